This is an optimization exercise on Yosys and OpenROAD, whose aim is small area and few clock cycles per item, not a production implementation. RTL that was checked went through simulation tests only; none was proved equivalent to the original. The runs stand in the order in which they began. Some may have run side by side, so a run need not build on the results above it, and the first need not be the original design. The series may have gaps, and a smaller design here may also do less where the tests do not look. For run 1, only the layout was checked, not whether the RTL still works.

==> design/flow/design.v <==
module fp_add (
    input  wire [31:0] a,
    input  wire [31:0] b,
    input  wire        sub,
    output reg  [31:0] y
);
    wire        sa = a[31];
    wire        sb = b[31] ^ sub;
    wire [7:0]  ea = a[30:23];
    wire [7:0]  eb = b[30:23];
    wire [22:0] fa = a[22:0];
    wire [22:0] fb = b[22:0];
    wire a_nan = (ea == 8'hFF) && (fa != 23'd0);
    wire b_nan = (eb == 8'hFF) && (fb != 23'd0);
    wire a_inf = (ea == 8'hFF) && (fa == 23'd0);
    wire b_inf = (eb == 8'hFF) && (fb == 23'd0);
    wire        a_ge = a[30:0] >= b[30:0];
    wire        sx = a_ge ? sa : sb;
    wire        sz = a_ge ? sb : sa;
    wire [7:0]  ex = a_ge ? ea : eb;
    wire [7:0]  ez = a_ge ? eb : ea;
    wire [22:0] fx = a_ge ? fa : fb;
    wire [22:0] fz = a_ge ? fb : fa;
    wire [7:0]  ex_eff = (ex == 8'h00) ? 8'd1 : ex;
    wire [7:0]  ez_eff = (ez == 8'h00) ? 8'd1 : ez;
    wire [23:0] mx = {ex != 8'h00, fx};
    wire [23:0] mz = {ez != 8'h00, fz};
    wire [7:0]  d   = ex_eff - ez_eff;
    wire [4:0]  dd  = (d > 8'd30) ? 5'd30 : d[4:0];
    wire [56:0] ext = {mz, 3'b000, 30'd0} >> dd;
    wire [26:0] al  = {ext[56:31], ext[30] | (|ext[29:0])};
    wire [26:0] xe  = {mx, 3'b000};
    wire        eff_sub = sx ^ sz;
    wire [27:0] sum = eff_sub ? ({1'b0, xe} - {1'b0, al}) : ({1'b0, xe} + {1'b0, al});
    reg [4:0] lz;
    integer i;
    always @* begin
        lz = 5'd27;
        for (i = 0; i < 27; i = i + 1)
            if (sum[i]) lz = 5'd26 - i[4:0];
    end
    wire [7:0]  lim = ex_eff - 8'd1;
    wire [7:0]  nsh = ({3'b000, lz} < lim) ? {3'b000, lz} : lim;
    reg  [26:0] sn;
    reg  [8:0]  en;
    always @* begin
        if (sum[27]) begin
            sn = {sum[27:2], sum[1] | sum[0]};
            en = {1'b0, ex_eff} + 9'd1;
        end else begin
            sn = sum[26:0] << nsh;
            en = {1'b0, ex_eff} - {1'b0, nsh};
        end
    end
    wire [23:0] m   = sn[26:3];
    wire        g   = sn[2];
    wire        r   = sn[1];
    wire        st  = sn[0];
    wire        rnd = g & (r | st | m[0]);
    wire [7:0]  efield = sn[26] ? en[7:0] : 8'd0;
    wire [30:0] mag    = {efield, m[22:0]} + {30'd0, rnd};
    always @* begin
        if (a_nan || b_nan || (a_inf && b_inf && (sa != sb)))
            y = 32'h7FC00000;
        else if (a_inf)
            y = {sa, 8'hFF, 23'd0};
        else if (b_inf)
            y = {sb, 8'hFF, 23'd0};
        else if (sum == 28'd0)
            y = {sa & sb, 31'd0};
        else if (en >= 9'd255)
            y = {sx, 8'hFF, 23'd0};
        else
            y = {sx, mag};
    end
endmodule
module fp_mul (
    input  wire [31:0] a,
    input  wire [31:0] b,
    output reg  [31:0] y
);
    wire        sa = a[31];
    wire        sb = b[31];
    wire [7:0]  ea = a[30:23];
    wire [7:0]  eb = b[30:23];
    wire [22:0] fa = a[22:0];
    wire [22:0] fb = b[22:0];
    wire        s  = sa ^ sb;
    wire a_nan  = (ea == 8'hFF) && (fa != 23'd0);
    wire b_nan  = (eb == 8'hFF) && (fb != 23'd0);
    wire a_inf  = (ea == 8'hFF) && (fa == 23'd0);
    wire b_inf  = (eb == 8'hFF) && (fb == 23'd0);
    wire a_zero = (ea == 8'h00) && (fa == 23'd0);
    wire b_zero = (eb == 8'h00) && (fb == 23'd0);
    wire [23:0] ma = {ea != 8'h00, fa};
    wire [23:0] mb = {eb != 8'h00, fb};
    wire [7:0]  ea_eff = (ea == 8'h00) ? 8'd1 : ea;
    wire [7:0]  eb_eff = (eb == 8'h00) ? 8'd1 : eb;
    wire [47:0] p = ma * mb;
    reg [5:0] lz;
    integer i;
    always @* begin
        lz = 6'd48;
        for (i = 0; i < 48; i = i + 1)
            if (p[i]) lz = 6'd47 - i[5:0];
    end
    wire [47:0] pn = p << lz;
    wire signed [10:0] e = $signed({3'b000, ea_eff}) + $signed({3'b000, eb_eff})
                         - 11'sd126 - $signed({5'b00000, lz});
    wire signed [10:0] sh_s = 11'sd1 - e;
    wire [5:0]  sh = (e >= 11'sd1) ? 6'd0 :
                     (sh_s > 11'sd50) ? 6'd50 : sh_s[5:0];
    wire [95:0] ext = {pn, 48'd0} >> sh;
    wire [47:0] q   = ext[95:48];
    wire        st_lo = |ext[47:0];
    wire [23:0] m   = q[47:24];
    wire        g   = q[23];
    wire        st  = (|q[22:0]) | st_lo;
    wire        rnd = g & (st | m[0]);
    wire [7:0]  efield = (e >= 11'sd1) ? e[7:0] : 8'd0;
    wire [30:0] mag    = {efield, m[22:0]} + {30'd0, rnd};
    always @* begin
        if (a_nan || b_nan || (a_inf && b_zero) || (b_inf && a_zero))
            y = 32'h7FC00000;
        else if (a_inf || b_inf)
            y = {s, 8'hFF, 23'd0};
        else if (a_zero || b_zero)
            y = {s, 31'd0};
        else if (e >= 11'sd255)
            y = {s, 8'hFF, 23'd0};
        else
            y = {s, mag};
    end
endmodule
module flanger_dp (
    input  wire        clk,
    input  wire        rst_n,
    input  wire        in_valid,
    output wire        in_ready,
    input  wire [31:0] tap_a,
    input  wire [31:0] tap_b,
    input  wire [31:0] frac,
    input  wire [31:0] dry,
    input  wire [31:0] feedback,
    input  wire [31:0] mix,
    output wire        out_valid,
    output wire [31:0] wet,
    output wire [31:0] out
);
    localparam [31:0] ONE = 32'h3F800000;
    assign in_ready = 1'b1;
    reg [7:1] v;
    always @(posedge clk) begin
        if (!rst_n) v <= 7'd0;
        else        v <= {v[6:1], in_valid};
    end
    wire [31:0] diff_ba, one_m;
    fp_add u_sub_ba (.a(tap_b), .b(tap_a), .sub(1'b1), .y(diff_ba));
    fp_add u_sub_1m (.a(ONE),   .b(mix),   .sub(1'b1), .y(one_m));
    reg [31:0] s1_a, s1_fr, s1_diff, s1_dry, s1_fb, s1_m, s1_om;
    always @(posedge clk) begin
        s1_a    <= tap_a;
        s1_fr   <= frac;
        s1_diff <= diff_ba;
        s1_dry  <= dry;
        s1_fb   <= feedback;
        s1_m    <= mix;
        s1_om   <= one_m;
    end
    wire [31:0] fr_diff, dry_om;
    fp_mul u_mul_fr (.a(s1_fr),  .b(s1_diff), .y(fr_diff));
    fp_mul u_mul_dr (.a(s1_dry), .b(s1_om),   .y(dry_om));
    reg [31:0] s2_a, s2_frd, s2_dry, s2_fb, s2_m, s2_dom;
    always @(posedge clk) begin
        s2_a   <= s1_a;
        s2_frd <= fr_diff;
        s2_dry <= s1_dry;
        s2_fb  <= s1_fb;
        s2_m   <= s1_m;
        s2_dom <= dry_om;
    end
    wire [31:0] delayed;
    fp_add u_add_d (.a(s2_a), .b(s2_frd), .sub(1'b0), .y(delayed));
    reg [31:0] s3_d, s3_dry, s3_fb, s3_m, s3_dom;
    always @(posedge clk) begin
        s3_d   <= delayed;
        s3_dry <= s2_dry;
        s3_fb  <= s2_fb;
        s3_m   <= s2_m;
        s3_dom <= s2_dom;
    end
    wire [31:0] d_fb;
    fp_mul u_mul_fb (.a(s3_d), .b(s3_fb), .y(d_fb));
    reg [31:0] s4_dfb, s4_dry, s4_m, s4_dom;
    always @(posedge clk) begin
        s4_dfb <= d_fb;
        s4_dry <= s3_dry;
        s4_m   <= s3_m;
        s4_dom <= s3_dom;
    end
    wire [31:0] wet_w;
    fp_add u_add_w (.a(s4_dry), .b(s4_dfb), .sub(1'b0), .y(wet_w));
    reg [31:0] s5_wet, s5_m, s5_dom;
    always @(posedge clk) begin
        s5_wet <= wet_w;
        s5_m   <= s4_m;
        s5_dom <= s4_dom;
    end
    wire [31:0] wet_m;
    fp_mul u_mul_wm (.a(s5_wet), .b(s5_m), .y(wet_m));
    reg [31:0] s6_wet, s6_wm, s6_dom;
    always @(posedge clk) begin
        s6_wet <= s5_wet;
        s6_wm  <= wet_m;
        s6_dom <= s5_dom;
    end
    wire [31:0] out_w;
    fp_add u_add_o (.a(s6_wm), .b(s6_dom), .sub(1'b0), .y(out_w));
    reg [31:0] s7_wet, s7_out;
    always @(posedge clk) begin
        s7_wet <= s6_wet;
        s7_out <= out_w;
    end
    assign out_valid = v[7];
    assign wet       = s7_wet;
    assign out       = s7_out;
endmodule
==> design/flow/run.sh <==
#!/bin/bash
# synth_recipe.tcl (not shown) runs the flow's synth.tcl, then flattens the netlist and writes it again
# the make line also repeats each setting of config.mk as NAME=value (left out here)
make -C /OpenROAD-flow-scripts/flow DESIGN_CONFIG=/design/flow/config.mk WORK_HOME=/design/flow/orfs CLKGATE_MAP_FILE= SYNTH_SCRIPT=/design/flow/synth_recipe.tcl finish
==> design/flow/config.mk <==
export PLATFORM = sky130hd
export DESIGN_NAME = flanger_dp
export DESIGN_NICKNAME = flanger_dp
export VERILOG_FILES = /design/flow/design.v
export SDC_FILE = /design/flow/constraint.sdc
export NUM_CORES = 4
export LEC_CHECK = 0
export CAP_MARGIN = 20
export CORE_MARGIN = 2
export CORE_UTILIZATION = 30
export SLEW_MARGIN = 20
==> design/flow/constraint.sdc <==
create_clock -name core_clock -period 21.0 [get_ports {clk}]
set_input_delay 4.2000 -clock core_clock [delete_from_list [all_inputs] [get_ports {clk}]]
set_output_delay 4.2000 -clock core_clock [all_outputs]
set_load 0.01 [all_outputs]
==> results.sh, run 1 <==
export IMPL_outcome="finished clean"
export IMPL_synth_top_area_share=0.208
export IMPL_ys_warn_count=3
export IMPL_multi_input_area_um2=153000
export IMPL_max_freq_ghz=0.0506
export IMPL_syn_avg_cell_area_um2=7.64
export IMPL_synth_area_um2=188000
export IMPL_drc=0
export IMPL_hpwl_mm=569
export IMPL_start_util=0.301
export IMPL_layout_nets=27700
export IMPL_first_iter_violations=19600
export IMPL_clock_sinks=967
export IMPL_synthArstFlopShare=0
export IMPL_wl_mm=729
export IMPL_fin_crit_ns=19.75
export IMPL_cts_tree="built"
export IMPL_ys_flop_type="dfxtp_1"
export IMPL_yosys_top_cells_area="fa_1, dfxtp_1, ha_1"
export IMPL_ctsHoldBuffers=0
export IMPL_clkTransAtPathRegs_ns=0.06
export IMPL_start_kind="input pin"
export IMPL_grt_max_degree=87
export IMPL_clk_path_buf_depth=4
export IMPL_grt_pass1_vias=185000
export IMPL_cts_resized=0
export IMPL_finalWeightedCongestion=1.00
export IMPL_layout_drive_gt1_share=0.0658
export IMPL_tightestPinTransition_ns=1.24
export IMPL_grt_use_total=0.222
export IMPL_fin_crit_sh=0.940
export IMPL_syn_to_final_growth_pct=9.59
export IMPL_maxSlewViolCount=0
export IMPL_hold_class="flop to flop"
export IMPL_regArea_um2=19400
export IMPL_drtAntennaViolNets=0
export IMPL_synth_cell_types=150
export IMPL_fp_dieW_um=795
export IMPL_grt_pass1_wl_mm=1120
export IMPL_antenna_found_initial=45
export IMPL_drtPass1Iterations=10
export IMPL_ys_seq_area_frac=0.103
export IMPL_setup_viol=0
export IMPL_yosysMostFrequentCell="nand2_1"
export IMPL_synth_area_leader_cell="fa_1"
export IMPL_row_count=290
export IMPL_crit_arrival_ns=20.58
export IMPL_clk_latency_ns=1.00
export IMPL_core_um2=624000
export IMPL_io_pins=261
export IMPL_ys_top_cells_by_count="nand2_1, inv_1, fa_1"
export IMPL_cap_violations=0
export IMPL_io_buffer_count=259
export IMPL_viasPerCell=5.73
export IMPL_cp_slowest_cell="clkdlybuf4s50_1"
export IMPL_end_kind="flop"
export IMPL_max_slew_margin=0.171
export IMPL_root_buffer="clkbuf_16"
export IMPL_die_area_um2=633000
export IMPL_finClkSkew_ns=0.132
export IMPL_cpPeakStageDelay_ns=0.62
export IMPL_rrSetupSlack_ns=1.33
export IMPL_synth_edf_count=0
export IMPL_wire_per_inst_um=22.3
export IMPL_rsz0062_at_grt="false"
export IMPL_post_cts_setup_buffers=0
export IMPL_overflow=0
export IMPL_finalHoldViolCount=0
export IMPL_worstSetupPathType="input pin to flop"
export IMPL_synthCells=24600
export IMPL_crit_fanout=20
export IMPL_die_height_um=795
export IMPL_required_ns=21.84
export IMPL_ys_ff_latch=967
export IMPL_cts_buffers=122
export IMPL_fin_tns_setup_ns=0
export IMPL_nFillCells=66200
export IMPL_vias=188000
export IMPL_cts_max_level=3
==> critical path: cells and delay by family <==
| family | cells | cell delay (ns) |
|---|---|---|
| fa+ha+maj | 7 | 2.07 |
| xor+xnor | 1 | 0.11 |
| mux | 1 | 0.30 |
| simple gates | 17 | 3.52 |
| buf+inv | 12 | 2.44 |
| compound gates | 36 | 7.94 |
==> area by class of cell <==
class,instances,area share
Sequential cell,967,0.0941
Tap cell,8322,0.0506
Timing Repair Buffer,1061,0.0420
Inverter,2764,0.0504
Multi-Input combinational cell,19400,0.741
Antenna cell,22,0.000267
Clock buffer,147,0.0159
Clock inverter,76,0.00574
==> cells by family (layout without fill, tap and decap cells) <==
group / Yosys count / after routing / share of synthesized area
compound gates: 6112 / 6112 / 0.223
other cells: 1 / 25 / 0.0000200
xor+xnor: 631 / 631 / 0.0295
mux: 642 / 642 / 0.0372
buf+inv: 4218 / 4048 / 0.0864
simple gates: 8791 / 8791 / 0.228
flops: 967 / 967 / 0.103
fa+ha+maj: 3223 / 3223 / 0.293
==> final timing paths <==
path                                           start                endpoint  depth (start not counted)
worst max-delay path                       tap_a[20]  s1_diff[20]$_SDFF_PP0_                         74
worst min-delay path               s2_dry[3]$_DFF_P_       s3_dry[3]$_DFF_P_                          0
worst max register to register  s4_dfb[2]$_SDFF_PP0_   s5_wet[29]$_SDFF_PP1_                         68
worst min register to register     s2_dry[3]$_DFF_P_       s3_dry[3]$_DFF_P_                          0
==> per-layer routing <==
| metal | part of all wire | global-route usage |
|---|---|---|
| met1 | 0.43 | 0.300 |
| met2 | 0.45 | 0.357 |
| met3 | 0.081 | 0.0351 |
| met4 | 0.043 | 0.0824 |
| met5 | 0.00025 | 0 |
==> stage by stage <==
| stage | hold WS, ns | setup slack [ns] | instances | util | area, µm² |
|---|---|---|---|---|---|
| floorplan | 0.310 | 1.62 | 24600 | - | 188000 |
| global placement | 0.310 | 0.538 | 32500 | 0.323 | 201000 |
| detailed placement | 0.312 | 0.635 | 32500 | 0.323 | 201000 |
| CTS | 0.217 | 1.52 | 32700 | 0.330 | 206000 |
| global route | 0.224 | 0.143 | 32700 | 0.330 | 206000 |
| finish | 0.256 | 1.25 | 32800 | 0.330 | 206000 |
==> cells in the final DEF, fill, tap and decap left out, drive strengths merged, types with 146 or more instances in the layout <==
| master | count |
|---|---|
| a21o | 313 |
| o21bai | 146 |
| clkbuf | 147 |
| nand2b | 160 |
| o21ai | 1155 |
| xnor2 | 438 |
| nor4 | 290 |
| a211oi | 358 |
| o22ai | 223 |
| fa | 1950 |
| a22oi | 174 |
| nand2 | 2850 |
| inv | 2780 |
| nor2 | 1713 |
| nand4 | 294 |
| nand3 | 769 |
| o31ai | 166 |
| nor3 | 657 |
| dfxtp | 967 |
| a31oi | 222 |
| xor2 | 193 |
| mux2i | 459 |
| a21oi | 1305 |
| mux2 | 154 |
| and2 | 1210 |
| o211ai | 380 |
| and3 | 165 |
| or3 | 155 |
| buf | 803 |
| clkdlybuf4s50 | 258 |
| ha | 1271 |
Power of run 1 is not shown: default switching activity piles up to over one toggle a cycle in this logic, so the estimate is an artifact.
==> run 2, diff against run 1 <==
==> design/flow/design.v (replaced) <==
module fp_add (
    input  wire [31:0] a,
    input  wire [31:0] b,
    input  wire        sub,
    output reg  [31:0] y
);
    wire        sa = a[31];
    wire        sb = b[31] ^ sub;
    wire [7:0]  ea = a[30:23];
    wire [7:0]  eb = b[30:23];
    wire a_em = (ea == 8'hFF);
    wire b_em = (eb == 8'hFF);
    wire a_fz = (a[22:0] == 23'd0);
    wire b_fz = (b[22:0] == 23'd0);
    wire a_nan = a_em & ~a_fz;
    wire b_nan = b_em & ~b_fz;
    wire a_inf = a_em & a_fz;
    wire b_inf = b_em & b_fz;
    wire        a_ge;
    wire [30:0] cmp_s;
    bk_add #(31) u_cmp (.a(a[30:0]), .b(~b[30:0]), .ci(1'b1), .s(cmp_s), .co(a_ge));
    wire        sx = a_ge ? sa : sb;
    wire [30:0] x  = a_ge ? a[30:0] : b[30:0];
    wire [30:0] z  = a_ge ? b[30:0] : a[30:0];
    wire        x_ez = (x[30:23] == 8'h00);
    wire        z_ez = (z[30:23] == 8'h00);
    wire [7:0]  ex_eff = {x[30:24], x[23] | x_ez};
    wire [7:0]  ez_eff = {z[30:24], z[23] | z_ez};
    wire [7:0]  d   = ex_eff - ez_eff;
    wire        big = (d[7:5] != 3'd0);
    wire [25:0] a0  = big ? 26'd0 : {~z_ez, z[22:0], 2'b00};
    wire        t0  = big & ~(z_ez & (z[22:0] == 23'd0));
    wire [25:0] a1  = d[4] ? {16'd0, a0[25:16]} : a0;
    wire        t1  = t0 | (d[4] & (a0[15:0] != 16'd0));
    wire [25:0] a2  = d[3] ? {8'd0, a1[25:8]} : a1;
    wire        t2  = t1 | (d[3] & (a1[7:0] != 8'd0));
    wire [25:0] a3  = d[2] ? {4'd0, a2[25:4]} : a2;
    wire        t3  = t2 | (d[2] & (a2[3:0] != 4'd0));
    wire [25:0] a4  = d[1] ? {2'd0, a3[25:2]} : a3;
    wire        t4  = t3 | (d[1] & (a3[1:0] != 2'd0));
    wire [25:0] a5  = d[0] ? {1'd0, a4[25:1]} : a4;
    wire        t5  = t4 | (d[0] & a4[0]);
    wire [26:0] al  = {a5, t5};
    wire        eff_sub = sa ^ sb;
    wire [27:0] sum;
    bk_add #(28) u_sum (.a({1'b0, ~x_ez, x[22:0], 3'b000}), .b({1'b0, al} ^ {28{eff_sub}}), .ci(eff_sub), .s(sum), .co());
    wire [7:0]  lim = ex_eff - 8'd1;
    reg  [26:0] mark;
    integer i;
    always @* begin
        for (i = 0; i < 27; i = i + 1)
            mark[i] = (lim == 26 - i);
    end
    wire [26:0] t = sum[26:0] | mark;
    reg  [4:0]  lz;
    always @* begin
        lz = 5'd0;
        for (i = 0; i < 27; i = i + 1)
            if (t[i]) lz = 5'd26 - i[4:0];
    end
    wire [26:0] sl = sum[26:0] << lz;
    wire [26:0] sn = sum[27] ? {sum[27:2], sum[1] | sum[0]} : sl;
    wire [7:0]  en = sum[27] ? ex_eff + 8'd1 : ex_eff - {3'b000, lz};
    wire        rnd = sn[2] & (sn[1] | sn[0] | sn[3]);
    wire [7:0]  efield = sn[26] ? en : 8'd0;
    wire [30:0] mag;
    bk_add #(31) u_rnd (.a({efield, sn[25:3]}), .b(31'd0), .ci(rnd), .s(mag), .co());
    wire        ovf  = sum[27] & (x[30:23] == 8'hFE);
    wire        zero = (sum == 28'd0);
    always @* begin
        if (a_nan || b_nan || (a_inf && b_inf && (sa != sb)))
            y = 32'h7FC00000;
        else if (a_inf)
            y = {sa, 8'hFF, 23'd0};
        else if (b_inf)
            y = {sb, 8'hFF, 23'd0};
        else if (zero)
            y = {sa & sb, 31'd0};
        else if (ovf)
            y = {sx, 8'hFF, 23'd0};
        else
            y = {sx, mag};
    end
endmodule
module bk_add #(parameter W = 8) (
    input  wire [W-1:0] a,
    input  wire [W-1:0] b,
    input  wire         ci,
    output wire [W-1:0] s,
    output wire         co
);
    reg [W-1:0] p, g;
    integer i, j;
    always @* begin
        p = a ^ b;
        g = a & b;
        g[0] = g[0] | (p[0] & ci);
        for (i = 1; (1 << i) <= W; i = i + 1)
            for (j = (1 << i) - 1; j < W; j = j + (1 << i)) begin
                g[j] = g[j] | (p[j] & g[j - (1 << (i - 1))]);
                p[j] = p[j] & p[j - (1 << (i - 1))];
            end
        for (i = 16; i > 0; i = i - 1)
            if ((1 << i) <= 2 * W)
                for (j = (1 << i) + (1 << (i - 1)) - 1; j < W; j = j + (1 << i)) begin
                    g[j] = g[j] | (p[j] & g[j - (1 << (i - 1))]);
                    p[j] = p[j] & p[j - (1 << (i - 1))];
                end
    end
    assign s  = a ^ b ^ {g[W-2:0], ci};
    assign co = g[W-1];
endmodule
module fp_mul (
    input  wire [31:0] a,
    input  wire [31:0] b,
    output reg  [31:0] y
);
    wire        s  = a[31] ^ b[31];
    wire [7:0]  ea = a[30:23];
    wire [7:0]  eb = b[30:23];
    wire [22:0] fa = a[22:0];
    wire [22:0] fb = b[22:0];
    wire a_ez = (ea == 8'h00);
    wire b_ez = (eb == 8'h00);
    wire a_em = (ea == 8'hFF);
    wire b_em = (eb == 8'hFF);
    wire a_fz = (fa == 23'd0);
    wire b_fz = (fb == 23'd0);
    wire a_nan  = a_em & ~a_fz;
    wire b_nan  = b_em & ~b_fz;
    wire a_inf  = a_em & a_fz;
    wire b_inf  = b_em & b_fz;
    wire a_zero = a_ez & a_fz;
    wire b_zero = b_ez & b_fz;
    wire [23:0] mx = a_ez ? {1'b0, fa} : {~b_ez, fb};
    wire [23:0] my = {1'b1, a_ez ? fb : fa};
    wire [4:0]  lz;
    wire [23:0] n0 = mx;
    assign lz[4] = (n0[23:8] == 16'd0);
    wire [23:0] n1 = lz[4] ? {n0[7:0], 16'd0} : n0;
    assign lz[3] = (n1[23:16] == 8'd0);
    wire [23:0] n2 = lz[3] ? {n1[15:0], 8'd0} : n1;
    assign lz[2] = (n2[23:20] == 4'd0);
    wire [23:0] n3 = lz[2] ? {n2[19:0], 4'd0} : n2;
    assign lz[1] = (n3[23:22] == 2'd0);
    wire [23:0] n4 = lz[1] ? {n3[21:0], 2'd0} : n3;
    assign lz[0] = ~n4[23];
    wire [23:0] mxn = lz[0] ? {n4[22:0], 1'b0} : n4;
    wire [47:0] p;
    mul24 u_mul (.a(mxn), .b(my), .p(p));
    wire [9:0] esum = {2'b00, ea[7:1], ea[0] | a_ez} + {2'b00, eb[7:1], eb[0] | b_ez}
                    + {9'd0, p[47]} - {5'd0, lz} - 10'd127;
    wire       e_neg = esum[9];                  
    wire       e_pos = ~e_neg & (esum != 10'd0);  
    wire       e_ovf = ~e_neg & (esum[8] | (esum[7:0] == 8'hFF));
    wire [23:0] m0 = p[47] ? p[47:24] : p[46:23];
    wire        g0 = p[47] ? p[23] : p[22];
    wire        s0 = (|p[21:0]) | (p[47] & p[22]);
    wire [9:0]  shn = 10'd1 - esum;
    wire [4:0]  sh  = e_pos ? 5'd0 : ((shn[9:5] != 5'd0) ? 5'd31 : shn[4:0]);
    wire [24:0] v   = {m0, g0};
    wire [24:0] vs  = v >> sh;
    reg  [24:0] mask;
    integer i;
    always @* begin
        for (i = 0; i < 25; i = i + 1)
            mask[i] = (i < sh);
    end
    wire        st  = s0 | (|(v & mask));
    wire [23:0] m   = vs[24:1];
    wire        g   = vs[0];
    wire        rnd = g & (st | m[0]);
    wire [7:0]  efield = e_pos ? esum[7:0] : 8'd0;
    wire [30:0] mag;
    bk_add #(31) u_rnd (.a({efield, m[22:0]}), .b(31'd0), .ci(rnd), .s(mag), .co());
    always @* begin
        if (a_nan || b_nan || (a_inf && b_zero) || (b_inf && a_zero))
            y = 32'h7FC00000;
        else if (a_inf || b_inf)
            y = {s, 8'hFF, 23'd0};
        else if (a_zero || b_zero || (a_ez && b_ez))
            y = {s, 31'd0};
        else if (e_ovf)
            y = {s, 8'hFF, 23'd0};
        else
            y = {s, mag};
    end
endmodule
module mul24 (input wire [23:0] a, input wire [23:0] b, output wire [47:0] p);
    wire w1;
    wire w2;
    wire w3;
    wire w4;
    wire w5;
    wire w6;
    wire w7;
    wire w8;
    wire w9;
    wire w10;
    wire w11;
    wire w12;
    wire w13;
    wire w14;
    wire w15;
    wire w16;
    wire w17;
    wire w18;
    wire w19;
    wire w20;
    wire w21;
    wire w22;
    wire w23;
    wire w24;
    wire w25;
    wire w26;
    wire w27;
    wire w28;
    wire w29;
    wire w30;
    wire w31;
    wire w32;
    wire w33;
    wire w34;
    wire w35;
    wire w36;
    wire w37;
    wire w38;
    wire w39;
    wire w40;
    wire w41;
    wire w42;
    wire w43;
    wire w44;
    wire w45;
    wire w46;
    wire w47;
    wire w48;
    wire w49;
    wire w50;
    wire w51;
    wire w52;
    wire w53;
    wire w54;
    wire w55;
    wire w56;
    wire w57;
    wire w58;
    wire w59;
    wire w60;
    wire w61;
    wire w62;
    wire w63;
    wire w64;
    wire w65;
    wire w66;
    wire w67;
    wire w68;
    wire w69;
    wire w70;
    wire w71;
    wire w72;
    wire w73;
    wire w74;
    wire w75;
    wire w76;
    wire w77;
    wire w78;
    wire w79;
    wire w80;
    wire w81;
    wire w82;
    wire w83;
    wire w84;
    wire w85;
    wire w86;
    wire w87;
    wire w88;
    wire w89;
    wire w90;
    wire w91;
    wire w92;
    wire w93;
    wire w94;
    wire w95;
    wire w96;
    wire w97;
    wire w98;
    wire w99;
    wire w100;
    wire w101;
    wire w102;
    wire w103;
    wire w104;
    wire w105;
    wire w106;
    wire w107;
    wire w108;
    wire w109;
    wire w110;
    wire w111;
    wire w112;
    wire w113;
    wire w114;
    wire w115;
    wire w116;
    wire w117;
    wire w118;
    wire w119;
    wire w120;
    wire w121;
    wire w122;
    wire w123;
    wire w124;
    wire w125;
    wire w126;
    wire w127;
    wire w128;
    wire w129;
    wire w130;
    wire w131;
    wire w132;
    wire w133;
    wire w134;
    wire w135;
    wire w136;
    wire w137;
    wire w138;
    wire w139;
    wire w140;
    wire w141;
    wire w142;
    wire w143;
    wire w144;
    wire w145;
    wire w146;
    wire w147;
    wire w148;
    wire w149;
    wire w150;
    wire w151;
    wire w152;
    wire w153;
    wire w154;
    wire w155;
    wire w156;
    wire w157;
    wire w158;
    wire w159;
    wire w160;
    wire w161;
    wire w162;
    wire w163;
    wire w164;
    wire w165;
    wire w166;
    wire w167;
    wire w168;
    wire w169;
    wire w170;
    wire w171;
    wire w172;
    wire w173;
    wire w174;
    wire w175;
    wire w176;
    wire w177;
    wire w178;
    wire w179;
    wire w180;
    wire w181;
    wire w182;
    wire w183;
    wire w184;
    wire w185;
    wire w186;
    wire w187;
    wire w188;
    wire w189;
    wire w190;
    wire w191;
    wire w192;
    wire w193;
    wire w194;
    wire w195;
    wire w196;
    wire w197;
    wire w198;
    wire w199;
    wire w200;
    wire w201;
    wire w202;
    wire w203;
    wire w204;
    wire w205;
    wire w206;
    wire w207;
    wire w208;
    wire w209;
    wire w210;
    wire w211;
    wire w212;
    wire w213;
    wire w214;
    wire w215;
    wire w216;
    wire w217;
    wire w218;
    wire w219;
    wire w220;
    wire w221;
    wire w222;
    wire w223;
    wire w224;
    wire w225;
    wire w226;
    wire w227;
    wire w228;
    wire w229;
    wire w230;
    wire w231;
    wire w232;
    wire w233;
    wire w234;
    wire w235;
    wire w236;
    wire w237;
    wire w238;
    wire w239;
    wire w240;
    wire w241;
    wire w242;
    wire w243;
    wire w244;
    wire w245;
    wire w246;
    wire w247;
    wire w248;
    wire w249;
    wire w250;
    wire w251;
    wire w252;
    wire w253;
    wire w254;
    wire w255;
    wire w256;
    wire w257;
    wire w258;
    wire w259;
    wire w260;
    wire w261;
    wire w262;
    wire w263;
    wire w264;
    wire w265;
    wire w266;
    wire w267;
    wire w268;
    wire w269;
    wire w270;
    wire w271;
    wire w272;
    wire w273;
    wire w274;
    wire w275;
    wire w276;
    wire w277;
    wire w278;
    wire w279;
    wire w280;
    wire w281;
    wire w282;
    wire w283;
    wire w284;
    wire w285;
    wire w286;
    wire w287;
    wire w288;
    wire w289;
    wire w290;
    wire w291;
    wire w292;
    wire w293;
    wire w294;
    wire w295;
    wire w296;
    wire w297;
    wire w298;
    wire w299;
    wire w300;
    wire w301;
    wire w302;
    wire w303;
    wire w304;
    wire w305;
    wire w306;
    wire w307;
    wire w308;
    wire w309;
    wire w310;
    wire w311;
    wire w312;
    wire w313;
    wire w314;
    wire w315;
    wire w316;
    wire w317;
    wire w318;
    wire w319;
    wire w320;
    wire w321;
    wire w322;
    wire w323;
    wire w324;
    wire w325;
    wire w326;
    wire w327;
    wire w328;
    wire w329;
    wire w330;
    wire w331;
    wire w332;
    wire w333;
    wire w334;
    wire w335;
    wire w336;
    wire w337;
    wire w338;
    wire w339;
    wire w340;
    wire w341;
    wire w342;
    wire w343;
    wire w344;
    wire w345;
    wire w346;
    wire w347;
    wire w348;
    wire w349;
    wire w350;
    wire w351;
    wire w352;
    wire w353;
    wire w354;
    wire w355;
    wire w356;
    wire w357;
    wire w358;
    wire w359;
    wire w360;
    wire w361;
    wire w362;
    wire w363;
    wire w364;
    wire w365;
    wire w366;
    wire w367;
    wire w368;
    wire w369;
    wire w370;
    wire w371;
    wire w372;
    wire w373;
    wire w374;
    wire w375;
    wire w376;
    wire w377;
    wire w378;
    wire w379;
    wire w380;
    wire w381;
    wire w382;
    wire w383;
    wire w384;
    wire w385;
    wire w386;
    wire w387;
    wire w388;
    wire w389;
    wire w390;
    wire w391;
    wire w392;
    wire w393;
    wire w394;
    wire w395;
    wire w396;
    wire w397;
    wire w398;
    wire w399;
    wire w400;
    wire w401;
    wire w402;
    wire w403;
    wire w404;
    wire w405;
    wire w406;
    wire w407;
    wire w408;
    wire w409;
    wire w410;
    wire w411;
    wire w412;
    wire w413;
    wire w414;
    wire w415;
    wire w416;
    wire w417;
    wire w418;
    wire w419;
    wire w420;
    wire w421;
    wire w422;
    wire w423;
    wire w424;
    wire w425;
    wire w426;
    wire w427;
    wire w428;
    wire w429;
    wire w430;
    wire w431;
    wire w432;
    wire w433;
    wire w434;
    wire w435;
    wire w436;
    wire w437;
    wire w438;
    wire w439;
    wire w440;
    wire w441;
    wire w442;
    wire w443;
    wire w444;
    wire w445;
    wire w446;
    wire w447;
    wire w448;
    wire w449;
    wire w450;
    wire w451;
    wire w452;
    wire w453;
    wire w454;
    wire w455;
    wire w456;
    wire w457;
    wire w458;
    wire w459;
    wire w460;
    wire w461;
    wire w462;
    wire w463;
    wire w464;
    wire w465;
    wire w466;
    wire w467;
    wire w468;
    wire w469;
    wire w470;
    wire w471;
    wire w472;
    wire w473;
    wire w474;
    wire w475;
    wire w476;
    wire w477;
    wire w478;
    wire w479;
    wire w480;
    wire w481;
    wire w482;
    wire w483;
    wire w484;
    wire w485;
    wire w486;
    wire w487;
    wire w488;
    wire w489;
    wire w490;
    wire w491;
    wire w492;
    wire w493;
    wire w494;
    wire w495;
    wire w496;
    wire w497;
    wire w498;
    wire w499;
    wire w500;
    wire w501;
    wire w502;
    wire w503;
    wire w504;
    wire w505;
    wire w506;
    wire w507;
    wire w508;
    wire w509;
    wire w510;
    wire w511;
    wire w512;
    wire w513;
    wire w514;
    wire w515;
    wire w516;
    wire w517;
    wire w518;
    wire w519;
    wire w520;
    wire w521;
    wire w522;
    wire w523;
    wire w524;
    wire w525;
    wire w526;
    wire w527;
    wire w528;
    wire w529;
    wire w530;
    wire w531;
    wire w532;
    wire w533;
    wire w534;
    wire w535;
    wire w536;
    wire w537;
    wire w538;
    wire w539;
    wire w540;
    wire w541;
    wire w542;
    wire w543;
    wire w544;
    wire w545;
    wire w546;
    wire w547;
    wire w548;
    wire w549;
    wire w550;
    wire w551;
    wire w552;
    wire w553;
    wire w554;
    wire w555;
    wire w556;
    wire w557;
    wire w558;
    wire w559;
    wire w560;
    wire w561;
    wire w562;
    wire w563;
    wire w564;
    wire w565;
    wire w566;
    wire w567;
    wire w568;
    wire w569;
    wire w570;
    wire w571;
    wire w572;
    wire w573;
    wire w574;
    wire w575;
    wire w576;
    wire w577;
    wire w578;
    wire w579;
    wire w580;
    wire w581;
    wire w582;
    wire w583;
    wire w584;
    wire w585;
    wire w586;
    wire w587;
    wire w588;
    wire w589;
    wire w590;
    wire w591;
    wire w592;
    wire w593;
    wire w594;
    wire w595;
    wire w596;
    wire w597;
    wire w598;
    wire w599;
    wire w600;
    wire w601;
    wire w602;
    wire w603;
    wire w604;
    wire w605;
    wire w606;
    wire w607;
    wire w608;
    wire w609;
    wire w610;
    wire w611;
    wire w612;
    wire w613;
    wire w614;
    wire w615;
    wire w616;
    wire w617;
    wire w618;
    wire w619;
    wire w620;
    wire w621;
    wire w622;
    wire w623;
    wire w624;
    wire w625;
    wire w626;
    wire w627;
    wire w628;
    wire w629;
    wire w630;
    wire w631;
    wire w632;
    wire w633;
    wire w634;
    wire w635;
    wire w636;
    wire w637;
    wire w638;
    wire w639;
    wire w640;
    wire w641;
    wire w642;
    wire w643;
    wire w644;
    wire w645;
    wire w646;
    wire w647;
    wire w648;
    wire w649;
    wire w650;
    wire w651;
    wire w652;
    wire w653;
    wire w654;
    wire w655;
    wire w656;
    wire w657;
    wire w658;
    wire w659;
    wire w660;
    wire w661;
    wire w662;
    wire w663;
    wire w664;
    wire w665;
    wire w666;
    wire w667;
    wire w668;
    wire w669;
    wire w670;
    wire w671;
    wire w672;
    wire w673;
    wire w674;
    wire w675;
    wire w676;
    wire w677;
    wire w678;
    wire w679;
    wire w680;
    wire w681;
    wire w682;
    wire w683;
    wire w684;
    wire w685;
    wire w686;
    wire w687;
    wire w688;
    wire w689;
    wire w690;
    wire w691;
    wire w692;
    wire w693;
    wire w694;
    wire w695;
    wire w696;
    wire w697;
    wire w698;
    wire w699;
    wire w700;
    wire w701;
    wire w702;
    wire w703;
    wire w704;
    wire w705;
    wire w706;
    wire w707;
    wire w708;
    wire w709;
    wire w710;
    wire w711;
    wire w712;
    wire w713;
    wire w714;
    wire w715;
    wire w716;
    wire w717;
    wire w718;
    wire w719;
    wire w720;
    wire w721;
    wire w722;
    wire w723;
    wire w724;
    wire w725;
    wire w726;
    wire w727;
    wire w728;
    wire w729;
    wire w730;
    wire w731;
    wire w732;
    wire w733;
    wire w734;
    wire w735;
    wire w736;
    wire w737;
    wire w738;
    wire w739;
    wire w740;
    wire w741;
    wire w742;
    wire w743;
    wire w744;
    wire w745;
    wire w746;
    wire w747;
    wire w748;
    wire w749;
    wire w750;
    wire w751;
    wire w752;
    wire w753;
    wire w754;
    wire w755;
    wire w756;
    wire w757;
    wire w758;
    wire w759;
    wire w760;
    wire w761;
    wire w762;
    wire w763;
    wire w764;
    wire w765;
    wire w766;
    wire w767;
    wire w768;
    wire w769;
    wire w770;
    wire w771;
    wire w772;
    wire w773;
    wire w774;
    wire w775;
    wire w776;
    wire w777;
    wire w778;
    wire w779;
    wire w780;
    wire w781;
    wire w782;
    wire w783;
    wire w784;
    wire w785;
    wire w786;
    wire w787;
    wire w788;
    wire w789;
    wire w790;
    wire w791;
    wire w792;
    wire w793;
    wire w794;
    wire w795;
    wire w796;
    wire w797;
    wire w798;
    wire w799;
    wire w800;
    wire w801;
    wire w802;
    wire w803;
    wire w804;
    wire w805;
    wire w806;
    wire w807;
    wire w808;
    wire w809;
    wire w810;
    wire w811;
    wire w812;
    wire w813;
    wire w814;
    wire w815;
    wire w816;
    wire w817;
    wire w818;
    wire w819;
    wire w820;
    wire w821;
    wire w822;
    wire w823;
    wire w824;
    wire w825;
    wire w826;
    wire w827;
    wire w828;
    wire w829;
    wire w830;
    wire w831;
    wire w832;
    wire w833;
    wire w834;
    wire w835;
    wire w836;
    wire w837;
    wire w838;
    wire w839;
    wire w840;
    wire w841;
    wire w842;
    wire w843;
    wire w844;
    wire w845;
    wire w846;
    wire w847;
    wire w848;
    wire w849;
    wire w850;
    wire w851;
    wire w852;
    wire w853;
    wire w854;
    wire w855;
    wire w856;
    wire w857;
    wire w858;
    wire w859;
    wire w860;
    wire w861;
    wire w862;
    wire w863;
    wire w864;
    wire w865;
    wire w866;
    wire w867;
    wire w868;
    wire w869;
    wire w870;
    wire w871;
    wire w872;
    wire w873;
    wire w874;
    wire w875;
    wire w876;
    wire w877;
    wire w878;
    wire w879;
    wire w880;
    wire w881;
    wire w882;
    wire w883;
    wire w884;
    wire w885;
    wire w886;
    wire w887;
    wire w888;
    wire w889;
    wire w890;
    wire w891;
    wire w892;
    wire w893;
    wire w894;
    wire w895;
    wire w896;
    wire w897;
    wire w898;
    wire w899;
    wire w900;
    wire w901;
    wire w902;
    wire w903;
    wire w904;
    wire w905;
    wire w906;
    wire w907;
    wire w908;
    wire w909;
    wire w910;
    wire w911;
    wire w912;
    wire w913;
    wire w914;
    wire w915;
    wire w916;
    wire w917;
    wire w918;
    wire w919;
    wire w920;
    wire w921;
    wire w922;
    wire w923;
    wire w924;
    wire w925;
    wire w926;
    wire w927;
    wire w928;
    wire w929;
    wire w930;
    wire w931;
    wire w932;
    wire one0 = b[0] ^ 1'b0;
    wire two0 = (b[1] & ~b[0] & ~1'b0) | (~b[1] & b[0] & 1'b0);
    wire neg0 = b[1];
    assign w1 = (one0 & a[0]) ^ neg0;
    assign w2 = ((one0 & a[1]) | (two0 & a[0])) ^ neg0;
    assign w3 = ((one0 & a[2]) | (two0 & a[1])) ^ neg0;
    assign w4 = ((one0 & a[3]) | (two0 & a[2])) ^ neg0;
    assign w5 = ((one0 & a[4]) | (two0 & a[3])) ^ neg0;
    assign w6 = ((one0 & a[5]) | (two0 & a[4])) ^ neg0;
    assign w7 = ((one0 & a[6]) | (two0 & a[5])) ^ neg0;
    assign w8 = ((one0 & a[7]) | (two0 & a[6])) ^ neg0;
    assign w9 = ((one0 & a[8]) | (two0 & a[7])) ^ neg0;
    assign w10 = ((one0 & a[9]) | (two0 & a[8])) ^ neg0;
    assign w11 = ((one0 & a[10]) | (two0 & a[9])) ^ neg0;
    assign w12 = ((one0 & a[11]) | (two0 & a[10])) ^ neg0;
    assign w13 = ((one0 & a[12]) | (two0 & a[11])) ^ neg0;
    assign w14 = ((one0 & a[13]) | (two0 & a[12])) ^ neg0;
    assign w15 = ((one0 & a[14]) | (two0 & a[13])) ^ neg0;
    assign w16 = ((one0 & a[15]) | (two0 & a[14])) ^ neg0;
    assign w17 = ((one0 & a[16]) | (two0 & a[15])) ^ neg0;
    assign w18 = ((one0 & a[17]) | (two0 & a[16])) ^ neg0;
    assign w19 = ((one0 & a[18]) | (two0 & a[17])) ^ neg0;
    assign w20 = ((one0 & a[19]) | (two0 & a[18])) ^ neg0;
    assign w21 = ((one0 & a[20]) | (two0 & a[19])) ^ neg0;
    assign w22 = ((one0 & a[21]) | (two0 & a[20])) ^ neg0;
    assign w23 = ((one0 & a[22]) | (two0 & a[21])) ^ neg0;
    assign w24 = ((one0 & a[23]) | (two0 & a[22])) ^ neg0;
    assign w25 = (two0 & a[23]) ^ neg0;
    assign w26 = ~neg0;
    wire one1 = b[2] ^ b[1];
    wire two1 = (b[3] & ~b[2] & ~b[1]) | (~b[3] & b[2] & b[1]);
    wire neg1 = b[3];
    assign w27 = (one1 & a[0]) ^ neg1;
    assign w28 = ((one1 & a[1]) | (two1 & a[0])) ^ neg1;
    assign w29 = ((one1 & a[2]) | (two1 & a[1])) ^ neg1;
    assign w30 = ((one1 & a[3]) | (two1 & a[2])) ^ neg1;
    assign w31 = ((one1 & a[4]) | (two1 & a[3])) ^ neg1;
    assign w32 = ((one1 & a[5]) | (two1 & a[4])) ^ neg1;
    assign w33 = ((one1 & a[6]) | (two1 & a[5])) ^ neg1;
    assign w34 = ((one1 & a[7]) | (two1 & a[6])) ^ neg1;
    assign w35 = ((one1 & a[8]) | (two1 & a[7])) ^ neg1;
    assign w36 = ((one1 & a[9]) | (two1 & a[8])) ^ neg1;
    assign w37 = ((one1 & a[10]) | (two1 & a[9])) ^ neg1;
    assign w38 = ((one1 & a[11]) | (two1 & a[10])) ^ neg1;
    assign w39 = ((one1 & a[12]) | (two1 & a[11])) ^ neg1;
    assign w40 = ((one1 & a[13]) | (two1 & a[12])) ^ neg1;
    assign w41 = ((one1 & a[14]) | (two1 & a[13])) ^ neg1;
    assign w42 = ((one1 & a[15]) | (two1 & a[14])) ^ neg1;
    assign w43 = ((one1 & a[16]) | (two1 & a[15])) ^ neg1;
    assign w44 = ((one1 & a[17]) | (two1 & a[16])) ^ neg1;
    assign w45 = ((one1 & a[18]) | (two1 & a[17])) ^ neg1;
    assign w46 = ((one1 & a[19]) | (two1 & a[18])) ^ neg1;
    assign w47 = ((one1 & a[20]) | (two1 & a[19])) ^ neg1;
    assign w48 = ((one1 & a[21]) | (two1 & a[20])) ^ neg1;
    assign w49 = ((one1 & a[22]) | (two1 & a[21])) ^ neg1;
    assign w50 = ((one1 & a[23]) | (two1 & a[22])) ^ neg1;
    assign w51 = (two1 & a[23]) ^ neg1;
    assign w52 = ~neg1;
    wire one2 = b[4] ^ b[3];
    wire two2 = (b[5] & ~b[4] & ~b[3]) | (~b[5] & b[4] & b[3]);
    wire neg2 = b[5];
    assign w53 = (one2 & a[0]) ^ neg2;
    assign w54 = ((one2 & a[1]) | (two2 & a[0])) ^ neg2;
    assign w55 = ((one2 & a[2]) | (two2 & a[1])) ^ neg2;
    assign w56 = ((one2 & a[3]) | (two2 & a[2])) ^ neg2;
    assign w57 = ((one2 & a[4]) | (two2 & a[3])) ^ neg2;
    assign w58 = ((one2 & a[5]) | (two2 & a[4])) ^ neg2;
    assign w59 = ((one2 & a[6]) | (two2 & a[5])) ^ neg2;
    assign w60 = ((one2 & a[7]) | (two2 & a[6])) ^ neg2;
    assign w61 = ((one2 & a[8]) | (two2 & a[7])) ^ neg2;
    assign w62 = ((one2 & a[9]) | (two2 & a[8])) ^ neg2;
    assign w63 = ((one2 & a[10]) | (two2 & a[9])) ^ neg2;
    assign w64 = ((one2 & a[11]) | (two2 & a[10])) ^ neg2;
    assign w65 = ((one2 & a[12]) | (two2 & a[11])) ^ neg2;
    assign w66 = ((one2 & a[13]) | (two2 & a[12])) ^ neg2;
    assign w67 = ((one2 & a[14]) | (two2 & a[13])) ^ neg2;
    assign w68 = ((one2 & a[15]) | (two2 & a[14])) ^ neg2;
    assign w69 = ((one2 & a[16]) | (two2 & a[15])) ^ neg2;
    assign w70 = ((one2 & a[17]) | (two2 & a[16])) ^ neg2;
    assign w71 = ((one2 & a[18]) | (two2 & a[17])) ^ neg2;
    assign w72 = ((one2 & a[19]) | (two2 & a[18])) ^ neg2;
    assign w73 = ((one2 & a[20]) | (two2 & a[19])) ^ neg2;
    assign w74 = ((one2 & a[21]) | (two2 & a[20])) ^ neg2;
    assign w75 = ((one2 & a[22]) | (two2 & a[21])) ^ neg2;
    assign w76 = ((one2 & a[23]) | (two2 & a[22])) ^ neg2;
    assign w77 = (two2 & a[23]) ^ neg2;
    assign w78 = ~neg2;
    wire one3 = b[6] ^ b[5];
    wire two3 = (b[7] & ~b[6] & ~b[5]) | (~b[7] & b[6] & b[5]);
    wire neg3 = b[7];
    assign w79 = (one3 & a[0]) ^ neg3;
    assign w80 = ((one3 & a[1]) | (two3 & a[0])) ^ neg3;
    assign w81 = ((one3 & a[2]) | (two3 & a[1])) ^ neg3;
    assign w82 = ((one3 & a[3]) | (two3 & a[2])) ^ neg3;
    assign w83 = ((one3 & a[4]) | (two3 & a[3])) ^ neg3;
    assign w84 = ((one3 & a[5]) | (two3 & a[4])) ^ neg3;
    assign w85 = ((one3 & a[6]) | (two3 & a[5])) ^ neg3;
    assign w86 = ((one3 & a[7]) | (two3 & a[6])) ^ neg3;
    assign w87 = ((one3 & a[8]) | (two3 & a[7])) ^ neg3;
    assign w88 = ((one3 & a[9]) | (two3 & a[8])) ^ neg3;
    assign w89 = ((one3 & a[10]) | (two3 & a[9])) ^ neg3;
    assign w90 = ((one3 & a[11]) | (two3 & a[10])) ^ neg3;
    assign w91 = ((one3 & a[12]) | (two3 & a[11])) ^ neg3;
    assign w92 = ((one3 & a[13]) | (two3 & a[12])) ^ neg3;
    assign w93 = ((one3 & a[14]) | (two3 & a[13])) ^ neg3;
    assign w94 = ((one3 & a[15]) | (two3 & a[14])) ^ neg3;
    assign w95 = ((one3 & a[16]) | (two3 & a[15])) ^ neg3;
    assign w96 = ((one3 & a[17]) | (two3 & a[16])) ^ neg3;
    assign w97 = ((one3 & a[18]) | (two3 & a[17])) ^ neg3;
    assign w98 = ((one3 & a[19]) | (two3 & a[18])) ^ neg3;
    assign w99 = ((one3 & a[20]) | (two3 & a[19])) ^ neg3;
    assign w100 = ((one3 & a[21]) | (two3 & a[20])) ^ neg3;
    assign w101 = ((one3 & a[22]) | (two3 & a[21])) ^ neg3;
    assign w102 = ((one3 & a[23]) | (two3 & a[22])) ^ neg3;
    assign w103 = (two3 & a[23]) ^ neg3;
    assign w104 = ~neg3;
    wire one4 = b[8] ^ b[7];
    wire two4 = (b[9] & ~b[8] & ~b[7]) | (~b[9] & b[8] & b[7]);
    wire neg4 = b[9];
    assign w105 = (one4 & a[0]) ^ neg4;
    assign w106 = ((one4 & a[1]) | (two4 & a[0])) ^ neg4;
    assign w107 = ((one4 & a[2]) | (two4 & a[1])) ^ neg4;
    assign w108 = ((one4 & a[3]) | (two4 & a[2])) ^ neg4;
    assign w109 = ((one4 & a[4]) | (two4 & a[3])) ^ neg4;
    assign w110 = ((one4 & a[5]) | (two4 & a[4])) ^ neg4;
    assign w111 = ((one4 & a[6]) | (two4 & a[5])) ^ neg4;
    assign w112 = ((one4 & a[7]) | (two4 & a[6])) ^ neg4;
    assign w113 = ((one4 & a[8]) | (two4 & a[7])) ^ neg4;
    assign w114 = ((one4 & a[9]) | (two4 & a[8])) ^ neg4;
    assign w115 = ((one4 & a[10]) | (two4 & a[9])) ^ neg4;
    assign w116 = ((one4 & a[11]) | (two4 & a[10])) ^ neg4;
    assign w117 = ((one4 & a[12]) | (two4 & a[11])) ^ neg4;
    assign w118 = ((one4 & a[13]) | (two4 & a[12])) ^ neg4;
    assign w119 = ((one4 & a[14]) | (two4 & a[13])) ^ neg4;
    assign w120 = ((one4 & a[15]) | (two4 & a[14])) ^ neg4;
    assign w121 = ((one4 & a[16]) | (two4 & a[15])) ^ neg4;
    assign w122 = ((one4 & a[17]) | (two4 & a[16])) ^ neg4;
    assign w123 = ((one4 & a[18]) | (two4 & a[17])) ^ neg4;
    assign w124 = ((one4 & a[19]) | (two4 & a[18])) ^ neg4;
    assign w125 = ((one4 & a[20]) | (two4 & a[19])) ^ neg4;
    assign w126 = ((one4 & a[21]) | (two4 & a[20])) ^ neg4;
    assign w127 = ((one4 & a[22]) | (two4 & a[21])) ^ neg4;
    assign w128 = ((one4 & a[23]) | (two4 & a[22])) ^ neg4;
    assign w129 = (two4 & a[23]) ^ neg4;
    assign w130 = ~neg4;
    wire one5 = b[10] ^ b[9];
    wire two5 = (b[11] & ~b[10] & ~b[9]) | (~b[11] & b[10] & b[9]);
    wire neg5 = b[11];
    assign w131 = (one5 & a[0]) ^ neg5;
    assign w132 = ((one5 & a[1]) | (two5 & a[0])) ^ neg5;
    assign w133 = ((one5 & a[2]) | (two5 & a[1])) ^ neg5;
    assign w134 = ((one5 & a[3]) | (two5 & a[2])) ^ neg5;
    assign w135 = ((one5 & a[4]) | (two5 & a[3])) ^ neg5;
    assign w136 = ((one5 & a[5]) | (two5 & a[4])) ^ neg5;
    assign w137 = ((one5 & a[6]) | (two5 & a[5])) ^ neg5;
    assign w138 = ((one5 & a[7]) | (two5 & a[6])) ^ neg5;
    assign w139 = ((one5 & a[8]) | (two5 & a[7])) ^ neg5;
    assign w140 = ((one5 & a[9]) | (two5 & a[8])) ^ neg5;
    assign w141 = ((one5 & a[10]) | (two5 & a[9])) ^ neg5;
    assign w142 = ((one5 & a[11]) | (two5 & a[10])) ^ neg5;
    assign w143 = ((one5 & a[12]) | (two5 & a[11])) ^ neg5;
    assign w144 = ((one5 & a[13]) | (two5 & a[12])) ^ neg5;
    assign w145 = ((one5 & a[14]) | (two5 & a[13])) ^ neg5;
    assign w146 = ((one5 & a[15]) | (two5 & a[14])) ^ neg5;
    assign w147 = ((one5 & a[16]) | (two5 & a[15])) ^ neg5;
    assign w148 = ((one5 & a[17]) | (two5 & a[16])) ^ neg5;
    assign w149 = ((one5 & a[18]) | (two5 & a[17])) ^ neg5;
    assign w150 = ((one5 & a[19]) | (two5 & a[18])) ^ neg5;
    assign w151 = ((one5 & a[20]) | (two5 & a[19])) ^ neg5;
    assign w152 = ((one5 & a[21]) | (two5 & a[20])) ^ neg5;
    assign w153 = ((one5 & a[22]) | (two5 & a[21])) ^ neg5;
    assign w154 = ((one5 & a[23]) | (two5 & a[22])) ^ neg5;
    assign w155 = (two5 & a[23]) ^ neg5;
    assign w156 = ~neg5;
    wire one6 = b[12] ^ b[11];
    wire two6 = (b[13] & ~b[12] & ~b[11]) | (~b[13] & b[12] & b[11]);
    wire neg6 = b[13];
    assign w157 = (one6 & a[0]) ^ neg6;
    assign w158 = ((one6 & a[1]) | (two6 & a[0])) ^ neg6;
    assign w159 = ((one6 & a[2]) | (two6 & a[1])) ^ neg6;
    assign w160 = ((one6 & a[3]) | (two6 & a[2])) ^ neg6;
    assign w161 = ((one6 & a[4]) | (two6 & a[3])) ^ neg6;
    assign w162 = ((one6 & a[5]) | (two6 & a[4])) ^ neg6;
    assign w163 = ((one6 & a[6]) | (two6 & a[5])) ^ neg6;
    assign w164 = ((one6 & a[7]) | (two6 & a[6])) ^ neg6;
    assign w165 = ((one6 & a[8]) | (two6 & a[7])) ^ neg6;
    assign w166 = ((one6 & a[9]) | (two6 & a[8])) ^ neg6;
    assign w167 = ((one6 & a[10]) | (two6 & a[9])) ^ neg6;
    assign w168 = ((one6 & a[11]) | (two6 & a[10])) ^ neg6;
    assign w169 = ((one6 & a[12]) | (two6 & a[11])) ^ neg6;
    assign w170 = ((one6 & a[13]) | (two6 & a[12])) ^ neg6;
    assign w171 = ((one6 & a[14]) | (two6 & a[13])) ^ neg6;
    assign w172 = ((one6 & a[15]) | (two6 & a[14])) ^ neg6;
    assign w173 = ((one6 & a[16]) | (two6 & a[15])) ^ neg6;
    assign w174 = ((one6 & a[17]) | (two6 & a[16])) ^ neg6;
    assign w175 = ((one6 & a[18]) | (two6 & a[17])) ^ neg6;
    assign w176 = ((one6 & a[19]) | (two6 & a[18])) ^ neg6;
    assign w177 = ((one6 & a[20]) | (two6 & a[19])) ^ neg6;
    assign w178 = ((one6 & a[21]) | (two6 & a[20])) ^ neg6;
    assign w179 = ((one6 & a[22]) | (two6 & a[21])) ^ neg6;
    assign w180 = ((one6 & a[23]) | (two6 & a[22])) ^ neg6;
    assign w181 = (two6 & a[23]) ^ neg6;
    assign w182 = ~neg6;
    wire one7 = b[14] ^ b[13];
    wire two7 = (b[15] & ~b[14] & ~b[13]) | (~b[15] & b[14] & b[13]);
    wire neg7 = b[15];
    assign w183 = (one7 & a[0]) ^ neg7;
    assign w184 = ((one7 & a[1]) | (two7 & a[0])) ^ neg7;
    assign w185 = ((one7 & a[2]) | (two7 & a[1])) ^ neg7;
    assign w186 = ((one7 & a[3]) | (two7 & a[2])) ^ neg7;
    assign w187 = ((one7 & a[4]) | (two7 & a[3])) ^ neg7;
    assign w188 = ((one7 & a[5]) | (two7 & a[4])) ^ neg7;
    assign w189 = ((one7 & a[6]) | (two7 & a[5])) ^ neg7;
    assign w190 = ((one7 & a[7]) | (two7 & a[6])) ^ neg7;
    assign w191 = ((one7 & a[8]) | (two7 & a[7])) ^ neg7;
    assign w192 = ((one7 & a[9]) | (two7 & a[8])) ^ neg7;
    assign w193 = ((one7 & a[10]) | (two7 & a[9])) ^ neg7;
    assign w194 = ((one7 & a[11]) | (two7 & a[10])) ^ neg7;
    assign w195 = ((one7 & a[12]) | (two7 & a[11])) ^ neg7;
    assign w196 = ((one7 & a[13]) | (two7 & a[12])) ^ neg7;
    assign w197 = ((one7 & a[14]) | (two7 & a[13])) ^ neg7;
    assign w198 = ((one7 & a[15]) | (two7 & a[14])) ^ neg7;
    assign w199 = ((one7 & a[16]) | (two7 & a[15])) ^ neg7;
    assign w200 = ((one7 & a[17]) | (two7 & a[16])) ^ neg7;
    assign w201 = ((one7 & a[18]) | (two7 & a[17])) ^ neg7;
    assign w202 = ((one7 & a[19]) | (two7 & a[18])) ^ neg7;
    assign w203 = ((one7 & a[20]) | (two7 & a[19])) ^ neg7;
    assign w204 = ((one7 & a[21]) | (two7 & a[20])) ^ neg7;
    assign w205 = ((one7 & a[22]) | (two7 & a[21])) ^ neg7;
    assign w206 = ((one7 & a[23]) | (two7 & a[22])) ^ neg7;
    assign w207 = (two7 & a[23]) ^ neg7;
    assign w208 = ~neg7;
    wire one8 = b[16] ^ b[15];
    wire two8 = (b[17] & ~b[16] & ~b[15]) | (~b[17] & b[16] & b[15]);
    wire neg8 = b[17];
    assign w209 = (one8 & a[0]) ^ neg8;
    assign w210 = ((one8 & a[1]) | (two8 & a[0])) ^ neg8;
    assign w211 = ((one8 & a[2]) | (two8 & a[1])) ^ neg8;
    assign w212 = ((one8 & a[3]) | (two8 & a[2])) ^ neg8;
    assign w213 = ((one8 & a[4]) | (two8 & a[3])) ^ neg8;
    assign w214 = ((one8 & a[5]) | (two8 & a[4])) ^ neg8;
    assign w215 = ((one8 & a[6]) | (two8 & a[5])) ^ neg8;
    assign w216 = ((one8 & a[7]) | (two8 & a[6])) ^ neg8;
    assign w217 = ((one8 & a[8]) | (two8 & a[7])) ^ neg8;
    assign w218 = ((one8 & a[9]) | (two8 & a[8])) ^ neg8;
    assign w219 = ((one8 & a[10]) | (two8 & a[9])) ^ neg8;
    assign w220 = ((one8 & a[11]) | (two8 & a[10])) ^ neg8;
    assign w221 = ((one8 & a[12]) | (two8 & a[11])) ^ neg8;
    assign w222 = ((one8 & a[13]) | (two8 & a[12])) ^ neg8;
    assign w223 = ((one8 & a[14]) | (two8 & a[13])) ^ neg8;
    assign w224 = ((one8 & a[15]) | (two8 & a[14])) ^ neg8;
    assign w225 = ((one8 & a[16]) | (two8 & a[15])) ^ neg8;
    assign w226 = ((one8 & a[17]) | (two8 & a[16])) ^ neg8;
    assign w227 = ((one8 & a[18]) | (two8 & a[17])) ^ neg8;
    assign w228 = ((one8 & a[19]) | (two8 & a[18])) ^ neg8;
    assign w229 = ((one8 & a[20]) | (two8 & a[19])) ^ neg8;
    assign w230 = ((one8 & a[21]) | (two8 & a[20])) ^ neg8;
    assign w231 = ((one8 & a[22]) | (two8 & a[21])) ^ neg8;
    assign w232 = ((one8 & a[23]) | (two8 & a[22])) ^ neg8;
    assign w233 = (two8 & a[23]) ^ neg8;
    assign w234 = ~neg8;
    wire one9 = b[18] ^ b[17];
    wire two9 = (b[19] & ~b[18] & ~b[17]) | (~b[19] & b[18] & b[17]);
    wire neg9 = b[19];
    assign w235 = (one9 & a[0]) ^ neg9;
    assign w236 = ((one9 & a[1]) | (two9 & a[0])) ^ neg9;
    assign w237 = ((one9 & a[2]) | (two9 & a[1])) ^ neg9;
    assign w238 = ((one9 & a[3]) | (two9 & a[2])) ^ neg9;
    assign w239 = ((one9 & a[4]) | (two9 & a[3])) ^ neg9;
    assign w240 = ((one9 & a[5]) | (two9 & a[4])) ^ neg9;
    assign w241 = ((one9 & a[6]) | (two9 & a[5])) ^ neg9;
    assign w242 = ((one9 & a[7]) | (two9 & a[6])) ^ neg9;
    assign w243 = ((one9 & a[8]) | (two9 & a[7])) ^ neg9;
    assign w244 = ((one9 & a[9]) | (two9 & a[8])) ^ neg9;
    assign w245 = ((one9 & a[10]) | (two9 & a[9])) ^ neg9;
    assign w246 = ((one9 & a[11]) | (two9 & a[10])) ^ neg9;
    assign w247 = ((one9 & a[12]) | (two9 & a[11])) ^ neg9;
    assign w248 = ((one9 & a[13]) | (two9 & a[12])) ^ neg9;
    assign w249 = ((one9 & a[14]) | (two9 & a[13])) ^ neg9;
    assign w250 = ((one9 & a[15]) | (two9 & a[14])) ^ neg9;
    assign w251 = ((one9 & a[16]) | (two9 & a[15])) ^ neg9;
    assign w252 = ((one9 & a[17]) | (two9 & a[16])) ^ neg9;
    assign w253 = ((one9 & a[18]) | (two9 & a[17])) ^ neg9;
    assign w254 = ((one9 & a[19]) | (two9 & a[18])) ^ neg9;
    assign w255 = ((one9 & a[20]) | (two9 & a[19])) ^ neg9;
    assign w256 = ((one9 & a[21]) | (two9 & a[20])) ^ neg9;
    assign w257 = ((one9 & a[22]) | (two9 & a[21])) ^ neg9;
    assign w258 = ((one9 & a[23]) | (two9 & a[22])) ^ neg9;
    assign w259 = (two9 & a[23]) ^ neg9;
    assign w260 = ~neg9;
    wire one10 = b[20] ^ b[19];
    wire two10 = (b[21] & ~b[20] & ~b[19]) | (~b[21] & b[20] & b[19]);
    wire neg10 = b[21];
    assign w261 = (one10 & a[0]) ^ neg10;
    assign w262 = ((one10 & a[1]) | (two10 & a[0])) ^ neg10;
    assign w263 = ((one10 & a[2]) | (two10 & a[1])) ^ neg10;
    assign w264 = ((one10 & a[3]) | (two10 & a[2])) ^ neg10;
    assign w265 = ((one10 & a[4]) | (two10 & a[3])) ^ neg10;
    assign w266 = ((one10 & a[5]) | (two10 & a[4])) ^ neg10;
    assign w267 = ((one10 & a[6]) | (two10 & a[5])) ^ neg10;
    assign w268 = ((one10 & a[7]) | (two10 & a[6])) ^ neg10;
    assign w269 = ((one10 & a[8]) | (two10 & a[7])) ^ neg10;
    assign w270 = ((one10 & a[9]) | (two10 & a[8])) ^ neg10;
    assign w271 = ((one10 & a[10]) | (two10 & a[9])) ^ neg10;
    assign w272 = ((one10 & a[11]) | (two10 & a[10])) ^ neg10;
    assign w273 = ((one10 & a[12]) | (two10 & a[11])) ^ neg10;
    assign w274 = ((one10 & a[13]) | (two10 & a[12])) ^ neg10;
    assign w275 = ((one10 & a[14]) | (two10 & a[13])) ^ neg10;
    assign w276 = ((one10 & a[15]) | (two10 & a[14])) ^ neg10;
    assign w277 = ((one10 & a[16]) | (two10 & a[15])) ^ neg10;
    assign w278 = ((one10 & a[17]) | (two10 & a[16])) ^ neg10;
    assign w279 = ((one10 & a[18]) | (two10 & a[17])) ^ neg10;
    assign w280 = ((one10 & a[19]) | (two10 & a[18])) ^ neg10;
    assign w281 = ((one10 & a[20]) | (two10 & a[19])) ^ neg10;
    assign w282 = ((one10 & a[21]) | (two10 & a[20])) ^ neg10;
    assign w283 = ((one10 & a[22]) | (two10 & a[21])) ^ neg10;
    assign w284 = ((one10 & a[23]) | (two10 & a[22])) ^ neg10;
    assign w285 = (two10 & a[23]) ^ neg10;
    assign w286 = ~neg10;
    wire one11 = b[22] ^ b[21];
    wire two11 = (b[23] & ~b[22] & ~b[21]) | (~b[23] & b[22] & b[21]);
    wire neg11 = b[23];
    assign w287 = (one11 & a[0]) ^ neg11;
    assign w288 = ((one11 & a[1]) | (two11 & a[0])) ^ neg11;
    assign w289 = ((one11 & a[2]) | (two11 & a[1])) ^ neg11;
    assign w290 = ((one11 & a[3]) | (two11 & a[2])) ^ neg11;
    assign w291 = ((one11 & a[4]) | (two11 & a[3])) ^ neg11;
    assign w292 = ((one11 & a[5]) | (two11 & a[4])) ^ neg11;
    assign w293 = ((one11 & a[6]) | (two11 & a[5])) ^ neg11;
    assign w294 = ((one11 & a[7]) | (two11 & a[6])) ^ neg11;
    assign w295 = ((one11 & a[8]) | (two11 & a[7])) ^ neg11;
    assign w296 = ((one11 & a[9]) | (two11 & a[8])) ^ neg11;
    assign w297 = ((one11 & a[10]) | (two11 & a[9])) ^ neg11;
    assign w298 = ((one11 & a[11]) | (two11 & a[10])) ^ neg11;
    assign w299 = ((one11 & a[12]) | (two11 & a[11])) ^ neg11;
    assign w300 = ((one11 & a[13]) | (two11 & a[12])) ^ neg11;
    assign w301 = ((one11 & a[14]) | (two11 & a[13])) ^ neg11;
    assign w302 = ((one11 & a[15]) | (two11 & a[14])) ^ neg11;
    assign w303 = ((one11 & a[16]) | (two11 & a[15])) ^ neg11;
    assign w304 = ((one11 & a[17]) | (two11 & a[16])) ^ neg11;
    assign w305 = ((one11 & a[18]) | (two11 & a[17])) ^ neg11;
    assign w306 = ((one11 & a[19]) | (two11 & a[18])) ^ neg11;
    assign w307 = ((one11 & a[20]) | (two11 & a[19])) ^ neg11;
    assign w308 = ((one11 & a[21]) | (two11 & a[20])) ^ neg11;
    assign w309 = ((one11 & a[22]) | (two11 & a[21])) ^ neg11;
    assign w310 = ((one11 & a[23]) | (two11 & a[22])) ^ neg11;
    assign w311 = (two11 & a[23]) ^ neg11;
    assign w312 = ~neg11;
    assign w313 = a[0] & b[23];
    assign w314 = a[1] & b[23];
    assign w315 = a[2] & b[23];
    assign w316 = a[3] & b[23];
    assign w317 = a[4] & b[23];
    assign w318 = a[5] & b[23];
    assign w319 = a[6] & b[23];
    assign w320 = a[7] & b[23];
    assign w321 = a[8] & b[23];
    assign w322 = a[9] & b[23];
    assign w323 = a[10] & b[23];
    assign w324 = a[11] & b[23];
    assign w325 = a[12] & b[23];
    assign w326 = a[13] & b[23];
    assign w327 = a[14] & b[23];
    assign w328 = a[15] & b[23];
    assign w329 = a[16] & b[23];
    assign w330 = a[17] & b[23];
    assign w331 = a[18] & b[23];
    assign w332 = a[19] & b[23];
    assign w333 = a[20] & b[23];
    assign w334 = a[21] & b[23];
    assign w335 = a[22] & b[23];
    assign w336 = a[23] & b[23];
    assign w337 = 1'b1 ^ w26;
    assign w338 = 1'b1 & w26;
    assign w339 = 1'b1 ^ w51;
    assign w340 = 1'b1 & w51;
    assign w341 = w17 ^ w41;
    assign w342 = w17 & w41;
    assign w343 = w18 ^ w42;
    assign w344 = w18 & w42;
    assign w345 = w19 ^ w43 ^ w67;
    assign w346 = (w19 & w43) | (w19 & w67) | (w43 & w67);
    assign w347 = w91 ^ w115;
    assign w348 = w91 & w115;
    assign w349 = w20 ^ w44 ^ w68;
    assign w350 = (w20 & w44) | (w20 & w68) | (w44 & w68);
    assign w351 = w92 ^ w116;
    assign w352 = w92 & w116;
    assign w353 = w21 ^ w45 ^ w69;
    assign w354 = (w21 & w45) | (w21 & w69) | (w45 & w69);
    assign w355 = w93 ^ w117 ^ w141;
    assign w356 = (w93 & w117) | (w93 & w141) | (w117 & w141);
    assign w357 = w165 ^ w189;
    assign w358 = w165 & w189;
    assign w359 = w22 ^ w46 ^ w70;
    assign w360 = (w22 & w46) | (w22 & w70) | (w46 & w70);
    assign w361 = w94 ^ w118 ^ w142;
    assign w362 = (w94 & w118) | (w94 & w142) | (w118 & w142);
    assign w363 = w166 ^ w190;
    assign w364 = w166 & w190;
    assign w365 = w23 ^ w47 ^ w71;
    assign w366 = (w23 & w47) | (w23 & w71) | (w47 & w71);
    assign w367 = w95 ^ w119 ^ w143;
    assign w368 = (w95 & w119) | (w95 & w143) | (w119 & w143);
    assign w369 = w167 ^ w191 ^ w215;
    assign w370 = (w167 & w191) | (w167 & w215) | (w191 & w215);
    assign w371 = w239 ^ w263;
    assign w372 = w239 & w263;
    assign w373 = w24 ^ w48 ^ w72;
    assign w374 = (w24 & w48) | (w24 & w72) | (w48 & w72);
    assign w375 = w96 ^ w120 ^ w144;
    assign w376 = (w96 & w120) | (w96 & w144) | (w120 & w144);
    assign w377 = w168 ^ w192 ^ w216;
    assign w378 = (w168 & w192) | (w168 & w216) | (w192 & w216);
    assign w379 = w240 ^ w264;
    assign w380 = w240 & w264;
    assign w381 = w25 ^ w49 ^ w73;
    assign w382 = (w25 & w49) | (w25 & w73) | (w49 & w73);
    assign w383 = w97 ^ w121 ^ w145;
    assign w384 = (w97 & w121) | (w97 & w145) | (w121 & w145);
    assign w385 = w169 ^ w193 ^ w217;
    assign w386 = (w169 & w193) | (w169 & w217) | (w193 & w217);
    assign w387 = w241 ^ w265 ^ w289;
    assign w388 = (w241 & w265) | (w241 & w289) | (w265 & w289);
    assign w389 = w337 ^ w50 ^ w74;
    assign w390 = (w337 & w50) | (w337 & w74) | (w50 & w74);
    assign w391 = w98 ^ w122 ^ w146;
    assign w392 = (w98 & w122) | (w98 & w146) | (w122 & w146);
    assign w393 = w170 ^ w194 ^ w218;
    assign w394 = (w170 & w194) | (w170 & w218) | (w194 & w218);
    assign w395 = w242 ^ w266 ^ w290;
    assign w396 = (w242 & w266) | (w242 & w290) | (w266 & w290);
    assign w397 = w338 ^ w339 ^ w75;
    assign w398 = (w338 & w339) | (w338 & w75) | (w339 & w75);
    assign w399 = w99 ^ w123 ^ w147;
    assign w400 = (w99 & w123) | (w99 & w147) | (w123 & w147);
    assign w401 = w171 ^ w195 ^ w219;
    assign w402 = (w171 & w195) | (w171 & w219) | (w195 & w219);
    assign w403 = w243 ^ w267 ^ w291;
    assign w404 = (w243 & w267) | (w243 & w291) | (w267 & w291);
    assign w405 = w340 ^ w52 ^ w76;
    assign w406 = (w340 & w52) | (w340 & w76) | (w52 & w76);
    assign w407 = w100 ^ w124 ^ w148;
    assign w408 = (w100 & w124) | (w100 & w148) | (w124 & w148);
    assign w409 = w172 ^ w196 ^ w220;
    assign w410 = (w172 & w196) | (w172 & w220) | (w196 & w220);
    assign w411 = w244 ^ w268 ^ w292;
    assign w412 = (w244 & w268) | (w244 & w292) | (w268 & w292);
    assign w413 = 1'b1 ^ w77 ^ w101;
    assign w414 = (1'b1 & w77) | (1'b1 & w101) | (w77 & w101);
    assign w415 = w125 ^ w149 ^ w173;
    assign w416 = (w125 & w149) | (w125 & w173) | (w149 & w173);
    assign w417 = w197 ^ w221 ^ w245;
    assign w418 = (w197 & w221) | (w197 & w245) | (w221 & w245);
    assign w419 = w269 ^ w293;
    assign w420 = w269 & w293;
    assign w421 = w78 ^ w102 ^ w126;
    assign w422 = (w78 & w102) | (w78 & w126) | (w102 & w126);
    assign w423 = w150 ^ w174 ^ w198;
    assign w424 = (w150 & w174) | (w150 & w198) | (w174 & w198);
    assign w425 = w222 ^ w246 ^ w270;
    assign w426 = (w222 & w246) | (w222 & w270) | (w246 & w270);
    assign w427 = 1'b1 ^ w103 ^ w127;
    assign w428 = (1'b1 & w103) | (1'b1 & w127) | (w103 & w127);
    assign w429 = w151 ^ w175 ^ w199;
    assign w430 = (w151 & w175) | (w151 & w199) | (w175 & w199);
    assign w431 = w223 ^ w247;
    assign w432 = w223 & w247;
    assign w433 = w104 ^ w128 ^ w152;
    assign w434 = (w104 & w128) | (w104 & w152) | (w128 & w152);
    assign w435 = w176 ^ w200 ^ w224;
    assign w436 = (w176 & w200) | (w176 & w224) | (w200 & w224);
    assign w437 = 1'b1 ^ w129 ^ w153;
    assign w438 = (1'b1 & w129) | (1'b1 & w153) | (w129 & w153);
    assign w439 = w177 ^ w201;
    assign w440 = w177 & w201;
    assign w441 = w130 ^ w154 ^ w178;
    assign w442 = (w130 & w154) | (w130 & w178) | (w154 & w178);
    assign w443 = 1'b1 ^ w155;
    assign w444 = 1'b1 & w155;
    assign w445 = w11 ^ w35;
    assign w446 = w11 & w35;
    assign w447 = w12 ^ w36;
    assign w448 = w12 & w36;
    assign w449 = w13 ^ w37 ^ w61;
    assign w450 = (w13 & w37) | (w13 & w61) | (w37 & w61);
    assign w451 = w85 ^ w109;
    assign w452 = w85 & w109;
    assign w453 = w14 ^ w38 ^ w62;
    assign w454 = (w14 & w38) | (w14 & w62) | (w38 & w62);
    assign w455 = w86 ^ w110;
    assign w456 = w86 & w110;
    assign w457 = w15 ^ w39 ^ w63;
    assign w458 = (w15 & w39) | (w15 & w63) | (w39 & w63);
    assign w459 = w87 ^ w111 ^ w135;
    assign w460 = (w87 & w111) | (w87 & w135) | (w111 & w135);
    assign w461 = w159 ^ w183;
    assign w462 = w159 & w183;
    assign w463 = w16 ^ w40 ^ w64;
    assign w464 = (w16 & w40) | (w16 & w64) | (w40 & w64);
    assign w465 = w88 ^ w112 ^ w136;
    assign w466 = (w88 & w112) | (w88 & w136) | (w112 & w136);
    assign w467 = w160 ^ w184;
    assign w468 = w160 & w184;
    assign w469 = w341 ^ w65 ^ w89;
    assign w470 = (w341 & w65) | (w341 & w89) | (w65 & w89);
    assign w471 = w113 ^ w137 ^ w161;
    assign w472 = (w113 & w137) | (w113 & w161) | (w137 & w161);
    assign w473 = w185 ^ w209 ^ neg8;
    assign w474 = (w185 & w209) | (w185 & neg8) | (w209 & neg8);
    assign w475 = w342 ^ w343 ^ w66;
    assign w476 = (w342 & w343) | (w342 & w66) | (w343 & w66);
    assign w477 = w90 ^ w114 ^ w138;
    assign w478 = (w90 & w114) | (w90 & w138) | (w114 & w138);
    assign w479 = w162 ^ w186 ^ w210;
    assign w480 = (w162 & w186) | (w162 & w210) | (w186 & w210);
    assign w481 = w344 ^ w345 ^ w347;
    assign w482 = (w344 & w345) | (w344 & w347) | (w345 & w347);
    assign w483 = w139 ^ w163 ^ w187;
    assign w484 = (w139 & w163) | (w139 & w187) | (w163 & w187);
    assign w485 = w211 ^ w235 ^ neg9;
    assign w486 = (w211 & w235) | (w211 & neg9) | (w235 & neg9);
    assign w487 = w346 ^ w348 ^ w349;
    assign w488 = (w346 & w348) | (w346 & w349) | (w348 & w349);
    assign w489 = w351 ^ w140 ^ w164;
    assign w490 = (w351 & w140) | (w351 & w164) | (w140 & w164);
    assign w491 = w188 ^ w212 ^ w236;
    assign w492 = (w188 & w212) | (w188 & w236) | (w212 & w236);
    assign w493 = w350 ^ w352 ^ w353;
    assign w494 = (w350 & w352) | (w350 & w353) | (w352 & w353);
    assign w495 = w355 ^ w357 ^ w213;
    assign w496 = (w355 & w357) | (w355 & w213) | (w357 & w213);
    assign w497 = w237 ^ w261 ^ neg10;
    assign w498 = (w237 & w261) | (w237 & neg10) | (w261 & neg10);
    assign w499 = w354 ^ w356 ^ w358;
    assign w500 = (w354 & w356) | (w354 & w358) | (w356 & w358);
    assign w501 = w359 ^ w361 ^ w363;
    assign w502 = (w359 & w361) | (w359 & w363) | (w361 & w363);
    assign w503 = w214 ^ w238 ^ w262;
    assign w504 = (w214 & w238) | (w214 & w262) | (w238 & w262);
    assign w505 = w360 ^ w362 ^ w364;
    assign w506 = (w360 & w362) | (w360 & w364) | (w362 & w364);
    assign w507 = w365 ^ w367 ^ w369;
    assign w508 = (w365 & w367) | (w365 & w369) | (w367 & w369);
    assign w509 = w371 ^ w287 ^ neg11;
    assign w510 = (w371 & w287) | (w371 & neg11) | (w287 & neg11);
    assign w511 = w366 ^ w368 ^ w370;
    assign w512 = (w366 & w368) | (w366 & w370) | (w368 & w370);
    assign w513 = w372 ^ w373 ^ w375;
    assign w514 = (w372 & w373) | (w372 & w375) | (w373 & w375);
    assign w515 = w377 ^ w379 ^ w288;
    assign w516 = (w377 & w379) | (w377 & w288) | (w379 & w288);
    assign w517 = w374 ^ w376 ^ w378;
    assign w518 = (w374 & w376) | (w374 & w378) | (w376 & w378);
    assign w519 = w380 ^ w381 ^ w383;
    assign w520 = (w380 & w381) | (w380 & w383) | (w381 & w383);
    assign w521 = w385 ^ w387 ^ w313;
    assign w522 = (w385 & w387) | (w385 & w313) | (w387 & w313);
    assign w523 = w382 ^ w384 ^ w386;
    assign w524 = (w382 & w384) | (w382 & w386) | (w384 & w386);
    assign w525 = w388 ^ w389 ^ w391;
    assign w526 = (w388 & w389) | (w388 & w391) | (w389 & w391);
    assign w527 = w393 ^ w395 ^ w314;
    assign w528 = (w393 & w395) | (w393 & w314) | (w395 & w314);
    assign w529 = w390 ^ w392 ^ w394;
    assign w530 = (w390 & w392) | (w390 & w394) | (w392 & w394);
    assign w531 = w396 ^ w397 ^ w399;
    assign w532 = (w396 & w397) | (w396 & w399) | (w397 & w399);
    assign w533 = w401 ^ w403 ^ w315;
    assign w534 = (w401 & w403) | (w401 & w315) | (w403 & w315);
    assign w535 = w398 ^ w400 ^ w402;
    assign w536 = (w398 & w400) | (w398 & w402) | (w400 & w402);
    assign w537 = w404 ^ w405 ^ w407;
    assign w538 = (w404 & w405) | (w404 & w407) | (w405 & w407);
    assign w539 = w409 ^ w411 ^ w316;
    assign w540 = (w409 & w411) | (w409 & w316) | (w411 & w316);
    assign w541 = w406 ^ w408 ^ w410;
    assign w542 = (w406 & w408) | (w406 & w410) | (w408 & w410);
    assign w543 = w412 ^ w413 ^ w415;
    assign w544 = (w412 & w413) | (w412 & w415) | (w413 & w415);
    assign w545 = w417 ^ w419 ^ w317;
    assign w546 = (w417 & w419) | (w417 & w317) | (w419 & w317);
    assign w547 = w414 ^ w416 ^ w418;
    assign w548 = (w414 & w416) | (w414 & w418) | (w416 & w418);
    assign w549 = w420 ^ w421 ^ w423;
    assign w550 = (w420 & w421) | (w420 & w423) | (w421 & w423);
    assign w551 = w425 ^ w294 ^ w318;
    assign w552 = (w425 & w294) | (w425 & w318) | (w294 & w318);
    assign w553 = w422 ^ w424 ^ w426;
    assign w554 = (w422 & w424) | (w422 & w426) | (w424 & w426);
    assign w555 = w427 ^ w429 ^ w431;
    assign w556 = (w427 & w429) | (w427 & w431) | (w429 & w431);
    assign w557 = w271 ^ w295 ^ w319;
    assign w558 = (w271 & w295) | (w271 & w319) | (w295 & w319);
    assign w559 = w428 ^ w430 ^ w432;
    assign w560 = (w428 & w430) | (w428 & w432) | (w430 & w432);
    assign w561 = w433 ^ w435 ^ w248;
    assign w562 = (w433 & w435) | (w433 & w248) | (w435 & w248);
    assign w563 = w272 ^ w296 ^ w320;
    assign w564 = (w272 & w296) | (w272 & w320) | (w296 & w320);
    assign w565 = w434 ^ w436 ^ w437;
    assign w566 = (w434 & w436) | (w434 & w437) | (w436 & w437);
    assign w567 = w439 ^ w225 ^ w249;
    assign w568 = (w439 & w225) | (w439 & w249) | (w225 & w249);
    assign w569 = w273 ^ w297 ^ w321;
    assign w570 = (w273 & w297) | (w273 & w321) | (w297 & w321);
    assign w571 = w438 ^ w440 ^ w441;
    assign w572 = (w438 & w440) | (w438 & w441) | (w440 & w441);
    assign w573 = w202 ^ w226 ^ w250;
    assign w574 = (w202 & w226) | (w202 & w250) | (w226 & w250);
    assign w575 = w274 ^ w298 ^ w322;
    assign w576 = (w274 & w298) | (w274 & w322) | (w298 & w322);
    assign w577 = w442 ^ w443 ^ w179;
    assign w578 = (w442 & w443) | (w442 & w179) | (w443 & w179);
    assign w579 = w203 ^ w227 ^ w251;
    assign w580 = (w203 & w227) | (w203 & w251) | (w227 & w251);
    assign w581 = w275 ^ w299 ^ w323;
    assign w582 = (w275 & w299) | (w275 & w323) | (w299 & w323);
    assign w583 = w444 ^ w156 ^ w180;
    assign w584 = (w444 & w156) | (w444 & w180) | (w156 & w180);
    assign w585 = w204 ^ w228 ^ w252;
    assign w586 = (w204 & w228) | (w204 & w252) | (w228 & w252);
    assign w587 = w276 ^ w300 ^ w324;
    assign w588 = (w276 & w300) | (w276 & w324) | (w300 & w324);
    assign w589 = 1'b1 ^ w181 ^ w205;
    assign w590 = (1'b1 & w181) | (1'b1 & w205) | (w181 & w205);
    assign w591 = w229 ^ w253 ^ w277;
    assign w592 = (w229 & w253) | (w229 & w277) | (w253 & w277);
    assign w593 = w301 ^ w325;
    assign w594 = w301 & w325;
    assign w595 = w182 ^ w206 ^ w230;
    assign w596 = (w182 & w206) | (w182 & w230) | (w206 & w230);
    assign w597 = w254 ^ w278 ^ w302;
    assign w598 = (w254 & w278) | (w254 & w302) | (w278 & w302);
    assign w599 = 1'b1 ^ w207 ^ w231;
    assign w600 = (1'b1 & w207) | (1'b1 & w231) | (w207 & w231);
    assign w601 = w255 ^ w279;
    assign w602 = w255 & w279;
    assign w603 = w208 ^ w232 ^ w256;
    assign w604 = (w208 & w232) | (w208 & w256) | (w232 & w256);
    assign w605 = 1'b1 ^ w233;
    assign w606 = 1'b1 & w233;
    assign w607 = w7 ^ w31;
    assign w608 = w7 & w31;
    assign w609 = w8 ^ w32;
    assign w610 = w8 & w32;
    assign w611 = w9 ^ w33 ^ w57;
    assign w612 = (w9 & w33) | (w9 & w57) | (w33 & w57);
    assign w613 = w81 ^ w105;
    assign w614 = w81 & w105;
    assign w615 = w10 ^ w34 ^ w58;
    assign w616 = (w10 & w34) | (w10 & w58) | (w34 & w58);
    assign w617 = w82 ^ w106;
    assign w618 = w82 & w106;
    assign w619 = w445 ^ w59 ^ w83;
    assign w620 = (w445 & w59) | (w445 & w83) | (w59 & w83);
    assign w621 = w107 ^ w131 ^ neg5;
    assign w622 = (w107 & w131) | (w107 & neg5) | (w131 & neg5);
    assign w623 = w446 ^ w447 ^ w60;
    assign w624 = (w446 & w447) | (w446 & w60) | (w447 & w60);
    assign w625 = w84 ^ w108 ^ w132;
    assign w626 = (w84 & w108) | (w84 & w132) | (w108 & w132);
    assign w627 = w448 ^ w449 ^ w451;
    assign w628 = (w448 & w449) | (w448 & w451) | (w449 & w451);
    assign w629 = w133 ^ w157 ^ neg6;
    assign w630 = (w133 & w157) | (w133 & neg6) | (w157 & neg6);
    assign w631 = w450 ^ w452 ^ w453;
    assign w632 = (w450 & w452) | (w450 & w453) | (w452 & w453);
    assign w633 = w455 ^ w134 ^ w158;
    assign w634 = (w455 & w134) | (w455 & w158) | (w134 & w158);
    assign w635 = w454 ^ w456 ^ w457;
    assign w636 = (w454 & w456) | (w454 & w457) | (w456 & w457);
    assign w637 = w459 ^ w461 ^ neg7;
    assign w638 = (w459 & w461) | (w459 & neg7) | (w461 & neg7);
    assign w639 = w458 ^ w460 ^ w462;
    assign w640 = (w458 & w460) | (w458 & w462) | (w460 & w462);
    assign w641 = w463 ^ w465 ^ w467;
    assign w642 = (w463 & w465) | (w463 & w467) | (w465 & w467);
    assign w643 = w464 ^ w466 ^ w468;
    assign w644 = (w464 & w466) | (w464 & w468) | (w466 & w468);
    assign w645 = w469 ^ w471 ^ w473;
    assign w646 = (w469 & w471) | (w469 & w473) | (w471 & w473);
    assign w647 = w470 ^ w472 ^ w474;
    assign w648 = (w470 & w472) | (w470 & w474) | (w472 & w474);
    assign w649 = w475 ^ w477 ^ w479;
    assign w650 = (w475 & w477) | (w475 & w479) | (w477 & w479);
    assign w651 = w476 ^ w478 ^ w480;
    assign w652 = (w476 & w478) | (w476 & w480) | (w478 & w480);
    assign w653 = w481 ^ w483 ^ w485;
    assign w654 = (w481 & w483) | (w481 & w485) | (w483 & w485);
    assign w655 = w482 ^ w484 ^ w486;
    assign w656 = (w482 & w484) | (w482 & w486) | (w484 & w486);
    assign w657 = w487 ^ w489 ^ w491;
    assign w658 = (w487 & w489) | (w487 & w491) | (w489 & w491);
    assign w659 = w488 ^ w490 ^ w492;
    assign w660 = (w488 & w490) | (w488 & w492) | (w490 & w492);
    assign w661 = w493 ^ w495 ^ w497;
    assign w662 = (w493 & w495) | (w493 & w497) | (w495 & w497);
    assign w663 = w494 ^ w496 ^ w498;
    assign w664 = (w494 & w496) | (w494 & w498) | (w496 & w498);
    assign w665 = w499 ^ w501 ^ w503;
    assign w666 = (w499 & w501) | (w499 & w503) | (w501 & w503);
    assign w667 = w500 ^ w502 ^ w504;
    assign w668 = (w500 & w502) | (w500 & w504) | (w502 & w504);
    assign w669 = w505 ^ w507 ^ w509;
    assign w670 = (w505 & w507) | (w505 & w509) | (w507 & w509);
    assign w671 = w506 ^ w508 ^ w510;
    assign w672 = (w506 & w508) | (w506 & w510) | (w508 & w510);
    assign w673 = w511 ^ w513 ^ w515;
    assign w674 = (w511 & w513) | (w511 & w515) | (w513 & w515);
    assign w675 = w512 ^ w514 ^ w516;
    assign w676 = (w512 & w514) | (w512 & w516) | (w514 & w516);
    assign w677 = w517 ^ w519 ^ w521;
    assign w678 = (w517 & w519) | (w517 & w521) | (w519 & w521);
    assign w679 = w518 ^ w520 ^ w522;
    assign w680 = (w518 & w520) | (w518 & w522) | (w520 & w522);
    assign w681 = w523 ^ w525 ^ w527;
    assign w682 = (w523 & w525) | (w523 & w527) | (w525 & w527);
    assign w683 = w524 ^ w526 ^ w528;
    assign w684 = (w524 & w526) | (w524 & w528) | (w526 & w528);
    assign w685 = w529 ^ w531 ^ w533;
    assign w686 = (w529 & w531) | (w529 & w533) | (w531 & w533);
    assign w687 = w530 ^ w532 ^ w534;
    assign w688 = (w530 & w532) | (w530 & w534) | (w532 & w534);
    assign w689 = w535 ^ w537 ^ w539;
    assign w690 = (w535 & w537) | (w535 & w539) | (w537 & w539);
    assign w691 = w536 ^ w538 ^ w540;
    assign w692 = (w536 & w538) | (w536 & w540) | (w538 & w540);
    assign w693 = w541 ^ w543 ^ w545;
    assign w694 = (w541 & w543) | (w541 & w545) | (w543 & w545);
    assign w695 = w542 ^ w544 ^ w546;
    assign w696 = (w542 & w544) | (w542 & w546) | (w544 & w546);
    assign w697 = w547 ^ w549 ^ w551;
    assign w698 = (w547 & w549) | (w547 & w551) | (w549 & w551);
    assign w699 = w548 ^ w550 ^ w552;
    assign w700 = (w548 & w550) | (w548 & w552) | (w550 & w552);
    assign w701 = w553 ^ w555 ^ w557;
    assign w702 = (w553 & w555) | (w553 & w557) | (w555 & w557);
    assign w703 = w554 ^ w556 ^ w558;
    assign w704 = (w554 & w556) | (w554 & w558) | (w556 & w558);
    assign w705 = w559 ^ w561 ^ w563;
    assign w706 = (w559 & w561) | (w559 & w563) | (w561 & w563);
    assign w707 = w560 ^ w562 ^ w564;
    assign w708 = (w560 & w562) | (w560 & w564) | (w562 & w564);
    assign w709 = w565 ^ w567 ^ w569;
    assign w710 = (w565 & w567) | (w565 & w569) | (w567 & w569);
    assign w711 = w566 ^ w568 ^ w570;
    assign w712 = (w566 & w568) | (w566 & w570) | (w568 & w570);
    assign w713 = w571 ^ w573 ^ w575;
    assign w714 = (w571 & w573) | (w571 & w575) | (w573 & w575);
    assign w715 = w572 ^ w574 ^ w576;
    assign w716 = (w572 & w574) | (w572 & w576) | (w574 & w576);
    assign w717 = w577 ^ w579 ^ w581;
    assign w718 = (w577 & w579) | (w577 & w581) | (w579 & w581);
    assign w719 = w578 ^ w580 ^ w582;
    assign w720 = (w578 & w580) | (w578 & w582) | (w580 & w582);
    assign w721 = w583 ^ w585 ^ w587;
    assign w722 = (w583 & w585) | (w583 & w587) | (w585 & w587);
    assign w723 = w584 ^ w586 ^ w588;
    assign w724 = (w584 & w586) | (w584 & w588) | (w586 & w588);
    assign w725 = w589 ^ w591 ^ w593;
    assign w726 = (w589 & w591) | (w589 & w593) | (w591 & w593);
    assign w727 = w590 ^ w592 ^ w594;
    assign w728 = (w590 & w592) | (w590 & w594) | (w592 & w594);
    assign w729 = w595 ^ w597 ^ w326;
    assign w730 = (w595 & w597) | (w595 & w326) | (w597 & w326);
    assign w731 = w596 ^ w598 ^ w599;
    assign w732 = (w596 & w598) | (w596 & w599) | (w598 & w599);
    assign w733 = w601 ^ w303 ^ w327;
    assign w734 = (w601 & w303) | (w601 & w327) | (w303 & w327);
    assign w735 = w600 ^ w602 ^ w603;
    assign w736 = (w600 & w602) | (w600 & w603) | (w602 & w603);
    assign w737 = w280 ^ w304 ^ w328;
    assign w738 = (w280 & w304) | (w280 & w328) | (w304 & w328);
    assign w739 = w604 ^ w605 ^ w257;
    assign w740 = (w604 & w605) | (w604 & w257) | (w605 & w257);
    assign w741 = w281 ^ w305 ^ w329;
    assign w742 = (w281 & w305) | (w281 & w329) | (w305 & w329);
    assign w743 = w606 ^ w234 ^ w258;
    assign w744 = (w606 & w234) | (w606 & w258) | (w234 & w258);
    assign w745 = w282 ^ w306 ^ w330;
    assign w746 = (w282 & w306) | (w282 & w330) | (w306 & w330);
    assign w747 = 1'b1 ^ w259 ^ w283;
    assign w748 = (1'b1 & w259) | (1'b1 & w283) | (w259 & w283);
    assign w749 = w307 ^ w331;
    assign w750 = w307 & w331;
    assign w751 = w260 ^ w284 ^ w308;
    assign w752 = (w260 & w284) | (w260 & w308) | (w284 & w308);
    assign w753 = 1'b1 ^ w285;
    assign w754 = 1'b1 & w285;
    assign w755 = w5 ^ w29;
    assign w756 = w5 & w29;
    assign w757 = w6 ^ w30;
    assign w758 = w6 & w30;
    assign w759 = w607 ^ w55 ^ w79;
    assign w760 = (w607 & w55) | (w607 & w79) | (w55 & w79);
    assign w761 = w608 ^ w609 ^ w56;
    assign w762 = (w608 & w609) | (w608 & w56) | (w609 & w56);
    assign w763 = w610 ^ w611 ^ w613;
    assign w764 = (w610 & w611) | (w610 & w613) | (w611 & w613);
    assign w765 = w612 ^ w614 ^ w615;
    assign w766 = (w612 & w614) | (w612 & w615) | (w614 & w615);
    assign w767 = w616 ^ w618 ^ w619;
    assign w768 = (w616 & w618) | (w616 & w619) | (w618 & w619);
    assign w769 = w620 ^ w622 ^ w623;
    assign w770 = (w620 & w622) | (w620 & w623) | (w622 & w623);
    assign w771 = w624 ^ w626 ^ w627;
    assign w772 = (w624 & w626) | (w624 & w627) | (w626 & w627);
    assign w773 = w628 ^ w630 ^ w631;
    assign w774 = (w628 & w630) | (w628 & w631) | (w630 & w631);
    assign w775 = w632 ^ w634 ^ w635;
    assign w776 = (w632 & w634) | (w632 & w635) | (w634 & w635);
    assign w777 = w636 ^ w638 ^ w639;
    assign w778 = (w636 & w638) | (w636 & w639) | (w638 & w639);
    assign w779 = w640 ^ w642 ^ w643;
    assign w780 = (w640 & w642) | (w640 & w643) | (w642 & w643);
    assign w781 = w644 ^ w646 ^ w647;
    assign w782 = (w644 & w646) | (w644 & w647) | (w646 & w647);
    assign w783 = w648 ^ w650 ^ w651;
    assign w784 = (w648 & w650) | (w648 & w651) | (w650 & w651);
    assign w785 = w652 ^ w654 ^ w655;
    assign w786 = (w652 & w654) | (w652 & w655) | (w654 & w655);
    assign w787 = w656 ^ w658 ^ w659;
    assign w788 = (w656 & w658) | (w656 & w659) | (w658 & w659);
    assign w789 = w660 ^ w662 ^ w663;
    assign w790 = (w660 & w662) | (w660 & w663) | (w662 & w663);
    assign w791 = w664 ^ w666 ^ w667;
    assign w792 = (w664 & w666) | (w664 & w667) | (w666 & w667);
    assign w793 = w668 ^ w670 ^ w671;
    assign w794 = (w668 & w670) | (w668 & w671) | (w670 & w671);
    assign w795 = w672 ^ w674 ^ w675;
    assign w796 = (w672 & w674) | (w672 & w675) | (w674 & w675);
    assign w797 = w676 ^ w678 ^ w679;
    assign w798 = (w676 & w678) | (w676 & w679) | (w678 & w679);
    assign w799 = w680 ^ w682 ^ w683;
    assign w800 = (w680 & w682) | (w680 & w683) | (w682 & w683);
    assign w801 = w684 ^ w686 ^ w687;
    assign w802 = (w684 & w686) | (w684 & w687) | (w686 & w687);
    assign w803 = w688 ^ w690 ^ w691;
    assign w804 = (w688 & w690) | (w688 & w691) | (w690 & w691);
    assign w805 = w692 ^ w694 ^ w695;
    assign w806 = (w692 & w694) | (w692 & w695) | (w694 & w695);
    assign w807 = w696 ^ w698 ^ w699;
    assign w808 = (w696 & w698) | (w696 & w699) | (w698 & w699);
    assign w809 = w700 ^ w702 ^ w703;
    assign w810 = (w700 & w702) | (w700 & w703) | (w702 & w703);
    assign w811 = w704 ^ w706 ^ w707;
    assign w812 = (w704 & w706) | (w704 & w707) | (w706 & w707);
    assign w813 = w708 ^ w710 ^ w711;
    assign w814 = (w708 & w710) | (w708 & w711) | (w710 & w711);
    assign w815 = w712 ^ w714 ^ w715;
    assign w816 = (w712 & w714) | (w712 & w715) | (w714 & w715);
    assign w817 = w716 ^ w718 ^ w719;
    assign w818 = (w716 & w718) | (w716 & w719) | (w718 & w719);
    assign w819 = w720 ^ w722 ^ w723;
    assign w820 = (w720 & w722) | (w720 & w723) | (w722 & w723);
    assign w821 = w724 ^ w726 ^ w727;
    assign w822 = (w724 & w726) | (w724 & w727) | (w726 & w727);
    assign w823 = w728 ^ w730 ^ w731;
    assign w824 = (w728 & w730) | (w728 & w731) | (w730 & w731);
    assign w825 = w732 ^ w734 ^ w735;
    assign w826 = (w732 & w734) | (w732 & w735) | (w734 & w735);
    assign w827 = w736 ^ w738 ^ w739;
    assign w828 = (w736 & w738) | (w736 & w739) | (w738 & w739);
    assign w829 = w740 ^ w742 ^ w743;
    assign w830 = (w740 & w742) | (w740 & w743) | (w742 & w743);
    assign w831 = w744 ^ w746 ^ w747;
    assign w832 = (w744 & w746) | (w744 & w747) | (w746 & w747);
    assign w833 = w748 ^ w750 ^ w751;
    assign w834 = (w748 & w750) | (w748 & w751) | (w750 & w751);
    assign w835 = w752 ^ w753 ^ w309;
    assign w836 = (w752 & w753) | (w752 & w309) | (w753 & w309);
    assign w837 = w754 ^ w286 ^ w310;
    assign w838 = (w754 & w286) | (w754 & w310) | (w286 & w310);
    assign w839 = 1'b1 ^ w311;
    assign w840 = 1'b1 & w311;
    assign w841 = w3 ^ w27;
    assign w842 = w3 & w27;
    assign w843 = w4 ^ w28;
    assign w844 = w4 & w28;
    assign w845 = w755 ^ w53 ^ neg2;
    assign w846 = (w755 & w53) | (w755 & neg2) | (w53 & neg2);
    assign w847 = w756 ^ w757 ^ w54;
    assign w848 = (w756 & w757) | (w756 & w54) | (w757 & w54);
    assign w849 = w758 ^ w759 ^ neg3;
    assign w850 = (w758 & w759) | (w758 & neg3) | (w759 & neg3);
    assign w851 = w760 ^ w761 ^ w80;
    assign w852 = (w760 & w761) | (w760 & w80) | (w761 & w80);
    assign w853 = w762 ^ w763 ^ neg4;
    assign w854 = (w762 & w763) | (w762 & neg4) | (w763 & neg4);
    assign w855 = w764 ^ w765 ^ w617;
    assign w856 = (w764 & w765) | (w764 & w617) | (w765 & w617);
    assign w857 = w766 ^ w767 ^ w621;
    assign w858 = (w766 & w767) | (w766 & w621) | (w767 & w621);
    assign w859 = w768 ^ w769 ^ w625;
    assign w860 = (w768 & w769) | (w768 & w625) | (w769 & w625);
    assign w861 = w770 ^ w771 ^ w629;
    assign w862 = (w770 & w771) | (w770 & w629) | (w771 & w629);
    assign w863 = w772 ^ w773 ^ w633;
    assign w864 = (w772 & w773) | (w772 & w633) | (w773 & w633);
    assign w865 = w774 ^ w775 ^ w637;
    assign w866 = (w774 & w775) | (w774 & w637) | (w775 & w637);
    assign w867 = w776 ^ w777 ^ w641;
    assign w868 = (w776 & w777) | (w776 & w641) | (w777 & w641);
    assign w869 = w778 ^ w779 ^ w645;
    assign w870 = (w778 & w779) | (w778 & w645) | (w779 & w645);
    assign w871 = w780 ^ w781 ^ w649;
    assign w872 = (w780 & w781) | (w780 & w649) | (w781 & w649);
    assign w873 = w782 ^ w783 ^ w653;
    assign w874 = (w782 & w783) | (w782 & w653) | (w783 & w653);
    assign w875 = w784 ^ w785 ^ w657;
    assign w876 = (w784 & w785) | (w784 & w657) | (w785 & w657);
    assign w877 = w786 ^ w787 ^ w661;
    assign w878 = (w786 & w787) | (w786 & w661) | (w787 & w661);
    assign w879 = w788 ^ w789 ^ w665;
    assign w880 = (w788 & w789) | (w788 & w665) | (w789 & w665);
    assign w881 = w790 ^ w791 ^ w669;
    assign w882 = (w790 & w791) | (w790 & w669) | (w791 & w669);
    assign w883 = w792 ^ w793 ^ w673;
    assign w884 = (w792 & w793) | (w792 & w673) | (w793 & w673);
    assign w885 = w794 ^ w795 ^ w677;
    assign w886 = (w794 & w795) | (w794 & w677) | (w795 & w677);
    assign w887 = w796 ^ w797 ^ w681;
    assign w888 = (w796 & w797) | (w796 & w681) | (w797 & w681);
    assign w889 = w798 ^ w799 ^ w685;
    assign w890 = (w798 & w799) | (w798 & w685) | (w799 & w685);
    assign w891 = w800 ^ w801 ^ w689;
    assign w892 = (w800 & w801) | (w800 & w689) | (w801 & w689);
    assign w893 = w802 ^ w803 ^ w693;
    assign w894 = (w802 & w803) | (w802 & w693) | (w803 & w693);
    assign w895 = w804 ^ w805 ^ w697;
    assign w896 = (w804 & w805) | (w804 & w697) | (w805 & w697);
    assign w897 = w806 ^ w807 ^ w701;
    assign w898 = (w806 & w807) | (w806 & w701) | (w807 & w701);
    assign w899 = w808 ^ w809 ^ w705;
    assign w900 = (w808 & w809) | (w808 & w705) | (w809 & w705);
    assign w901 = w810 ^ w811 ^ w709;
    assign w902 = (w810 & w811) | (w810 & w709) | (w811 & w709);
    assign w903 = w812 ^ w813 ^ w713;
    assign w904 = (w812 & w813) | (w812 & w713) | (w813 & w713);
    assign w905 = w814 ^ w815 ^ w717;
    assign w906 = (w814 & w815) | (w814 & w717) | (w815 & w717);
    assign w907 = w816 ^ w817 ^ w721;
    assign w908 = (w816 & w817) | (w816 & w721) | (w817 & w721);
    assign w909 = w818 ^ w819 ^ w725;
    assign w910 = (w818 & w819) | (w818 & w725) | (w819 & w725);
    assign w911 = w820 ^ w821 ^ w729;
    assign w912 = (w820 & w821) | (w820 & w729) | (w821 & w729);
    assign w913 = w822 ^ w823 ^ w733;
    assign w914 = (w822 & w823) | (w822 & w733) | (w823 & w733);
    assign w915 = w824 ^ w825 ^ w737;
    assign w916 = (w824 & w825) | (w824 & w737) | (w825 & w737);
    assign w917 = w826 ^ w827 ^ w741;
    assign w918 = (w826 & w827) | (w826 & w741) | (w827 & w741);
    assign w919 = w828 ^ w829 ^ w745;
    assign w920 = (w828 & w829) | (w828 & w745) | (w829 & w745);
    assign w921 = w830 ^ w831 ^ w749;
    assign w922 = (w830 & w831) | (w830 & w749) | (w831 & w749);
    assign w923 = w832 ^ w833 ^ w332;
    assign w924 = (w832 & w833) | (w832 & w332) | (w833 & w332);
    assign w925 = w834 ^ w835 ^ w333;
    assign w926 = (w834 & w835) | (w834 & w333) | (w835 & w333);
    assign w927 = w836 ^ w837 ^ w334;
    assign w928 = (w836 & w837) | (w836 & w334) | (w837 & w334);
    assign w929 = w838 ^ w839 ^ w335;
    assign w930 = (w838 & w839) | (w838 & w335) | (w839 & w335);
    assign w931 = w840 ^ w312 ^ w336;
    assign w932 = (w840 & w312) | (w840 & w336) | (w312 & w336);
    wire [47:0] r0 = {w930, w928, w926, w924, w922, w920, w918, w916, w914, w912, w910, w908, w906, w904, w902, w900, w898, w896, w894, w892, w890, w888, w886, w884, w882, w880, w878, w876, w874, w872, w870, w868, w866, w864, w862, w860, w858, w856, w854, w852, w850, w848, w846, w844, w842, w841, w2, w1};
    wire [47:0] r1 = {w931, w929, w927, w925, w923, w921, w919, w917, w915, w913, w911, w909, w907, w905, w903, w901, w899, w897, w895, w893, w891, w889, w887, w885, w883, w881, w879, w877, w875, w873, w871, w869, w867, w865, w863, w861, w859, w857, w855, w853, w851, w849, w847, w845, w843, neg1, 1'b0, neg0};
    assign p = r0 + r1;
endmodule
module flanger_dp (
    input  wire        clk,
    input  wire        rst_n,
    input  wire        in_valid,
    output wire        in_ready,
    input  wire [31:0] tap_a,
    input  wire [31:0] tap_b,
    input  wire [31:0] frac,
    input  wire [31:0] dry,
    input  wire [31:0] feedback,
    input  wire [31:0] mix,
    output wire        out_valid,
    output wire [31:0] wet,
    output wire [31:0] out
);
    localparam [31:0] ONE = 32'h3F800000;
    assign in_ready = 1'b1;
    reg [6:1] v;
    always @(posedge clk) begin
        if (!rst_n) v <= 6'd0;
        else        v <= {v[5:1], in_valid};
    end
    wire [31:0] diff_ba;
    fp_add u_sub_ba (.a(tap_b), .b(tap_a), .sub(1'b1), .y(diff_ba));
    reg [31:0] s1_a, s1_fr, s1_diff, s1_dry, s1_fb, s1_m;
    always @(posedge clk) begin
        s1_a    <= tap_a;
        s1_fr   <= frac;
        s1_diff <= diff_ba;
        s1_dry  <= dry;
        s1_fb   <= feedback;
        s1_m    <= mix;
    end
    wire [31:0] fr_diff;
    fp_mul u_mul_fr (.a(s1_fr), .b(s1_diff), .y(fr_diff));
    reg [31:0] s2_a, s2_frd, s2_dry, s2_fb, s2_m;
    always @(posedge clk) begin
        s2_a   <= s1_a;
        s2_frd <= fr_diff;
        s2_dry <= s1_dry;
        s2_fb  <= s1_fb;
        s2_m   <= s1_m;
    end
    wire [31:0] delayed;
    fp_add u_add_d (.a(s2_a), .b(s2_frd), .sub(1'b0), .y(delayed));
    reg [31:0] s3_d, s3_dry, s3_fb, s3_m;
    always @(posedge clk) begin
        s3_d   <= delayed;
        s3_dry <= s2_dry;
        s3_fb  <= s2_fb;
        s3_m   <= s2_m;
    end
    wire [31:0] d_fb, one_m;
    fp_mul u_mul_fb (.a(s3_d), .b(s3_fb), .y(d_fb));
    fp_add u_sub_1m (.a(ONE), .b(s3_m), .sub(1'b1), .y(one_m));
    reg [31:0] s4_dfb, s4_dry, s4_m, s4_om;
    always @(posedge clk) begin
        s4_dfb <= d_fb;
        s4_dry <= s3_dry;
        s4_m   <= s3_m;
        s4_om  <= one_m;
    end
    wire [31:0] wet_w, dry_om;
    fp_add u_add_w  (.a(s4_dry), .b(s4_dfb), .sub(1'b0), .y(wet_w));
    fp_mul u_mul_dr (.a(s4_dry), .b(s4_om), .y(dry_om));
    reg [31:0] s5_wet, s5_m, s5_dom;
    always @(posedge clk) begin
        s5_wet <= wet_w;
        s5_m   <= s4_m;
        s5_dom <= dry_om;
    end
    wire [31:0] wet_m;
    fp_mul u_mul_wm (.a(s5_wet), .b(s5_m), .y(wet_m));
    reg [31:0] s6_wet, s6_wm, s6_dom;
    always @(posedge clk) begin
        s6_wet <= s5_wet;
        s6_wm  <= wet_m;
        s6_dom <= s5_dom;
    end
    fp_add u_add_o (.a(s6_wm), .b(s6_dom), .sub(1'b0), .y(out));
    assign out_valid = v[6];
    assign wet       = s6_wet;
endmodule
--- a/design/flow/config.mk
+++ b/design/flow/config.mk
@@ -5,7 +5,8 @@
 export SDC_FILE = /design/flow/constraint.sdc
 export NUM_CORES = 4
 export LEC_CHECK = 0
+export ABC_AREA = 1
 export CAP_MARGIN = 20
 export CORE_MARGIN = 2
-export CORE_UTILIZATION = 30
+export CORE_UTILIZATION = 55
 export SLEW_MARGIN = 20
==> results.sh, run 2 <==
export IMPL_outcome="finished clean"
export IMPL_start_util=0.553
export IMPL_setup_viol=0
export IMPL_layout_drive_gt1_share=0.0415
export IMPL_layout_nets=22700
export IMPL_viasPerCell=5.91
export IMPL_cp_slowest_cell="clkdlybuf4s50_1"
export IMPL_grt_use_total=0.395
export IMPL_post_cts_setup_buffers=0
export IMPL_synth_area_leader_cell="fa_1"
export IMPL_cts_buffers=90
export IMPL_crit_arrival_ns=15.32
export IMPL_synth_cell_types=80
export IMPL_end_kind="output port"
export IMPL_clock_sinks=806
export IMPL_ys_seq_area_frac=0.118
export IMPL_synth_area_um2=136000
export IMPL_finClkSkew_ns=0.0828
export IMPL_clk_latency_ns=0.79
export IMPL_final_area_um2=145000
export IMPL_maxSlewViolCount=0
export IMPL_drtPass1Iterations=10
export IMPL_die_area_um2=252000
export IMPL_vias=142000
export IMPL_cts_tree="built"
export IMPL_finalWeightedCongestion=1.04
export IMPL_io_buffer_count=259
export IMPL_cp_common_cell="nand2_1"
export IMPL_r2r_start="s3_d[29]$_SDFF_PP1_"
export IMPL_first_iter_violations=15700
export IMPL_timing_hold_ws_ns=0.272
export IMPL_drtAntennaViolNets=0
export IMPL_rsz0062_at_grt="true"
export IMPL_final_common_cell="nand2_1"
export IMPL_grt_pass1_vias=134000
export IMPL_ys_flop_type="dfxtp_1"
export IMPL_rrSetupSlack_ns=1.77
export IMPL_cts_max_level=3
export IMPL_worstSetupPathType="flop to output port"
export IMPL_yosys_top_cells_area="fa_1, nand2_1, dfxtp_1"
export IMPL_tightestPinTransition_ns=1.21
export IMPL_core_um2=246000
export IMPL_antenna_found_initial=21
export IMPL_fp_dieW_um=502
export IMPL_wire_per_inst_um=21.3
export IMPL_place_area_um2=142000
export IMPL_hpwl_mm=396
export IMPL_clk_path_buf_depth=3
export IMPL_drc=0
export IMPL_synthCells=20900
export IMPL_syn_to_final_growth_pct=6.42
export IMPL_max_slew_margin=0.193
export IMPL_r2r_end="s4_dfb[29]$_SDFF_PP1_"
export IMPL_wl_mm=511
export IMPL_syn_avg_cell_area_um2=6.52
export IMPL_ys_warn_count=5
export IMPL_die_height_um=502
export IMPL_crit_fanout=24
export IMPL_cpPeakStageDelay_ns=0.65
export IMPL_fin_crit_sh=0.929
export IMPL_ys_ff_latch=806
export IMPL_root_buffer="clkbuf_16"
export IMPL_cap_violations=0
export IMPL_grt_pass1_wl_mm=781
export IMPL_start_kind="flop"
export IMPL_synth_top_area_share=0.156
export IMPL_synthArstFlopShare=0
export IMPL_hold_class="flop to flop"
export IMPL_clkTransAtPathRegs_ns=0.06
export IMPL_synth_edf_count=0
export IMPL_cts_resized=0
export IMPL_finalHoldViolCount=0
export IMPL_holdPathEnd="s3_m[23]$_DFF_P_"
export IMPL_yosysMostFrequentCell="nand2_1"
export IMPL_fin_crit_ns=19.52
export IMPL_max_freq_ghz=0.0512
export IMPL_row_count=182
export IMPL_holdPathStages=0
export IMPL_grt_max_degree=101
export IMPL_required_ns=16.80
export IMPL_ctsHoldBuffers=0
export IMPL_reg2reg_depth=81
export IMPL_min_from="s2_m[23]$_DFF_P_"
export IMPL_final_cell_mix="nand2_1, inv_1, o21ai_0"
export IMPL_overflow=0
export IMPL_ys_top_cells_by_count="nand2_1, inv_1, o21ai_0"
export IMPL_io_pins=261
-- run 2: area by class of cell --
type,count,area (µm²)
Timing Repair Buffer,579,5020
Multi-Input combinational cell,15400,103000
Tap cell,3312,4140
Fill cell,24500,101000
Inverter,3632,13600
Antenna cell,20,50.0
Sequential cell,806,16100
Clock inverter,52,748
Clock buffer,113,2470
-- run 2: routing by layer --
| metal | wire length, µm | part of all wire | track usage | vias to the layer above |
|---|---|---|---|---|
| li1 | - | - | - | 66800 |
| met5 | 114 | 0.00022 | 0 | - |
| met2 | 217000 | 0.42 | 0.603 | 7770 |
| met1 | 206000 | 0.40 | 0.513 | 65400 |
| met3 | 52800 | 0.10 | 0.0839 | 1637 |
| met4 | 35200 | 0.069 | 0.235 | 18 |
-- run 2: kinds of logic after synthesis --
logic type	synth area share
compound gates	0.163
xor+xnor	0.0983
fa+ha+maj	0.235
buf+inv	0.130
flops	0.118
mux	0.00353
other cells	0.0000551
simple gates	0.252
-- run 2: per-stage QoR --
step	TNS, ns	worst slack [ns]	util	cells
floorplan	0	5.71	-	20900
global placement	0	1.66	0.575	23800
detailed placement	0	1.86	0.575	23800
CTS	0	1.38	0.588	23900
global route	-0.0682	-0.0682	0.589	23900
finish	0	1.48	0.589	23900
-- run 2: worst max path at each step --
| stage | start | endpoint | slack [ns] | depth (start not counted) |
|---|---|---|---|---|
| 2_1_floorplan | s6_dom[11]$_DFF_P_ | out[22] | 5.71 | 79 |
| 3_3_place_gp | s3_d[28]$_SDFF_PP1_ | s4_dfb[28]$_SDFF_PP1_ | 1.66 | 83 |
| 3_5_place_dp | s3_d[28]$_SDFF_PP1_ | s4_dfb[29]$_SDFF_PP1_ | 1.86 | 84 |
| 4_1_cts | s6_dom[15]$_DFF_P_ | out[22] | 1.38 | 81 |
| 5_1_grt | s6_dom[11]$_DFF_P_ | out[22] | -0.07 | 82 |
| 6_report | s6_dom[15]$_DFF_P_ | out[22] | 1.48 | 81 |
-- run 2: critical path, delay by kind of cell (launching register included) --
kind | cells | cell delay [ns]
compound gates | 17 | 3.84
xor+xnor | 3 | 0.89
fa+ha+maj | 7 | 1.82
buf+inv | 10 | 1.86
flops | 1 | 0.33
mux | 1 | 0.16
simple gates | 43 | 5.67
Testbench counts for the RTL of run 2, summed over its fixed seeds: cycles 16,048, items 16,000.
Power of run 2 is left out for the same reason.
==> run 3, diff against run 2 <==
==> design/flow/flow/run.sh (new file) <==
#!/bin/bash
set -euo pipefail
cd "$(dirname "$0")/.."
RES=orfs/results/${FLOW_PLATFORM:-sky130hd}/flanger_dp/base

regs() { grep -oE 'sky130_fd_sc_hd__df[a-z0-9_]+ +[^ ]+' "$1" | sed 's/_[0-9]* / /' | sort; }

# 1. standard synthesis, kept for reference
bash standard.sh synth > synth_standard.log 2>&1
cp "$RES/1_2_yosys.v" standard_1_2_yosys.v
regs standard_1_2_yosys.v > regs_standard.txt

# 2. synthesis without the fine-grained abc pass
bash standard.sh clean_synth > clean_synth.log 2>&1
export SYNTH_OPERATIONS_ARGS=-noabc
if bash standard.sh synth > synth_noabc.log 2>&1; then
  regs "$RES/1_2_yosys.v" > regs_noabc.txt
else
  : > regs_noabc.txt
fi
if ! cmp -s regs_standard.txt regs_noabc.txt; then
  echo "registers differ from the standard synthesis: using the standard synthesis" | tee fallback.txt
  unset SYNTH_OPERATIONS_ARGS
  bash standard.sh clean_synth > clean_synth2.log 2>&1
  bash standard.sh synth > synth_standard2.log 2>&1
fi

# 3. the rest of the standard layout; the buffers abc put in are removed at
#    floorplan, and placement's repair_design buffers what needs it
export REMOVE_ABC_BUFFERS=1
bash standard.sh finish > layout.log 2>&1
==> design/flow/standard.sh (new file) <==
#!/bin/bash
# synth_recipe.tcl (not shown) runs the flow's synth.tcl, then flattens the netlist and writes it again
# the make line also repeats each setting of config.mk as NAME=value (left out here)
make -C /OpenROAD-flow-scripts/flow DESIGN_CONFIG=/design/flow/config.mk WORK_HOME=/design/flow/orfs CLKGATE_MAP_FILE= SYNTH_SCRIPT=/design/flow/synth_recipe.tcl "${@:-finish}"
--- a/design/flow/config.mk
+++ b/design/flow/config.mk
@@ -8,5 +8,6 @@
 export ABC_AREA = 1
 export CAP_MARGIN = 20
 export CORE_MARGIN = 2
-export CORE_UTILIZATION = 55
+export CORE_UTILIZATION = 45
+export GPL_TIMING_DRIVEN = 0
 export SLEW_MARGIN = 20
removed: design/flow/run.sh
==> results.sh, run 3 <==
export IMPL_fin_cells=21100
export IMPL_preCtsSetupSlack_ns=-1.40
export IMPL_synthArstFlopShare=0
export IMPL_max_slew_margin=-0.00826
export IMPL_tightestPinTransition_ns=1.50
export IMPL_cts_max_level=3
export IMPL_start_kind="flop"
export IMPL_synthMuxAreaShare=0.00748
export IMPL_start_util=0.452
export IMPL_yosysMostFrequentCell="nand2_1"
export IMPL_core_um2=282000
export IMPL_synthCells=17700
export IMPL_io_pins=261
export IMPL_synthXorXnorAreaFrac=0.0995
export IMPL_drc=0
export IMPL_cap_violations=1
export IMPL_viasPerCell=5.72
export IMPL_vias=120000
export IMPL_syn_to_final_growth_pct=7.96
export IMPL_multi_input_area_um2=100000
export IMPL_hold_class="flop to flop"
export IMPL_place_inst=20800
export IMPL_cp_common_cell="nand2_1"
export IMPL_fin_crit_ns=19.62
export IMPL_die_area_um2=287000
export IMPL_grt_use_total=0.290
export IMPL_die_height_um=536
export IMPL_synth_edf_count=0
export IMPL_synth_compound_area_frac=0.167
export IMPL_clock_sinks=806
export IMPL_finClkSkew_ns=0.0785
export IMPL_fin_crit_sh=0.934
export IMPL_synth_cell_types=91
export IMPL_fp_dieW_um=536
export IMPL_syn_avg_cell_area_um2=7.20
export IMPL_finalWeightedCongestion=0.980
export IMPL_layout_drive_gt1_share=0.0533
export IMPL_cts_tree="built"
export IMPL_grt_pass1_wl_mm=663
export IMPL_ctsHoldBuffers=0
export IMPL_outcome="complete, but fails checks"
export IMPL_ys_flop_type="dfxtp_1"
export IMPL_clkTransAtPathRegs_ns=0.07
export IMPL_yosys_top_cells_area="fa_1, dfxtp_1, nand2_1"
export IMPL_first_iter_violations=11400
export IMPL_crit_fanout=31
export IMPL_maxSlewViolCount=11
export IMPL_worstSetupPathType="flop to flop"
export IMPL_ys_top_cells_by_count="nand2_1, inv_1, xor2_1"
export IMPL_setup_viol=0
export IMPL_grt_max_degree=108
export IMPL_nFillCells=28900
export IMPL_synthSimpleGateAreaFrac=0.210
export IMPL_drtPass1Iterations=7
export IMPL_cts_buffers=97
export IMPL_io_buffer_count=259
export IMPL_max_freq_ghz=0.0510
export IMPL_clk_path_buf_depth=4
export IMPL_ys_seq_area_frac=0.127
export IMPL_synth_comb_area_leader="adder cells"
export IMPL_row_count=195
export IMPL_final_cell_mix="nand2_1, inv_1, xor2_1"
export IMPL_regArea_um2=16100
export IMPL_end_kind="flop"
export IMPL_synth_top_area_share=0.196
export IMPL_antenna_found_initial=9
export IMPL_clk_latency_ns=0.85
export IMPL_hpwl_mm=332
export IMPL_ys_ff_latch=806
export IMPL_so_faults="max-capacitance violations, max-slew violations"
export IMPL_drtAntennaViolNets=0
export IMPL_synthAdderAreaFrac=0.293
export IMPL_crit_arrival_ns=20.35
export IMPL_final_common_cell="nand2_1"
export IMPL_finish_utilization=0.488
export IMPL_wl_mm=429
export IMPL_ys_warn_count=5
export IMPL_worst_slack_ns=1.38
export IMPL_timing_hold_ws_ns=0.305
export IMPL_wire_per_inst_um=20.4
export IMPL_root_buffer="clkbuf_16"
export IMPL_layout_nets=19700
export IMPL_cpPeakStageDelay_ns=0.55
export IMPL_finalHoldViolCount=0
export IMPL_cp_slowest_cell="fa_1"
export IMPL_synth_area_um2=127000
export IMPL_grt_pass1_vias=114000
export IMPL_required_ns=21.73
export IMPL_overflow=0
export IMPL_synth_area_leader_cell="fa_1"
[run 3: repair_timing]
action / 4_1_cts / 5_1_grt
endpoints found under the hold margin: 0 / 0
pin swaps: 4 / 23
cloned: 7 / 25
endpoints found under the setup margin: 127 / 171
setup buffers: 0 / 107
resized for setup: 62 / 189
[run 3: through the flow]
stage | setup TNS [ns] | cell area (µm²)
after global placement | -393.15 | 130000
after detailed placement | -70.19 | 132000
final | 0 | 137000
after CTS | 0 | 135000
after floorplan | 0 | 123000
after global routing | -0.0917 | 137000
[run 3: kinds of logic after synthesis]
family          Yosys count
compound gates         3692
xor+xnor               1444
fa+ha+maj              2225
buf+inv                3134
flops                   806
mux                      95
other cells               1
simple gates           6268
[run 3: worst max-delay path: cells and delay by family (launching register included)]
| kind | cells | cell delay (ns) |
|---|---|---|
| compound gates | 16 | 3.72 |
| xor+xnor | 1 | 0.16 |
| fa+ha+maj | 14 | 4.82 |
| buf+inv | 14 | 2.26 |
| flops | 1 | 0.39 |
| simple gates | 60 | 8.16 |
[run 3: cell type report]
class / instances / share of cell area
Timing Repair inverter: 12 / 0.000529
Clock inverter: 44 / 0.00355
Sequential cell: 806 / 0.118
Clock buffer: 128 / 0.0200
Inverter: 2173 / 0.0604
Antenna cell: 6 / 0.000109
Multi-Input combinational cell: 13700 / 0.731
Tap cell: 3743 / 0.0341
Timing Repair Buffer: 422 / 0.0325
[run 3: final timing paths]
check,slack [ns],end,depth (start not counted),start
max,1.38,s5_dom[29]$_SDFF_PP1_,105,s4_dry[27]$_DFF_P_
max reg2reg,1.38,s5_dom[29]$_SDFF_PP1_,105,s4_dry[27]$_DFF_P_
min,0.31,s3_dry[18]$_DFF_P_,0,s2_dry[18]$_DFF_P_
min reg2reg,0.31,s3_dry[18]$_DFF_P_,0,s2_dry[18]$_DFF_P_
[run 3: per-layer routing]
metal	vias up	GRT usage	wire, µm
li1	57800	-	-
met1	57000	0.390	185000
met2	4779	0.467	194000
met3	880	0.0436	32000
met4	6	0.112	18600
met5	-	0	40
Power of run 3 is left out for the same reason.
==> run 4, diff against run 3 <==
--- a/design/flow/design.v
+++ b/design/flow/design.v
@@ -82,6 +82,72 @@
             y = {sx, mag};
     end
 endmodule
+module fp_1m (
+    input  wire [31:0] m,
+    output reg  [31:0] y
+);
+    wire        sm = m[31];
+    wire [7:0]  em = m[30:23];
+    wire        m_em  = (em == 8'hFF);
+    wire        m_fz  = (m[22:0] == 23'd0);
+    wire        m_nan = m_em & ~m_fz;
+    wire        m_inf = m_em & m_fz;
+    wire        m_ez  = (em == 8'h00);
+    wire        le1 = (m[30:0] <= 31'h3F800000);
+    wire        eff_sub = ~sm;               
+    wire [7:0]  em_eff = {em[7:1], em[0] | m_ez};
+    wire [7:0]  d1 = 8'd127 - em_eff;
+    wire [7:0]  d2 = em - 8'd127;
+    wire        big1 = (d1[7:5] != 3'd0);
+    wire [25:0] a0  = big1 ? 26'd0 : {~m_ez, m[22:0], 2'b00};
+    wire        t0  = big1 & ~(m_ez & m_fz);
+    wire [25:0] a1  = d1[4] ? {16'd0, a0[25:16]} : a0;
+    wire        t1  = t0 | (d1[4] & (a0[15:0] != 16'd0));
+    wire [25:0] a2  = d1[3] ? {8'd0, a1[25:8]} : a1;
+    wire        t2  = t1 | (d1[3] & (a1[7:0] != 8'd0));
+    wire [25:0] a3  = d1[2] ? {4'd0, a2[25:4]} : a2;
+    wire        t3  = t2 | (d1[2] & (a2[3:0] != 4'd0));
+    wire [25:0] a4  = d1[1] ? {2'd0, a3[25:2]} : a3;
+    wire        t4  = t3 | (d1[1] & (a3[1:0] != 2'd0));
+    wire [25:0] a5  = d1[0] ? {1'd0, a4[25:1]} : a4;
+    wire        t5  = t4 | (d1[0] & a4[0]);
+    reg  [26:0] one_al;
+    integer i;
+    always @* begin
+        for (i = 0; i < 27; i = i + 1)
+            one_al[i] = (d2 == 26 - i);
+        one_al[0] = one_al[0] | (d2 > 8'd26);
+    end
+    wire [26:0] al = le1 ? {a5, t5} : one_al;
+    wire [26:0] xe = le1 ? {1'b1, 23'd0, 3'b000} : {1'b1, m[22:0], 3'b000};
+    wire [7:0]  ex = le1 ? 8'd127 : em;
+    wire [27:0] sum;
+    bk_add #(28) u_sum (.a({1'b0, xe}), .b({1'b0, al} ^ {28{eff_sub}}), .ci(eff_sub), .s(sum), .co());
+    reg  [4:0]  lz;
+    always @* begin
+        lz = 5'd0;
+        for (i = 0; i < 27; i = i + 1)
+            if (sum[i]) lz = 5'd26 - i[4:0];
+    end
+    wire [26:0] sl = sum[26:0] << lz;
+    wire [26:0] sn = sum[27] ? {sum[27:2], sum[1] | sum[0]} : sl;
+    wire [7:0]  en = sum[27] ? ex + 8'd1 : ex - {3'b000, lz};
+    wire        rnd = sn[2] & (sn[1] | sn[0] | sn[3]);
+    wire [30:0] mag;
+    bk_add #(31) u_rnd (.a({en, sn[25:3]}), .b(31'd0), .ci(rnd), .s(mag), .co());
+    wire        sx   = le1 ? 1'b0 : ~sm;
+    wire        zero = (m[30:0] == 31'h3F800000) & ~sm;
+    always @* begin
+        if (m_nan)
+            y = 32'h7FC00000;
+        else if (m_inf)
+            y = {~sm, 8'hFF, 23'd0};
+        else if (zero)
+            y = 32'd0;
+        else
+            y = {sx, mag};
+    end
+endmodule
 module bk_add #(parameter W = 8) (
     input  wire [W-1:0] a,
     input  wire [W-1:0] b,
@@ -145,7 +211,8 @@
     assign lz[1] = (n3[23:22] == 2'd0);
     wire [23:0] n4 = lz[1] ? {n3[21:0], 2'd0} : n3;
     assign lz[0] = ~n4[23];
-    wire [23:0] mxn = lz[0] ? {n4[22:0], 1'b0} : n4;
+    wire [23:0] n5 = lz[0] ? {n4[22:0], 1'b0} : n4;
+    wire [23:0] mxn = {1'b1, n5[22:0]};
     wire [47:0] p;
     mul24 u_mul (.a(mxn), .b(my), .p(p));
     wire [9:0] esum = {2'b00, ea[7:1], ea[0] | a_ez} + {2'b00, eb[7:1], eb[0] | b_ez}
@@ -2106,7 +2173,6 @@
     output wire [31:0] wet,
     output wire [31:0] out
 );
-    localparam [31:0] ONE = 32'h3F800000;
     assign in_ready = 1'b1;
     reg [6:1] v;
     always @(posedge clk) begin
@@ -2145,7 +2211,7 @@
     end
     wire [31:0] d_fb, one_m;
     fp_mul u_mul_fb (.a(s3_d), .b(s3_fb), .y(d_fb));
-    fp_add u_sub_1m (.a(ONE), .b(s3_m), .sub(1'b1), .y(one_m));
+    fp_1m  u_sub_1m (.m(s3_m), .y(one_m));
     reg [31:0] s4_dfb, s4_dry, s4_m, s4_om;
     always @(posedge clk) begin
         s4_dfb <= d_fb;
--- a/design/flow/flow/run.sh
+++ b/design/flow/flow/run.sh
@@ -28,4 +28,6 @@
 # 3. the rest of the standard layout; the buffers abc put in are removed at
 #    floorplan, and placement's repair_design buffers what needs it
 export REMOVE_ABC_BUFFERS=1
+# clock tree: ORFS's default arguments, without dummy loads
+export CTS_ARGS="-sink_clustering_enable -repair_clock_nets -dont_use_dummy_load"
 bash standard.sh finish > layout.log 2>&1
==> results.sh, run 4 <==
export IMPL_syn_avg_cell_area_um2=7.24
export IMPL_antenna_found_initial=15
export IMPL_required_ns=21.65
export IMPL_synth_compound_area_frac=0.171
export IMPL_drtPass1Iterations=7
export IMPL_crit_fanout=124
export IMPL_io_pins=261
export IMPL_finish_utilization=0.487
export IMPL_ctsHoldBuffers=0
export IMPL_overflow=0
export IMPL_root_buffer="clkbuf_16"
export IMPL_synth_comb_area_leader="adder cells"
export IMPL_clock_sinks=806
export IMPL_ys_ff_latch=806
export IMPL_drc=0
export IMPL_max_slew_margin=0.242
export IMPL_cp_common_cell="nand2_1"
export IMPL_startpoint="tap_a[23]"
export IMPL_grt_pass1_wl_mm=665
export IMPL_tightestPinTransition_ns=1.13
export IMPL_final_cell_mix="nand2_1, inv_1, o21ai_0"
export IMPL_setup_viol=0
export IMPL_cts_max_level=3
export IMPL_fp_dieW_um=530
export IMPL_holdPathStages=0
export IMPL_layout_drive_gt1_share=0.0472
export IMPL_place_area_um2=130000
export IMPL_final_common_cell="nand2_1"
export IMPL_clkTransAtPathRegs_ns=0.05
export IMPL_synthSimpleGateAreaFrac=0.203
export IMPL_vias=119000
export IMPL_fin_tns_setup_ns=0
export IMPL_hold_class="flop to flop"
export IMPL_worstSetupPathType="input pin to flop"
export IMPL_synthCells=17200
export IMPL_cts_tree="built"
export IMPL_ys_warn_count=6
export IMPL_min_from="s3_dry[16]$_DFF_P_"
export IMPL_timing_hold_ws_ns=0.241
export IMPL_cp_slowest_cell="inv_1"
export IMPL_synthXorXnorAreaFrac=0.0996
export IMPL_synth_area_um2=125000
export IMPL_die_height_um=530
export IMPL_row_count=193
export IMPL_ys_flop_type="dfxtp_1"
export IMPL_core_um2=276000
export IMPL_synth_edf_count=0
export IMPL_viasPerCell=5.77
export IMPL_grt_max_degree=126
export IMPL_r2r_start="s3_d[30]$_SDFF_PP1_"
export IMPL_final_area_um2=135000
export IMPL_crit_arrival_ns=20.35
export IMPL_grt_pass1_vias=112000
export IMPL_ys_top_cells_by_count="nand2_1, inv_1, o21ai_0"
export IMPL_clk_path_buf_depth=4
export IMPL_yosysMostFrequentCell="nand2_1"
export IMPL_cpPeakStageDelay_ns=1.02
export IMPL_maxSlewViolCount=0
export IMPL_cts_buffers=98
export IMPL_synthMuxAreaShare=0.00794
export IMPL_die_area_um2=281000
export IMPL_wire_per_inst_um=21.1
export IMPL_start_util=0.452
export IMPL_fin_crit_ns=19.71
export IMPL_start_kind="input pin"
export IMPL_hpwl_mm=336
export IMPL_end_kind="flop"
export IMPL_synthAdderAreaFrac=0.297
export IMPL_finalHoldViolCount=0
export IMPL_reg2reg_depth=103
export IMPL_layout_nets=19200
export IMPL_synth_cell_types=70
export IMPL_max_freq_ghz=0.0507
export IMPL_io_buffer_count=259
export IMPL_finalWeightedCongestion=0.964
export IMPL_finClkSkew_ns=0.161
export IMPL_clk_latency_ns=0.89
export IMPL_rsz0062_at_grt="true"
export IMPL_first_iter_violations=11600
export IMPL_wl_mm=434
export IMPL_syn_to_final_growth_pct=7.87
export IMPL_drtAntennaViolNets=0
export IMPL_grt_use_total=0.299
export IMPL_outcome="finished clean"
export IMPL_ys_seq_area_frac=0.129
export IMPL_synthArstFlopShare=0
export IMPL_cap_violations=0
export IMPL_synth_area_leader_cell="fa_1"
export IMPL_nFillCells=28100
export IMPL_synth_top_area_share=0.199
export IMPL_yosys_top_cells_area="fa_1, dfxtp_1, nand2_1"
export IMPL_fin_crit_sh=0.938
[run 4: cell count changes in the layout (fill, tap and decap cells not counted), sizes merged, moves of 28 or more]
cell / delta
nand3: -118
o21ai: +73
nand2: -156
inv: -139
clkbuf: -33
nor2: -114
or2: +28
[run 4: final timing paths]
check | endpoint | slack [ns]
hold / removal | s4_dry[16]$_DFF_P_ | 0.24
setup reg to reg | s4_dfb[29]$_SDFF_PP1_ | 1.37
hold reg to reg | s4_dry[16]$_DFF_P_ | 0.24
setup / recovery | s1_diff[30]$_SDFF_PP1_ | 1.29
[run 4: what timing repair did]
| action | CTS | global route |
|---|---|---|
| gates cloned | 8 | 19 |
| setup endpoints to repair | 144 | 181 |
| setup buffers | 6 | 54 |
| pin swaps | 4 | 23 |
| resized for setup | 111 | 239 |
[run 4: area by class of cell]
| cell class | instances | area [µm²] | share of cell area |
|---|---|---|---|
| well taps | 3705 | 4640 | 0.0345 |
| repair buffers | 396 | 4270 | 0.0317 |
| clock buffers | 98 | 2450 | 0.0182 |
| flip-flops and latches | 806 | 16100 | 0.120 |
| diodes | 7 | 17.5 | 0.000130 |
| inverters | 2053 | 7830 | 0.0582 |
| repair inverters | 16 | 92.6 | 0.000688 |
| multi-input cells | 13500 | 99100 | 0.737 |
[run 4: per-layer routing]
layer / up-vias / track usage / part of all wire
met4: 12 / 0.118 / 0.043
met1: 56300 / 0.411 / 0.44
met2: 4980 / 0.469 / 0.44
met5: - / 0 / 0.00016
li1: 56400 / - / -
met3: 818 / 0.0486 / 0.079
[run 4: per-stage QoR]
stage	cells	setup slack (ns)
floorplan	16300	-1.45
global placement	20300	-8.89
detailed placement	20300	-2.73
CTS	20400	0.00362
global route	20500	-0.0938
finish	20500	1.29
[run 4: worst max-delay path, delay by kind of cell]
kind            cells  cell delay, ns
simple gates       43            5.60
fa+ha+maj          11            3.55
compound gates     15            3.13
buf+inv            11            3.09
xor+xnor            4            0.68
[run 4: logic make-up (layout without fill, tap and decap cells)]
| family | Yosys count | in the layout |
|---|---|---|
| compound gates | 3761 | 3761 |
| xor+xnor | 1418 | 1418 |
| fa+ha+maj | 2216 | 2216 |
| buf+inv | 2994 | 2563 |
| flops | 806 | 806 |
| mux | 99 | 99 |
| other cells | 1 | 8 |
| simple gates | 5944 | 5955 |
Testbench counts for the RTL of run 4, summed over its fixed seeds: cycles 16,048, items 16,000.
Power of run 4 is left out for the same reason.
==> run 5, diff against run 4 <==
--- a/design/flow/flow/run.sh
+++ b/design/flow/flow/run.sh
@@ -28,6 +28,6 @@
 # 3. the rest of the standard layout; the buffers abc put in are removed at
 #    floorplan, and placement's repair_design buffers what needs it
 export REMOVE_ABC_BUFFERS=1
-# clock tree: ORFS's default arguments, without dummy loads
-export CTS_ARGS="-sink_clustering_enable -repair_clock_nets -dont_use_dummy_load"
+# clock tree: ORFS's default arguments, without dummy loads, with larger sink clusters
+export CTS_ARGS="-sink_clustering_enable -repair_clock_nets -dont_use_dummy_load -sink_clustering_size 30 -sink_clustering_max_diameter 100"
 bash standard.sh finish > layout.log 2>&1
==> results.sh, run 5 <==
export IMPL_outcome="finished clean"
export IMPL_grt_max_degree=126
export IMPL_cts_buffers=53
export IMPL_clk_latency_ns=0.78
export IMPL_max_freq_ghz=0.0507
export IMPL_wire_per_inst_um=21.1
export IMPL_vias=118000
export IMPL_finalWeightedCongestion=0.964
export IMPL_core_um2=276000
export IMPL_fin_tns_setup_ns=0
export IMPL_required_ns=21.68
export IMPL_syn_avg_cell_area_um2=7.24
export IMPL_io_buffer_count=259
export IMPL_clock_sinks=806
export IMPL_row_count=193
export IMPL_grt_use_total=0.298
export IMPL_crit_fanout=35
export IMPL_clk_path_buf_depth=3
export IMPL_drc=0
export IMPL_fp_dieW_um=530
export IMPL_first_iter_violations=11600
export IMPL_cts_max_level=2
export IMPL_fin_crit_sh=0.939
export IMPL_setup_viol=0
export IMPL_hpwl_mm=336
export IMPL_final_cell_mix="nand2_1, inv_1, o21ai_0"
export IMPL_syn_to_final_growth_pct=6.94
export IMPL_ys_flop_type="dfxtp_1"
export IMPL_cp_top_family="simple AND/OR/NAND/NOR gates"
export IMPL_viasPerCell=5.76
export IMPL_wl_mm=432
export IMPL_drtPass1Iterations=9
export IMPL_drtAntennaViolNets=0
export IMPL_root_buffer="clkbuf_16"
export IMPL_final_common_cell="nand2_1"
export IMPL_antenna_found_initial=16
export IMPL_cpPeakStageDelay_ns=0.61
export IMPL_overflow=0
export IMPL_die_height_um=530
export IMPL_cap_violations=0
export IMPL_yosysMostFrequentCell="nand2_1"
export IMPL_yosys_top_cells_area="fa_1, dfxtp_1, nand2_1"
export IMPL_synth_top_area_share=0.199
export IMPL_preCtsSetupSlack_ns=-2.73
export IMPL_end_kind="flop"
export IMPL_start_util=0.452
export IMPL_start_kind="flop"
export IMPL_io_pins=261
export IMPL_critPathBufInv=15
export IMPL_synth_cell_types=70
export IMPL_synthArstFlopShare=0
export IMPL_ys_warn_count=6
export IMPL_hold_class="flop to flop"
export IMPL_synth_area_leader_cell="fa_1"
export IMPL_ys_top_cells_by_count="nand2_1, inv_1, o21ai_0"
export IMPL_die_area_um2=281000
export IMPL_crit_arrival_ns=20.41
export IMPL_worst_slack_ns=1.27
export IMPL_maxSlewViolCount=0
export IMPL_nFillCells=28200
export IMPL_grt_pass1_wl_mm=662
export IMPL_clkTransAtPathRegs_ns=0.11
export IMPL_finClkSkew_ns=0.143
export IMPL_synth_edf_count=0
export IMPL_layout_nets=19200
export IMPL_finalHoldViolCount=0
export IMPL_synthCells=17200
export IMPL_worstSetupPathType="flop to flop"
export IMPL_ctsHoldBuffers=0
export IMPL_ys_seq_area_frac=0.129
export IMPL_cts_tree="built"
export IMPL_max_slew_margin=0.218
export IMPL_cp_slowest_cell="nand2_1"
export IMPL_tightestPinTransition_ns=1.16
export IMPL_fin_crit_ns=19.73
export IMPL_layout_drive_gt1_share=0.0448
export IMPL_ys_ff_latch=806
export IMPL_synth_area_um2=125000
export IMPL_grt_pass1_vias=112000
run 5: path summary, 6_finish.rpt:
path	start	to	slack, ns	cells after the start
max reg2reg	s3_d[29]$_SDFF_PP1_	s4_dfb[29]$_SDFF_PP1_	1.27	100
min	s1_a[29]$_DFF_P_	s2_a[29]$_DFF_P_	0.27	0
max	s3_d[29]$_SDFF_PP1_	s4_dfb[29]$_SDFF_PP1_	1.27	100
min reg2reg	s1_a[29]$_DFF_P_	s2_a[29]$_DFF_P_	0.27	0
run 5: logic make-up (layout without fill, tap and decap cells):
family	count (synthesis)	count (layout)	synth area share
buf+inv	2994	2520	0.0918
other cells	1	5	0.0000301
simple gates	5944	5954	0.203
mux	99	99	0.00794
fa+ha+maj	2216	2216	0.297
flops	806	806	0.129
compound gates	3761	3761	0.171
xor+xnor	1418	1418	0.0996
run 5: cell type report:
type / count / area [µm²] / share of cell area
Tap cell: 3705 / 4640 / 0.0348
Inverter: 2053 / 7830 / 0.0587
Multi-Input combinational cell: 13400 / 99100 / 0.743
Sequential cell: 806 / 16100 / 0.121
Timing Repair Buffer: 398 / 4260 / 0.0319
Antenna cell: 4 / 10.0 / 0.0000750
Clock buffer: 53 / 1330 / 0.00994
Timing Repair inverter: 16 / 92.6 / 0.000694
run 5: layer usage:
metal,vias up,global-route usage,share of wire
met5,-,0,0.00074
met4,12,0.117,0.042
met3,749,0.0484,0.078
met2,4823,0.467,0.44
met1,56000,0.410,0.44
li1,56300,-,-
run 5: what timing repair did:
| item | CTS | global route |
|---|---|---|
| gates resized for setup | 110 | 241 |
| endpoints found under the setup margin | 141 | 182 |
| setup buffers | 6 | 56 |
| pin swaps | 4 | 22 |
| gates cloned | 8 | 18 |
run 5: worst register-to-register path: cells and delay by family (launching register included):
family	cells	cell delay, ns
fa+ha+maj	14	5.29
compound gates	15	3.67
flops	1	0.42
buf+inv	15	2.01
xor+xnor	1	0.23
simple gates	55	8.04
run 5: through the flow:
step	util	hold WS [ns]	std cells	area [µm²]
final	0.483	0.265	20500	133000
after detailed placement	0.471	0.312	20300	130000
after CTS	0.478	0.263	20400	132000
after global placement	0.465	0.310	20300	128000
after global routing	0.483	0.265	20500	133000
after floorplan	-	0.310	16300	121000
Power of run 5 is left out for the same reason.
==> run 6, diff against run 5 <==
--- a/design/flow/flow/run.sh
+++ b/design/flow/flow/run.sh
@@ -28,6 +28,8 @@
 # 3. the rest of the standard layout; the buffers abc put in are removed at
 #    floorplan, and placement's repair_design buffers what needs it
 export REMOVE_ABC_BUFFERS=1
+# ports are buffered with the smallest buffer
+export BUFFER_PORTS_ARGS="-buffer_cell sky130_fd_sc_hd__buf_1"
 # clock tree: ORFS's default arguments, without dummy loads, with larger sink clusters
 export CTS_ARGS="-sink_clustering_enable -repair_clock_nets -dont_use_dummy_load -sink_clustering_size 30 -sink_clustering_max_diameter 100"
 bash standard.sh finish > layout.log 2>&1
==> results.sh, run 6 <==
export IMPL_outcome="finished clean"
export IMPL_viasPerCell=5.77
export IMPL_ys_ff_latch=806
export IMPL_crit_fanout=30
export IMPL_cp_depth=102
export IMPL_synth_area_leader_cell="fa_1"
export IMPL_drtAntennaViolNets=0
export IMPL_drtPass1Iterations=12
export IMPL_synth_cell_types=70
export IMPL_synth_edf_count=0
export IMPL_rrSetupSlack_ns=1.44
export IMPL_ys_top_cells_by_count="nand2_1, inv_1, o21ai_0"
export IMPL_cts_buffers=53
export IMPL_cp_common_cell="nand3_1"
export IMPL_clk_path_buf_depth=3
export IMPL_layout_drive_gt1_share=0.0444
export IMPL_ctsHoldBuffers=0
export IMPL_fin_crit_ns=19.56
export IMPL_start_kind="flop"
export IMPL_nFillCells=28200
export IMPL_yosysMostFrequentCell="nand2_1"
export IMPL_cap_violations=0
export IMPL_synth_top_area_share=0.199
export IMPL_fin_crit_sh=0.931
export IMPL_grt_pass1_wl_mm=658
export IMPL_final_cell_mix="nand2_1, inv_1, o21ai_0"
export IMPL_vias=118000
export IMPL_first_iter_violations=11500
export IMPL_ys_warn_count=6
export IMPL_syn_to_final_growth_pct=5.69
export IMPL_critPathBufInv=13
export IMPL_worstSetupPathType="flop to flop"
export IMPL_cp_slowest_cell="fa_1"
export IMPL_core_um2=276000
export IMPL_hpwl_mm=333
export IMPL_finClkSkew_ns=0.141
export IMPL_max_freq_ghz=0.0511
export IMPL_synthCells=17200
export IMPL_wl_mm=428
export IMPL_synth_area_um2=125000
export IMPL_finalHoldViolCount=0
export IMPL_cp_top_family="simple AND/OR/NAND/NOR gates"
export IMPL_end_kind="flop"
export IMPL_root_buffer="clkbuf_16"
export IMPL_ys_seq_area_frac=0.129
export IMPL_grt_max_degree=126
export IMPL_overflow=0
export IMPL_grt_use_total=0.296
export IMPL_row_count=193
export IMPL_syn_avg_cell_area_um2=7.24
export IMPL_holdPathStages=0
export IMPL_drc=0
export IMPL_setup_viol=0
export IMPL_io_pins=261
export IMPL_grt_pass1_vias=112000
export IMPL_ys_flop_type="dfxtp_1"
export IMPL_worst_slack_ns=1.44
export IMPL_cts_tree="built"
export IMPL_start_util=0.452
export IMPL_antenna_found_initial=19
export IMPL_hold_class="flop to flop"
export IMPL_final_common_cell="nand2_1"
export IMPL_maxSlewViolCount=0
export IMPL_fp_dieW_um=530
export IMPL_clock_sinks=806
export IMPL_die_area_um2=281000
export IMPL_reg2reg_depth=102
export IMPL_synthArstFlopShare=0
export IMPL_tightestPinTransition_ns=1.20
export IMPL_required_ns=21.69
export IMPL_yosys_top_cells_area="fa_1, dfxtp_1, nand2_1"
export IMPL_clk_latency_ns=0.79
export IMPL_io_buffer_count=259
export IMPL_layout_nets=19200
export IMPL_finalWeightedCongestion=0.983
export IMPL_crit_arrival_ns=20.25
export IMPL_cpPeakStageDelay_ns=0.54
export IMPL_wire_per_inst_um=20.9
export IMPL_die_height_um=530
export IMPL_cts_max_level=2
export IMPL_clkTransAtPathRegs_ns=0.11
export IMPL_preCtsSetupSlack_ns=-2.77
export IMPL_max_slew_margin=0.193
==> run 6: changes by cell type in the layout (fill, tap and decap cells not counted), moves of 4 or more <==
cell,previous run,this run
clkdlybuf4s50_1,259,0
nand2_4,74,60
buf_4,74,67
buf_1,0,259
buf_8,21,25
nand2_2,58,63
nand2_8,23,27
nand2_1,3173,3178
o21ai_1,106,110
buf_6,21,17
==> run 6: per-layer routing <==
layer  global-route usage  up-vias  wire, µm
li1                     -    56300         -
met1                0.411    56100    188000
met2                0.464     4951    189000
met3               0.0425      813     33300
met4                0.112       10     18100
met5                    0        -        63
==> run 6: worst paths after layout <==
| kind | to | startpoint |
|---|---|---|
| hold reg to reg | s4_dry[26]$_DFF_P_ | s3_dry[26]$_DFF_P_ |
| setup / recovery | s4_dfb[29]$_SDFF_PP1_ | s3_d[30]$_SDFF_PP1_ |
| setup reg to reg | s4_dfb[29]$_SDFF_PP1_ | s3_d[30]$_SDFF_PP1_ |
| hold / removal | s4_dry[26]$_DFF_P_ | s3_dry[26]$_DFF_P_ |
==> run 6: timing repair <==
item | in CTS | in global routing
setup endpoints to repair | 134 | 176
resized for setup | 95 | 250
gates cloned | 9 | 23
setup buffers | 3 | 49
pin swaps | 4 | 13
==> run 6: kinds of logic after synthesis <==
logic type / after synthesis / synth area share
adders and majority gates: 2216 / 0.297
AOI/OAI and AO/OA: 3761 / 0.171
other: 1 / 0.0000301
buffers and inverters: 2994 / 0.0918
DFF: 806 / 0.129
and+or+nand+nor: 5944 / 0.203
muxes: 99 / 0.00794
xor gates and xnor gates: 1418 / 0.0996
==> run 6: final cells by class <==
type	count	area [µm²]	share of cell area
diodes	6	15.0	0.000114
clock buffers	53	1330	0.0101
inverters	2053	7820	0.0593
multi-input cells	13500	99100	0.751
flip-flops and latches	806	16100	0.122
well taps	3705	4640	0.0352
repair buffers	396	2710	0.0205
repair inverters	21	128	0.000968
==> run 6: through the flow <==
stage	TNS (ns)	util	std cells	cell area, µm²	hold WS [ns]
5_1_grt	-0.281	0.478	20500	132000	0.269
4_1_cts	0	0.472	20400	130000	0.279
6_report	0	0.478	20500	132000	0.274
3_3_place_gp	-983.91	0.459	20300	127000	0.310
3_5_place_dp	-202.82	0.466	20300	129000	0.312
2_1_floorplan	-72.26	-	16300	121000	0.310
Power of run 6 is left out for the same reason.
==> run 7, diff against run 6 <==
--- a/design/flow/design.v
+++ b/design/flow/design.v
@@ -176,7 +176,9 @@
     assign s  = a ^ b ^ {g[W-2:0], ci};
     assign co = g[W-1];
 endmodule
-module fp_mul (
+module fp_mul #(
+    parameter B_NORMAL = 0
+) (
     input  wire [31:0] a,
     input  wire [31:0] b,
     output reg  [31:0] y
@@ -198,8 +200,8 @@
     wire b_inf  = b_em & b_fz;
     wire a_zero = a_ez & a_fz;
     wire b_zero = b_ez & b_fz;
-    wire [23:0] mx = a_ez ? {1'b0, fa} : {~b_ez, fb};
-    wire [23:0] my = {1'b1, a_ez ? fb : fa};
+    wire [23:0] mx = B_NORMAL ? {~a_ez, fa} : (a_ez ? {1'b0, fa} : {~b_ez, fb});
+    wire [23:0] my = {1'b1, (B_NORMAL || a_ez) ? fb : fa};
     wire [4:0]  lz;
     wire [23:0] n0 = mx;
     assign lz[4] = (n0[23:8] == 16'd0);
@@ -215,29 +217,32 @@
     wire [23:0] mxn = {1'b1, n5[22:0]};
     wire [47:0] p;
     mul24 u_mul (.a(mxn), .b(my), .p(p));
-    wire [9:0] esum = {2'b00, ea[7:1], ea[0] | a_ez} + {2'b00, eb[7:1], eb[0] | b_ez}
-                    + {9'd0, p[47]} - {5'd0, lz} - 10'd127;
-    wire       e_neg = esum[9];                  
-    wire       e_pos = ~e_neg & (esum != 10'd0);  
-    wire       e_ovf = ~e_neg & (esum[8] | (esum[7:0] == 8'hFF));
-    wire [23:0] m0 = p[47] ? p[47:24] : p[46:23];
-    wire        g0 = p[47] ? p[23] : p[22];
-    wire        s0 = (|p[21:0]) | (p[47] & p[22]);
-    wire [9:0]  shn = 10'd1 - esum;
-    wire [4:0]  sh  = e_pos ? 5'd0 : ((shn[9:5] != 5'd0) ? 5'd31 : shn[4:0]);
-    wire [24:0] v   = {m0, g0};
-    wire [24:0] vs  = v >> sh;
-    reg  [24:0] mask;
+    wire [9:0] e0 = {2'b00, ea[7:1], ea[0] | a_ez} + {2'b00, eb[7:1], eb[0] | b_ez}
+                  - {5'd0, lz} - 10'd127;
+    wire       e0_neg = e0[9];
+    wire       e0_pos = ~e0_neg & (e0 != 10'd0);             
+    wire       e0_zero = (e0 == 10'd0);
+    wire [9:0] e0_p1 = e0 + 10'd1;
+    wire [9:0] shn = 10'd1 - e0;                               
+    wire [4:0] shc = (shn[9:5] != 5'd0) ? 5'd31 : shn[4:0];
+    wire       p47  = p[47];
+    wire       norm = e0_pos | (e0_zero & p47);
+    wire [9:0] e    = p47 ? e0_p1 : e0;
+    wire       e_ovf = ~e0_neg & (e[8] | (e[7:0] == 8'hFF));
+    wire [4:0]  k = e0_pos ? {4'd0, p47} : shc;
+    wire [25:0] u = p[47:22];
+    wire [25:0] us = u >> k;
+    reg  [25:0] mask;
     integer i;
     always @* begin
-        for (i = 0; i < 25; i = i + 1)
-            mask[i] = (i < sh);
+        for (i = 0; i < 26; i = i + 1)
+            mask[i] = (i < k);
     end
-    wire        st  = s0 | (|(v & mask));
-    wire [23:0] m   = vs[24:1];
-    wire        g   = vs[0];
+    wire        st  = (|p[21:0]) | (|(u & mask));
+    wire [23:0] m   = us[24:1];
+    wire        g   = us[0];
     wire        rnd = g & (st | m[0]);
-    wire [7:0]  efield = e_pos ? esum[7:0] : 8'd0;
+    wire [7:0]  efield = norm ? e[7:0] : 8'd0;
     wire [30:0] mag;
     bk_add #(31) u_rnd (.a({efield, m[22:0]}), .b(31'd0), .ci(rnd), .s(mag), .co());
     always @* begin
@@ -2221,7 +2226,7 @@
     end
     wire [31:0] wet_w, dry_om;
     fp_add u_add_w  (.a(s4_dry), .b(s4_dfb), .sub(1'b0), .y(wet_w));
-    fp_mul u_mul_dr (.a(s4_dry), .b(s4_om), .y(dry_om));
+    fp_mul #(.B_NORMAL(1)) u_mul_dr (.a(s4_dry), .b(s4_om), .y(dry_om));
     reg [31:0] s5_wet, s5_m, s5_dom;
     always @(posedge clk) begin
         s5_wet <= wet_w;
--- a/design/flow/config.mk
+++ b/design/flow/config.mk
@@ -6,8 +6,8 @@
 export NUM_CORES = 4
 export LEC_CHECK = 0
 export ABC_AREA = 1
-export CAP_MARGIN = 20
+export CAP_MARGIN = 30
 export CORE_MARGIN = 2
 export CORE_UTILIZATION = 45
 export GPL_TIMING_DRIVEN = 0
-export SLEW_MARGIN = 20
+export SLEW_MARGIN = 30
==> results.sh, run 7 <==
export IMPL_max_slew_margin=0.281
export IMPL_clk_latency_ns=0.74
export IMPL_timing_hold_ws_ns=0.297
export IMPL_ys_flop_type="dfxtp_1"
export IMPL_ys_top_cells_by_count="nand2_1, inv_1, o21ai_0"
export IMPL_grt_use_total=0.298
export IMPL_tightestPinTransition_ns=1.08
export IMPL_core_um2=276000
export IMPL_synthArstFlopShare=0
export IMPL_max_freq_ghz=0.0508
export IMPL_worst_slack_ns=1.32
export IMPL_finClkSkew_ns=0.0805
export IMPL_startpoint="s6_wm[1]$_SDFF_PP0_"
export IMPL_hold_class="flop to flop"
export IMPL_clkTransAtPathRegs_ns=0.10
export IMPL_viasPerCell=5.76
export IMPL_row_count=193
export IMPL_grt_pass1_wl_mm=657
export IMPL_yosys_top_cells_area="fa_1, dfxtp_1, ha_1"
export IMPL_finalHoldViolCount=0
export IMPL_layout_nets=19000
export IMPL_cap_violations=0
export IMPL_start_util=0.452
export IMPL_fin_crit_sh=0.937
export IMPL_start_kind="flop"
export IMPL_ys_warn_count=7
export IMPL_clock_sinks=806
export IMPL_wire_per_inst_um=21.2
export IMPL_synth_area_leader_cell="fa_1"
export IMPL_cts_tree="built"
export IMPL_r2r_end="s2_frd[28]$_SDFF_PP1_"
export IMPL_synth_edf_count=0
export IMPL_synth_area_um2=125000
export IMPL_syn_avg_cell_area_um2=7.29
export IMPL_wl_mm=429
export IMPL_root_buffer="clkbuf_16"
export IMPL_outcome="finished clean"
export IMPL_grt_pass1_vias=111000
export IMPL_die_area_um2=281000
export IMPL_rrSetupSlack_ns=1.57
export IMPL_overflow=0
export IMPL_cts_buffers=50
export IMPL_yosysMostFrequentCell="nand2_1"
export IMPL_crit_end="out[30]"
export IMPL_preCtsSetupSlack_ns=0.0511
export IMPL_vias=117000
export IMPL_cp_common_cell="nand2_1"
export IMPL_io_buffer_count=259
export IMPL_setup_viol=0
export IMPL_clk_path_buf_depth=3
export IMPL_fp_dieW_um=530
export IMPL_drtAntennaViolNets=0
export IMPL_crit_fanout=62
export IMPL_antenna_found_initial=14
export IMPL_synth_top_area_share=0.199
export IMPL_ys_seq_area_frac=0.130
export IMPL_rsz0062_at_grt="false"
export IMPL_worstSetupPathType="flop to output port"
export IMPL_reg2reg_depth=89
export IMPL_die_height_um=530
export IMPL_hpwl_mm=333
export IMPL_crit_arrival_ns=15.48
export IMPL_end_kind="output port"
export IMPL_final_cell_mix="nand2_1, inv_1, o21ai_0"
export IMPL_grt_max_degree=126
export IMPL_place_area_um2=129000
export IMPL_io_pins=261
export IMPL_drtPass1Iterations=8
export IMPL_synth_cell_types=79
export IMPL_maxSlewViolCount=0
export IMPL_cpPeakStageDelay_ns=0.56
export IMPL_final_common_cell="nand2_1"
export IMPL_drc=0
export IMPL_cp_slowest_cell="fa_1"
export IMPL_synthCells=17100
export IMPL_fin_tns_setup_ns=0
export IMPL_required_ns=16.80
export IMPL_final_area_um2=130000
export IMPL_r2r_start="s1_fr[25]$_DFF_P_"
export IMPL_finalWeightedCongestion=0.983
export IMPL_syn_to_final_growth_pct=4.75
export IMPL_layout_drive_gt1_share=0.0380
export IMPL_first_iter_violations=11500
export IMPL_ys_ff_latch=806
export IMPL_cts_max_level=2
export IMPL_fin_crit_ns=19.68
==> run 7: cell types whose count changed after synthesis, sizes merged, moves of 19 or more <==
cell / delta
nand3: +83
xor2: +22
ha: +24
nor3: -23
nor2: -30
inv: -49
clkbuf: -53
o211ai: -19
o21ai: -146
buf: +53
==> run 7: how the worst min path moves through the flow <==
stage	start	end	slack [ns]	cells past startpoint
6_report	s1_fb[3]$_DFF_P_	s2_fb[3]$_DFF_P_	0.30	0
4_1_cts	s2_dry[11]$_DFF_P_	s3_dry[11]$_DFF_P_	0.30	0
3_5_place_dp	s2_fb[12]$_DFF_P_	s3_fb[12]$_DFF_P_	0.31	0
3_3_place_gp	s1_a[9]$_DFF_P_	s2_a[9]$_DFF_P_	0.31	0
2_1_floorplan	s1_a[0]$_DFF_P_	s2_a[0]$_DFF_P_	0.31	0
5_1_grt	s2_m[2]$_DFF_P_	s3_m[2]$_DFF_P_	0.30	0
==> run 7: what timing repair did <==
action                     in CTS  in global routing
gates resized for setup         4                 19
pin swaps                       0                  3
setup buffers                   0                  7
setup endpoints to repair      17                 53
gates cloned                    1                  5
hold buffers                    0                  0
==> run 7: layout make-up <==
class	instances	area [µm²]
Inverter	2006	7560
Timing Repair inverter	3	15.0
Sequential cell	806	16200
Multi-Input combinational cell	13300	98100
Clock buffer	50	1250
Antenna cell	9	22.5
Tap cell	3705	4640
Fill cell	28400	145000
Timing Repair Buffer	356	2720
==> run 7: logic make-up (layout without fill, tap and decap cells) <==
family                     after synthesis  after routing  synth area share
other                                    1             10         0.0000301
buffers and inverters                 2947           2415            0.0920
adders and majority gates             2236           2236             0.299
AOI/OAI and AO/OA                     3588           3589             0.164
DFF                                    806            806             0.130
and+or+nand+nor                       5975           5977             0.205
xor gates and xnor gates              1434           1434             0.101
muxes                                  103            103           0.00828
==> run 7: routing by layer <==
| metal | up-vias | track usage | wire length [µm] | share of wire |
|---|---|---|---|---|
| li1 | 55700 | - | - | - |
| met1 | 55300 | 0.398 | 183000 | 0.43 |
| met2 | 4919 | 0.473 | 192000 | 0.45 |
| met3 | 837 | 0.0450 | 33000 | 0.077 |
| met4 | 8 | 0.135 | 21800 | 0.051 |
| met5 | - | 0 | 60 | 0.00014 |
==> run 7: metrics by stage <==
step	utilization	cells
6_report	0.473	20300
5_1_grt	0.473	20300
4_1_cts	0.472	20200
3_5_place_dp	0.467	20200
3_3_place_gp	0.458	20100
2_1_floorplan	-	16100
==> run 7: critical path: cells and delay by family (launching register included) <==
kind | cells | cell delay [ns]
and+or+nand+nor | 51 | 6.14
adders and majority gates | 11 | 3.69
AOI/OAI and AO/OA | 13 | 2.23
buffers and inverters | 12 | 1.68
DFF | 1 | 0.52
xor gates and xnor gates | 2 | 0.45
Testbench counts for the RTL of run 7, summed over its fixed seeds: cycles 16,048, items 16,000.
Power of run 7 is left out for the same reason.
==> run 8, diff against run 7 <==
--- a/design/flow/design.v
+++ b/design/flow/design.v
@@ -44,23 +44,23 @@
     wire        eff_sub = sa ^ sb;
     wire [27:0] sum;
     bk_add #(28) u_sum (.a({1'b0, ~x_ez, x[22:0], 3'b000}), .b({1'b0, al} ^ {28{eff_sub}}), .ci(eff_sub), .s(sum), .co());
-    wire [7:0]  lim = ex_eff - 8'd1;
-    reg  [26:0] mark;
+    wire [7:0]  lim = ex_eff;
+    reg  [27:0] mark;
     integer i;
     always @* begin
-        for (i = 0; i < 27; i = i + 1)
-            mark[i] = (lim == 26 - i);
+        for (i = 0; i < 28; i = i + 1)
+            mark[i] = (lim == 27 - i);
     end
-    wire [26:0] t = sum[26:0] | mark;
+    wire [27:0] t = sum | mark;
     reg  [4:0]  lz;
     always @* begin
         lz = 5'd0;
-        for (i = 0; i < 27; i = i + 1)
-            if (t[i]) lz = 5'd26 - i[4:0];
+        for (i = 0; i < 28; i = i + 1)
+            if (t[i]) lz = 5'd27 - i[4:0];
     end
-    wire [26:0] sl = sum[26:0] << lz;
-    wire [26:0] sn = sum[27] ? {sum[27:2], sum[1] | sum[0]} : sl;
-    wire [7:0]  en = sum[27] ? ex_eff + 8'd1 : ex_eff - {3'b000, lz};
+    wire [27:0] sl = sum << lz;
+    wire [26:0] sn = {sl[27:2], sl[1] | sl[0]};
+    wire [7:0]  en = ex_eff + 8'd1 - {3'b000, lz};
     wire        rnd = sn[2] & (sn[1] | sn[0] | sn[3]);
     wire [7:0]  efield = sn[26] ? en : 8'd0;
     wire [30:0] mag;
@@ -2161,7 +2161,7 @@
     assign w932 = (w840 & w312) | (w840 & w336) | (w312 & w336);
     wire [47:0] r0 = {w930, w928, w926, w924, w922, w920, w918, w916, w914, w912, w910, w908, w906, w904, w902, w900, w898, w896, w894, w892, w890, w888, w886, w884, w882, w880, w878, w876, w874, w872, w870, w868, w866, w864, w862, w860, w858, w856, w854, w852, w850, w848, w846, w844, w842, w841, w2, w1};
     wire [47:0] r1 = {w931, w929, w927, w925, w923, w921, w919, w917, w915, w913, w911, w909, w907, w905, w903, w901, w899, w897, w895, w893, w891, w889, w887, w885, w883, w881, w879, w877, w875, w873, w871, w869, w867, w865, w863, w861, w859, w857, w855, w853, w851, w849, w847, w845, w843, neg1, 1'b0, neg0};
-    assign p = r0 + r1;
+    bk_add #(48) u_cpa (.a(r0), .b(r1), .ci(1'b0), .s(p), .co());
 endmodule
 module flanger_dp (
     input  wire        clk,
==> design/flow/flow/run.sh (replaced) <==
#!/bin/bash
# Own layout flow: the standard layout (standard.sh) with its standard
# synthesis, changed only in how buffers and the clock tree are made:
# - the buffers abc put in are removed at floorplan (REMOVE_ABC_BUFFERS), and
#   placement's repair_design buffers what needs it;
# - each port gets a buf_1 as its buffer;
# - the clock tree is built without dummy loads, with sink clusters of up to 25.
set -euo pipefail
cd "$(dirname "$0")/.."

bash standard.sh synth > synth.log 2>&1

export REMOVE_ABC_BUFFERS=1
export BUFFER_PORTS_ARGS="-buffer_cell sky130_fd_sc_hd__buf_1"
export CTS_ARGS="-sink_clustering_enable -repair_clock_nets -dont_use_dummy_load -sink_clustering_size 25 -sink_clustering_max_diameter 100"
bash standard.sh finish > layout.log 2>&1
==> results.sh, run 8 <==
export IMPL_required_ns=16.80
export IMPL_setup_viol=0
export IMPL_finish_utilization=0.475
export IMPL_clock_sinks=806
export IMPL_root_buffer="clkbuf_16"
export IMPL_fin_cells=21600
export IMPL_synthCells=18300
export IMPL_first_iter_violations=11200
export IMPL_cp_common_cell="nand2_1"
export IMPL_ys_ff_latch=806
export IMPL_synth_edf_count=0
export IMPL_fin_crit_ns=19.57
export IMPL_overflow=0
export IMPL_die_area_um2=288000
export IMPL_die_height_um=536
export IMPL_viasPerCell=5.61
export IMPL_drtAntennaViolNets=0
export IMPL_ys_top_cells_by_count="nand2_1, inv_1, o21ai_0"
export IMPL_ys_warn_count=8
export IMPL_clk_path_buf_depth=3
export IMPL_core_um2=282000
export IMPL_vias=121000
export IMPL_cts_tree="built"
export IMPL_min_from="s2_m[27]$_DFF_P_"
export IMPL_critPathBufInv=12
export IMPL_synth_cell_types=99
export IMPL_antenna_found_initial=14
export IMPL_r2r_end="s4_dfb[24]$_SDFF_PP1_"
export IMPL_fin_crit_sh=0.932
export IMPL_start_util=0.452
export IMPL_finalWeightedCongestion=1.00
export IMPL_holdPathEnd="s3_m[27]$_DFF_P_"
export IMPL_layout_drive_gt1_share=0.0451
export IMPL_io_buffer_count=259
export IMPL_finalHoldViolCount=0
export IMPL_cts_max_level=2
export IMPL_yosys_top_cells_area="fa_1, dfxtp_1, nand2_1"
export IMPL_max_slew_margin=0.282
export IMPL_grt_max_degree=118
export IMPL_cp_top_family="simple AND/OR/NAND/NOR gates"
export IMPL_synthArstFlopShare=0
export IMPL_cap_violations=0
export IMPL_row_count=195
export IMPL_clkTransAtPathRegs_ns=0.09
export IMPL_reg2reg_depth=93
export IMPL_clk_latency_ns=0.75
export IMPL_wl_mm=438
export IMPL_final_common_cell="nand2_1"
export IMPL_drc=0
export IMPL_crit_fanout=39
export IMPL_yosysMostFrequentCell="nand2_1"
export IMPL_cp_slowest_cell="nand2_1"
export IMPL_ctsHoldBuffers=0
export IMPL_timing_hold_ws_ns=0.260
export IMPL_maxSlewViolCount=0
export IMPL_synth_top_area_share=0.180
export IMPL_fp_dieW_um=536
export IMPL_outcome="finished clean"
export IMPL_rrSetupSlack_ns=1.88
export IMPL_hpwl_mm=349
export IMPL_drtPass1Iterations=8
export IMPL_tightestPinTransition_ns=1.08
export IMPL_holdPathStages=0
export IMPL_place_area_um2=132000
export IMPL_rsz0062_at_grt="false"
export IMPL_synth_area_um2=128000
export IMPL_worstSetupPathType="flop to output port"
export IMPL_grt_use_total=0.297
export IMPL_syn_avg_cell_area_um2=6.95
export IMPL_syn_to_final_growth_pct=5.08
export IMPL_finClkSkew_ns=0.0812
export IMPL_grt_pass1_wl_mm=675
export IMPL_nFillCells=29300
export IMPL_layout_nets=20100
export IMPL_ys_flop_type="dfxtp_1"
export IMPL_r2r_start="s3_d[26]$_SDFF_PP1_"
export IMPL_final_area_um2=134000
export IMPL_ys_seq_area_frac=0.127
export IMPL_start_kind="flop"
export IMPL_crit_arrival_ns=15.37
export IMPL_place_inst=21500
export IMPL_cpPeakStageDelay_ns=0.75
export IMPL_cts_buffers=52
export IMPL_final_cell_mix="nand2_1, inv_1, o21ai_0"
export IMPL_wire_per_inst_um=20.3
export IMPL_synth_area_leader_cell="fa_1"
export IMPL_io_pins=261
export IMPL_hold_class="flop to flop"
export IMPL_max_freq_ghz=0.0511
export IMPL_grt_pass1_vias=115000
export IMPL_end_kind="output port"
-- run 8: cell types whose count changed after synthesis, moves of 77 or more --
cell	change
nor2_1	+97
fa_1	-91
xnor2_1	+77
nand2_1	+191
xor2_1	-112
inv_1	+949
o22ai_1	-112
ha_1	-101
o21ai_1	+89
-- run 8: layout make-up --
type	instances	area [µm²]	share of cell area
Clock buffer	52	1300	0.00971
Timing Repair Buffer	356	2920	0.0218
Inverter	3013	11400	0.0848
Antenna cell	8	20.0	0.000149
Multi-Input combinational cell	13600	97500	0.728
Sequential cell	806	16100	0.120
Tap cell	3743	4680	0.0350
Timing Repair inverter	4	20.0	0.000149
-- run 8: timing repair --
item / 4_1_cts / 5_1_grt
setup endpoints to repair: 0 / 86
gates resized for setup: 0 / 32
setup buffers: 0 / 4
-- run 8: logic make-up (layout without fill, tap and decap cells) --
| kind of cell | count (synthesis) | after routing | share of synthesized area |
|---|---|---|---|
| AOI/OAI and AO/OA | 3696 | 3699 | 0.167 |
| xor gates and xnor gates | 1404 | 1404 | 0.0969 |
| adders and majority gates | 2044 | 2044 | 0.268 |
| buffers and inverters | 3944 | 3425 | 0.119 |
| DFF | 806 | 806 | 0.127 |
| muxes | 74 | 74 | 0.00581 |
| other | 1 | 9 | 0.0000294 |
| and+or+nand+nor | 6369 | 6369 | 0.216 |
-- run 8: routing by layer --
metal | global-route usage | wire length, µm | up-vias
met1 | 0.405 | 194000 | 56900
met3 | 0.0415 | 31200 | 836
met2 | 0.465 | 192000 | 4592
met4 | 0.134 | 21400 | 18
li1 | - | - | 58600
met5 | 0 | 104 | -
-- run 8: worst max path at each step --
stage,start,end,cells after the start
after CTS,s5_wet[24]$_SDFF_PP1_,s6_wm[29]$_SDFF_PP1_,93
after detailed placement,s5_wet[26]$_SDFF_PP1_,s6_wm[29]$_SDFF_PP1_,93
final,s6_dom[5]$_DFF_P_,out[28],76
after global routing,s3_d[26]$_SDFF_PP1_,s4_dfb[25]$_SDFF_PP1_,98
after global placement,s5_wet[26]$_SDFF_PP1_,s6_wm[28]$_SDFF_PP1_,90
after floorplan,s5_wet[26]$_SDFF_PP1_,s6_wm[28]$_SDFF_PP1_,90
-- run 8: through the flow --
| step | setup slack (ns) | TNS, ns |
|---|---|---|
| 6_report | 1.43 | 0 |
| 5_1_grt | 0.0307 | 0 |
| 3_5_place_dp | 0.716 | 0 |
| 4_1_cts | 0.663 | 0 |
| 2_1_floorplan | 1.39 | 0 |
| 3_3_place_gp | -4.54 | -352.80 |
Testbench counts for the RTL of run 8, summed over its fixed seeds: cycles 16,048, items 16,000.
Power of run 8 is left out for the same reason.
==> run 9, diff against run 8 <==
==> design/flow/run.sh (new file) <==
#!/bin/bash
# synth_recipe.tcl (not shown) runs the flow's synth.tcl, then flattens the netlist and writes it again
# the make line also repeats each setting of config.mk as NAME=value (left out here)
make -C /OpenROAD-flow-scripts/flow DESIGN_CONFIG=/design/flow/config.mk WORK_HOME=/design/flow/orfs CLKGATE_MAP_FILE= SYNTH_SCRIPT=/design/flow/synth_recipe.tcl finish
--- a/design/flow/config.mk
+++ b/design/flow/config.mk
@@ -9,5 +9,6 @@
 export CAP_MARGIN = 30
 export CORE_MARGIN = 2
 export CORE_UTILIZATION = 45
-export GPL_TIMING_DRIVEN = 0
+export CTS_CLUSTER_DIAMETER = 100
+export CTS_CLUSTER_SIZE = 25
 export SLEW_MARGIN = 30
removed: design/flow/flow/run.sh
removed: design/flow/standard.sh
==> results.sh, run 9 <==
export IMPL_outcome="finished clean"
export IMPL_cp_slowest_cell="dfxtp_1"
export IMPL_drtPass1Iterations=6
export IMPL_tightestPinTransition_ns=0.985
export IMPL_die_area_um2=288000
export IMPL_rsz0062_at_grt="false"
export IMPL_hold_class="flop to flop"
export IMPL_synth_top_area_share=0.180
export IMPL_fin_tns_setup_ns=0
export IMPL_required_ns=16.80
export IMPL_syn_to_final_growth_pct=6.34
export IMPL_crit_arrival_ns=14.98
export IMPL_ys_ff_latch=806
export IMPL_clk_path_buf_depth=3
export IMPL_cpPeakStageDelay_ns=0.72
export IMPL_worstSetupPathType="flop to output port"
export IMPL_syn_avg_cell_area_um2=6.95
export IMPL_antenna_found_initial=19
export IMPL_maxSlewViolCount=0
export IMPL_nFillCells=29200
export IMPL_cts_max_level=2
export IMPL_clock_sinks=806
export IMPL_max_freq_ghz=0.0521
export IMPL_drc=0
export IMPL_finalWeightedCongestion=1.01
export IMPL_end_kind="output port"
export IMPL_ctsHoldBuffers=0
export IMPL_viasPerCell=5.61
export IMPL_grt_pass1_wl_mm=698
export IMPL_fin_crit_ns=19.18
export IMPL_grt_max_degree=118
export IMPL_start_kind="flop"
export IMPL_hpwl_mm=361
export IMPL_grt_use_total=0.308
export IMPL_drtAntennaViolNets=0
export IMPL_root_buffer="clkbuf_16"
export IMPL_fin_crit_sh=0.913
export IMPL_finalHoldViolCount=0
export IMPL_synth_edf_count=0
export IMPL_clk_latency_ns=0.81
export IMPL_ys_seq_area_frac=0.127
export IMPL_ys_flop_type="dfxtp_1"
export IMPL_setup_viol=0
export IMPL_clkTransAtPathRegs_ns=0.10
export IMPL_final_common_cell="nand2_1"
export IMPL_io_pins=261
export IMPL_crit_fanout=103
export IMPL_yosys_top_cells_area="fa_1, dfxtp_1, nand2_1"
export IMPL_layout_nets=20300
export IMPL_overflow=0
export IMPL_die_height_um=536
export IMPL_grt_pass1_vias=117000
export IMPL_ys_top_cells_by_count="nand2_1, inv_1, o21ai_0"
export IMPL_cts_tree="built"
export IMPL_start_util=0.452
export IMPL_first_iter_violations=12300
export IMPL_synthCells=18300
export IMPL_synth_area_um2=128000
export IMPL_wl_mm=452
export IMPL_io_buffer_count=259
export IMPL_cap_violations=0
export IMPL_final_cell_mix="nand2_1, inv_1, o21ai_0"
export IMPL_ys_warn_count=8
export IMPL_cts_buffers=55
export IMPL_synth_area_leader_cell="fa_1"
export IMPL_cp_common_cell="nand2_1"
export IMPL_synthArstFlopShare=0
export IMPL_wire_per_inst_um=20.7
export IMPL_synth_cell_types=99
export IMPL_max_slew_margin=0.343
export IMPL_layout_drive_gt1_share=0.0471
export IMPL_yosysMostFrequentCell="nand2_1"
export IMPL_fp_dieW_um=536
export IMPL_core_um2=282000
export IMPL_row_count=195
export IMPL_vias=122000
export IMPL_finClkSkew_ns=0.0972
[run 9: cell count changes in the layout (fill, tap and decap cells not counted), moves of 24 or more]
cell | before | now
o21ai_4 | 50 | 9
nand2_1 | 3367 | 3470
buf_16 | 49 | 1
clkdlybuf4s50_1 | 0 | 259
nand2_2 | 152 | 55
buf_4 | 9 | 301
buf_1 | 259 | 0
buf_8 | 28 | 2
o21ai_1 | 146 | 170
[run 9: layer usage]
metal / global-route usage / wire [µm] / vias to the layer above
met5: 0 / 71 / -
met4: 0.132 / 21900 / 10
met3: 0.0399 / 33100 / 881
met2: 0.483 / 197000 / 5007
met1: 0.424 / 200000 / 57500
li1: - / - / 59000
[run 9: final timing paths]
path	endpoint	start	slack, ns	cells past startpoint
max	out[29]	s6_wm[9]$_SDFF_PP0_	1.82	96
min	s2_fb[25]$_DFF_P_	s1_fb[25]$_DFF_P_	0.31	0
max reg2reg	s6_wm[29]$_SDFF_PP1_	s5_wet[26]$_SDFF_PP1_	2.30	93
min reg2reg	s2_fb[25]$_DFF_P_	s1_fb[25]$_DFF_P_	0.31	0
[run 9: layout make-up]
cell class,instances,area [µm²],area share
clock inverter,31,648,0.00478
inverter,3013,11300,0.0835
timing repair buffer,566,4950,0.0365
clock buffer,56,1380,0.0102
sequential,806,16100,0.119
antenna,13,32.5,0.000240
multi-input combinational,13600,96400,0.711
tap,3743,4680,0.0345
[run 9: per-stage QoR]
step,utilization,std cells,area (µm²),hold WS [ns],setup slack [ns]
after detailed placement,0.473,21700,133000,0.312,1.98
after floorplan,-,18300,128000,0.310,6.50
final,0.481,21800,136000,0.314,1.82
after CTS,0.480,21800,135000,0.310,1.83
after global placement,0.473,21700,133000,0.310,2.12
after global routing,0.481,21800,136000,0.318,0.0933
[run 9: kinds of logic (layout without fill, tap and decap cells)]
kind of cell,Yosys count,after routing,share of synthesized area
xor+xnor,1404,1404,0.0969
compound gates,3696,3696,0.167
mux,74,74,0.00581
other cells,1,14,0.0000294
simple gates,6369,6369,0.216
flops,806,806,0.127
buf+inv,3944,3666,0.119
fa+ha+maj,2044,2044,0.268
[run 9: what timing repair did]
action | CTS | global route
resized for setup | 0 | 6
setup buffers | 0 | 0
setup endpoints to repair | 0 | 11
[run 9: worst max-delay path, delay by kind of cell, from the launching register on]
kind                       cells  cell delay (ns)
xor gates and xnor gates       2             0.65
and+or+nand+nor               55             6.01
DFF                            1             0.72
buffers and inverters         15             2.54
AOI/OAI and AO/OA             16             2.45
adders and majority gates      8             1.86
Power of run 9 is left out for the same reason.
==> run 10, diff against run 9 <==
--- a/design/flow/design.v
+++ b/design/flow/design.v
@@ -2161,7 +2161,7 @@
     assign w932 = (w840 & w312) | (w840 & w336) | (w312 & w336);
     wire [47:0] r0 = {w930, w928, w926, w924, w922, w920, w918, w916, w914, w912, w910, w908, w906, w904, w902, w900, w898, w896, w894, w892, w890, w888, w886, w884, w882, w880, w878, w876, w874, w872, w870, w868, w866, w864, w862, w860, w858, w856, w854, w852, w850, w848, w846, w844, w842, w841, w2, w1};
     wire [47:0] r1 = {w931, w929, w927, w925, w923, w921, w919, w917, w915, w913, w911, w909, w907, w905, w903, w901, w899, w897, w895, w893, w891, w889, w887, w885, w883, w881, w879, w877, w875, w873, w871, w869, w867, w865, w863, w861, w859, w857, w855, w853, w851, w849, w847, w845, w843, neg1, 1'b0, neg0};
-    bk_add #(48) u_cpa (.a(r0), .b(r1), .ci(1'b0), .s(p), .co());
+    assign p = r0 + r1;
 endmodule
 module flanger_dp (
     input  wire        clk,
==> design/flow/flow/run.sh (new file) <==
#!/bin/bash
set -euo pipefail
cd "$(dirname "$0")/.."
RES=orfs/results/${FLOW_PLATFORM:-sky130hd}/flanger_dp/base

regs() { grep -oE 'sky130_fd_sc_hd__df[a-z0-9_]+ +[^ ]+' "$1" | sed 's/_[0-9]* / /' | sort; }

# 1. standard synthesis, kept for reference
bash standard.sh synth > synth_standard.log 2>&1
cp "$RES/1_2_yosys.v" standard_1_2_yosys.v
regs standard_1_2_yosys.v > regs_standard.txt

# 2. synthesis without the fine-grained abc pass
bash standard.sh clean_synth > clean_synth.log 2>&1
export SYNTH_OPERATIONS_ARGS=-noabc
if bash standard.sh synth > synth_noabc.log 2>&1; then
  regs "$RES/1_2_yosys.v" > regs_noabc.txt
else
  : > regs_noabc.txt
fi
if ! cmp -s regs_standard.txt regs_noabc.txt; then
  echo "registers differ from the standard synthesis: using the standard synthesis" | tee fallback.txt
  unset SYNTH_OPERATIONS_ARGS
  bash standard.sh clean_synth > clean_synth2.log 2>&1
  bash standard.sh synth > synth_standard2.log 2>&1
fi

# 3. the rest of the standard layout; the buffers abc put in are removed at
#    floorplan, and placement's repair_design buffers what needs it
export REMOVE_ABC_BUFFERS=1
# ports are buffered with the smallest buffer
export BUFFER_PORTS_ARGS="-buffer_cell sky130_fd_sc_hd__buf_1"
# clock tree: ORFS's default arguments, without dummy loads, with larger sink clusters
export CTS_ARGS="-sink_clustering_enable -repair_clock_nets -dont_use_dummy_load -sink_clustering_size 30 -sink_clustering_max_diameter 100"
bash standard.sh finish > layout.log 2>&1
==> design/flow/standard.sh (new file) <==
#!/bin/bash
# synth_recipe.tcl (not shown) runs the flow's synth.tcl, then flattens the netlist and writes it again
# the make line also repeats each setting of config.mk as NAME=value (left out here)
make -C /OpenROAD-flow-scripts/flow DESIGN_CONFIG=/design/flow/config.mk WORK_HOME=/design/flow/orfs CLKGATE_MAP_FILE= SYNTH_SCRIPT=/design/flow/synth_recipe.tcl "${@:-finish}"
--- a/design/flow/config.mk
+++ b/design/flow/config.mk
@@ -8,7 +8,6 @@
 export ABC_AREA = 1
 export CAP_MARGIN = 30
 export CORE_MARGIN = 2
-export CORE_UTILIZATION = 45
-export CTS_CLUSTER_DIAMETER = 100
-export CTS_CLUSTER_SIZE = 25
+export CORE_UTILIZATION = 55
+export GPL_TIMING_DRIVEN = 0
 export SLEW_MARGIN = 30
removed: design/flow/run.sh
==> results.sh, run 10 <==
export IMPL_final_common_cell="nand2_1"
export IMPL_viasPerCell=5.97
export IMPL_ys_seq_area_frac=0.131
export IMPL_synthArstFlopShare=0
export IMPL_cp_slowest_cell="dfxtp_1"
export IMPL_root_buffer="clkbuf_16"
export IMPL_synth_edf_count=0
export IMPL_start_util=0.554
export IMPL_grt_pass1_wl_mm=647
export IMPL_synth_cell_types=80
export IMPL_cts_tree="built"
export IMPL_syn_to_final_growth_pct=3.90
export IMPL_worstSetupPathType="flop to output port"
export IMPL_drc=0
export IMPL_syn_avg_cell_area_um2=7.35
export IMPL_wl_mm=419
export IMPL_cpPeakStageDelay_ns=0.60
export IMPL_max_freq_ghz=0.0505
export IMPL_outcome="finished clean"
export IMPL_synth_area_um2=123000
export IMPL_io_buffer_count=259
export IMPL_synthCells=16800
export IMPL_preCtsSetupSlack_ns=0.400
export IMPL_clk_path_buf_depth=3
export IMPL_yosysMostFrequentCell="nand2_1"
export IMPL_finalHoldViolCount=0
export IMPL_worst_slack_ns=1.20
export IMPL_first_iter_violations=12100
export IMPL_crit_arrival_ns=15.60
export IMPL_synth_area_leader_cell="fa_1"
export IMPL_ys_ff_latch=806
export IMPL_clock_sinks=806
export IMPL_ys_warn_count=7
export IMPL_drtAntennaViolNets=0
export IMPL_io_pins=261
export IMPL_yosys_top_cells_area="fa_1, dfxtp_1, ha_1"
export IMPL_wire_per_inst_um=21.8
export IMPL_maxSlewViolCount=0
export IMPL_start_kind="flop"
export IMPL_grt_use_total=0.359
export IMPL_hold_class="flop to flop"
export IMPL_antenna_found_initial=10
export IMPL_clk_latency_ns=0.76
export IMPL_cts_buffers=49
export IMPL_cap_violations=0
export IMPL_ctsHoldBuffers=0
export IMPL_synth_top_area_share=0.201
export IMPL_core_um2=223000
export IMPL_cts_max_level=2
export IMPL_vias=115000
export IMPL_fp_dieW_um=477
export IMPL_hpwl_mm=328
export IMPL_end_kind="output port"
export IMPL_max_slew_margin=0.264
export IMPL_required_ns=16.80
export IMPL_ys_flop_type="dfxtp_1"
export IMPL_layout_nets=18700
export IMPL_tightestPinTransition_ns=1.10
export IMPL_crit_fanout=119
export IMPL_finalWeightedCongestion=1.00
export IMPL_cp_common_cell="nand2_1"
export IMPL_die_height_um=477
export IMPL_setup_viol=0
export IMPL_drtPass1Iterations=9
export IMPL_grt_pass1_vias=109000
export IMPL_layout_drive_gt1_share=0.0443
export IMPL_row_count=173
export IMPL_overflow=0
export IMPL_final_cell_mix="nand2_1, inv_1, o21ai_0"
export IMPL_ys_top_cells_by_count="nand2_1, inv_1, o21ai_0"
export IMPL_finClkSkew_ns=0.119
export IMPL_fin_crit_sh=0.943
export IMPL_fin_crit_ns=19.80
export IMPL_grt_max_degree=124
export IMPL_clkTransAtPathRegs_ns=0.10
export IMPL_die_area_um2=228000
==> run 10: changes by cell type after synthesis, sizes merged, moves of 101 or more <==
cell and delta:
nand3 -188, inv -971, o22ai +101, nand2 -324, nor2 -157, a21oi -107
==> run 10: final timing paths <==
| check | slack (ns) | endpoint | startpoint | depth (start not counted) |
|---|---|---|---|---|
| worst max-delay path | 1.20 | out[29] | s6_wm[9]$_SDFF_PP0_ | 91 |
| worst min-delay path | 0.26 | s5_m[24]$_DFF_P_ | s4_m[24]$_DFF_P_ | 0 |
| worst max register to register | 1.88 | s6_wm[29]$_SDFF_PP1_ | s5_wet[29]$_SDFF_PP1_ | 86 |
| worst min register to register | 0.26 | s5_m[24]$_DFF_P_ | s4_m[24]$_DFF_P_ | 0 |
==> run 10: timing repair <==
item	in CTS	in global routing
setup buffers	0	7
setup endpoints to repair	16	98
pin swaps	0	4
hold endpoints to repair	0	0
resized for setup	3	42
cloned	0	8
==> run 10: metrics by stage <==
step	hold slack [ns]	setup TNS [ns]	area [µm²]	util	std cells
2_1_floorplan	0.310	0	119000	-	15800
3_3_place_gp	0.310	-467.09	124000	0.558	19100
3_5_place_dp	0.312	0	126000	0.567	19100
4_1_cts	0.252	0	127000	0.573	19200
5_1_grt	0.254	-0.0125	128000	0.575	19200
6_report	0.258	0	128000	0.575	19200
==> run 10: layout make-up <==
| class | count | area (µm²) |
|---|---|---|
| fill | 22100 | 94500 |
| clock buffer | 49 | 1230 |
| timing repair buffer | 351 | 2400 |
| antenna | 7 | 17.5 |
| timing repair inverter | 5 | 27.5 |
| sequential | 806 | 16200 |
| tap | 2975 | 3720 |
| multi-input combinational | 13000 | 96700 |
| inverter | 2047 | 7730 |
==> run 10: routing by layer <==
metal  global-route usage  up-vias  part of all wire
li1                     -    54500                 -
met1                0.500    54100              0.43
met2                0.552     5330              0.43
met3               0.0653      862             0.091
met4                0.138        6             0.044
met5                    0        -          0.000081
==> run 10: worst max-delay path, delay by kind of cell, from the launching register on <==
family | cells | cell delay [ns]
compound gates | 15 | 2.77
xor+xnor | 1 | 0.23
fa+ha+maj | 12 | 3.33
buf+inv | 12 | 1.51
flops | 1 | 0.60
simple gates | 51 | 6.39
==> run 10: kinds of logic after synthesis <==
logic type | synth area share
flops | 0.131
other cells | 0.0000304
xor+xnor | 0.101
fa+ha+maj | 0.301
simple gates | 0.199
mux | 0.00878
buf+inv | 0.0926
compound gates | 0.167
Testbench counts for the RTL of run 10, summed over its fixed seeds: cycles 16,048, items 16,000.
Power of run 10 is left out for the same reason.
==> run 11, diff against run 10 <==
--- a/design/flow/config.mk
+++ b/design/flow/config.mk
@@ -8,6 +8,6 @@
 export ABC_AREA = 1
 export CAP_MARGIN = 30
 export CORE_MARGIN = 2
-export CORE_UTILIZATION = 55
+export CORE_UTILIZATION = 38
 export GPL_TIMING_DRIVEN = 0
 export SLEW_MARGIN = 30
==> results.sh, run 11 <==
export IMPL_outcome="finished clean"
export IMPL_row_count=209
export IMPL_cts_buffers=54
export IMPL_overflow=0
export IMPL_io_pins=261
export IMPL_ys_flop_type="dfxtp_1"
export IMPL_io_buffer_count=259
export IMPL_grt_pass1_wl_mm=645
export IMPL_synth_cell_types=80
export IMPL_place_inst=20500
export IMPL_final_cell_mix="nand2_1, inv_1, o21ai_0"
export IMPL_grt_use_total=0.246
export IMPL_ys_ff_latch=806
export IMPL_ys_top_cells_by_count="nand2_1, inv_1, o21ai_0"
export IMPL_start_util=0.381
export IMPL_synth_area_um2=123000
export IMPL_synth_area_leader_cell="fa_1"
export IMPL_synth_edf_count=0
export IMPL_finClkSkew_ns=0.134
export IMPL_ys_seq_area_frac=0.131
export IMPL_tightestPinTransition_ns=1.08
export IMPL_first_iter_violations=10600
export IMPL_end_kind="flop"
export IMPL_grt_max_degree=124
export IMPL_finalWeightedCongestion=0.956
export IMPL_rsz0062_at_grt="false"
export IMPL_syn_avg_cell_area_um2=7.35
export IMPL_wire_per_inst_um=20.3
export IMPL_drtAntennaViolNets=0
export IMPL_clkTransAtPathRegs_ns=0.10
export IMPL_drc=0
export IMPL_antenna_found_initial=22
export IMPL_syn_to_final_growth_pct=5.37
export IMPL_start_kind="input pin"
export IMPL_cpPeakStageDelay_ns=0.64
export IMPL_die_height_um=573
export IMPL_vias=115000
export IMPL_max_slew_margin=0.269
export IMPL_regArea_um2=16200
export IMPL_cp_slowest_cell="inv_1"
export IMPL_setup_viol=0
export IMPL_grt_pass1_vias=110000
export IMPL_yosys_top_cells_area="fa_1, dfxtp_1, ha_1"
export IMPL_required_ns=21.61
export IMPL_clk_path_buf_depth=3
export IMPL_multi_input_area_um2=96700
export IMPL_finalHoldViolCount=0
export IMPL_fp_dieW_um=573
export IMPL_synthCells=16800
export IMPL_crit_fanout=114
export IMPL_nFillCells=34000
export IMPL_cts_tree="built"
export IMPL_cap_violations=0
export IMPL_cts_max_level=2
export IMPL_clk_latency_ns=0.80
export IMPL_root_buffer="clkbuf_16"
export IMPL_ctsHoldBuffers=0
export IMPL_yosysMostFrequentCell="nand2_1"
export IMPL_core_um2=323000
export IMPL_crit_arrival_ns=20.10
export IMPL_wl_mm=418
export IMPL_die_area_um2=329000
export IMPL_hold_class="flop to flop"
export IMPL_max_freq_ghz=0.0513
export IMPL_worstSetupPathType="input pin to flop"
export IMPL_clock_sinks=806
export IMPL_drtPass1Iterations=8
export IMPL_timing_hold_ws_ns=0.261
export IMPL_fin_crit_ns=19.49
export IMPL_ys_warn_count=7
export IMPL_hpwl_mm=328
export IMPL_synth_top_area_share=0.201
export IMPL_viasPerCell=5.57
export IMPL_layout_nets=18700
export IMPL_final_common_cell="nand2_1"
export IMPL_fin_cells=20600
export IMPL_cp_common_cell="nand2_1"
export IMPL_fin_crit_sh=0.928
export IMPL_synthArstFlopShare=0
export IMPL_layout_drive_gt1_share=0.0444
export IMPL_maxSlewViolCount=0
run 11: cell counts after synthesis:
Identical to the previous run, type by type.
run 11: final timing paths:
kind | start | cells past startpoint | slack, ns | end
worst min register to register | s1_dry[8]$_DFF_P_ | 0 | 0.26 | s2_dry[8]$_DFF_P_
worst max-delay path | tap_a[9] | 101 | 1.51 | s1_diff[27]$_SDFF_PP1_
worst max register to register | s3_d[25]$_SDFF_PP1_ | 91 | 1.87 | s4_dfb[30]$_SDFF_PP1_
worst min-delay path | s1_dry[8]$_DFF_P_ | 0 | 0.26 | s2_dry[8]$_DFF_P_
run 11: cell families (layout without fill, tap and decap cells):
group | after synthesis | after routing | share of synthesized area
AOI/OAI and AO/OA | 3575 | 3579 | 0.167
muxes | 108 | 108 | 0.00878
other | 1 | 18 | 0.0000304
xor gates and xnor gates | 1426 | 1426 | 0.101
adders and majority gates | 2221 | 2221 | 0.301
and+or+nand+nor | 5652 | 5654 | 0.199
buffers and inverters | 2963 | 2456 | 0.0926
DFF | 806 | 806 | 0.131
run 11: repair_timing:
action | in CTS | in global routing
setup buffers | 0 | 1
cloned | 0 | 11
pin swaps | 0 | 6
endpoints found under the setup margin | 23 | 92
resized for setup | 3 | 44
run 11: area by class of cell:
| cell class | count | area share |
|---|---|---|
| Multi-Input combinational cell | 13000 | 0.745 |
| Clock buffer | 54 | 0.0104 |
| Timing Repair inverter | 5 | 0.000231 |
| Tap cell | 4325 | 0.0417 |
| Timing Repair Buffer | 350 | 0.0183 |
| Sequential cell | 806 | 0.124 |
| Antenna cell | 17 | 0.000328 |
| Inverter | 2047 | 0.0596 |
run 11: worst max-delay path, delay by kind of cell:
kind / cells / cell delay, ns
XOR/XNOR: 3 / 0.52
AO/OA/AOI/OAI: 13 / 2.08
buffers and inverters: 13 / 2.57
adder cells (fa/ha/maj): 12 / 3.30
AND/OR/NAND/NOR: 60 / 7.31
run 11: layer usage:
| layer | up-vias | wire length [µm] | track usage |
|---|---|---|---|
| met5 | - | 23 | 0 |
| met4 | 4 | 16000 | 0.0907 |
| met3 | 752 | 30700 | 0.0323 |
| met2 | 4703 | 193000 | 0.408 |
| met1 | 54800 | 178000 | 0.325 |
| li1 | 54600 | - | - |
run 11: through the flow:
step,instance area (µm²),TNS (ns),setup WS (ns),utilization
after CTS,129000,0,0.357,0.400
after detailed placement,128000,0,0.164,0.396
after global routing,130000,0,0.0183,0.401
final,130000,0,1.51,0.401
after global placement,126000,-419.10,-5.97,0.389
after floorplan,119000,0,0.909,-
Power of run 11 is left out for the same reason.

==> port drivers added, routing unchanged <==
How much do the figures lean on ideal ports? The routed layouts below were timed once more, with nothing changed but the port constraints. Step 1 assumes that a clkbuf_16 drives the clock port and a buf_2 every other input. Step 2 adds t to the input delays and takes it off the output delays; t is the mean of the earliest and latest rising clock arrival at the registers after step 1. Input paths then give back, and output paths get back, about the clock's delay inside the block. Slacks: ideal / step 1 / step 2; pairs: ideal / step 1.
| run | t (ns) | setup slack, ns | clock arrival spread, ns |
|---|---|---|---|
| run 1 | 1.058 | 1.252 / 1.328 / 0.287 | 0.150 / 0.150 |
| run 2 | 0.855 | 1.483 / 1.375 / 1.773 | 0.084 / 0.084 |
| run 3 | 0.906 | 1.383 / 1.349 / 0.639 | 0.083 / 0.083 |
| run 4 | 0.907 | 1.292 / 1.359 / 0.452 | 0.161 / 0.162 |
| run 5 | 0.801 | 1.273 / 1.273 / 0.547 | 0.147 / 0.146 |
| run 6 | 0.813 | 1.441 / 1.441 / 0.797 | 0.143 / 0.144 |
| run 7 | 0.794 | 1.317 / 1.225 / 0.890 | 0.091 / 0.090 |
| run 8 | 0.804 | 1.427 / 1.329 / 1.882 | 0.082 / 0.081 |
| run 9 | 0.856 | 1.820 / 1.723 / 2.296 | 0.097 / 0.097 |
| run 10 | 0.785 | 1.197 / 1.099 / 0.858 | 0.141 / 0.141 |
| run 11 | 0.804 | 1.507 / 1.494 / 0.777 | 0.181 / 0.182 |
The setup slack of run 1, which loses most, moves by +0.076 ns with the drivers and by -0.965 ns with both steps.
